From an optimization exercise on the open Yosys and OpenROAD flow, aimed at small area; shortcuts taken in it are not production practice. RTL that was checked went through simulation tests only; none was proved equivalent to the original. Order is by start time. A run may have started before the one above it ended, and the first run may already hold edits. Some runs may be left out. An edit can pass the tests and still lose a function that they never use. For runs 3 to 8 and 10, only the layout was checked, not whether the RTL still works.

--- flow/constraint.sdc ---
create_clock -name core_clock -period 10.0 [get_ports {clk}]
set_input_delay 2.0000 -clock core_clock [delete_from_list [all_inputs] [get_ports {clk}]]
set_output_delay 2.0000 -clock core_clock [all_outputs]
set_load 0.01 [all_outputs]
--- flow/run.sh ---
#!/bin/bash
# synth_recipe.tcl (not shown) runs the flow's synth.tcl, then flattens the netlist and writes it again
# the make line also repeats each setting of config.mk as NAME=value (left out here)
make -C /OpenROAD-flow-scripts/flow DESIGN_CONFIG=/design/flow/config.mk WORK_HOME=/design/flow/orfs CLKGATE_MAP_FILE= SYNTH_SCRIPT=/design/flow/synth_recipe.tcl finish
--- flow/config.mk ---
export PLATFORM = sky130hd
export DESIGN_NAME = rfm70_dispatch
export DESIGN_NICKNAME = rfm70_dispatch
export VERILOG_FILES = /design/flow/design.v
export SDC_FILE = /design/flow/constraint.sdc
export NUM_CORES = 4
export LEC_CHECK = 0
export CAP_MARGIN = 20
export CORE_MARGIN = 2
export CORE_UTILIZATION = 40
export SLEW_MARGIN = 20
--- flow/design.v ---
module rfm70_init_rom (
    input  wire [4:0] entry,
    input  wire [3:0] idx,
    output reg  [7:0] entry_la,
    output reg  [5:0] entry_width,
    output reg  [7:0] rom_byte
);
    always @(*) begin
        if (entry < 5'd14) begin
            entry_la    = 8'h80 + {3'd0, entry};
            entry_width = 6'd4;
        end else if (entry == 5'd14) begin
            entry_la    = 8'h8E;
            entry_width = 6'd11;
        end else begin
            entry_la    = 8'h84;
            entry_width = 6'd4;
        end
    end
    always @(*) begin
        case ({entry, idx})
{5'd0, 4'd0}: rom_byte = 8'h40;
            {5'd0, 4'd1}: rom_byte = 8'h4B;
            {5'd0, 4'd2}: rom_byte = 8'h01;
            {5'd0, 4'd3}: rom_byte = 8'hE2;
            {5'd1, 4'd0}: rom_byte = 8'hC0;
            {5'd1, 4'd1}: rom_byte = 8'h4B;
            {5'd2, 4'd0}: rom_byte = 8'hD0;
            {5'd2, 4'd1}: rom_byte = 8'hFC;
            {5'd2, 4'd2}: rom_byte = 8'h8C;
            {5'd2, 4'd3}: rom_byte = 8'h02;
            {5'd3, 4'd0}: rom_byte = 8'h99;
            {5'd3, 4'd2}: rom_byte = 8'h39;
            {5'd3, 4'd3}: rom_byte = 8'h41;
            {5'd4, 4'd0}: rom_byte = 8'hD9;
            {5'd4, 4'd1}: rom_byte = 8'h9E;
            {5'd4, 4'd2}: rom_byte = 8'h86;
            {5'd4, 4'd3}: rom_byte = 8'h0B;
            {5'd5, 4'd0}: rom_byte = 8'h24;
            {5'd5, 4'd1}: rom_byte = 8'h06;
            {5'd5, 4'd2}: rom_byte = 8'h7F;
            {5'd5, 4'd3}: rom_byte = 8'hA6;
            {5'd12, 4'd1}: rom_byte = 8'h73;
            {5'd12, 4'd2}: rom_byte = 8'h12;
            {5'd13, 4'd1}: rom_byte = 8'h80;
            {5'd13, 4'd2}: rom_byte = 8'hB4;
            {5'd13, 4'd3}: rom_byte = 8'h36;
            {5'd14, 4'd0}: rom_byte = 8'h41;
            {5'd14, 4'd1}: rom_byte = 8'h20;
            {5'd14, 4'd2}: rom_byte = 8'h08;
            {5'd14, 4'd3}: rom_byte = 8'h04;
            {5'd14, 4'd4}: rom_byte = 8'h81;
            {5'd14, 4'd5}: rom_byte = 8'h20;
            {5'd14, 4'd6}: rom_byte = 8'hCF;
            {5'd14, 4'd7}: rom_byte = 8'hF7;
            {5'd14, 4'd8}: rom_byte = 8'hFE;
            {5'd14, 4'd9}: rom_byte = 8'hFF;
            {5'd14, 4'd10}: rom_byte = 8'hFF;
            {5'd15, 4'd0}: rom_byte = 8'hDF;
            {5'd15, 4'd1}: rom_byte = 8'h9E;
            {5'd15, 4'd2}: rom_byte = 8'h86;
            {5'd15, 4'd3}: rom_byte = 8'h0B;
            {5'd16, 4'd0}: rom_byte = 8'hD9;
            {5'd16, 4'd1}: rom_byte = 8'h9E;
            {5'd16, 4'd2}: rom_byte = 8'h86;
            {5'd16, 4'd3}: rom_byte = 8'h0B;
            default: rom_byte = 8'h00;
        endcase
    end
endmodule
module rfm70_spi_xfer (
    input  wire        clk,
    input  wire        rst,
    input  wire [19:0] settle_cycles,
    input  wire        start,
    input  wire [7:0]  cmd,
    input  wire [5:0]  len,         
    input  wire        d2h,         
    output wire [5:0]  pl_idx,      
    input  wire [7:0]  pl_byte,     
    output reg         done,        
    output reg         fault,       
    output reg  [7:0]  status,      
    output reg         rx_we,       
    output reg  [4:0]  rx_idx,
    output reg  [7:0]  rx_byte,
    output reg         spi_cs_n,
    output reg         spi_sck,
    output wire        spi_mosi,
    input  wire        spi_miso,
    input  wire        spi_fault
);
    localparam X_IDLE   = 3'd0;
    localparam X_SETUP  = 3'd1;
    localparam X_SHIFT  = 3'd2;
    localparam X_HOLD   = 3'd3;
    localparam X_SETTLE = 3'd4;
    reg [2:0]  state;
    reg [1:0]  ph;         
    reg [2:0]  bitn;
    reg [5:0]  byten;      
    reg [5:0]  len_r;
    reg        d2h_r;
    reg [7:0]  shout;
    reg [7:0]  shin;
    reg [19:0] cnt;
    assign spi_mosi = shout[7];
    assign pl_idx   = byten;
    always @(posedge clk) begin
        done  <= 1'b0;
        rx_we <= 1'b0;
        if (rst) begin
            state    <= X_IDLE;
            spi_cs_n <= 1'b1;
            spi_sck  <= 1'b0;
            fault    <= 1'b0;
            ph       <= 2'd0;
            bitn     <= 3'd0;
            byten    <= 6'd0;
            cnt      <= 20'd0;
        end else begin
            case (state)
            X_IDLE: begin
                if (start) begin
                    spi_cs_n <= 1'b0;
                    shout    <= cmd;
                    len_r    <= len;
                    d2h_r    <= d2h;
                    byten    <= 6'd0;
                    bitn     <= 3'd0;
                    ph       <= 2'd0;
                    fault    <= 1'b0;
                    state    <= X_SETUP;
                end
            end
            X_SETUP: begin
                ph <= ph + 2'd1;
                if (ph == 2'd1) begin
                    ph    <= 2'd0;
                    state <= X_SHIFT;
                end
            end
            X_SHIFT: begin
                ph <= ph + 2'd1;
                if (ph == 2'd1) begin
                    spi_sck <= 1'b1;
                    shin    <= {shin[6:0], spi_miso};
                end
                if (ph == 2'd3) begin
                    spi_sck <= 1'b0;
                    if (bitn == 3'd7) begin
                        if (byten == 6'd0) begin
                            status <= shin;
                        end else if (d2h_r) begin
                            rx_we   <= 1'b1;
                            rx_idx  <= byten[4:0] - 5'd1;
                            rx_byte <= shin;
                        end
                        if (spi_fault) begin
                            fault <= 1'b1;
                            state <= X_HOLD;
                        end else if (byten == len_r) begin
                            state <= X_HOLD;
                        end else begin
                            byten <= byten + 6'd1;
                            bitn  <= 3'd0;
                            shout <= pl_byte;
                        end
                    end else begin
                        bitn  <= bitn + 3'd1;
                        shout <= {shout[6:0], 1'b0};
                    end
                end
            end
            X_HOLD: begin
                ph <= ph + 2'd1;
                if (ph == 2'd1) begin
                    spi_cs_n <= 1'b1;
                    cnt      <= 20'd0;
                    state    <= X_SETTLE;
                end
            end
            X_SETTLE: begin
                if (cnt == settle_cycles) begin
                    done  <= 1'b1;
                    state <= X_IDLE;
                end else begin
                    cnt <= cnt + 20'd1;
                end
            end
            default: state <= X_IDLE;
            endcase
        end
    end
endmodule
module rfm70_dispatch (
    input  wire        clk,
    input  wire        rst,
    input  wire [19:0] settle_cycles,
    input  wire        req_valid,
    output wire        req_ready,
    input  wire [3:0]  req_op,
    input  wire [7:0]  req_arg,
    input  wire [5:0]  req_len,
    output reg         rsp_valid,
    output reg  [1:0]  rsp_err,
    output reg         rsp_has_status,
    output reg  [7:0]  rsp_status,
    input  wire        buf_we,
    input  wire [4:0]  buf_addr,
    input  wire [7:0]  buf_wdata,
    output wire [7:0]  buf_rdata,
    output wire        spi_cs_n,
    output wire        spi_sck,
    output wire        spi_mosi,
    input  wire        spi_miso,
    input  wire        spi_fault,
    output reg         ce
);
    localparam OP_RREG   = 4'd0;
    localparam OP_WREG   = 4'd1;
    localparam OP_RRXPL  = 4'd2;
    localparam OP_WTXPL  = 4'd3;
    localparam OP_WTXNA  = 4'd4;
    localparam OP_WACK   = 4'd5;
    localparam OP_FLTX   = 4'd6;
    localparam OP_FLRX   = 4'd7;
    localparam OP_REUSE  = 4'd8;
    localparam OP_ACT    = 4'd9;
    localparam OP_RPLW   = 4'd10;
    localparam OP_NOP    = 4'd11;
    localparam OP_MODE   = 4'd12;
    localparam OP_SETPWR = 4'd13;
    localparam OP_INIT   = 4'd14;
    localparam E_OK        = 2'd0;
    localparam E_INVALID   = 2'd1;
    localparam E_TOO_LARGE = 2'd2;
    localparam E_TRANSPORT = 2'd3;
    localparam M_PD = 2'd0;
    localparam M_SB = 2'd1;
    localparam M_RX = 2'd2;
    localparam M_TX = 2'd3;
    localparam SRC_BUF  = 2'd0;
    localparam SRC_BYTE = 2'd1;
    localparam SRC_ROM  = 2'd2;
    localparam DST_BUF  = 1'b0;
    localparam DST_TMP  = 1'b1;
    localparam K_MAIN    = 2'd0;
    localparam K_RESOLVE = 2'd1;
    localparam K_TOGGLE  = 2'd2;
    localparam S_IDLE  = 3'd0;
    localparam S_CHECK = 3'd1;
    localparam S_STEP  = 3'd2;
    localparam S_BANK  = 3'd3;
    localparam S_XFER  = 3'd4;
    localparam S_RESP  = 3'd5;
    localparam CONFIG_ADDR   = 8'h00;
    localparam RF_SETUP_ADDR = 8'h06;
    localparam STATUS_ADDR   = 8'h07;
    localparam PWR_UP        = 8'h02;
    localparam PRIM_RX       = 8'h01;
    localparam TOGGLE        = 8'h53;
    localparam POWER_LEVELS  = 8'd4;
    reg [2:0]  state;
    reg [2:0]  step;
    reg [4:0]  entry;
    reg [3:0]  op_r;
    reg [7:0]  arg_r;
    reg [5:0]  len_r;
    reg        bank_known;
    reg        bank;
    reg [7:0]  ra_la;
    reg        ra_write;
    reg [5:0]  ra_len;
    reg        x_start;
    reg [7:0]  x_cmd;
    reg [5:0]  x_len;
    reg        x_d2h;
    reg [1:0]  x_src;
    reg        x_dst;
    reg [7:0]  x_byte;
    reg [1:0]  x_kind;
    reg [7:0]  tmp;           
    reg [7:0]  resolve_byte;  
    reg [7:0]  last_status;
    reg [7:0]  buf_mem [0:31];
    wire [5:0] pl_idx;
    wire       x_done;
    wire       x_fault;
    wire [7:0] x_status;
    wire       rx_we;
    wire [4:0] rx_idx;
    wire [7:0] rx_byte;
    wire [7:0] rom_la;
    wire [5:0] rom_width;
    wire [7:0] rom_byte;
    assign req_ready = (state == S_IDLE);
    assign buf_rdata = buf_mem[buf_addr];
    rfm70_init_rom u_rom (
        .entry       (entry),
        .idx         (pl_idx[3:0]),
        .entry_la    (rom_la),
        .entry_width (rom_width),
        .rom_byte    (rom_byte)
    );
    reg [7:0] pl_byte;
    always @(*) begin
        if (x_kind == K_TOGGLE)
            pl_byte = TOGGLE;
        else case (x_src)
            SRC_BUF:  pl_byte = buf_mem[pl_idx[4:0]];
            SRC_BYTE: pl_byte = x_byte;
            default:  pl_byte = rom_byte;
        endcase
    end
    rfm70_spi_xfer u_xfer (
        .clk           (clk),
        .rst           (rst),
        .settle_cycles (settle_cycles),
        .start         (x_start),
        .cmd           (x_cmd),
        .len           (x_len),
        .d2h           (x_d2h),
        .pl_idx        (pl_idx),
        .pl_byte       (pl_byte),
        .done          (x_done),
        .fault         (x_fault),
        .status        (x_status),
        .rx_we         (rx_we),
        .rx_idx        (rx_idx),
        .rx_byte       (rx_byte),
        .spi_cs_n      (spi_cs_n),
        .spi_sck       (spi_sck),
        .spi_mosi      (spi_mosi),
        .spi_miso      (spi_miso),
        .spi_fault     (spi_fault)
    );
    function [5:0] reg_width(input [7:0] la);
        begin
            if (la[7])
                reg_width = (la[4:0] == 5'h0E) ? 6'd11 : 6'd4;
            else if (la[4:0] == 5'h0A || la[4:0] == 5'h0B || la[4:0] == 5'h10)
                reg_width = 6'd5;
            else
                reg_width = 6'd1;
        end
    endfunction
    function la_defined(input [7:0] la);
        begin
            if (la[6:5] != 2'b00)
                la_defined = 1'b0;
            else if (la[7])
                la_defined = (la[4:0] <= 5'h0E);
            else
                la_defined = (la[4:0] <= 5'h1D);
        end
    endfunction
    reg [1:0] check_err;
    always @(*) begin
        check_err = E_OK;
        case (op_r)
            OP_RREG, OP_WREG: begin
                if (!la_defined(arg_r))
                    check_err = E_INVALID;
                else if (len_r == 6'd0)
                    check_err = E_INVALID;
                else if (len_r > reg_width(arg_r))
                    check_err = E_TOO_LARGE;
            end
            OP_RRXPL, OP_WTXPL, OP_WTXNA, OP_WACK: begin
                if (op_r == OP_WACK && arg_r > 8'd5)
                    check_err = E_INVALID;
                else if (len_r == 6'd0)
                    check_err = E_INVALID;
                else if (len_r > 6'd32)
                    check_err = E_TOO_LARGE;
            end
            OP_FLTX, OP_FLRX, OP_REUSE, OP_ACT, OP_RPLW, OP_NOP,
            OP_MODE, OP_SETPWR, OP_INIT:
                check_err = E_OK;
            default:
                check_err = E_INVALID;
        endcase
    end
    reg [7:0] rmw_value;
    always @(*) begin
        if (op_r == OP_SETPWR)
            rmw_value = (tmp & ~8'h06) | {5'd0, arg_r[1:0], 1'b0};
        else if (step == 3'd1)                      
            rmw_value = tmp;
        else begin
            case (arg_r[1:0])
                M_PD:    rmw_value = tmp & ~PWR_UP;
                M_SB:    rmw_value = tmp | PWR_UP;
                M_RX:    rmw_value = tmp | PWR_UP | PRIM_RX;
                default: rmw_value = (tmp & PWR_UP) & ~PRIM_RX;
            endcase
        end
    end
    always @(posedge clk) begin
        x_start   <= 1'b0;
        rsp_valid <= 1'b0;
        if (buf_we)
            buf_mem[buf_addr] <= buf_wdata;
        if (rx_we && x_kind == K_RESOLVE)
            resolve_byte <= rx_byte;
        else if (rx_we && x_dst == DST_BUF)
            buf_mem[rx_idx] <= rx_byte;
        else if (rx_we && x_dst == DST_TMP)
            tmp <= rx_byte;
        if (rst) begin
            state          <= S_IDLE;
            bank_known     <= 1'b0;
            bank           <= 1'b0;
            ce             <= 1'b0;
            rsp_err        <= E_OK;
            rsp_has_status <= 1'b0;
            rsp_status     <= 8'h00;
            step           <= 3'd0;
            entry          <= 5'd0;
        end else begin
            case (state)
            S_IDLE: begin
                if (req_valid) begin
                    op_r  <= req_op;
                    arg_r <= req_arg;
                    len_r <= req_len;
                    state <= S_CHECK;
                end
            end
            S_CHECK: begin
                entry <= 5'd0;
                if (op_r == OP_MODE && arg_r[1:0] != M_RX)
                    step <= 3'd2;
                else
                    step <= 3'd0;
                if (check_err != E_OK) begin
                    rsp_err        <= check_err;
                    rsp_has_status <= 1'b0;
                    state          <= S_RESP;
                end else begin
                    state <= S_STEP;
                end
            end
            S_STEP: begin
                case (op_r)
                OP_RREG, OP_WREG: begin
                    if (step == 3'd0) begin
                        ra_la    <= arg_r;
                        ra_write <= (op_r == OP_WREG);
                        ra_len   <= len_r;
                        x_src    <= SRC_BUF;
                        x_dst    <= DST_BUF;
                        state    <= S_BANK;
                    end else begin
                        rsp_err        <= E_OK;
                        rsp_has_status <= 1'b1;
                        rsp_status     <= last_status;
                        state          <= S_RESP;
                    end
                end
                OP_MODE: begin
                    case (step)
                    3'd0: begin                          
                        ra_la    <= STATUS_ADDR;
                        ra_write <= 1'b0;
                        ra_len   <= 6'd1;
                        x_dst    <= DST_TMP;
                        state    <= S_BANK;
                    end
                    3'd1: begin                          
                        ra_la    <= STATUS_ADDR;
                        ra_write <= 1'b1;
                        ra_len   <= 6'd1;
                        x_src    <= SRC_BYTE;
                        x_byte   <= rmw_value;
                        state    <= S_BANK;
                    end
                    3'd2: begin
                        ce   <= 1'b0;
                        step <= 3'd3;
                    end
                    3'd3: begin                          
                        ra_la    <= CONFIG_ADDR;
                        ra_write <= 1'b0;
                        ra_len   <= 6'd1;
                        x_dst    <= DST_TMP;
                        state    <= S_BANK;
                    end
                    3'd4: begin                          
                        ra_la    <= CONFIG_ADDR;
                        ra_write <= 1'b1;
                        ra_len   <= 6'd1;
                        x_src    <= SRC_BYTE;
                        x_byte   <= rmw_value;
                        state    <= S_BANK;
                    end
                    3'd5: begin
                        if (arg_r[1:0] == M_RX || arg_r[1:0] == M_TX)
                            ce <= 1'b1;
                        step <= 3'd6;
                    end
                    default: begin
                        rsp_err        <= E_OK;
                        rsp_has_status <= 1'b1;
                        rsp_status     <= last_status;
                        state          <= S_RESP;
                    end
                    endcase
                end
                OP_SETPWR: begin
                    if (arg_r >= POWER_LEVELS || step == 3'd2) begin
                        rsp_err        <= E_OK;
                        rsp_has_status <= (step == 3'd2);
                        rsp_status     <= last_status;
                        state          <= S_RESP;
                    end else if (step == 3'd0) begin     
                        ra_la    <= RF_SETUP_ADDR;
                        ra_write <= 1'b0;
                        ra_len   <= 6'd1;
                        x_dst    <= DST_TMP;
                        state    <= S_BANK;
                    end else begin                       
                        ra_la    <= RF_SETUP_ADDR;
                        ra_write <= 1'b1;
                        ra_len   <= 6'd1;
                        x_src    <= SRC_BYTE;
                        x_byte   <= rmw_value;
                        state    <= S_BANK;
                    end
                end
                OP_INIT: begin
                    if (step == 3'd0) begin
                        ra_la    <= rom_la;
                        ra_write <= 1'b1;
                        ra_len   <= rom_width;
                        x_src    <= SRC_ROM;
                        state    <= S_BANK;
                    end else begin
                        rsp_err        <= E_OK;
                        rsp_has_status <= 1'b1;
                        rsp_status     <= last_status;
                        state          <= S_RESP;
                    end
                end
                default: begin                           
                    if (step == 3'd0) begin
                        x_kind  <= K_MAIN;
                        x_start <= 1'b1;
                        x_src   <= SRC_BUF;
                        x_dst   <= DST_BUF;
                        x_len   <= 6'd0;
                        x_d2h   <= 1'b0;
                        case (op_r)
                            OP_RRXPL: begin x_cmd <= 8'h61; x_len <= len_r; x_d2h <= 1'b1; end
                            OP_WTXPL: begin x_cmd <= 8'hA0; x_len <= len_r; end
                            OP_WTXNA: begin x_cmd <= 8'hB0; x_len <= len_r; end
                            OP_WACK:  begin x_cmd <= 8'hA8 | {5'd0, arg_r[2:0]}; x_len <= len_r; end
                            OP_FLTX:  x_cmd <= 8'hE1;
                            OP_FLRX:  x_cmd <= 8'hE2;
                            OP_REUSE: x_cmd <= 8'hE3;
                            OP_ACT:   begin x_cmd <= 8'h50; x_len <= 6'd1; x_src <= SRC_BYTE; x_byte <= arg_r; end
                            OP_RPLW:  begin x_cmd <= 8'h60; x_len <= 6'd1; x_d2h <= 1'b1; end
                            default:  x_cmd <= 8'hFF;
                        endcase
                        state <= S_XFER;
                    end else begin
                        rsp_err        <= E_OK;
                        rsp_has_status <= 1'b1;
                        rsp_status     <= last_status;
                        state          <= S_RESP;
                    end
                end
                endcase
            end
            S_BANK: begin
                x_start <= 1'b1;
                state   <= S_XFER;
                if (!bank_known) begin
                    x_kind <= K_RESOLVE;
                    x_cmd  <= 8'h00 | STATUS_ADDR;
                    x_len  <= 6'd1;
                    x_d2h  <= 1'b1;
                end else if (bank != ra_la[7]) begin
                    x_kind <= K_TOGGLE;
                    x_cmd  <= 8'h50;
                    x_len  <= 6'd1;
                    x_d2h  <= 1'b0;
                end else begin
                    x_kind <= K_MAIN;
                    x_cmd  <= (ra_write ? 8'h20 : 8'h00) | {3'd0, ra_la[4:0]};
                    x_len  <= ra_len;
                    x_d2h  <= !ra_write;
                end
            end
            S_XFER: begin
                if (x_done) begin
                    if (x_fault) begin
                        rsp_err        <= E_TRANSPORT;
                        rsp_has_status <= 1'b0;
                        state          <= S_RESP;
                    end else begin
                        case (x_kind)
                        K_RESOLVE: begin
                            bank_known <= 1'b1;
                            bank       <= resolve_byte[7];
                            state      <= S_BANK;
                        end
                        K_TOGGLE: begin
                            bank  <= ra_la[7];
                            state <= S_BANK;
                        end
                        default: begin
                            last_status <= x_status;
                            state       <= S_STEP;
                            if (op_r == OP_INIT && entry != 5'd16)
                                entry <= entry + 5'd1;
                            else
                                step <= step + 3'd1;
                        end
                        endcase
                    end
                end
            end
            S_RESP: begin
                rsp_valid <= 1'b1;
                state     <= S_IDLE;
            end
            default: state <= S_IDLE;
            endcase
        end
    end
endmodule
==> results of run 1 <==
## sequential cells by signal (all words and copies together), names as in the netlist, 5 cells and up, named ones only
signal	count
arg_r	8
buf_mem	256
entry	5
last_status	8
len_r	6
ra_la	6
ra_len	6
rsp_status	8
tmp	8
u_xfer.byten	6
u_xfer.cnt	20
u_xfer.len_r	6
u_xfer.rx_byte	8
u_xfer.rx_idx	5
u_xfer.shin	8
u_xfer.shout	8
u_xfer.status	8
x_byte	8
x_cmd	8
x_len	6
## layer usage
| layer | wire (um) | global-route usage [%] | vias to the layer above |
|---|---|---|---|
| met4 | 3200 | 9.23 | 2 |
| met3 | 7590 | 5.34 | 162 |
| met1 | 34700 | 34.8 | 9226 |
| met5 | 12 | 0 | - |
| met2 | 37700 | 38.4 | 974 |
| li1 | - | - | 7721 |
## per-stage QoR
step                      std cells  util (%)  instance area [um2]  setup WS, ns
after global placement         2763      42.4                26700          3.06
after floorplan                1971         -                25300          4.27
after global routing           2855      45.0                28300          2.93
after CTS                      2855      44.9                28200          3.08
final                          2855      45.0                28300          3.15
after detailed placement       2763      42.4                26700          3.09
## cell families (layout without fill, tap and decap cells)
| kind of cell | after synthesis | in the layout | share of synthesized area (%) |
|---|---|---|---|
| AOI/OAI and AO/OA | 354 | 354 | 9.32 |
| xor gates and xnor gates | 42 | 42 | 1.45 |
| adders and majority gates | 31 | 31 | 1.53 |
| buffers and inverters | 196 | 234 | 3.28 |
| DFF | 447 | 447 | 50.2 |
| muxes | 440 | 440 | 24.2 |
| and+or+nand+nor | 461 | 461 | 10.0 |
## cell type report
type | count | share of cell area [%]
clock inverter | 28 | 0.965
sequential | 447 | 45.0
tap | 846 | 3.75
inverter | 34 | 0.452
timing repair buffer | 108 | 3.40
multi-input combinational | 1328 | 41.8
clock buffer | 64 | 4.65
## layout by cell type (no fill, tap or decap), drive strengths merged, types with 9 or more instances in the layout
master	instances
edfxtp	376
mux2	265
mux4	110
nor2	97
nand2	91
a21oi	74
o21ai	74
dfxtp	71
clkdlybuf4s50	70
mux2i	65
clkbuf	64
a22oi	43
inv	38
buf	38
xor2	33
nor3	32
ha	31
nand3	29
nor2b	27
or3	26
nand4	23
o22ai	23
a211oi	18
clkinv	18
and2	17
nor3b	17
nand2b	16
nor4	15
nand3b	14
a22o	14
o31ai	12
a31oi	11
o211ai	9
xnor2	9
or2	9
or3b	9
## critical path: cells and delay by family
family,cells,cell delay (ns)
buffers and inverters,2,1.31
and+or+nand+nor,2,1.23
AOI/OAI and AO/OA,1,0.30
## worst min path at each step
stage                            endpoint  slack [ns]  cells after the start
after floorplan            last_status[0]        0.40                      0
after global placement    u_xfer.len_r[0]        0.41                      0
after detailed placement   last_status[0]        0.40                      0
after CTS                  last_status[0]        0.42                      0
after global routing       last_status[6]        0.43                      0
final                      last_status[0]        0.42                      0
==> results.yml, run 1 <==
setup_path:
  cp_max_fo: 14
  required_ns: 8.00
  crit_slowest_cell: "nor3b_1"
  rrSetupSlack_ns: 6.50
  ff2ff_path_depth: 7
  crit_end: "buf_rdata[2]"
  path_cells: "clkdlybuf4s50_1 > nor3b_1 > a22oi_1 > nand4_1 > clkdlybuf4s50_1"
  timing.rr.end: "u_xfer.shout[4]"
  crit_start: "buf_addr[3]"
  arrival_ns: 4.85
  cp_common_cell: "clkdlybuf4s50_1"
  worstSetupPathType: "primary input to primary output"
  worst_setup_path_end_kind: "primary output"
  max_stage_delay_ns: 0.96
  cp-start-kind: "primary input"
synthesis:
  yosysMostFrequentCell: "edfxtp_1"
  avgSynthCellArea_um2: 12.8
  syn_area_um2: 25300
  syn_nets: 2059
  async_flop_share_pct: 0
  yosysWarnings: 3
  synth.top_cells.by_count: "376 x edfxtp_1, 265 x mux2_2, 113 x clkbuf_1"
  synthCells: 1971
  ys_ff_latch: 447
  synth_top_cell_area_share_pct: 44.6
  synth_area_leaders: "edfxtp_1 45%, mux2_2 12%, mux4_2 9.8%, dfxtp_1 5.6%, mux2i_1 2.6%"
  ys_types: 86
  synthFlopType: "edfxtp_1"
  ys_seq_area_share_pct: 50.2
  synth_top_cell_by_area: "edfxtp_1"
  synth-edff-count: 376
clock_tree:
  cts_hold_buf: 0
  path_clk_slew_ns: 0.06
  clockBufferDepth: 3
  numCtsBuffers: 50
  post-cts-setup-buffers: 0
  cts_max_level: 2
  cts_resized: 0
  cts_tree: "done"
  cts.sinks: 447
  cts_root_buf: "clkbuf_16"
  clk_latency_ns: 0.62
route:
  vias_per_cell: 6.33
  routed_wl_um: 83200
  vias: 18100
  drt-initial-drc-count: 2254
  ant_nets: 0
  wl_per_cell_um: 29.2
  drc_errors: 0
  first_pass_iters: 5
placement:
  port_buffers: 81
  place_congestion: 0.969
  hpwl_um: 56900
timing:
  relSlewSlack_pct: 24.5
  rsz0062_at_grt: "no"
  fin_tns_setup_ns: 0
  min_period_over_period_pct: 68.5
  period_minus_slack_ns: 6.85
  fmax_mhz: 146
  whs_ns: 0.417
  finalSetupViolCount: 0
  clock_skew_ns: 0.0312
  maxSlewViolCount: 0
  worst_slew_pin_slew_ns: 1.13
  hold_viol: 0
cells_and_area:
  diodes: 0
  nets: 2057
  drive_gt1_share_pct: 26.6
  register_area_um2: 12700
  nFillCells: 5751
  multi_input_area_um2: 11800
  area_delta_synth_final_pct: 11.7
worst_hold_path:
  hp-start: "u_xfer.status[0]"
  holdCritPathClass: "flop to flop"
die:
  core_area_um2: 62900
  rows: 92
  die_x_um: 256
  num_io_pins: 82
  die_h_um: 256
  die-area_um2: 65300
  initial_core_util_pct: 40.3
global_routing:
  grt_util_all_layers_pct: 25.0
  grt_pass1_vias: 17600
  antenna_found_initial: 2
  grt_pass1_wl_um: 122000
  overflow: 0
  grt_max_degree: 69
outcome:
  status: "finished clean"
job:
  maxCapViolations: 0
Power of run 1 is not shown: the default activity estimate is doubtful for this run.
==> run 2, diff against run 1 <==
==> flow/design.v (replaced) <==
module rfm70_init_rom (
    input  wire [4:0] entry,
    input  wire [3:0] idx,
    output reg  [7:0] entry_la,
    output reg  [5:0] entry_width,
    output reg  [7:0] rom_byte
);
    always @(*) begin
        if (entry < 5'd14) begin
            entry_la    = 8'h80 + {3'd0, entry};
            entry_width = 6'd4;
        end else if (entry == 5'd14) begin
            entry_la    = 8'h8E;
            entry_width = 6'd11;
        end else begin
            entry_la    = 8'h84;
            entry_width = 6'd4;
        end
    end
    always @(*) begin
        case ({entry, idx})
            {5'd0, 4'd0}: rom_byte = 8'h40;
            {5'd0, 4'd1}: rom_byte = 8'h4B;
            {5'd0, 4'd2}: rom_byte = 8'h01;
            {5'd0, 4'd3}: rom_byte = 8'hE2;
            {5'd1, 4'd0}: rom_byte = 8'hC0;
            {5'd1, 4'd1}: rom_byte = 8'h4B;
            {5'd2, 4'd0}: rom_byte = 8'hD0;
            {5'd2, 4'd1}: rom_byte = 8'hFC;
            {5'd2, 4'd2}: rom_byte = 8'h8C;
            {5'd2, 4'd3}: rom_byte = 8'h02;
            {5'd3, 4'd0}: rom_byte = 8'h99;
            {5'd3, 4'd2}: rom_byte = 8'h39;
            {5'd3, 4'd3}: rom_byte = 8'h41;
            {5'd4, 4'd0}: rom_byte = 8'hD9;
            {5'd4, 4'd1}: rom_byte = 8'h9E;
            {5'd4, 4'd2}: rom_byte = 8'h86;
            {5'd4, 4'd3}: rom_byte = 8'h0B;
            {5'd5, 4'd0}: rom_byte = 8'h24;
            {5'd5, 4'd1}: rom_byte = 8'h06;
            {5'd5, 4'd2}: rom_byte = 8'h7F;
            {5'd5, 4'd3}: rom_byte = 8'hA6;
            {5'd12, 4'd1}: rom_byte = 8'h73;
            {5'd12, 4'd2}: rom_byte = 8'h12;
            {5'd13, 4'd1}: rom_byte = 8'h80;
            {5'd13, 4'd2}: rom_byte = 8'hB4;
            {5'd13, 4'd3}: rom_byte = 8'h36;
            {5'd14, 4'd0}: rom_byte = 8'h41;
            {5'd14, 4'd1}: rom_byte = 8'h20;
            {5'd14, 4'd2}: rom_byte = 8'h08;
            {5'd14, 4'd3}: rom_byte = 8'h04;
            {5'd14, 4'd4}: rom_byte = 8'h81;
            {5'd14, 4'd5}: rom_byte = 8'h20;
            {5'd14, 4'd6}: rom_byte = 8'hCF;
            {5'd14, 4'd7}: rom_byte = 8'hF7;
            {5'd14, 4'd8}: rom_byte = 8'hFE;
            {5'd14, 4'd9}: rom_byte = 8'hFF;
            {5'd14, 4'd10}: rom_byte = 8'hFF;
            {5'd15, 4'd0}: rom_byte = 8'hDF;
            {5'd15, 4'd1}: rom_byte = 8'h9E;
            {5'd15, 4'd2}: rom_byte = 8'h86;
            {5'd15, 4'd3}: rom_byte = 8'h0B;
            {5'd16, 4'd0}: rom_byte = 8'hD9;
            {5'd16, 4'd1}: rom_byte = 8'h9E;
            {5'd16, 4'd2}: rom_byte = 8'h86;
            {5'd16, 4'd3}: rom_byte = 8'h0B;
            default: rom_byte = 8'h00;
        endcase
    end
endmodule
module rfm70_dispatch (
    input  wire        clk,
    input  wire        rst,
    input  wire [19:0] settle_cycles,
    input  wire        req_valid,
    output wire        req_ready,
    input  wire [3:0]  req_op,
    input  wire [7:0]  req_arg,
    input  wire [5:0]  req_len,
    output wire        rsp_valid,
    output wire [1:0]  rsp_err,
    output wire        rsp_has_status,
    output wire [7:0]  rsp_status,
    input  wire        buf_we,
    input  wire [4:0]  buf_addr,
    input  wire [7:0]  buf_wdata,
    output wire [7:0]  buf_rdata,
    output wire        spi_cs_n,
    output wire        spi_sck,
    output wire        spi_mosi,
    input  wire        spi_miso,
    input  wire        spi_fault,
    output reg         ce
);
    localparam OP_RREG   = 4'd0;
    localparam OP_WREG   = 4'd1;
    localparam OP_RRXPL  = 4'd2;
    localparam OP_WTXPL  = 4'd3;
    localparam OP_WTXNA  = 4'd4;
    localparam OP_WACK   = 4'd5;
    localparam OP_FLTX   = 4'd6;
    localparam OP_FLRX   = 4'd7;
    localparam OP_REUSE  = 4'd8;
    localparam OP_ACT    = 4'd9;
    localparam OP_RPLW   = 4'd10;
    localparam OP_NOP    = 4'd11;
    localparam OP_MODE   = 4'd12;
    localparam OP_SETPWR = 4'd13;
    localparam OP_INIT   = 4'd14;
    localparam E_OK        = 2'd0;
    localparam E_INVALID   = 2'd1;
    localparam E_TOO_LARGE = 2'd2;
    localparam E_TRANSPORT = 2'd3;
    localparam S_IDLE   = 3'd0;
    localparam S_RUN    = 3'd1;
    localparam S_XFER   = 3'd2;
    localparam S_HOLD   = 3'd3;
    localparam S_SETTLE = 3'd4;
    localparam S_RESP   = 3'd5;
    reg [2:0]  state;
    reg [19:0] cnt;
    reg [4:0]  pc;
    reg [3:0]  op_r;
    reg [7:0]  arg_r;
    reg [5:0]  len_r;
    reg [1:0]  err;
    reg        bank_known;
    reg        bank;
    reg [7:0]  sr;        
    reg [7:0]  status;    
    reg [7:0]  buf_mem [0:31];
    wire idle = (state == S_IDLE);
    wire xfer = (state == S_XFER);
    assign req_ready = idle;
    assign rsp_valid = (state == S_RESP);
    assign rsp_err   = err;
    assign rsp_status = status;
    assign rsp_has_status = (err == E_OK) && !(op_r == OP_SETPWR && arg_r[7:2] != 6'd0);
    assign spi_cs_n = !(xfer || state == S_HOLD);
    assign spi_sck  = xfer && cnt[1];
    wire [5:0]  pidx    = cnt[10:5];
    wire        is_cmd  = &cnt[10:5];
    wire [19:0] cnt_inc = cnt + 20'd1;
    wire        byte_end = xfer && (cnt[4:0] == 5'd31);
    wire [7:0] rom_la;
    wire [5:0] rom_width;
    wire [7:0] rom_byte;
    rfm70_init_rom u_rom (
        .entry       (pc),
        .idx         (pidx[3:0]),
        .entry_la    (rom_la),
        .entry_width (rom_width),
        .rom_byte    (rom_byte)
    );
    wire guarded = (op_r == OP_RREG) || (op_r == OP_WREG) || (op_r == OP_MODE) ||
                   (op_r == OP_SETPWR) || (op_r == OP_INIT);
    reg [7:0] la;
    reg       wr;
    reg [5:0] acc_len;
    always @(*) begin
        case (op_r)
            OP_MODE: begin
                la      = (pc < 5'd2) ? 8'h07 : 8'h00;
                wr      = (pc == 5'd1) || (pc == 5'd4);
                acc_len = 6'd1;
            end
            OP_SETPWR: begin
                la      = 8'h06;
                wr      = (pc == 5'd1);
                acc_len = 6'd1;
            end
            OP_INIT: begin
                la      = rom_la;
                wr      = 1'b1;
                acc_len = rom_width;
            end
            default: begin
                la      = arg_r;
                wr      = (op_r == OP_WREG);
                acc_len = len_r;
            end
        endcase
    end
    wire resolve = guarded && !bank_known;
    wire toggle  = guarded && bank_known && (bank != la[7]);
    wire mainx   = !resolve && !toggle;
    reg [7:0] cmd;
    reg [5:0] n_eff;
    always @(*) begin
        if (resolve) begin
            cmd = 8'h07; n_eff = 6'd1;
        end else if (toggle) begin
            cmd = 8'h50; n_eff = 6'd1;
        end else if (guarded) begin
            cmd = {2'b00, wr, la[4:0]}; n_eff = acc_len;
        end else begin
            n_eff = 6'd0;
            case (op_r)
                OP_RRXPL: begin cmd = 8'h61; n_eff = len_r; end
                OP_WTXPL: begin cmd = 8'hA0; n_eff = len_r; end
                OP_WTXNA: begin cmd = 8'hB0; n_eff = len_r; end
                OP_WACK:  begin cmd = {5'b10101, arg_r[2:0]}; n_eff = len_r; end
                OP_FLTX:  cmd = 8'hE1;
                OP_FLRX:  cmd = 8'hE2;
                OP_REUSE: cmd = 8'hE3;
                OP_ACT:   begin cmd = 8'h50; n_eff = 6'd1; end
                OP_RPLW:  begin cmd = 8'h60; n_eff = 6'd1; end
                default:  cmd = 8'hFF;
            endcase
        end
    end
    wire rx_buf = mainx && (op_r == OP_RREG || op_r == OP_RRXPL || op_r == OP_RPLW);
    wire [4:0] baddr = idle ? buf_addr : pidx[4:0];
    wire [7:0] bdata = buf_mem[baddr];
    wire       bwe   = idle ? buf_we : (byte_end && !is_cmd && rx_buf);
    wire [7:0] bwd   = idle ? buf_wdata : {sr[6:0], spi_miso};
    assign buf_rdata = bdata;
    reg [7:0] rmw;
    always @(*) begin
        if (op_r == OP_SETPWR)
            rmw = (sr & 8'hF9) | {5'd0, arg_r[1:0], 1'b0};
        else if (pc == 5'd1)
            rmw = sr;
        else case (arg_r[1:0])
            2'd0:    rmw = sr & 8'hFD;
            2'd1:    rmw = sr | 8'h02;
            2'd2:    rmw = sr | 8'h03;
            default: rmw = sr & 8'h02;
        endcase
    end
    reg [7:0] txbyte;
    always @(*) begin
        if (toggle)
            txbyte = 8'h53;
        else case (op_r)
            OP_ACT:              txbyte = arg_r;
            OP_MODE, OP_SETPWR:  txbyte = rmw;
            OP_INIT:             txbyte = rom_byte;
            default:             txbyte = bdata;
        endcase
    end
    wire [2:0] bitn = ~cnt[4:2];
    assign spi_mosi = is_cmd ? cmd[bitn] : sr[7];
    reg [1:0] chk;
    reg       la_def;
    reg [5:0] la_w;
    always @(*) begin
        la_def = (req_arg[6:5] == 2'b00) &&
                 (req_arg[7] ? (req_arg[4:0] <= 5'h0E) : (req_arg[4:0] <= 5'h1D));
        if (req_arg[7])
            la_w = (req_arg[4:0] == 5'h0E) ? 6'd11 : 6'd4;
        else if (req_arg[4:0] == 5'h0A || req_arg[4:0] == 5'h0B || req_arg[4:0] == 5'h10)
            la_w = 6'd5;
        else
            la_w = 6'd1;
        chk = E_OK;
        case (req_op)
            OP_RREG, OP_WREG: begin
                if (!la_def || req_len == 6'd0) chk = E_INVALID;
                else if (req_len > la_w)        chk = E_TOO_LARGE;
            end
            OP_RRXPL, OP_WTXPL, OP_WTXNA, OP_WACK: begin
                if ((req_op == OP_WACK && req_arg > 8'd5) || req_len == 6'd0) chk = E_INVALID;
                else if (req_len > 6'd32)                                     chk = E_TOO_LARGE;
            end
            4'd15:   chk = E_INVALID;
            default: chk = E_OK;
        endcase
    end
    reg respond, ce_step;
    always @(*) begin
        ce_step = 1'b0;
        case (op_r)
            OP_MODE: begin
                respond = (pc == 5'd6);
                ce_step = (pc == 5'd2) || (pc == 5'd5);
            end
            OP_SETPWR: respond = (arg_r[7:2] != 6'd0) || (pc == 5'd2);
            OP_INIT:   respond = (pc == 5'd17);
            default:   respond = (pc == 5'd1);
        endcase
        if (err != E_OK)
            respond = 1'b1;
    end
    always @(posedge clk) begin
        if (bwe)
            buf_mem[baddr] <= bwd;
        if (rst) begin
            state      <= S_IDLE;
            bank_known <= 1'b0;
            ce         <= 1'b0;
        end else begin
            case (state)
            S_IDLE: begin
                if (req_valid) begin
                    op_r  <= req_op;
                    arg_r <= req_arg;
                    len_r <= req_len;
                    err   <= chk;
                    pc    <= (req_op == OP_MODE && req_arg[1:0] != 2'd2) ? 5'd2 : 5'd0;
                    state <= S_RUN;
                end
            end
            S_RUN: begin
                if (respond) begin
                    state <= S_RESP;
                end else if (ce_step) begin
                    ce <= (pc == 5'd5) && arg_r[1];
                    pc <= pc + 5'd1;
                end else begin
                    cnt   <= {9'd0, 6'h3F, 5'd0};
                    state <= S_XFER;
                end
            end
            S_XFER: begin
                cnt <= cnt_inc;
                if (cnt[1:0] == 2'd3) begin
                    if (is_cmd) status <= {status[6:0], spi_miso};
                    else        sr     <= {sr[6:0], spi_miso};
                end
                if (cnt[4:0] == 5'd1 && !is_cmd)
                    sr <= txbyte;
                if (cnt[4:0] == 5'd31) begin
                    if (spi_fault) begin
                        err   <= E_TRANSPORT;
                        state <= S_HOLD;
                    end else if (cnt_inc[10:5] == n_eff) begin
                        state <= S_HOLD;
                        if (resolve) begin
                            bank_known <= 1'b1;
                            bank       <= sr[6];
                        end else if (toggle) begin
                            bank <= la[7];
                        end else begin
                            pc <= pc + 5'd1;
                        end
                    end
                end
            end
            S_HOLD: begin
                cnt <= cnt_inc;
                if (cnt[0]) begin
                    cnt   <= 20'd0;
                    state <= S_SETTLE;
                end
            end
            S_SETTLE: begin
                cnt <= cnt_inc;
                if (cnt == settle_cycles)
                    state <= S_RUN;
            end
            default: state <= S_IDLE;
            endcase
        end
    end
endmodule
--- a/flow/config.mk
+++ b/flow/config.mk
@@ -7,2 +7,3 @@
 export LEC_CHECK = 0
+export ABC_AREA = 1
 export CAP_MARGIN = 20
==> run 2 against run 1 <==
Synthesized area is 38% lower. Cell area shrank 35%. Cell count is 24% lower. Highest routed layer unchanged. Global-route usage is 3.2 points lower. Non-clock buffer count shrank 14. Setup slack worse by 0.26 ns.
==> results.yml, run 2 <==
timing:
  worst_slew_pin_slew_ns: 0.966
  maxSlewViolCount: 0
  rsz0062_at_grt: "no"
  period_minus_slack_ns: 7.11
  min_period_over_period_pct: 71.1
  fin_tns_setup_ns: 0
  fmax_mhz: 141
  clock_skew_ns: 0.0166
  hold_viol: 0
  finalSetupViolCount: 0
  relSlewSlack_pct: 35.2
synthesis:
  ys_ff_latch: 323
  syn_nets: 1619
  syn_area_um2: 15700
  yosysMostFrequentCell: "nand2_1"
  synth_area_leaders: "edfxtp_1 61%, nand2_1 11%, nor2_1 3.8%, a22oi_1 3.5%, inv_1 2.9%"
  ys_types: 56
  async_flop_share_pct: 0
  synth.top_cells.by_count: "451 x nand2_1, 318 x edfxtp_1, 159 x nor2_1"
  ys_seq_area_share_pct: 61.3
  synthCells: 1546
  yosysWarnings: 2
  avgSynthCellArea_um2: 10.2
  synth_top_cell_by_area: "edfxtp_1"
  synth_top_cell_area_share_pct: 60.7
  synth-edff-count: 318
  synthFlopType: "edfxtp_1"
worst_hold_path:
  holdCritPathClass: "flop to flop"
  whs_path_depth: 0
global_routing:
  antenna_found_initial: 1
  overflow: 0
  grt_pass1_vias: 11300
  grt_util_all_layers_pct: 21.8
  grt_pass1_wl_um: 68000
  grt_max_degree: 66
clock_tree:
  post-cts-setup-buffers: 0
  path_clk_slew_ns: 0.05
  cts.sinks: 323
  cts_resized: 0
  clk_latency_ns: 0.56
  cts_root_buf: "clkbuf_16"
  clockBufferDepth: 3
  cts_tree: "done"
  cts_max_level: 2
  cts_hold_buf: 0
  numCtsBuffers: 38
route:
  maxUsedRoutingLayer: "met5"
  routed_wl_um: 44500
  drc_errors: 0
  vias_per_cell: 5.48
  ant_nets: 0
  vias: 11900
  wl_met1_um: 20400
  first_pass_iters: 7
  routed-wl-met3_um: 3530
  wl_per_cell_um: 20.5
  drt-initial-drc-count: 1286
  routed-wl-met2_um: 19600
placement:
  dp_cells: 2112
  place_congestion: 0.898
  port_buffers: 81
  hpwl_um: 30100
cells_and_area:
  diodes: 0
  regMostFlops: "buf_mem"
  drive_gt1_share_pct: 7.85
  final_cell_mix: "448 x nand2_1, 318 x edfxtp_1, 155 x nor2_1"
  nets: 1707
  area_delta_synth_final_pct: 16.0
  reg_top3: "buf_mem x256, cnt x20"
  instances_no_fill: 2173
  largest_reg_flops: 256
  final_common_cell: "nand2_1"
outcome:
  status: "finished clean"
setup_path:
  arrival_ns: 5.11
  required_ns: 8.00
  worst_setup_path_end_kind: "primary output"
  crit_buf_inv: 3
  cpLargestDelayFamily: "buffers and inverters"
  cp-start-kind: "primary input"
  crit_slowest_cell: "nor2_4"
  worstSetupPathType: "primary input to primary output"
  cp_max_fo: 45
  path_depth: 12
  ff2ff_path_depth: 7
  path_cells: "clkdlybuf4s50_1 > nand2_1 > nand2_1 > nor2_4 > buf_4 > a22oi_1 > nand2_1 > nand2_1 > nand2_1 > nor2_1 > nand3_1 > clkdlybuf4s50_1"
  max_stage_delay_ns: 0.60
  cp_common_cell: "nand2_1"
job:
  maxCapViolations: 0
die:
  num_io_pins: 82
  die_h_um: 202
  die_x_um: 202
  initial_core_util_pct: 40.6
  core_area_um2: 38700
  die-area_um2: 41000
  rows: 72
-- run 2: final cells by class --
class                   instances  area (um2)
clock inverters                17         191
multi-input cells            1043        5380
fillers                      3557       20500
clock buffers                  44         973
well taps                     518         648
repair buffers                 94         908
flip-flops and latches        323        9650
inverters                     134         513
-- run 2: per-layer routing --
| metal | track usage (%) | up-vias |
|---|---|---|
| li1 | - | 5595 |
| met5 | 0 | - |
| met2 | 32.2 | 503 |
| met4 | 6.47 | 2 |
| met1 | 32.6 | 5736 |
| met3 | 3.87 | 67 |
-- run 2: final timing paths --
kind,from,to,slack (ns)
max,buf_addr[1],buf_rdata[3],2.89
min,status[6],status[7],0.45
max reg2reg,state[2],buf_mem[26][2],5.96
min reg2reg,status[6],status[7],0.45
-- run 2: worst register-to-register path, stage by stage (launching register included) --
cell and delay (ns):
dfxtp_1 0.53, inv_2 0.08, nand2_2 0.46, o21ai_2 0.19, nor2_4 0.48, buf_4 0.61
nand2_1 0.49, nor2_1 0.82
-- run 2: stage by stage --
step / utilization (%) / hold slack [ns] / area [um2] / worst slack, ns
finish: 47.1 / 0.451 / 18300 / 2.89
global route: 47.1 / 0.474 / 18300 / 2.65
CTS: 47.1 / 0.452 / 18200 / 2.90
detailed placement: 44.1 / 0.438 / 17100 / 2.92
global placement: 44.1 / 0.439 / 17100 / 2.93
floorplan: - / 0.499 / 15700 / 4.90
-- run 2: kinds of logic (layout without fill, tap and decap cells) --
| logic type | count (synthesis) | in the layout | synth area share (%) |
|---|---|---|---|
| xor+xnor | 23 | 23 | 1.28 |
| fa+ha+maj | 16 | 16 | 1.27 |
| buf+inv | 180 | 289 | 4.94 |
| compound gates | 206 | 206 | 8.94 |
| simple gates | 798 | 798 | 22.3 |
| flops | 323 | 323 | 61.3 |
Power of run 2 is not shown: the default activity estimate is doubtful for this run.
==> run 3, diff against run 2 <==
--- a/flow/design.v
+++ b/flow/design.v
@@ -142,3 +142,3 @@
     wire        is_cmd  = &cnt[10:5];
-    wire [19:0] cnt_inc = cnt + 20'd1;
+    wire [20:0] cnt_inc = {1'b0, cnt} + 21'd1;    
     wire        byte_end = xfer && (cnt[4:0] == 5'd31);
@@ -287,2 +287,3 @@
             buf_mem[baddr] <= bwd;
+        cnt <= cnt_inc[19:0];
         if (rst) begin
@@ -310,3 +311,3 @@
                 end else begin
-                    cnt   <= {9'd0, 6'h3F, 5'd0};
+                    cnt[10:0] <= {6'h3F, 5'd0};
                     state <= S_XFER;
@@ -315,3 +316,2 @@
             S_XFER: begin
-                cnt <= cnt_inc;
                 if (cnt[1:0] == 2'd3) begin
@@ -340,5 +340,4 @@
             S_HOLD: begin
-                cnt <= cnt_inc;
                 if (cnt[0]) begin
-                    cnt   <= 20'd0;
+                    cnt   <= ~settle_cycles;      
                     state <= S_SETTLE;
@@ -347,7 +346,9 @@
             S_SETTLE: begin
-                cnt <= cnt_inc;
-                if (cnt == settle_cycles)
+                if (cnt_inc[20])
                     state <= S_RUN;
             end
-            default: state <= S_IDLE;
+            default: begin
+                cnt   <= cnt_inc[19:0];
+                state <= S_IDLE;
+            end
             endcase
--- a/flow/config.mk
+++ b/flow/config.mk
@@ -11,2 +11,4 @@
 export CORE_UTILIZATION = 40
+export CTS_BUF_LIST = sky130_fd_sc_hd__clkbuf_8
+export CTS_CLUSTER_SIZE = 30
 export SLEW_MARGIN = 20
==> run 3 against run 2 <==
Cell area decreased by 3.3%. Still clean. Die area fell by 2.2%. Global-route usage down 0.23 points. Maximum frequency shrank 2.4%.
==> results.yml, run 3 <==
cells_and_area:
  nFillCells: 3547
  regMostFlops: "buf_mem"
  reg_top3: "buf_mem x256, cnt x20"
  area_delta_synth_final_pct: 14.7
  multi_input_area_um2: 5250
  drive_gt1_share_pct: 7.27
  diodes: 0
  register_area_um2: 9450
  final_cell_mix: "497 x nand2_1, 298 x edfxtp_1, 156 x nor2_1"
  nets: 1743
  largest_reg_flops: 256
  final_common_cell: "nand2_1"
timing:
  rsz0062_at_grt: "no"
  hold_viol: 0
  period_minus_slack_ns: 7.28
  fin_tns_setup_ns: 0
  relSlewSlack_pct: 39.0
  min_period_over_period_pct: 72.8
  fmax_mhz: 137
  worst_slew_pin_slew_ns: 0.912
  clock_skew_ns: 0.0457
  maxSlewViolCount: 0
  finalSetupViolCount: 0
outcome:
  status: "finished clean"
global_routing:
  grt_pass1_wl_um: 66900
  antenna_found_initial: 1
  grt_pass1_vias: 11500
  overflow: 0
  grt_util_all_layers_pct: 21.5
  grt_max_degree: 43
placement:
  hpwl_um: 29900
  port_buffers: 81
  place_congestion: 0.896
clock_tree:
  cts_tree: "done"
  cts.sinks: 323
  cts_root_buf: "clkbuf_8"
  numCtsBuffers: 53
  cts_max_level: 2
  cts_hold_buf: 0
  clk_latency_ns: 0.66
  post-cts-setup-buffers: 0
  cts_resized: 0
  path_clk_slew_ns: 0.05
  clockBufferDepth: 3
synthesis:
  synth_area_leaders: "edfxtp_1 58%, nand2_1 12%, nor2_1 3.9%, dfxtp_1 3.3%, a22oi_1 3.2%"
  synth.top_cells.by_count: "501 x nand2_1, 298 x edfxtp_1, 161 x nor2_1"
  ys_seq_area_share_pct: 61.4
  synth_top_cell_area_share_pct: 58.2
  synthCells: 1572
  ys_types: 48
  avgSynthCellArea_um2: 9.79
  yosysWarnings: 2
  async_flop_share_pct: 0
  synth-edff-count: 298
  ys_ff_latch: 323
  synth_top_cell_by_area: "edfxtp_1"
  syn_nets: 1644
  syn_area_um2: 15400
  synthFlopType: "edfxtp_1"
  yosysMostFrequentCell: "nand2_1"
worst_hold_path:
  holdCritPathClass: "flop to flop"
setup_path:
  required_ns: 8.00
  cp_max_fo: 36
  cp-start-kind: "primary input"
  arrival_ns: 5.28
  worstSetupPathType: "primary input to primary output"
  worst_setup_path_end_kind: "primary output"
route:
  ant_nets: 0
  vias: 11900
  first_pass_iters: 5
  drt-initial-drc-count: 1141
  vias_per_cell: 5.37
  wl_per_cell_um: 19.6
  drc_errors: 0
  routed_wl_um: 43500
die:
  die_h_um: 200
  num_io_pins: 82
  die-area_um2: 40100
  die_x_um: 200
  initial_core_util_pct: 40.8
  core_area_um2: 37800
  rows: 71
job:
  maxCapViolations: 0
==> run 3: cell types whose count changed after synthesis, moves of 8 or more <==
cell,before,now
nand2_1,451,501
o21ai_0,34,54
a22oi_1,73,65
xnor2_1,16,1
nand3_1,56,69
edfxtp_1,318,298
o211ai_1,1,9
xor2_1,7,15
dfxtp_1,5,25
==> run 3: final timing paths <==
check	start	to	slack (ns)	cells past startpoint
worst max-delay path	buf_addr[0]	buf_rdata[1]	2.72	11
worst min-delay path	status[6]	status[7]	0.45	0
worst min register to register	status[6]	status[7]	0.45	0
worst max register to register	state[2]	buf_mem[27][6]	5.86	7
==> run 3: area by class of cell <==
cell class / instances / share of cell area (%)
clock inverter: 37 / 1.16
sequential: 323 / 53.5
clock buffer: 53 / 4.13
timing repair buffer: 92 / 5.06
multi-input combinational: 1071 / 29.7
inverter: 130 / 2.79
tap: 511 / 3.62
==> run 3: worst max-delay path, stage by stage <==
cell             delay (ns)
clkdlybuf4s50_1        0.49
o21ai_0                0.23
nor2_4                 0.75
buf_4                  0.53
nand2_1                0.09
nand4_1                0.10
nand2_1                0.07
nand2_1                0.19
nor2_1                 0.08
nand2_2                0.15
clkdlybuf4s50_1        0.56
==> run 3: kinds of logic (layout without fill, tap and decap cells) <==
kind of cell	count (synthesis)	count (layout)	share of synthesized area (%)
simple gates	840	840	23.2
flops	323	323	61.4
compound gates	200	200	8.45
buf+inv	178	312	4.85
xor+xnor	16	16	0.911
fa+ha+maj	15	15	1.22
==> run 3: stage by stage <==
| step | worst slack (ns) | util (%) | std cells | area, um2 | hold slack (ns) |
|---|---|---|---|---|---|
| after floorplan | 4.86 | - | 1572 | 15400 | 0.499 |
| after global placement | 2.73 | 44.3 | 2127 | 16700 | 0.435 |
| after detailed placement | 2.73 | 44.3 | 2127 | 16700 | 0.442 |
| after CTS | 2.70 | 46.7 | 2217 | 17600 | 0.454 |
| after global routing | 2.56 | 46.8 | 2217 | 17700 | 0.467 |
| final | 2.72 | 46.8 | 2217 | 17700 | 0.450 |
==> run 3: routing by layer <==
metal	global-route usage (%)	vias up	routed length [um]
met3	3.95	83	3240
li1	-	5637	-
met4	7.62	0	1190
met2	32.3	447	19100
met5	0	-	0
met1	31.2	5737	20000
Power of run 3 is not shown: the default activity estimate is doubtful for this run.
==> run 4, diff against run 3 <==
--- a/flow/config.mk
+++ b/flow/config.mk
@@ -11,4 +11,3 @@
 export CORE_UTILIZATION = 40
-export CTS_BUF_LIST = sky130_fd_sc_hd__clkbuf_8
-export CTS_CLUSTER_SIZE = 30
+export CTS_BUF_LIST = sky130_fd_sc_hd__clkbuf_4
 export SLEW_MARGIN = 20
==> run 4 against run 3 <==
Via count grew 1.5%. Core utilization up 0.44 points. Clock skew grew 0.041 ns. Critical path type unchanged. Critical path depth did not move. Still clean on timing, DRC and antenna. Flip-flop and latch count did not move. First-iteration DRC count up 3.0%. Synthesized cell count stayed put. Setup slack improved by 0.0077 ns. Highest routed layer unchanged. Die area is the same.
==> results.yml, run 4 <==
synthesis:
  ys_seq_area_share_pct: 61.4
  muxShareOfSynthArea_pct: 0
  synth_compound_area_share_pct: 8.45
  synth_top_cell_by_area: "edfxtp_1"
  synthCells: 1572
  syn_area_um2: 15400
  async_flop_share_pct: 0
  synth_fa_ha_area_share_pct: 1.22
  synthFlopType: "edfxtp_1"
  yosysMostFrequentCell: "nand2_1"
  syn_nets: 1644
  avgSynthCellArea_um2: 9.79
  ys_types: 48
  synth.top_cells.by_count: "501 x nand2_1, 298 x edfxtp_1, 161 x nor2_1"
  synth_comb_area_leader: "simple AND/OR/NAND/NOR gates"
  synth-edff-count: 298
  yosysWarnings: 2
  synth_area_leaders: "edfxtp_1 58%, nand2_1 12%, nor2_1 3.9%, dfxtp_1 3.3%, a22oi_1 3.2%"
  synth_xor_xnor_area_share_pct: 0.911
  synth_top_cell_area_share_pct: 58.2
  synthSimpleGateAreaFrac_pct: 23.2
  ys_ff_latch: 323
cells_and_area:
  regMostFlops: "buf_mem"
  area_delta_synth_final_pct: 15.8
  largest_reg_flops: 256
  reg_top3: "buf_mem x256, cnt x20"
  final_common_cell: "nand2_1"
  nets: 1776
  nFillCells: 3553
  drive_gt1_share_pct: 11.1
  fin_util_pct: 47.2
  final_cell_mix: "497 x nand2_1, 298 x edfxtp_1, 156 x nor2_1"
global_routing:
  grt_max_degree: 43
  grt_pass1_wl_um: 67100
  antenna_found_initial: 2
  grt_pass1_vias: 11800
  overflow: 0
  grt_util_all_layers_pct: 21.6
route:
  vias_per_cell: 5.31
  first_pass_iters: 5
  routed_wl_um: 43600
  vias: 12100
  ant_nets: 0
  wl_per_cell_um: 19.1
  drt-initial-drc-count: 1175
  drc_errors: 0
timing:
  fmax_mhz: 137
  relSlewSlack_pct: 36.5
  worst_slew_pin_slew_ns: 0.949
  hold_viol: 0
  clock_skew_ns: 0.0871
  rsz0062_at_grt: "no"
  fin_tns_setup_ns: 0
  worst_slack_ns: 2.72
  min_period_over_period_pct: 72.8
  maxSlewViolCount: 0
  whs_ns: 0.439
  finalSetupViolCount: 0
  period_minus_slack_ns: 7.28
setup_path:
  worstSetupPathType: "primary input to primary output"
  cp-start-kind: "primary input"
  worst_setup_path_end_kind: "primary output"
  cp_max_fo: 36
  required_ns: 8.00
  crit_slowest_cell: "nor2_4"
  arrival_ns: 5.28
  path_cells: "clkdlybuf4s50_1 > o21ai_0 > nor2_4 > buf_4 > nand2_1 > nand4_1 > nand2_1 > nand2_1 > nor2_1 > nand2_2 > clkdlybuf4s50_1"
  crit_buf_inv: 3
  cp_common_cell: "nand2_1"
  max_stage_delay_ns: 0.75
  cpLargestDelayFamily: "buffers and inverters"
clock_tree:
  numCtsBuffers: 86
  path_clk_slew_ns: 0.07
  post-cts-setup-buffers: 0
  clk_latency_ns: 0.78
  cts_resized: 0
  cts_max_level: 3
  cts_root_buf: "clkbuf_4"
  clockBufferDepth: 3
  cts_hold_buf: 0
  cts.sinks: 323
  cts_tree: "done"
die:
  die_h_um: 200
  rows: 71
  num_io_pins: 82
  die_x_um: 200
  die-area_um2: 40100
  initial_core_util_pct: 40.8
  core_area_um2: 37800
outcome:
  status: "finished clean"
job:
  maxCapViolations: 0
worst_hold_path:
  holdCritPathClass: "flop to flop"
placement:
  port_buffers: 81
  place_congestion: 0.896
  dp_worst_setup_slack_ns: 2.73
  hpwl_um: 29900
[run 4: cell counts after synthesis]
Identical to the previous run, type by type.
[run 4: cell type report]
class	count	area [um2]	area share (%)
Antenna cell	1	2.50	0.0140
Inverter	130	493	2.77
Sequential cell	323	9450	53.0
Multi-Input combinational cell	1071	5250	29.4
Timing Repair Buffer	92	893	5.01
Clock buffer	125	938	5.27
Tap cell	511	639	3.59
Clock inverter	24	160	0.899
[run 4: per-stage QoR]
step,std cells,area [um2]
final,2277,17800
after global routing,2277,17800
after CTS,2276,17800
after detailed placement,2127,16700
after global placement,2127,16700
after floorplan,1572,15400
[run 4: per-layer routing]
layer	vias to the layer above	wire (um)	global-route usage (%)
met3	91	3210	4.44
li1	5759	-	-
met4	0	1210	8.24
met5	-	0	0
met1	5770	20000	30.8
met2	464	19200	32.5
[run 4: path summary, 6_finish.rpt]
check | from | endpoint | slack [ns] | cells past startpoint
worst max-delay path | buf_addr[0] | buf_rdata[1] | 2.72 | 11
worst min-delay path | status[2] | status[3] | 0.44 | 0
worst max register to register | state[2] | buf_mem[27][4] | 5.84 | 7
worst min register to register | status[2] | status[3] | 0.44 | 0
[run 4: logic make-up (layout without fill, tap and decap cells)]
logic type / count (synthesis) / after routing
and+or+nand+nor: 840 / 840
buffers and inverters: 178 / 371
other: 0 / 1
DFF: 323 / 323
AOI/OAI and AO/OA: 200 / 200
adders and majority gates: 15 / 15
xor gates and xnor gates: 16 / 16
[run 4: worst register-to-register path: cells and delay by family (launching register included)]
kind	cells	cell delay, ns
AO/OA/AOI/OAI	1	0.36
buffers and inverters	2	0.65
flip-flops	1	0.47
AND/OR/NAND/NOR	4	2.28
Power of run 4 is not shown: the default activity estimate is doubtful for this run.
==> run 5, diff against run 4 <==
==> flow/flow/run.sh (new file) <==
#!/bin/bash
# Own layout flow: the standard layout (standard.sh, ORFS), with
#  - an area-oriented ABC script for the combinational mapping (the
#    registers are mapped by the same dfflibmap step as the standard
#    synthesis, so they keep their names and cell types),
#  - the smallest buffer on each port,
#  - a clock tree of small clock buffers without dummy loads.
# Every tool's output goes to a log file of its own in this folder.
set -euo pipefail
W=$(pwd)
rm -rf "$W/scripts_own"
cp -r "$FLOW_HOME/scripts" "$W/scripts_own"
cp "$W/flow/abc_area.script" "$W/scripts_own/abc_area.script"
CTS="-sink_clustering_enable -repair_clock_nets -dont_use_dummy_load -buf_list sky130_fd_sc_hd__clkbuf_8 -sink_clustering_size 30"
bash standard.sh \
  SCRIPTS_DIR="$W/scripts_own" \
  BUFFER_PORTS_ARGS="-buffer_cell sky130_fd_sc_hd__buf_1" \
  CTS_ARGS="$CTS" \
  finish > "$W/flow_make.log" 2>&1
==> flow/flow/abc_area.script (new file) <==
strash
dch -f
map -a
strash
dch -f
map -a
strash
dch -f
map -a
topo
==> flow/standard.sh (new file) <==
#!/bin/bash
# synth_recipe.tcl (not shown) runs the flow's synth.tcl, then flattens the netlist and writes it again
# the make line also repeats each setting of config.mk as NAME=value (left out here)
make -C /OpenROAD-flow-scripts/flow DESIGN_CONFIG=/design/flow/config.mk WORK_HOME=/design/flow/orfs CLKGATE_MAP_FILE= SYNTH_SCRIPT=/design/flow/synth_recipe.tcl "${@:-finish}"
--- a/flow/config.mk
+++ b/flow/config.mk
@@ -11,3 +11,2 @@
 export CORE_UTILIZATION = 40
-export CTS_BUF_LIST = sky130_fd_sc_hd__clkbuf_4
 export SLEW_MARGIN = 20
removed: flow/run.sh
==> run 5 against run 4 <==
Via count fell by 9.8%. Flip-flop and latch count did not move. Largest cell class unchanged. Sequential share of layout area rose by 5.9 points. Global-route usage rose by 1.2 points. First-iteration DRC count fell by 12%. Die area fell by 7.5%. Clock skew fell by 0.035 ns. Cell area fell by 9.9%. Synthesized cell count fell by 22%. Non-clock buffer count rose by 7. Synthesized area fell by 7.7%.
==> results.yml, run 5 <==
placement:
  dp_cells: 1786
  hpwl_um: 29800
  dp_worst_setup_slack_ns: 2.95
  place_congestion: 0.899
  port_buffers: 81
clock_tree:
  cts_hold_buf: 0
  clk_latency_ns: 0.60
  post-cts-setup-buffers: 0
  numCtsBuffers: 54
  cts_max_level: 2
  cts_root_buf: "clkbuf_8"
  cts_resized: 0
  cts_tree: "done"
  cts.sinks: 323
  path_clk_slew_ns: 0.05
  clockBufferDepth: 3
global_routing:
  overflow: 0
  grt_max_degree: 40
  grt_pass1_vias: 10300
  grt_pass1_wl_um: 63000
  grt_util_all_layers_pct: 22.8
  antenna_found_initial: 0
timing:
  worst_slack_ns: 2.93
  relSlewSlack_pct: 29.3
  finalSetupViolCount: 0
  clock_skew_ns: 0.0524
  worst_slew_pin_slew_ns: 1.06
  min_period_over_period_pct: 70.7
  fmax_mhz: 142
  rsz0062_at_grt: "no"
  maxSlewViolCount: 0
  period_minus_slack_ns: 7.07
  hold_viol: 0
  fin_tns_setup_ns: 0
setup_path:
  max_stage_delay_ns: 0.85
  arrival_ns: 5.07
  worst_setup_path_end_kind: "primary output"
  required_ns: 8.00
  cp_max_fo: 39
  worstSetupPathType: "primary input to primary output"
  cp-start-kind: "primary input"
  path_cells: "buf_1 > nand2_1 > o21ai_0 > clkinv_1 > nor2_4 > buf_4 > a22oi_1 > a21oi_1 > a2111oi_0 > nand2_1 > buf_1"
  crit_slowest_cell: "nor2_4"
die:
  core_area_um2: 35300
  rows: 69
  num_io_pins: 82
  initial_core_util_pct: 40.2
  die-area_um2: 37000
  die_h_um: 192
  die_x_um: 192
job:
  maxCapViolations: 0
synthesis:
  ys_ff_latch: 323
  yosysMostFrequentCell: "edfxtp_1"
  syn_area_um2: 14200
  synth_top_cell_area_share_pct: 63.0
  synth_area_leaders: "edfxtp_1 63%, a22oi_1 7.0%, nor2_1 4.2%, a21oi_1 3.9%, dfxtp_1 3.5%"
  synthCells: 1227
  syn_nets: 1299
  ys_types: 36
  async_flop_share_pct: 0
  synth_top_cell_by_area: "edfxtp_1"
  synth.top_cells.by_count: "298 x edfxtp_1, 160 x nor2_1, 133 x clkinv_1"
  synth-edff-count: 298
  ys_seq_area_share_pct: 66.5
  synthFlopType: "edfxtp_1"
  yosysWarnings: 2
  avgSynthCellArea_um2: 11.6
cells_and_area:
  nets: 1454
  reg_top3: "buf_mem x256, cnt x20"
  regMostFlops: "buf_mem"
  area_delta_synth_final_pct: 13.0
  instances_no_fill: 1841
  largest_reg_flops: 256
  fin_util_pct: 45.4
  final_common_cell: "edfxtp_1"
  diodes: 0
  final_cell_mix: "298 x edfxtp_1, 155 x nor2_1, 133 x clkinv_1"
  drive_gt1_share_pct: 6.59
route:
  drt-initial-drc-count: 1034
  vias_per_cell: 5.92
  vias: 10900
  first_pass_iters: 6
  ant_nets: 0
  routed_wl_um: 42100
  drc_errors: 0
  wl_per_cell_um: 22.9
outcome:
  status: "finished clean"
worst_hold_path:
  holdCritPathClass: "flop to flop"
==> run 5: cell count changes after synthesis, sizes merged, moves of 39 or more <==
cell | before | now
nand2 | 508 | 108
clkinv | 3 | 133
inv | 127 | 0
a21oi | 38 | 112
a22oi | 65 | 132
nand3 | 69 | 24
nand4 | 52 | 12
buf | 39 | 0
==> run 5: worst paths after layout <==
kind,start,depth (start not counted),slack (ns),to
max,buf_addr[0],11,2.93,buf_rdata[7]
max reg2reg,op_r[1],16,4.91,pc[2]
min,status[0],0,0.43,status[1]
min reg2reg,status[0],0,0.43,status[1]
==> run 5: kinds of logic after synthesis <==
kind of cell             share of synthesized area (%)
flip-flops                                        66.5
AND/OR/NAND/NOR                                   10.9
XOR/XNOR                                         0.801
multiplexers                                    0.0705
adder cells (fa/ha/maj)                           1.32
buffers and inverters                             3.51
AO/OA/AOI/OAI                                     16.8
==> run 5: metal layers <==
| metal | wire [um] | share of wire (%) | up-vias | GRT usage (%) |
|---|---|---|---|---|
| li1 | - | - | 4956 | - |
| met1 | 17200 | 41 | 5321 | 29.7 |
| met2 | 20400 | 48 | 530 | 37.9 |
| met3 | 2870 | 6.8 | 98 | 3.71 |
| met4 | 1630 | 3.9 | 0 | 9.84 |
| met5 | 0 | 0 | - | 0 |
==> run 5: layout make-up <==
cell class	instances	area, um2
flip-flops and latches	323	9450
fillers	3246	19300
well taps	461	577
clock buffers	54	743
repair buffers	99	437
multi-input cells	771	4340
inverters	133	499
==> run 5: worst max-delay path: cells and delay by family <==
kind            cells  cell delay [ns]
simple gates        3             1.13
compound gates      4             0.83
buf+inv             4             1.05
==> run 5: stage by stage <==
stage | cell area, um2 | hold WS, ns
6_report | 16000 | 0.432
5_1_grt | 16000 | 0.443
4_1_cts | 16000 | 0.421
3_3_place_gp | 15300 | 0.431
3_5_place_dp | 15300 | 0.440
2_1_floorplan | 14200 | 0.457
Power of run 5 is not shown: the default activity estimate is doubtful for this run.
==> run 6, diff against run 5 <==
--- a/flow/flow/run.sh
+++ b/flow/flow/run.sh
@@ -13,3 +13,3 @@
 cp "$W/flow/abc_area.script" "$W/scripts_own/abc_area.script"
-CTS="-sink_clustering_enable -repair_clock_nets -dont_use_dummy_load -buf_list sky130_fd_sc_hd__clkbuf_8 -sink_clustering_size 30"
+CTS="-sink_clustering_enable -repair_clock_nets -dont_use_dummy_load -buf_list sky130_fd_sc_hd__clkbuf_4 -root_buf sky130_fd_sc_hd__clkbuf_16 -sink_clustering_size 20"
 bash standard.sh \
==> run 6 against run 5 <==
Routed wire length is 1.1% higher. Synthesized cell count stayed put. Via count is 0.83% higher. Clock skew is 0.014 ns lower. First-iteration DRC count is 2.9% higher. Critical path type unchanged. Largest cell class unchanged.
==> results.yml, run 6 <==
timing:
  relSlewSlack_pct: 28.0
  fin_tns_setup_ns: 0
  maxSlewViolCount: 0
  period_minus_slack_ns: 7.08
  clock_skew_ns: 0.0384
  min_period_over_period_pct: 70.8
  hold_viol: 0
  worst_slew_pin_slew_ns: 1.08
  rsz0062_at_grt: "no"
  fmax_mhz: 141
  finalSetupViolCount: 0
synthesis:
  ys_ff_latch: 323
  yosysMostFrequentCell: "edfxtp_1"
  synth_area_leaders: "edfxtp_1 63%, a22oi_1 7.0%, nor2_1 4.2%, a21oi_1 3.9%, dfxtp_1 3.5%"
  async_flop_share_pct: 0
  yosysWarnings: 2
  ys_seq_area_share_pct: 66.5
  synth-edff-count: 298
  synth_top_cell_area_share_pct: 63.0
  syn_area_um2: 14200
  syn_nets: 1299
  synth_top_cell_by_area: "edfxtp_1"
  synthCells: 1227
  synthFlopType: "edfxtp_1"
  avgSynthCellArea_um2: 11.6
  synth.top_cells.by_count: "298 x edfxtp_1, 160 x nor2_1, 133 x clkinv_1"
  ys_types: 36
setup_path:
  cp_max_fo: 39
  rrSetupSlack_ns: 4.95
  ff2ff_path_depth: 16
  timing.rr.end: "pc[2]"
  cpLargestDelayFamily: "simple AND/OR/NAND/NOR gates"
  worstSetupPathType: "primary input to primary output"
  worst_setup_path_end_kind: "primary output"
  arrival_ns: 5.08
  max_stage_delay_ns: 0.88
  crit_slowest_cell: "nor2_4"
  required_ns: 8.00
  crit_start: "buf_addr[0]"
  crit_buf_inv: 4
  path_depth: 11
  path_cells: "buf_1 > nand2_1 > o21ai_0 > clkinv_1 > nor2_4 > buf_4 > a22oi_1 > a21oi_1 > a2111oi_0 > nand2_1 > buf_1"
  cp-start-kind: "primary input"
  reg2reg_from: "op_r[1]"
placement:
  dp_cells: 1786
  place_congestion: 0.899
  port_buffers: 81
  hpwl_um: 29800
cells_and_area:
  final_common_cell: "edfxtp_1"
  nets: 1484
  diodes: 0
  regMostFlops: "buf_mem"
  largest_reg_flops: 256
  instances_no_fill: 1871
  final_cell_mix: "298 x edfxtp_1, 155 x nor2_1, 133 x clkinv_1"
  fin_util_pct: 45.6
  drive_gt1_share_pct: 8.58
  reg_top3: "buf_mem x256, cnt x20"
  area_delta_synth_final_pct: 13.3
outcome:
  status: "finished clean"
worst_hold_path:
  whs_path_depth: 0
  min_to: "status[2]"
  holdCritPathClass: "flop to flop"
  hp-start: "status[1]"
clock_tree:
  clk_latency_ns: 0.54
  cts.sinks: 323
  post-cts-setup-buffers: 0
  cts_resized: 0
  cts_root_buf: "clkbuf_16"
  cts_tree: "done"
  numCtsBuffers: 84
  cts_hold_buf: 0
  cts_max_level: 3
  path_clk_slew_ns: 0.06
  clockBufferDepth: 3
global_routing:
  overflow: 0
  grt_max_degree: 40
  grt_util_all_layers_pct: 23.2
  antenna_found_initial: 0
  grt_pass1_vias: 10600
  grt_pass1_wl_um: 63600
die:
  num_io_pins: 82
  initial_core_util_pct: 40.2
  die_x_um: 192
  core_area_um2: 35300
  die_h_um: 192
  rows: 69
  die-area_um2: 37000
job:
  maxCapViolations: 0
route:
  vias_per_cell: 5.88
  drt-initial-drc-count: 1064
  routed_wl_um: 42600
  vias: 11000
  drc_errors: 0
  wl_per_cell_um: 22.8
  ant_nets: 0
  first_pass_iters: 5
==> run 6: cells by family after synthesis <==
kind of cell,Yosys count,share of synthesized area [%]
AOI/OAI and AO/OA,375,16.8
and+or+nand+nor,367,10.9
DFF,323,66.5
buffers and inverters,133,3.51
adders and majority gates,15,1.32
xor gates and xnor gates,13,0.801
muxes,1,0.0705
==> run 6: cell type report <==
| cell class | instances | area [um2] |
|---|---|---|
| flip-flops and latches | 323 | 9450 |
| multi-input cells | 771 | 4340 |
| well taps | 461 | 577 |
| clock buffers | 84 | 788 |
| repair buffers | 99 | 437 |
| fillers | 3290 | 19200 |
| inverters | 133 | 499 |
==> run 6: stage by stage <==
stage | setup WS (ns) | hold WS (ns) | cell area (um2)
2_1_floorplan | 2.96 | 0.457 | 14200
3_3_place_gp | 2.95 | 0.431 | 15300
3_5_place_dp | 2.95 | 0.440 | 15300
4_1_cts | 2.95 | 0.455 | 16100
5_1_grt | 2.70 | 0.465 | 16100
6_report | 2.92 | 0.452 | 16100
==> run 6: worst max path at each step <==
| stage | endpoint | slack, ns |
|---|---|---|
| after global routing | buf_rdata[7] | 2.70 |
| after floorplan | buf_rdata[2] | 2.96 |
| after detailed placement | buf_rdata[7] | 2.95 |
| after CTS | buf_rdata[7] | 2.95 |
| after global placement | buf_rdata[7] | 2.95 |
| final | buf_rdata[7] | 2.92 |
==> run 6: layer usage <==
metal	global-route usage (%)	share of wire, %	vias to the layer above
met5	0	0	-
met2	37.7	48	500
met3	4.69	6.9	108
li1	-	-	5055
met1	29.4	41	5333
met4	12.3	4.6	0
Power of run 6 is not shown: the default activity estimate is doubtful for this run.
==> run 7, diff against run 6 <==
==> flow/flow/run.sh (replaced) <==
#!/bin/bash
# Own layout flow: the standard layout (standard.sh, ORFS) with
#  - an area-oriented ABC script for the combinational mapping: each
#    script in flow/abc/ is tried on the standard synthesis and the one
#    giving the smallest netlist is kept (the registers are mapped by the
#    same dfflibmap step before ABC runs, so they keep the standard
#    synthesis's names and cell types whatever the script),
#  - the smallest buffer on each port,
#  - a clock tree of a few large clock buffers without dummy loads.
# Each tool run's output goes to a log file of its own in this folder.
set -euo pipefail
W=$(pwd)
rm -rf "$W/scripts_own"
cp -r "$FLOW_HOME/scripts" "$W/scripts_own"

best=""; best_area=""
for f in "$W"/flow/abc/*.script; do
  s=$(basename "$f" .script)
  cp "$f" "$W/scripts_own/abc_area.script"
  rm -rf "$W/orfs"
  if bash standard.sh SCRIPTS_DIR="$W/scripts_own" synth > "$W/synth_try_$s.log" 2>&1; then
    a=$(grep -o "Chip area for module '.rfm70_dispatch': [0-9.]*" \
          "$W"/orfs/reports/*/rfm70_dispatch/base/synth_stat.txt | awk '{print $NF}')
    echo "abc script $s: area $a" >> "$W/synth_tries.log"
    if [[ -n "$a" ]] && { [[ -z "$best_area" ]] || awk -v a="$a" -v b="$best_area" 'BEGIN{exit !(a<b)}'; }; then
      best=$s; best_area=$a
    fi
  else
    echo "abc script $s: failed" >> "$W/synth_tries.log"
  fi
done
echo "chosen: $best ($best_area)" >> "$W/synth_tries.log"
cp "$W/flow/abc/$best.script" "$W/scripts_own/abc_area.script"
rm -rf "$W/orfs"

CTS="-sink_clustering_enable -repair_clock_nets -dont_use_dummy_load"
CTS="$CTS -buf_list sky130_fd_sc_hd__clkbuf_16 -sink_clustering_size 30 -sink_clustering_max_diameter 100"
bash standard.sh \
  SCRIPTS_DIR="$W/scripts_own" \
  BUFFER_PORTS_ARGS="-buffer_cell sky130_fd_sc_hd__buf_1" \
  CTS_ARGS="$CTS" \
  finish > "$W/flow_make.log" 2>&1
==> flow/flow/abc/b3.script (new file) <==
strash
dch -f
map -a
strash
dch -f
map -a
strash
dch -f
map -a
topo
==> flow/flow/abc/c1.script (new file) <==
strash
dch -f
map -a
strash
dch -f
map -a
strash
dch -f
map -a
strash
dch -f
map -a
strash
dch -f
map -a
topo
==> flow/flow/abc/c4.script (new file) <==
strash
dch -f
map -a
strash
dch -f
map -a
strash
dch -f
map -a
strash
dch -f
amap
topo
==> flow/flow/abc/c5.script (new file) <==
strash
ifraig
scorr
dc2
strash
dch -f
map -a
strash
dch -f
map -a
strash
dch -f
map -a
topo
==> flow/flow/abc/d3.script (new file) <==
strash
dch -f
map -a
strash
dch -f
map -a
strash
dch -f
map -a
strash
dch -f
map -a
strash
dch -f
map -a
strash
dch -f
map -a
strash
dch -f
amap
topo
removed: flow/flow/abc_area.script
==> run 7 against run 6 <==
Critical path depth increased by 4. Via count shrank 7.0%. Cell area shrank 4.3%. Clock-buffer cell count decreased by 69. Critical path type is now flop to primary output. Synthesized area is 1.3% lower. Sequential share of layout area is 2.6 points higher. Highest routed layer unchanged. Global-route usage fell by 1.6 points. Cell count shrank 11%. Synthesized cell count decreased by 9.6%. Die area fell by 1.3%.
==> results.yml, run 7 <==
timing:
  finalSetupViolCount: 0
  worst_slew_pin_slew_ns: 1.01
  period_minus_slack_ns: 7.51
  min_period_over_period_pct: 75.1
  clock_skew_ns: 0.0810
  relSlewSlack_pct: 32.5
  maxSlewViolCount: 0
  rsz0062_at_grt: "no"
  fin_tns_setup_ns: 0
  whs_ns: 0.437
  hold_viol: 0
  fmax_mhz: 133
synthesis:
  synth_area_leaders: "edfxtp_1 64%, nor2_1 4.0%, dfxtp_1 3.6%, a221oi_1 3.4%, a22o_1 3.2%"
  async_flop_share_pct: 0
  synthCells: 1109
  synth_top_cell_by_area: "edfxtp_1"
  ys_ff_latch: 323
  avgSynthCellArea_um2: 12.6
  yosysWarnings: 2
  synth_top_cell_area_share_pct: 63.8
  ys_seq_area_share_pct: 67.4
  syn_area_um2: 14000
  ys_types: 49
  synth.top_cells.by_count: "298 x edfxtp_1, 149 x nor2_1, 88 x clkinv_1"
  syn_nets: 1181
  yosysMostFrequentCell: "edfxtp_1"
  synth-edff-count: 298
  synthFlopType: "edfxtp_1"
cells_and_area:
  nets: 1291
  largest_reg_flops: 256
  final_cell_mix: "298 x edfxtp_1, 147 x nor2_1, 86 x clkinv_1"
  diodes: 0
  area_delta_synth_final_pct: 9.87
  regMostFlops: "buf_mem"
  final_common_cell: "edfxtp_1"
  multi_input_area_um2: 4270
  register_area_um2: 9450
  reg_top3: "buf_mem x256, cnt x20"
  drive_gt1_share_pct: 3.12
  nFillCells: 3277
global_routing:
  overflow: 0
  grt_max_degree: 66
  grt_util_all_layers_pct: 21.6
  grt_pass1_vias: 9678
  grt_pass1_wl_um: 60000
  antenna_found_initial: 0
clock_tree:
  cts_hold_buf: 0
  numCtsBuffers: 15
  cts_root_buf: "clkbuf_16"
  cts_max_level: 1
  cts.sinks: 323
  clockBufferDepth: 3
  cts_tree: "done"
  cts_resized: 0
  path_clk_slew_ns: 0.10
  post-cts-setup-buffers: 0
  clk_latency_ns: 0.52
placement:
  place_congestion: 0.920
  port_buffers: 81
  hpwl_um: 27100
die:
  die_x_um: 191
  rows: 68
  core_area_um2: 34500
  num_io_pins: 82
  initial_core_util_pct: 40.6
  die-area_um2: 36600
  die_h_um: 191
setup_path:
  required_ns: 8.00
  arrival_ns: 5.51
  path_cells: "or2_0 > nor2_1 > buf_4 > clkinv_1 > o22ai_1 > clkinv_1 > nand2_1 > inv_2 > buf_4 > a22o_1 > a221oi_1 > o22a_1 > nor4b_1 > clkinv_1 > buf_1"
  cp-start-kind: "flop"
  worstSetupPathType: "flop to primary output"
  cp_max_fo: 33
  worst_setup_path_end_kind: "primary output"
  crit_slowest_cell: "clkinv_1"
  max_stage_delay_ns: 0.59
  cp_common_cell: "clkinv_1"
route:
  drc_errors: 0
  wl_per_cell_um: 23.8
  vias_per_cell: 6.12
  first_pass_iters: 5
  routed_wl_um: 39700
  vias: 10200
  ant_nets: 0
  drt-initial-drc-count: 1083
job:
  maxCapViolations: 0
worst_hold_path:
  holdCritPathClass: "flop to flop"
outcome:
  status: "finished clean"
run 7: cell families after synthesis:
group                      after synthesis  share of synthesized area, %
xor gates and xnor gates                 1                        0.0625
adders and majority gates               15                          1.34
DFF                                    323                          67.4
and+or+nand+nor                        330                          10.6
AOI/OAI and AO/OA                      352                          18.3
buffers and inverters                   88                          2.36
run 7: worst max-delay path: cells and delay by family (launching register included):
family | cells | cell delay [ns]
and+or+nand+nor | 4 | 1.05
buffers and inverters | 7 | 2.25
DFF | 1 | 0.37
AOI/OAI and AO/OA | 4 | 1.30
run 7: per-layer routing:
| metal | part of all wire (%) | track usage (%) | up-vias |
|---|---|---|---|
| li1 | - | - | 4668 |
| met1 | 45 | 31.8 | 5107 |
| met2 | 47 | 34.0 | 404 |
| met3 | 6.2 | 2.57 | 46 |
| met4 | 2.7 | 5.80 | 0 |
| met5 | 0 | 0 | - |
run 7: final timing paths:
| path | end | slack (ns) | cells past startpoint | from |
|---|---|---|---|---|
| setup / recovery | buf_rdata[7] | 2.49 | 15 | state[0] |
| hold / removal | status[2] | 0.44 | 0 | status[1] |
| setup reg to reg | state[1] | 4.26 | 15 | op_r[0] |
| hold reg to reg | status[2] | 0.44 | 0 | status[1] |
run 7: final cells by class:
type	instances	share of cell area [%]
clock buffers	15	2.44
inverters	88	2.14
multi-input cells	698	27.7
flip-flops and latches	323	61.4
well taps	455	3.70
repair buffers	93	2.64
run 7: stage by stage:
stage,setup slack (ns),instance area (um2),util (%),instances
4_1_cts,2.52,15400,44.6,1672
3_3_place_gp,2.84,15000,43.5,1657
2_1_floorplan,2.81,14000,-,1109
5_1_grt,2.10,15400,44.6,1672
6_report,2.49,15400,44.6,1672
3_5_place_dp,2.82,15000,43.5,1657
Power of run 7 is not shown: the default activity estimate is doubtful for this run.
==> run 8, diff against run 7 <==
--- a/flow/config.mk
+++ b/flow/config.mk
@@ -10,3 +10,4 @@
 export CORE_MARGIN = 2
-export CORE_UTILIZATION = 40
+export CORE_UTILIZATION = 55
+export PLACE_DENSITY = 0.7
 export SLEW_MARGIN = 20
==> run 8 against run 7 <==
Die area shrank 27%. Via count grew 1.9%. Register-to-register slack gained 0.03 ns. Critical path depth shrank 1. First-iteration DRC count grew 35%. Synthesized cell count is the same. Synthesized area is the same. Cell area shrank 1.1%. Routed wire length shrank 3.1%. Sequential share of layout area grew 0.71 points. Global-route usage grew 7.0 points. Critical endpoint is now buf_rdata[0].
==> results.yml, run 8 <==
outcome:
  status: "finished clean"
clock_tree:
  path_clk_slew_ns: 0.10
  cts_root_buf: "clkbuf_16"
  cts_max_level: 1
  cts.sinks: 323
  cts_resized: 0
  cts_tree: "done"
  clk_latency_ns: 0.51
  clockBufferDepth: 3
  cts_hold_buf: 0
  post-cts-setup-buffers: 0
  numCtsBuffers: 15
setup_path:
  arrival_ns: 5.07
  crit_slowest_cell: "clkinv_1"
  worstSetupPathType: "flop to primary output"
  cp-start-kind: "flop"
  cp_common_cell: "clkinv_1"
  path_cells: "or2_0 > nor2_1 > clkinv_1 > o22ai_1 > clkinv_1 > nand2_1 > inv_2 > buf_4 > a22o_1 > a221oi_1 > o22ai_1 > nor4_1 > clkinv_1 > buf_1"
  cp_max_fo: 50
  cpLargestDelayFamily: "buffers and inverters"
  required_ns: 8.00
  max_stage_delay_ns: 0.59
  crit_buf_inv: 6
  worst_setup_path_end_kind: "primary output"
cells_and_area:
  nets: 1290
  final_common_cell: "edfxtp_1"
  final_cell_mix: "298 x edfxtp_1, 147 x nor2_1, 86 x clkinv_1"
  largest_reg_flops: 256
  area_delta_synth_final_pct: 8.62
  nFillCells: 2033
  regMostFlops: "buf_mem"
  multi_input_area_um2: 4270
  drive_gt1_share_pct: 2.96
  diodes: 0
  reg_top3: "buf_mem x256, cnt x20"
  register_area_um2: 9450
die:
  die_h_um: 164
  die_x_um: 164
  core_area_um2: 25100
  num_io_pins: 82
  initial_core_util_pct: 55.8
  die-area_um2: 26800
  rows: 58
timing:
  worst_slew_pin_slew_ns: 1.07
  relSlewSlack_pct: 28.0
  clock_skew_ns: 0.0431
  finalSetupViolCount: 0
  min_period_over_period_pct: 70.7
  period_minus_slack_ns: 7.07
  fmax_mhz: 141
  rsz0062_at_grt: "no"
  maxSlewViolCount: 0
  hold_viol: 0
  fin_tns_setup_ns: 0
route:
  routed-wl-met3_um: 3680
  wl_per_cell_um: 24.9
  routed_wl_um: 38500
  ant_nets: 0
  wl_met1_um: 16900
  drt-initial-drc-count: 1458
  maxUsedRoutingLayer: "met5"
  drc_errors: 0
  routed-wl-met2_um: 17000
  vias: 10400
  vias_per_cell: 6.74
  first_pass_iters: 5
placement:
  place_congestion: 0.950
  port_buffers: 81
  hpwl_um: 26300
synthesis:
  ys_types: 49
  synthCells: 1109
  ys_seq_area_share_pct: 67.4
  yosysMostFrequentCell: "edfxtp_1"
  syn_nets: 1181
  synth-edff-count: 298
  synth_top_cell_area_share_pct: 63.8
  syn_area_um2: 14000
  synth.top_cells.by_count: "298 x edfxtp_1, 149 x nor2_1, 88 x clkinv_1"
  synth_area_leaders: "edfxtp_1 64%, nor2_1 4.0%, dfxtp_1 3.6%, a221oi_1 3.4%, a22o_1 3.2%"
  avgSynthCellArea_um2: 12.6
  ys_ff_latch: 323
  yosysWarnings: 2
  synthFlopType: "edfxtp_1"
  async_flop_share_pct: 0
  synth_top_cell_by_area: "edfxtp_1"
global_routing:
  overflow: 0
  antenna_found_initial: 0
  grt_max_degree: 65
  grt_pass1_vias: 9406
  grt_pass1_wl_um: 57400
  grt_util_all_layers_pct: 28.7
worst_hold_path:
  holdCritPathClass: "flop to flop"
job:
  maxCapViolations: 0
[run 8: per-layer routing]
layer,up-vias,GRT usage (%)
met5,-,2.84
met4,2,6.62
met3,48,3.53
met2,591,41.9
met1,5085,45.7
li1,4689,-
[run 8: path summary, 6_finish.rpt]
kind / from / endpoint / slack [ns] / cells after the start
worst min-delay path: status[5] / status[6] / 0.46 / 0
worst min register to register: status[5] / status[6] / 0.46 / 0
worst max-delay path: state[0] / buf_rdata[0] / 2.93 / 14
worst max register to register: op_r[0] / state[1] / 4.29 / 15
[run 8: cell type report]
cell class	instances	share of cell area, %
Inverter	88	2.17
Tap cell	330	2.71
Clock buffer	15	2.47
Multi-Input combinational cell	698	28.0
Timing Repair Buffer	92	2.54
Sequential cell	323	62.1
[run 8: cell families (layout without fill, tap and decap cells)]
group	Yosys count	in the layout	synth area share, %
AO/OA/AOI/OAI	352	352	18.3
AND/OR/NAND/NOR	330	330	10.6
flip-flops	323	323	67.4
buffers and inverters	88	195	2.36
adder cells (fa/ha/maj)	15	15	1.34
XOR/XNOR	1	1	0.0625
[run 8: metrics by stage]
| stage | instance area, um2 | setup slack, ns | hold slack (ns) | util [%] | std cells |
|---|---|---|---|---|---|
| 2_1_floorplan | 14000 | 2.81 | 0.468 | - | 1109 |
| 3_5_place_dp | 14800 | 3.04 | 0.437 | 59.1 | 1531 |
| 6_report | 15200 | 2.93 | 0.460 | 60.6 | 1546 |
| 3_3_place_gp | 14800 | 3.09 | 0.440 | 59.1 | 1531 |
| 5_1_grt | 15200 | 2.68 | 0.490 | 60.6 | 1546 |
| 4_1_cts | 15200 | 2.91 | 0.466 | 60.6 | 1546 |
Power of run 8 is not shown: the default activity estimate is doubtful for this run.
==> run 9, diff against run 8 <==
--- a/flow/design.v
+++ b/flow/design.v
@@ -130,3 +130,3 @@
     reg [7:0]  status;    
-    reg [7:0]  buf_mem [0:31];
+    reg [255:0] bufr;     
     wire idle = (state == S_IDLE);
@@ -213,5 +213,13 @@
     wire [4:0] baddr = idle ? buf_addr : pidx[4:0];
-    wire [7:0] bdata = buf_mem[baddr];
     wire       bwe   = idle ? buf_we : (byte_end && !is_cmd && rx_buf);
     wire [7:0] bwd   = idle ? buf_wdata : {sr[6:0], spi_miso};
+    wire [7:0] bdata;
+    wire [31:0] bwen;
+    rfm70_bufport u_bufport (
+        .mem   (bufr),
+        .addr  (baddr),
+        .we    (bwe),
+        .rdata (bdata),
+        .wen   (bwen)
+    );
     assign buf_rdata = bdata;
@@ -284,5 +292,7 @@
     end
+    integer k;
     always @(posedge clk) begin
-        if (bwe)
-            buf_mem[baddr] <= bwd;
+        for (k = 0; k < 32; k = k + 1)
+            if (bwen[k])
+                bufr[8*k +: 8] <= bwd;
         cnt <= cnt_inc[19:0];
@@ -357 +367,16 @@
 endmodule
+module rfm70_bufport (
+    input  wire [255:0] mem,
+    input  wire [4:0]   addr,
+    input  wire         we,
+    output wire [7:0]   rdata,
+    output wire [31:0]  wen
+);
+    assign rdata = mem[8*addr +: 8];
+    genvar g;
+    generate
+        for (g = 0; g < 32; g = g + 1) begin : g_wen
+            assign wen[g] = we && (addr == g);
+        end
+    endgenerate
+endmodule
==> flow/flow/run.sh (replaced) <==
#!/bin/bash
# Own layout flow: the standard layout (standard.sh, ORFS) with
#  - the payload buffer's read mux and write decoder (module rfm70_bufport,
#    combinational) black-boxed during synthesis and replaced, before the
#    design is flattened, by the hand-mapped netlist flow/bufport_gates.v
#    (own_synth.tcl is synth_recipe.tcl with that step added);
#  - an area-oriented ABC script for the rest of the combinational logic:
#    each script in flow/abc/ is tried and the one giving the smallest
#    netlist is kept (registers are mapped by the same dfflibmap step before
#    ABC runs, so they keep the standard synthesis's names and cell types);
#  - the smallest buffer on each port;
#  - a clock tree of a few large clock buffers, without dummy loads.
# Each tool run's output goes to a log file of its own in this folder.
set -euo pipefail
W=$(pwd)
rm -rf "$W/scripts_own"
cp -r "$FLOW_HOME/scripts" "$W/scripts_own"
SYN=(SCRIPTS_DIR="$W/scripts_own" SYNTH_SCRIPT="$W/flow/own_synth.tcl"
     SYNTH_BLACKBOXES=rfm70_bufport OWN_BUFPORT_V="$W/flow/bufport_gates.v")

best=""; best_area=""
for f in "$W"/flow/abc/*.script; do
  s=$(basename "$f" .script)
  cp "$f" "$W/scripts_own/abc_area.script"
  rm -rf "$W/orfs"
  if bash standard.sh "${SYN[@]}" synth > "$W/synth_try_$s.log" 2>&1; then
    a=$(grep -o "Chip area for module '.rfm70_dispatch': [0-9.]*" \
          "$W"/orfs/reports/*/rfm70_dispatch/base/synth_stat.txt | awk '{print $NF}')
    echo "abc script $s: area $a (without rfm70_bufport)" >> "$W/synth_tries.log"
    if [[ -n "$a" ]] && { [[ -z "$best_area" ]] || awk -v a="$a" -v b="$best_area" 'BEGIN{exit !(a<b)}'; }; then
      best=$s; best_area=$a
    fi
  else
    echo "abc script $s: failed" >> "$W/synth_tries.log"
  fi
done
echo "chosen: $best ($best_area)" >> "$W/synth_tries.log"
cp "$W/flow/abc/$best.script" "$W/scripts_own/abc_area.script"
rm -rf "$W/orfs"

CTS="-sink_clustering_enable -repair_clock_nets -dont_use_dummy_load"
CTS="$CTS -buf_list sky130_fd_sc_hd__clkbuf_16 -sink_clustering_size 25 -sink_clustering_max_diameter 80"
bash standard.sh "${SYN[@]}" \
  BUFFER_PORTS_ARGS="-buffer_cell sky130_fd_sc_hd__buf_1" \
  CTS_ARGS="$CTS" \
  finish > "$W/flow_make.log" 2>&1
==> flow/flow/bufport_gates.v (new file) <==
module rfm70_bufport (mem, addr, we, rdata, wen);
  input [255:0] mem;
  input [4:0] addr;
  input we;
  output [7:0] rdata;
  output [31:0] wen;
  wire [3:0] ln;
  wire [3:0] lwn;
  wire [7:0] hn;
  wire [31:0] s;
  wire x0_0;
  wire x0_1;
  wire x0_2;
  wire x0_3;
  wire x0_4;
  wire x0_5;
  wire x0_6;
  wire x0_7;
  wire x0_8;
  wire x0_9;
  wire x0_10;
  wire p0_0;
  wire p0_1;
  wire p0_2;
  wire x1_0;
  wire x1_1;
  wire x1_2;
  wire x1_3;
  wire x1_4;
  wire x1_5;
  wire x1_6;
  wire x1_7;
  wire x1_8;
  wire x1_9;
  wire x1_10;
  wire p1_0;
  wire p1_1;
  wire p1_2;
  wire x2_0;
  wire x2_1;
  wire x2_2;
  wire x2_3;
  wire x2_4;
  wire x2_5;
  wire x2_6;
  wire x2_7;
  wire x2_8;
  wire x2_9;
  wire x2_10;
  wire p2_0;
  wire p2_1;
  wire p2_2;
  wire x3_0;
  wire x3_1;
  wire x3_2;
  wire x3_3;
  wire x3_4;
  wire x3_5;
  wire x3_6;
  wire x3_7;
  wire x3_8;
  wire x3_9;
  wire x3_10;
  wire p3_0;
  wire p3_1;
  wire p3_2;
  wire x4_0;
  wire x4_1;
  wire x4_2;
  wire x4_3;
  wire x4_4;
  wire x4_5;
  wire x4_6;
  wire x4_7;
  wire x4_8;
  wire x4_9;
  wire x4_10;
  wire p4_0;
  wire p4_1;
  wire p4_2;
  wire x5_0;
  wire x5_1;
  wire x5_2;
  wire x5_3;
  wire x5_4;
  wire x5_5;
  wire x5_6;
  wire x5_7;
  wire x5_8;
  wire x5_9;
  wire x5_10;
  wire p5_0;
  wire p5_1;
  wire p5_2;
  wire x6_0;
  wire x6_1;
  wire x6_2;
  wire x6_3;
  wire x6_4;
  wire x6_5;
  wire x6_6;
  wire x6_7;
  wire x6_8;
  wire x6_9;
  wire x6_10;
  wire p6_0;
  wire p6_1;
  wire p6_2;
  wire x7_0;
  wire x7_1;
  wire x7_2;
  wire x7_3;
  wire x7_4;
  wire x7_5;
  wire x7_6;
  wire x7_7;
  wire x7_8;
  wire x7_9;
  wire x7_10;
  wire p7_0;
  wire p7_1;
  wire p7_2;
  sky130_fd_sc_hd__or2_0 g1 (.A(addr[0]), .B(addr[1]), .X(ln[0]));
  sky130_fd_sc_hd__nand2b_1 g2 (.A_N(addr[1]), .B(addr[0]), .Y(ln[1]));
  sky130_fd_sc_hd__nand2b_1 g3 (.A_N(addr[0]), .B(addr[1]), .Y(ln[2]));
  sky130_fd_sc_hd__nand2_1 g4 (.A(addr[0]), .B(addr[1]), .Y(ln[3]));
  sky130_fd_sc_hd__nand2b_1 g5 (.A_N(ln[0]), .B(we), .Y(lwn[0]));
  sky130_fd_sc_hd__nand2b_1 g6 (.A_N(ln[1]), .B(we), .Y(lwn[1]));
  sky130_fd_sc_hd__nand2b_1 g7 (.A_N(ln[2]), .B(we), .Y(lwn[2]));
  sky130_fd_sc_hd__nand2b_1 g8 (.A_N(ln[3]), .B(we), .Y(lwn[3]));
  sky130_fd_sc_hd__or3_1 g9 (.A(addr[2]), .B(addr[3]), .C(addr[4]), .X(hn[0]));
  sky130_fd_sc_hd__or3b_1 g10 (.A(addr[3]), .B(addr[4]), .C_N(addr[2]), .X(hn[1]));
  sky130_fd_sc_hd__or3b_1 g11 (.A(addr[2]), .B(addr[4]), .C_N(addr[3]), .X(hn[2]));
  sky130_fd_sc_hd__nand3b_1 g12 (.A_N(addr[4]), .B(addr[2]), .C(addr[3]), .Y(hn[3]));
  sky130_fd_sc_hd__or3b_1 g13 (.A(addr[2]), .B(addr[3]), .C_N(addr[4]), .X(hn[4]));
  sky130_fd_sc_hd__nand3b_1 g14 (.A_N(addr[3]), .B(addr[2]), .C(addr[4]), .Y(hn[5]));
  sky130_fd_sc_hd__nand3b_1 g15 (.A_N(addr[2]), .B(addr[3]), .C(addr[4]), .Y(hn[6]));
  sky130_fd_sc_hd__nand3_1 g16 (.A(addr[2]), .B(addr[3]), .C(addr[4]), .Y(hn[7]));
  sky130_fd_sc_hd__nor2_1 g17 (.A(ln[0]), .B(hn[0]), .Y(s[0]));
  sky130_fd_sc_hd__nor2_1 g18 (.A(lwn[0]), .B(hn[0]), .Y(wen[0]));
  sky130_fd_sc_hd__nor2_1 g19 (.A(ln[1]), .B(hn[0]), .Y(s[1]));
  sky130_fd_sc_hd__nor2_1 g20 (.A(lwn[1]), .B(hn[0]), .Y(wen[1]));
  sky130_fd_sc_hd__nor2_1 g21 (.A(ln[2]), .B(hn[0]), .Y(s[2]));
  sky130_fd_sc_hd__nor2_1 g22 (.A(lwn[2]), .B(hn[0]), .Y(wen[2]));
  sky130_fd_sc_hd__nor2_1 g23 (.A(ln[3]), .B(hn[0]), .Y(s[3]));
  sky130_fd_sc_hd__nor2_1 g24 (.A(lwn[3]), .B(hn[0]), .Y(wen[3]));
  sky130_fd_sc_hd__nor2_1 g25 (.A(ln[0]), .B(hn[1]), .Y(s[4]));
  sky130_fd_sc_hd__nor2_1 g26 (.A(lwn[0]), .B(hn[1]), .Y(wen[4]));
  sky130_fd_sc_hd__nor2_1 g27 (.A(ln[1]), .B(hn[1]), .Y(s[5]));
  sky130_fd_sc_hd__nor2_1 g28 (.A(lwn[1]), .B(hn[1]), .Y(wen[5]));
  sky130_fd_sc_hd__nor2_1 g29 (.A(ln[2]), .B(hn[1]), .Y(s[6]));
  sky130_fd_sc_hd__nor2_1 g30 (.A(lwn[2]), .B(hn[1]), .Y(wen[6]));
  sky130_fd_sc_hd__nor2_1 g31 (.A(ln[3]), .B(hn[1]), .Y(s[7]));
  sky130_fd_sc_hd__nor2_1 g32 (.A(lwn[3]), .B(hn[1]), .Y(wen[7]));
  sky130_fd_sc_hd__nor2_1 g33 (.A(ln[0]), .B(hn[2]), .Y(s[8]));
  sky130_fd_sc_hd__nor2_1 g34 (.A(lwn[0]), .B(hn[2]), .Y(wen[8]));
  sky130_fd_sc_hd__nor2_1 g35 (.A(ln[1]), .B(hn[2]), .Y(s[9]));
  sky130_fd_sc_hd__nor2_1 g36 (.A(lwn[1]), .B(hn[2]), .Y(wen[9]));
  sky130_fd_sc_hd__nor2_1 g37 (.A(ln[2]), .B(hn[2]), .Y(s[10]));
  sky130_fd_sc_hd__nor2_1 g38 (.A(lwn[2]), .B(hn[2]), .Y(wen[10]));
  sky130_fd_sc_hd__nor2_1 g39 (.A(ln[3]), .B(hn[2]), .Y(s[11]));
  sky130_fd_sc_hd__nor2_1 g40 (.A(lwn[3]), .B(hn[2]), .Y(wen[11]));
  sky130_fd_sc_hd__nor2_1 g41 (.A(ln[0]), .B(hn[3]), .Y(s[12]));
  sky130_fd_sc_hd__nor2_1 g42 (.A(lwn[0]), .B(hn[3]), .Y(wen[12]));
  sky130_fd_sc_hd__nor2_1 g43 (.A(ln[1]), .B(hn[3]), .Y(s[13]));
  sky130_fd_sc_hd__nor2_1 g44 (.A(lwn[1]), .B(hn[3]), .Y(wen[13]));
  sky130_fd_sc_hd__nor2_1 g45 (.A(ln[2]), .B(hn[3]), .Y(s[14]));
  sky130_fd_sc_hd__nor2_1 g46 (.A(lwn[2]), .B(hn[3]), .Y(wen[14]));
  sky130_fd_sc_hd__nor2_1 g47 (.A(ln[3]), .B(hn[3]), .Y(s[15]));
  sky130_fd_sc_hd__nor2_1 g48 (.A(lwn[3]), .B(hn[3]), .Y(wen[15]));
  sky130_fd_sc_hd__nor2_1 g49 (.A(ln[0]), .B(hn[4]), .Y(s[16]));
  sky130_fd_sc_hd__nor2_1 g50 (.A(lwn[0]), .B(hn[4]), .Y(wen[16]));
  sky130_fd_sc_hd__nor2_1 g51 (.A(ln[1]), .B(hn[4]), .Y(s[17]));
  sky130_fd_sc_hd__nor2_1 g52 (.A(lwn[1]), .B(hn[4]), .Y(wen[17]));
  sky130_fd_sc_hd__nor2_1 g53 (.A(ln[2]), .B(hn[4]), .Y(s[18]));
  sky130_fd_sc_hd__nor2_1 g54 (.A(lwn[2]), .B(hn[4]), .Y(wen[18]));
  sky130_fd_sc_hd__nor2_1 g55 (.A(ln[3]), .B(hn[4]), .Y(s[19]));
  sky130_fd_sc_hd__nor2_1 g56 (.A(lwn[3]), .B(hn[4]), .Y(wen[19]));
  sky130_fd_sc_hd__nor2_1 g57 (.A(ln[0]), .B(hn[5]), .Y(s[20]));
  sky130_fd_sc_hd__nor2_1 g58 (.A(lwn[0]), .B(hn[5]), .Y(wen[20]));
  sky130_fd_sc_hd__nor2_1 g59 (.A(ln[1]), .B(hn[5]), .Y(s[21]));
  sky130_fd_sc_hd__nor2_1 g60 (.A(lwn[1]), .B(hn[5]), .Y(wen[21]));
  sky130_fd_sc_hd__nor2_1 g61 (.A(ln[2]), .B(hn[5]), .Y(s[22]));
  sky130_fd_sc_hd__nor2_1 g62 (.A(lwn[2]), .B(hn[5]), .Y(wen[22]));
  sky130_fd_sc_hd__nor2_1 g63 (.A(ln[3]), .B(hn[5]), .Y(s[23]));
  sky130_fd_sc_hd__nor2_1 g64 (.A(lwn[3]), .B(hn[5]), .Y(wen[23]));
  sky130_fd_sc_hd__nor2_1 g65 (.A(ln[0]), .B(hn[6]), .Y(s[24]));
  sky130_fd_sc_hd__nor2_1 g66 (.A(lwn[0]), .B(hn[6]), .Y(wen[24]));
  sky130_fd_sc_hd__nor2_1 g67 (.A(ln[1]), .B(hn[6]), .Y(s[25]));
  sky130_fd_sc_hd__nor2_1 g68 (.A(lwn[1]), .B(hn[6]), .Y(wen[25]));
  sky130_fd_sc_hd__nor2_1 g69 (.A(ln[2]), .B(hn[6]), .Y(s[26]));
  sky130_fd_sc_hd__nor2_1 g70 (.A(lwn[2]), .B(hn[6]), .Y(wen[26]));
  sky130_fd_sc_hd__nor2_1 g71 (.A(ln[3]), .B(hn[6]), .Y(s[27]));
  sky130_fd_sc_hd__nor2_1 g72 (.A(lwn[3]), .B(hn[6]), .Y(wen[27]));
  sky130_fd_sc_hd__nor2_1 g73 (.A(ln[0]), .B(hn[7]), .Y(s[28]));
  sky130_fd_sc_hd__nor2_1 g74 (.A(lwn[0]), .B(hn[7]), .Y(wen[28]));
  sky130_fd_sc_hd__nor2_1 g75 (.A(ln[1]), .B(hn[7]), .Y(s[29]));
  sky130_fd_sc_hd__nor2_1 g76 (.A(lwn[1]), .B(hn[7]), .Y(wen[29]));
  sky130_fd_sc_hd__nor2_1 g77 (.A(ln[2]), .B(hn[7]), .Y(s[30]));
  sky130_fd_sc_hd__nor2_1 g78 (.A(lwn[2]), .B(hn[7]), .Y(wen[30]));
  sky130_fd_sc_hd__nor2_1 g79 (.A(ln[3]), .B(hn[7]), .Y(s[31]));
  sky130_fd_sc_hd__nor2_1 g80 (.A(lwn[3]), .B(hn[7]), .Y(wen[31]));
  sky130_fd_sc_hd__a222oi_1 g81 (.A1(s[0]), .A2(mem[0]), .B1(s[1]), .B2(mem[8]), .C1(s[2]), .C2(mem[16]), .Y(x0_0));
  sky130_fd_sc_hd__a222oi_1 g82 (.A1(s[3]), .A2(mem[24]), .B1(s[4]), .B2(mem[32]), .C1(s[5]), .C2(mem[40]), .Y(x0_1));
  sky130_fd_sc_hd__a222oi_1 g83 (.A1(s[6]), .A2(mem[48]), .B1(s[7]), .B2(mem[56]), .C1(s[8]), .C2(mem[64]), .Y(x0_2));
  sky130_fd_sc_hd__a222oi_1 g84 (.A1(s[9]), .A2(mem[72]), .B1(s[10]), .B2(mem[80]), .C1(s[11]), .C2(mem[88]), .Y(x0_3));
  sky130_fd_sc_hd__a222oi_1 g85 (.A1(s[12]), .A2(mem[96]), .B1(s[13]), .B2(mem[104]), .C1(s[14]), .C2(mem[112]), .Y(x0_4));
  sky130_fd_sc_hd__a222oi_1 g86 (.A1(s[15]), .A2(mem[120]), .B1(s[16]), .B2(mem[128]), .C1(s[17]), .C2(mem[136]), .Y(x0_5));
  sky130_fd_sc_hd__a222oi_1 g87 (.A1(s[18]), .A2(mem[144]), .B1(s[19]), .B2(mem[152]), .C1(s[20]), .C2(mem[160]), .Y(x0_6));
  sky130_fd_sc_hd__a222oi_1 g88 (.A1(s[21]), .A2(mem[168]), .B1(s[22]), .B2(mem[176]), .C1(s[23]), .C2(mem[184]), .Y(x0_7));
  sky130_fd_sc_hd__a222oi_1 g89 (.A1(s[24]), .A2(mem[192]), .B1(s[25]), .B2(mem[200]), .C1(s[26]), .C2(mem[208]), .Y(x0_8));
  sky130_fd_sc_hd__a222oi_1 g90 (.A1(s[27]), .A2(mem[216]), .B1(s[28]), .B2(mem[224]), .C1(s[29]), .C2(mem[232]), .Y(x0_9));
  sky130_fd_sc_hd__a22oi_1 g91 (.A1(s[30]), .A2(mem[240]), .B1(s[31]), .B2(mem[248]), .Y(x0_10));
  sky130_fd_sc_hd__nand4_1 g92 (.A(x0_0), .B(x0_1), .C(x0_2), .D(x0_3), .Y(p0_0));
  sky130_fd_sc_hd__nand4_1 g93 (.A(x0_4), .B(x0_5), .C(x0_6), .D(x0_7), .Y(p0_1));
  sky130_fd_sc_hd__nand3_1 g94 (.A(x0_8), .B(x0_9), .C(x0_10), .Y(p0_2));
  sky130_fd_sc_hd__or3_1 g95 (.A(p0_0), .B(p0_1), .C(p0_2), .X(rdata[0]));
  sky130_fd_sc_hd__a222oi_1 g96 (.A1(s[0]), .A2(mem[1]), .B1(s[1]), .B2(mem[9]), .C1(s[2]), .C2(mem[17]), .Y(x1_0));
  sky130_fd_sc_hd__a222oi_1 g97 (.A1(s[3]), .A2(mem[25]), .B1(s[4]), .B2(mem[33]), .C1(s[5]), .C2(mem[41]), .Y(x1_1));
  sky130_fd_sc_hd__a222oi_1 g98 (.A1(s[6]), .A2(mem[49]), .B1(s[7]), .B2(mem[57]), .C1(s[8]), .C2(mem[65]), .Y(x1_2));
  sky130_fd_sc_hd__a222oi_1 g99 (.A1(s[9]), .A2(mem[73]), .B1(s[10]), .B2(mem[81]), .C1(s[11]), .C2(mem[89]), .Y(x1_3));
  sky130_fd_sc_hd__a222oi_1 g100 (.A1(s[12]), .A2(mem[97]), .B1(s[13]), .B2(mem[105]), .C1(s[14]), .C2(mem[113]), .Y(x1_4));
  sky130_fd_sc_hd__a222oi_1 g101 (.A1(s[15]), .A2(mem[121]), .B1(s[16]), .B2(mem[129]), .C1(s[17]), .C2(mem[137]), .Y(x1_5));
  sky130_fd_sc_hd__a222oi_1 g102 (.A1(s[18]), .A2(mem[145]), .B1(s[19]), .B2(mem[153]), .C1(s[20]), .C2(mem[161]), .Y(x1_6));
  sky130_fd_sc_hd__a222oi_1 g103 (.A1(s[21]), .A2(mem[169]), .B1(s[22]), .B2(mem[177]), .C1(s[23]), .C2(mem[185]), .Y(x1_7));
  sky130_fd_sc_hd__a222oi_1 g104 (.A1(s[24]), .A2(mem[193]), .B1(s[25]), .B2(mem[201]), .C1(s[26]), .C2(mem[209]), .Y(x1_8));
  sky130_fd_sc_hd__a222oi_1 g105 (.A1(s[27]), .A2(mem[217]), .B1(s[28]), .B2(mem[225]), .C1(s[29]), .C2(mem[233]), .Y(x1_9));
  sky130_fd_sc_hd__a22oi_1 g106 (.A1(s[30]), .A2(mem[241]), .B1(s[31]), .B2(mem[249]), .Y(x1_10));
  sky130_fd_sc_hd__nand4_1 g107 (.A(x1_0), .B(x1_1), .C(x1_2), .D(x1_3), .Y(p1_0));
  sky130_fd_sc_hd__nand4_1 g108 (.A(x1_4), .B(x1_5), .C(x1_6), .D(x1_7), .Y(p1_1));
  sky130_fd_sc_hd__nand3_1 g109 (.A(x1_8), .B(x1_9), .C(x1_10), .Y(p1_2));
  sky130_fd_sc_hd__or3_1 g110 (.A(p1_0), .B(p1_1), .C(p1_2), .X(rdata[1]));
  sky130_fd_sc_hd__a222oi_1 g111 (.A1(s[0]), .A2(mem[2]), .B1(s[1]), .B2(mem[10]), .C1(s[2]), .C2(mem[18]), .Y(x2_0));
  sky130_fd_sc_hd__a222oi_1 g112 (.A1(s[3]), .A2(mem[26]), .B1(s[4]), .B2(mem[34]), .C1(s[5]), .C2(mem[42]), .Y(x2_1));
  sky130_fd_sc_hd__a222oi_1 g113 (.A1(s[6]), .A2(mem[50]), .B1(s[7]), .B2(mem[58]), .C1(s[8]), .C2(mem[66]), .Y(x2_2));
  sky130_fd_sc_hd__a222oi_1 g114 (.A1(s[9]), .A2(mem[74]), .B1(s[10]), .B2(mem[82]), .C1(s[11]), .C2(mem[90]), .Y(x2_3));
  sky130_fd_sc_hd__a222oi_1 g115 (.A1(s[12]), .A2(mem[98]), .B1(s[13]), .B2(mem[106]), .C1(s[14]), .C2(mem[114]), .Y(x2_4));
  sky130_fd_sc_hd__a222oi_1 g116 (.A1(s[15]), .A2(mem[122]), .B1(s[16]), .B2(mem[130]), .C1(s[17]), .C2(mem[138]), .Y(x2_5));
  sky130_fd_sc_hd__a222oi_1 g117 (.A1(s[18]), .A2(mem[146]), .B1(s[19]), .B2(mem[154]), .C1(s[20]), .C2(mem[162]), .Y(x2_6));
  sky130_fd_sc_hd__a222oi_1 g118 (.A1(s[21]), .A2(mem[170]), .B1(s[22]), .B2(mem[178]), .C1(s[23]), .C2(mem[186]), .Y(x2_7));
  sky130_fd_sc_hd__a222oi_1 g119 (.A1(s[24]), .A2(mem[194]), .B1(s[25]), .B2(mem[202]), .C1(s[26]), .C2(mem[210]), .Y(x2_8));
  sky130_fd_sc_hd__a222oi_1 g120 (.A1(s[27]), .A2(mem[218]), .B1(s[28]), .B2(mem[226]), .C1(s[29]), .C2(mem[234]), .Y(x2_9));
  sky130_fd_sc_hd__a22oi_1 g121 (.A1(s[30]), .A2(mem[242]), .B1(s[31]), .B2(mem[250]), .Y(x2_10));
  sky130_fd_sc_hd__nand4_1 g122 (.A(x2_0), .B(x2_1), .C(x2_2), .D(x2_3), .Y(p2_0));
  sky130_fd_sc_hd__nand4_1 g123 (.A(x2_4), .B(x2_5), .C(x2_6), .D(x2_7), .Y(p2_1));
  sky130_fd_sc_hd__nand3_1 g124 (.A(x2_8), .B(x2_9), .C(x2_10), .Y(p2_2));
  sky130_fd_sc_hd__or3_1 g125 (.A(p2_0), .B(p2_1), .C(p2_2), .X(rdata[2]));
  sky130_fd_sc_hd__a222oi_1 g126 (.A1(s[0]), .A2(mem[3]), .B1(s[1]), .B2(mem[11]), .C1(s[2]), .C2(mem[19]), .Y(x3_0));
  sky130_fd_sc_hd__a222oi_1 g127 (.A1(s[3]), .A2(mem[27]), .B1(s[4]), .B2(mem[35]), .C1(s[5]), .C2(mem[43]), .Y(x3_1));
  sky130_fd_sc_hd__a222oi_1 g128 (.A1(s[6]), .A2(mem[51]), .B1(s[7]), .B2(mem[59]), .C1(s[8]), .C2(mem[67]), .Y(x3_2));
  sky130_fd_sc_hd__a222oi_1 g129 (.A1(s[9]), .A2(mem[75]), .B1(s[10]), .B2(mem[83]), .C1(s[11]), .C2(mem[91]), .Y(x3_3));
  sky130_fd_sc_hd__a222oi_1 g130 (.A1(s[12]), .A2(mem[99]), .B1(s[13]), .B2(mem[107]), .C1(s[14]), .C2(mem[115]), .Y(x3_4));
  sky130_fd_sc_hd__a222oi_1 g131 (.A1(s[15]), .A2(mem[123]), .B1(s[16]), .B2(mem[131]), .C1(s[17]), .C2(mem[139]), .Y(x3_5));
  sky130_fd_sc_hd__a222oi_1 g132 (.A1(s[18]), .A2(mem[147]), .B1(s[19]), .B2(mem[155]), .C1(s[20]), .C2(mem[163]), .Y(x3_6));
  sky130_fd_sc_hd__a222oi_1 g133 (.A1(s[21]), .A2(mem[171]), .B1(s[22]), .B2(mem[179]), .C1(s[23]), .C2(mem[187]), .Y(x3_7));
  sky130_fd_sc_hd__a222oi_1 g134 (.A1(s[24]), .A2(mem[195]), .B1(s[25]), .B2(mem[203]), .C1(s[26]), .C2(mem[211]), .Y(x3_8));
  sky130_fd_sc_hd__a222oi_1 g135 (.A1(s[27]), .A2(mem[219]), .B1(s[28]), .B2(mem[227]), .C1(s[29]), .C2(mem[235]), .Y(x3_9));
  sky130_fd_sc_hd__a22oi_1 g136 (.A1(s[30]), .A2(mem[243]), .B1(s[31]), .B2(mem[251]), .Y(x3_10));
  sky130_fd_sc_hd__nand4_1 g137 (.A(x3_0), .B(x3_1), .C(x3_2), .D(x3_3), .Y(p3_0));
  sky130_fd_sc_hd__nand4_1 g138 (.A(x3_4), .B(x3_5), .C(x3_6), .D(x3_7), .Y(p3_1));
  sky130_fd_sc_hd__nand3_1 g139 (.A(x3_8), .B(x3_9), .C(x3_10), .Y(p3_2));
  sky130_fd_sc_hd__or3_1 g140 (.A(p3_0), .B(p3_1), .C(p3_2), .X(rdata[3]));
  sky130_fd_sc_hd__a222oi_1 g141 (.A1(s[0]), .A2(mem[4]), .B1(s[1]), .B2(mem[12]), .C1(s[2]), .C2(mem[20]), .Y(x4_0));
  sky130_fd_sc_hd__a222oi_1 g142 (.A1(s[3]), .A2(mem[28]), .B1(s[4]), .B2(mem[36]), .C1(s[5]), .C2(mem[44]), .Y(x4_1));
  sky130_fd_sc_hd__a222oi_1 g143 (.A1(s[6]), .A2(mem[52]), .B1(s[7]), .B2(mem[60]), .C1(s[8]), .C2(mem[68]), .Y(x4_2));
  sky130_fd_sc_hd__a222oi_1 g144 (.A1(s[9]), .A2(mem[76]), .B1(s[10]), .B2(mem[84]), .C1(s[11]), .C2(mem[92]), .Y(x4_3));
  sky130_fd_sc_hd__a222oi_1 g145 (.A1(s[12]), .A2(mem[100]), .B1(s[13]), .B2(mem[108]), .C1(s[14]), .C2(mem[116]), .Y(x4_4));
  sky130_fd_sc_hd__a222oi_1 g146 (.A1(s[15]), .A2(mem[124]), .B1(s[16]), .B2(mem[132]), .C1(s[17]), .C2(mem[140]), .Y(x4_5));
  sky130_fd_sc_hd__a222oi_1 g147 (.A1(s[18]), .A2(mem[148]), .B1(s[19]), .B2(mem[156]), .C1(s[20]), .C2(mem[164]), .Y(x4_6));
  sky130_fd_sc_hd__a222oi_1 g148 (.A1(s[21]), .A2(mem[172]), .B1(s[22]), .B2(mem[180]), .C1(s[23]), .C2(mem[188]), .Y(x4_7));
  sky130_fd_sc_hd__a222oi_1 g149 (.A1(s[24]), .A2(mem[196]), .B1(s[25]), .B2(mem[204]), .C1(s[26]), .C2(mem[212]), .Y(x4_8));
  sky130_fd_sc_hd__a222oi_1 g150 (.A1(s[27]), .A2(mem[220]), .B1(s[28]), .B2(mem[228]), .C1(s[29]), .C2(mem[236]), .Y(x4_9));
  sky130_fd_sc_hd__a22oi_1 g151 (.A1(s[30]), .A2(mem[244]), .B1(s[31]), .B2(mem[252]), .Y(x4_10));
  sky130_fd_sc_hd__nand4_1 g152 (.A(x4_0), .B(x4_1), .C(x4_2), .D(x4_3), .Y(p4_0));
  sky130_fd_sc_hd__nand4_1 g153 (.A(x4_4), .B(x4_5), .C(x4_6), .D(x4_7), .Y(p4_1));
  sky130_fd_sc_hd__nand3_1 g154 (.A(x4_8), .B(x4_9), .C(x4_10), .Y(p4_2));
  sky130_fd_sc_hd__or3_1 g155 (.A(p4_0), .B(p4_1), .C(p4_2), .X(rdata[4]));
  sky130_fd_sc_hd__a222oi_1 g156 (.A1(s[0]), .A2(mem[5]), .B1(s[1]), .B2(mem[13]), .C1(s[2]), .C2(mem[21]), .Y(x5_0));
  sky130_fd_sc_hd__a222oi_1 g157 (.A1(s[3]), .A2(mem[29]), .B1(s[4]), .B2(mem[37]), .C1(s[5]), .C2(mem[45]), .Y(x5_1));
  sky130_fd_sc_hd__a222oi_1 g158 (.A1(s[6]), .A2(mem[53]), .B1(s[7]), .B2(mem[61]), .C1(s[8]), .C2(mem[69]), .Y(x5_2));
  sky130_fd_sc_hd__a222oi_1 g159 (.A1(s[9]), .A2(mem[77]), .B1(s[10]), .B2(mem[85]), .C1(s[11]), .C2(mem[93]), .Y(x5_3));
  sky130_fd_sc_hd__a222oi_1 g160 (.A1(s[12]), .A2(mem[101]), .B1(s[13]), .B2(mem[109]), .C1(s[14]), .C2(mem[117]), .Y(x5_4));
  sky130_fd_sc_hd__a222oi_1 g161 (.A1(s[15]), .A2(mem[125]), .B1(s[16]), .B2(mem[133]), .C1(s[17]), .C2(mem[141]), .Y(x5_5));
  sky130_fd_sc_hd__a222oi_1 g162 (.A1(s[18]), .A2(mem[149]), .B1(s[19]), .B2(mem[157]), .C1(s[20]), .C2(mem[165]), .Y(x5_6));
  sky130_fd_sc_hd__a222oi_1 g163 (.A1(s[21]), .A2(mem[173]), .B1(s[22]), .B2(mem[181]), .C1(s[23]), .C2(mem[189]), .Y(x5_7));
  sky130_fd_sc_hd__a222oi_1 g164 (.A1(s[24]), .A2(mem[197]), .B1(s[25]), .B2(mem[205]), .C1(s[26]), .C2(mem[213]), .Y(x5_8));
  sky130_fd_sc_hd__a222oi_1 g165 (.A1(s[27]), .A2(mem[221]), .B1(s[28]), .B2(mem[229]), .C1(s[29]), .C2(mem[237]), .Y(x5_9));
  sky130_fd_sc_hd__a22oi_1 g166 (.A1(s[30]), .A2(mem[245]), .B1(s[31]), .B2(mem[253]), .Y(x5_10));
  sky130_fd_sc_hd__nand4_1 g167 (.A(x5_0), .B(x5_1), .C(x5_2), .D(x5_3), .Y(p5_0));
  sky130_fd_sc_hd__nand4_1 g168 (.A(x5_4), .B(x5_5), .C(x5_6), .D(x5_7), .Y(p5_1));
  sky130_fd_sc_hd__nand3_1 g169 (.A(x5_8), .B(x5_9), .C(x5_10), .Y(p5_2));
  sky130_fd_sc_hd__or3_1 g170 (.A(p5_0), .B(p5_1), .C(p5_2), .X(rdata[5]));
  sky130_fd_sc_hd__a222oi_1 g171 (.A1(s[0]), .A2(mem[6]), .B1(s[1]), .B2(mem[14]), .C1(s[2]), .C2(mem[22]), .Y(x6_0));
  sky130_fd_sc_hd__a222oi_1 g172 (.A1(s[3]), .A2(mem[30]), .B1(s[4]), .B2(mem[38]), .C1(s[5]), .C2(mem[46]), .Y(x6_1));
  sky130_fd_sc_hd__a222oi_1 g173 (.A1(s[6]), .A2(mem[54]), .B1(s[7]), .B2(mem[62]), .C1(s[8]), .C2(mem[70]), .Y(x6_2));
  sky130_fd_sc_hd__a222oi_1 g174 (.A1(s[9]), .A2(mem[78]), .B1(s[10]), .B2(mem[86]), .C1(s[11]), .C2(mem[94]), .Y(x6_3));
  sky130_fd_sc_hd__a222oi_1 g175 (.A1(s[12]), .A2(mem[102]), .B1(s[13]), .B2(mem[110]), .C1(s[14]), .C2(mem[118]), .Y(x6_4));
  sky130_fd_sc_hd__a222oi_1 g176 (.A1(s[15]), .A2(mem[126]), .B1(s[16]), .B2(mem[134]), .C1(s[17]), .C2(mem[142]), .Y(x6_5));
  sky130_fd_sc_hd__a222oi_1 g177 (.A1(s[18]), .A2(mem[150]), .B1(s[19]), .B2(mem[158]), .C1(s[20]), .C2(mem[166]), .Y(x6_6));
  sky130_fd_sc_hd__a222oi_1 g178 (.A1(s[21]), .A2(mem[174]), .B1(s[22]), .B2(mem[182]), .C1(s[23]), .C2(mem[190]), .Y(x6_7));
  sky130_fd_sc_hd__a222oi_1 g179 (.A1(s[24]), .A2(mem[198]), .B1(s[25]), .B2(mem[206]), .C1(s[26]), .C2(mem[214]), .Y(x6_8));
  sky130_fd_sc_hd__a222oi_1 g180 (.A1(s[27]), .A2(mem[222]), .B1(s[28]), .B2(mem[230]), .C1(s[29]), .C2(mem[238]), .Y(x6_9));
  sky130_fd_sc_hd__a22oi_1 g181 (.A1(s[30]), .A2(mem[246]), .B1(s[31]), .B2(mem[254]), .Y(x6_10));
  sky130_fd_sc_hd__nand4_1 g182 (.A(x6_0), .B(x6_1), .C(x6_2), .D(x6_3), .Y(p6_0));
  sky130_fd_sc_hd__nand4_1 g183 (.A(x6_4), .B(x6_5), .C(x6_6), .D(x6_7), .Y(p6_1));
  sky130_fd_sc_hd__nand3_1 g184 (.A(x6_8), .B(x6_9), .C(x6_10), .Y(p6_2));
  sky130_fd_sc_hd__or3_1 g185 (.A(p6_0), .B(p6_1), .C(p6_2), .X(rdata[6]));
  sky130_fd_sc_hd__a222oi_1 g186 (.A1(s[0]), .A2(mem[7]), .B1(s[1]), .B2(mem[15]), .C1(s[2]), .C2(mem[23]), .Y(x7_0));
  sky130_fd_sc_hd__a222oi_1 g187 (.A1(s[3]), .A2(mem[31]), .B1(s[4]), .B2(mem[39]), .C1(s[5]), .C2(mem[47]), .Y(x7_1));
  sky130_fd_sc_hd__a222oi_1 g188 (.A1(s[6]), .A2(mem[55]), .B1(s[7]), .B2(mem[63]), .C1(s[8]), .C2(mem[71]), .Y(x7_2));
  sky130_fd_sc_hd__a222oi_1 g189 (.A1(s[9]), .A2(mem[79]), .B1(s[10]), .B2(mem[87]), .C1(s[11]), .C2(mem[95]), .Y(x7_3));
  sky130_fd_sc_hd__a222oi_1 g190 (.A1(s[12]), .A2(mem[103]), .B1(s[13]), .B2(mem[111]), .C1(s[14]), .C2(mem[119]), .Y(x7_4));
  sky130_fd_sc_hd__a222oi_1 g191 (.A1(s[15]), .A2(mem[127]), .B1(s[16]), .B2(mem[135]), .C1(s[17]), .C2(mem[143]), .Y(x7_5));
  sky130_fd_sc_hd__a222oi_1 g192 (.A1(s[18]), .A2(mem[151]), .B1(s[19]), .B2(mem[159]), .C1(s[20]), .C2(mem[167]), .Y(x7_6));
  sky130_fd_sc_hd__a222oi_1 g193 (.A1(s[21]), .A2(mem[175]), .B1(s[22]), .B2(mem[183]), .C1(s[23]), .C2(mem[191]), .Y(x7_7));
  sky130_fd_sc_hd__a222oi_1 g194 (.A1(s[24]), .A2(mem[199]), .B1(s[25]), .B2(mem[207]), .C1(s[26]), .C2(mem[215]), .Y(x7_8));
  sky130_fd_sc_hd__a222oi_1 g195 (.A1(s[27]), .A2(mem[223]), .B1(s[28]), .B2(mem[231]), .C1(s[29]), .C2(mem[239]), .Y(x7_9));
  sky130_fd_sc_hd__a22oi_1 g196 (.A1(s[30]), .A2(mem[247]), .B1(s[31]), .B2(mem[255]), .Y(x7_10));
  sky130_fd_sc_hd__nand4_1 g197 (.A(x7_0), .B(x7_1), .C(x7_2), .D(x7_3), .Y(p7_0));
  sky130_fd_sc_hd__nand4_1 g198 (.A(x7_4), .B(x7_5), .C(x7_6), .D(x7_7), .Y(p7_1));
  sky130_fd_sc_hd__nand3_1 g199 (.A(x7_8), .B(x7_9), .C(x7_10), .Y(p7_2));
  sky130_fd_sc_hd__or3_1 g200 (.A(p7_0), .B(p7_1), .C(p7_2), .X(rdata[7]));
endmodule
==> flow/flow/own_synth.tcl (new file) <==
# synth_recipe.tcl, with the black-boxed rfm70_bufport replaced by its
# gate-level netlist before the design is flattened.
proc synth {args} { yosys synth -nofsm -noshare {*}$args }
source $::env(SCRIPTS_DIR)/synth.tcl
yosys delete rfm70_bufport
yosys read_verilog $::env(OWN_BUFPORT_V)
# left out here: clear keep_hierarchy, flatten, clean up, hide names made inside functions, write 1_2_yosys.v
--- a/flow/config.mk
+++ b/flow/config.mk
@@ -10,4 +10,3 @@
 export CORE_MARGIN = 2
-export CORE_UTILIZATION = 55
-export PLACE_DENSITY = 0.7
+export CORE_UTILIZATION = 40
 export SLEW_MARGIN = 20
==> run 9 against run 8 <==
Still clean on timing, DRC and antenna. Critical path depth is 3 lower. First-iteration DRC count is 10% lower. Non-clock buffer count is 1 lower. Critical endpoint is now buf_rdata[1]. Hold slack worse by 0.016 ns. Clock-buffer cell count is 6 higher. Global-route usage is 6.9 points lower.
==> results.yml, run 9 <==
clock_tree:
  post-cts-setup-buffers: 0
  cts.sinks: 323
  cts_root_buf: "clkbuf_16"
  cts_hold_buf: 0
  cts_max_level: 1
  path_clk_slew_ns: 0.05
  cts_tree: "done"
  clk_latency_ns: 0.55
  clockBufferDepth: 3
  cts_resized: 0
  numCtsBuffers: 21
global_routing:
  grt_pass1_wl_um: 59500
  grt_pass1_vias: 9491
  grt_util_all_layers_pct: 21.8
  overflow: 0
  antenna_found_initial: 0
  grt_max_degree: 33
worst_hold_path:
  whs_path_depth: 0
  holdCritPathClass: "flop to flop"
timing:
  maxSlewViolCount: 0
  fin_tns_setup_ns: 0
  period_minus_slack_ns: 7.69
  fmax_mhz: 130
  finalSetupViolCount: 0
  clock_skew_ns: 0.0730
  min_period_over_period_pct: 76.9
  worst_slew_pin_slew_ns: 1.00
  hold_viol: 0
  rsz0062_at_grt: "no"
  relSlewSlack_pct: 32.8
cells_and_area:
  nFillCells: 3156
  area_delta_synth_final_pct: 10.8
  fin_util_pct: 44.6
  largest_reg_flops: 256
  final_cell_mix: "298 x edfxtp_1, 210 x nor2_1, 82 x clkinv_1, 82 x a222oi_1, 81 x buf_1"
  drive_gt1_share_pct: 3.06
  reg_top3: "bufr x256, cnt x20"
  regMostFlops: "bufr"
  diodes: 0
  nets: 1284
  final_common_cell: "edfxtp_1"
setup_path:
  required_ns: 8.00
  worstSetupPathType: "flop to primary output"
  cp-start-kind: "flop"
  worst_setup_path_end_kind: "primary output"
  arrival_ns: 5.69
  ff2ff_path_depth: 13
  cp_max_fo: 25
job:
  maxCapViolations: 0
route:
  routed_wl_um: 40000
  wl_per_cell_um: 24.0
  ant_nets: 0
  drc_errors: 0
  vias_per_cell: 6.16
  first_pass_iters: 13
  vias: 10300
  drt-initial-drc-count: 1308
die:
  die_x_um: 190
  initial_core_util_pct: 40.3
  core_area_um2: 34300
  num_io_pins: 82
  rows: 68
  die_h_um: 190
  die-area_um2: 36000
synthesis:
  synthCells: 1098
  yosysWarnings: 3
  avgSynthCellArea_um2: 12.6
  syn_nets: 1170
  syn_area_um2: 13800
placement:
  hpwl_um: 28700
  place_congestion: 1.06
  port_buffers: 81
outcome:
  status: "finished clean"
==> run 9: changes by cell type in the layout (fill, tap and decap cells not counted), moves of 7 or more <==
| cell | before | now |
|---|---|---|
| nand4_1 | 7 | 21 |
| or3_1 | 6 | 13 |
| nor2_1 | 147 | 210 |
| a22o_1 | 52 | 0 |
| nand2_1 | 55 | 72 |
| o22ai_1 | 42 | 17 |
| nor3_1 | 41 | 29 |
| a22oi_1 | 24 | 12 |
| a221oi_1 | 55 | 4 |
| a222oi_1 | 1 | 82 |
| a21oi_1 | 53 | 36 |
==> run 9: per-layer routing <==
metal	wire length (um)	track usage, %
met5	0	0
met4	1280	6.23
met3	3100	3.14
met1	16300	29.3
met2	19300	36.8
==> run 9: metrics by stage <==
stage          hold slack, ns  cell area (um2)  cells  worst slack [ns]
6_report                0.444            15300   1665              2.31
5_1_grt                 0.456            15300   1665              2.12
4_1_cts                 0.447            15300   1665              2.42
3_5_place_dp            0.433            14800   1644              2.94
3_3_place_gp            0.431            14800   1644              2.99
2_1_floorplan           0.468            13800   1098              4.40
==> run 9: worst paths after layout <==
path / start / endpoint / slack, ns
min: status[4] / status[5] / 0.44
max: state[0] / buf_rdata[1] / 2.31
min reg2reg: status[4] / status[5] / 0.44
max reg2reg: state[0] / sr[0] / 4.05
==> run 9: worst max-delay path, stage by stage (launching register included) <==
cell	delay, ns
dfxtp_1	0.34
nor2_1	0.19
clkinv_1	0.11
nor2_1	0.55
clkinv_1	0.96
a21oi_1	0.58
or2_0	0.61
nor2_1	0.38
a222oi_1	0.67
nand4_1	0.19
or3_1	0.44
buf_1	0.16
==> run 9: layout make-up <==
type                       count  area [um2]  share of cell area (%)
sequential                   323        9450                    61.7
multi-input combinational    693        4080                    26.6
tap                          455         569                    3.72
clock buffer                  21         526                    3.43
timing repair buffer          91         379                    2.48
inverter                      82         308                    2.01
Power of run 9 is not shown: the default activity estimate is doubtful for this run.
==> run 10, diff against run 9 <==
--- a/flow/design.v
+++ b/flow/design.v
@@ -5,3 +5,3 @@
     output reg  [5:0] entry_width,
-    output reg  [7:0] rom_byte
+    output wire [7:0] rom_byte
 );
@@ -19,52 +19,52 @@
     end
-    always @(*) begin
-        case ({entry, idx})
-            {5'd0, 4'd0}: rom_byte = 8'h40;
-            {5'd0, 4'd1}: rom_byte = 8'h4B;
-            {5'd0, 4'd2}: rom_byte = 8'h01;
-            {5'd0, 4'd3}: rom_byte = 8'hE2;
-            {5'd1, 4'd0}: rom_byte = 8'hC0;
-            {5'd1, 4'd1}: rom_byte = 8'h4B;
-            {5'd2, 4'd0}: rom_byte = 8'hD0;
-            {5'd2, 4'd1}: rom_byte = 8'hFC;
-            {5'd2, 4'd2}: rom_byte = 8'h8C;
-            {5'd2, 4'd3}: rom_byte = 8'h02;
-            {5'd3, 4'd0}: rom_byte = 8'h99;
-            {5'd3, 4'd2}: rom_byte = 8'h39;
-            {5'd3, 4'd3}: rom_byte = 8'h41;
-            {5'd4, 4'd0}: rom_byte = 8'hD9;
-            {5'd4, 4'd1}: rom_byte = 8'h9E;
-            {5'd4, 4'd2}: rom_byte = 8'h86;
-            {5'd4, 4'd3}: rom_byte = 8'h0B;
-            {5'd5, 4'd0}: rom_byte = 8'h24;
-            {5'd5, 4'd1}: rom_byte = 8'h06;
-            {5'd5, 4'd2}: rom_byte = 8'h7F;
-            {5'd5, 4'd3}: rom_byte = 8'hA6;
-            {5'd12, 4'd1}: rom_byte = 8'h73;
-            {5'd12, 4'd2}: rom_byte = 8'h12;
-            {5'd13, 4'd1}: rom_byte = 8'h80;
-            {5'd13, 4'd2}: rom_byte = 8'hB4;
-            {5'd13, 4'd3}: rom_byte = 8'h36;
-            {5'd14, 4'd0}: rom_byte = 8'h41;
-            {5'd14, 4'd1}: rom_byte = 8'h20;
-            {5'd14, 4'd2}: rom_byte = 8'h08;
-            {5'd14, 4'd3}: rom_byte = 8'h04;
-            {5'd14, 4'd4}: rom_byte = 8'h81;
-            {5'd14, 4'd5}: rom_byte = 8'h20;
-            {5'd14, 4'd6}: rom_byte = 8'hCF;
-            {5'd14, 4'd7}: rom_byte = 8'hF7;
-            {5'd14, 4'd8}: rom_byte = 8'hFE;
-            {5'd14, 4'd9}: rom_byte = 8'hFF;
-            {5'd14, 4'd10}: rom_byte = 8'hFF;
-            {5'd15, 4'd0}: rom_byte = 8'hDF;
-            {5'd15, 4'd1}: rom_byte = 8'h9E;
-            {5'd15, 4'd2}: rom_byte = 8'h86;
-            {5'd15, 4'd3}: rom_byte = 8'h0B;
-            {5'd16, 4'd0}: rom_byte = 8'hD9;
-            {5'd16, 4'd1}: rom_byte = 8'h9E;
-            {5'd16, 4'd2}: rom_byte = 8'h86;
-            {5'd16, 4'd3}: rom_byte = 8'h0B;
-            default: rom_byte = 8'h00;
-        endcase
-    end
+    wire [4:0] e = entry;
+    wire [3:0] i = idx;
+    wire f0_0 = (e[3] & e[2] & e[1]) | (e[4]) | (~e[3] & e[2] & ~e[1] & ~e[0]) | (~e[3] & ~e[2] & e[1] & e[0]);
+    wire f0_1 = (e[3] & e[2] & e[1] & e[0]);
+    wire f0_2 = (e[3] & e[2] & e[1] & e[0]) | (~e[3] & e[2] & ~e[1] & e[0]);
+    wire f0_3 = (e[4]) | (e[3] & e[2] & e[1] & e[0]) | (~e[3] & e[2] & ~e[1] & ~e[0]) | (~e[3] & ~e[2] & e[1] & e[0]);
+    wire f0_4 = (~e[3] & ~e[2] & e[1]) | (e[4]) | (e[3] & e[2] & e[1] & e[0]) | (~e[3] & e[2] & ~e[1] & ~e[0]);
+    wire f0_5 = (~e[3] & e[2] & ~e[1] & e[0]);
+    wire f0_6 = (~e[3] & ~e[1] & ~e[0]) | (e[3] & e[2] & e[1]) | (~e[3] & ~e[2] & ~e[0]) | (~e[3] & ~e[2] & ~e[1]);
+    wire f0_7 = (~e[3] & ~e[2] & e[0]) | (e[4]) | (~e[3] & ~e[2] & e[1]) | (e[3] & e[2] & e[1] & e[0]) | (~e[3] & e[2] & ~e[1] & ~e[0]);
+    wire f1_0 = (~e[4] & ~e[3] & ~e[2] & ~e[1]) | (e[3] & e[2] & ~e[1] & ~e[0]);
+    wire f1_1 = (~e[3] & ~e[1]) | (e[2] & ~e[1] & ~e[0]) | (e[3] & e[2] & e[1] & e[0]);
+    wire f1_2 = (~e[3] & e[2] & ~e[1]) | (e[4]) | (e[3] & e[2] & e[1] & e[0]) | (~e[3] & ~e[2] & e[1] & ~e[0]);
+    wire f1_3 = (~e[3] & ~e[1] & ~e[0]) | (~e[3] & ~e[2] & ~e[0]) | (~e[3] & ~e[2] & ~e[1]) | (e[3] & e[2] & e[1] & e[0]);
+    wire f1_4 = (e[2] & ~e[1] & ~e[0]) | (e[4]) | (e[3] & e[2] & e[1] & e[0]) | (~e[3] & ~e[2] & e[1] & ~e[0]);
+    wire f1_5 = (e[3] & e[2] & ~e[0]) | (~e[3] & ~e[2] & e[1] & ~e[0]);
+    wire f1_6 = (~e[4] & ~e[3] & ~e[2] & ~e[1]) | (e[3] & e[2] & ~e[1] & ~e[0]) | (~e[3] & ~e[2] & e[1] & ~e[0]);
+    wire f1_7 = (e[3] & e[2] & e[0]) | (e[4]) | (~e[3] & e[2] & ~e[1] & ~e[0]) | (~e[3] & ~e[2] & e[1] & ~e[0]);
+    wire f2_0 = (~e[3] & e[2] & ~e[1] & e[0]) | (~e[3] & ~e[2] & e[1] & e[0]) | (~e[4] & ~e[3] & ~e[2] & ~e[1] & ~e[0]);
+    wire f2_1 = (~e[3] & e[2] & ~e[1]) | (e[4]) | (e[2] & ~e[1] & ~e[0]) | (e[3] & e[2] & e[1] & e[0]);
+    wire f2_2 = (e[3] & e[2] & e[0]) | (~e[3] & e[2] & ~e[1]) | (e[4]) | (~e[3] & ~e[2] & e[1] & ~e[0]);
+    wire f2_3 = (~e[3] & ~e[2] & e[1]) | (~e[3] & e[2] & ~e[1] & e[0]) | (e[3] & e[2] & e[1] & ~e[0]);
+    wire f2_4 = (e[3] & e[2] & ~e[1]) | (e[2] & ~e[1] & e[0]) | (~e[3] & ~e[2] & e[1] & e[0]);
+    wire f2_5 = (e[2] & ~e[1] & e[0]) | (~e[3] & ~e[2] & e[1] & e[0]);
+    wire f2_6 = (~e[3] & e[2] & ~e[1] & e[0]);
+    wire f2_7 = (e[3] & e[2] & e[0]) | (e[4]) | (~e[3] & e[2] & ~e[1] & ~e[0]) | (~e[3] & ~e[2] & e[1] & ~e[0]);
+    wire f3_0 = (e[4]) | (e[3] & e[2] & e[1] & e[0]) | (~e[3] & e[2] & ~e[1] & ~e[0]) | (~e[3] & ~e[2] & e[1] & e[0]);
+    wire f3_1 = (~e[3] & ~e[1] & ~e[0]) | (e[2] & ~e[1] & e[0]) | (e[3] & e[2] & e[0]) | (~e[3] & ~e[2] & ~e[0]);
+    wire f3_2 = (e[2] & ~e[1] & e[0]) | (e[3] & e[2] & e[1] & ~e[0]);
+    wire f3_3 = (e[4]) | (e[3] & e[2] & e[1] & e[0]) | (~e[3] & e[2] & ~e[1] & ~e[0]);
+    wire f3_4 = (e[3] & e[2] & ~e[1] & e[0]);
+    wire f3_5 = (e[2] & ~e[1] & e[0]) | (~e[4] & ~e[3] & ~e[2] & ~e[1] & ~e[0]);
+    wire f3_6 = (~e[3] & ~e[2] & e[1] & e[0]) | (~e[4] & ~e[3] & ~e[2] & ~e[1] & ~e[0]);
+    wire f3_7 = (~e[3] & e[2] & ~e[1] & e[0]) | (~e[4] & ~e[3] & ~e[2] & ~e[1] & ~e[0]);
+    wire k_0 = (i[1]) | (i[2] & ~i[0]) | (~i[2] & i[0]);
+    wire k_1 = (i[3]) | (i[1]);
+    wire k_2 = (i[3]) | (i[1]);
+    wire k_3 = (i[3]) | (i[1] & ~i[0]);
+    wire k_4 = (~i[2]) | (i[1] & i[0]);
+    wire k_5 = (i[3]) | (i[0]);
+    wire k_6 = (i[3]) | (i[1]);
+    wire k_7 = (~i[0]) | (i[3]) | (i[1]);
+    assign rom_byte[0] = (i[3] | i[2]) ? k_0 : (i[1] ? (i[0] ? f3_0 : f2_0) : (i[0] ? f1_0 : f0_0));
+    assign rom_byte[1] = (i[3] | i[2]) ? k_1 : (i[1] ? (i[0] ? f3_1 : f2_1) : (i[0] ? f1_1 : f0_1));
+    assign rom_byte[2] = (i[3] | i[2]) ? k_2 : (i[1] ? (i[0] ? f3_2 : f2_2) : (i[0] ? f1_2 : f0_2));
+    assign rom_byte[3] = (i[3] | i[2]) ? k_3 : (i[1] ? (i[0] ? f3_3 : f2_3) : (i[0] ? f1_3 : f0_3));
+    assign rom_byte[4] = (i[3] | i[2]) ? k_4 : (i[1] ? (i[0] ? f3_4 : f2_4) : (i[0] ? f1_4 : f0_4));
+    assign rom_byte[5] = (i[3] | i[2]) ? k_5 : (i[1] ? (i[0] ? f3_5 : f2_5) : (i[0] ? f1_5 : f0_5));
+    assign rom_byte[6] = (i[3] | i[2]) ? k_6 : (i[1] ? (i[0] ? f3_6 : f2_6) : (i[0] ? f1_6 : f0_6));
+    assign rom_byte[7] = (i[3] | i[2]) ? k_7 : (i[1] ? (i[0] ? f3_7 : f2_7) : (i[0] ? f1_7 : f0_7));
 endmodule
@@ -128,3 +128,2 @@
     reg        bank;
-    reg [7:0]  sr;        
     reg [7:0]  status;    
@@ -137,3 +136,3 @@
     assign rsp_status = status;
-    assign rsp_has_status = (err == E_OK) && !(op_r == OP_SETPWR && arg_r[7:2] != 6'd0);
+    assign rsp_has_status = (err == E_OK) && !(op_r == OP_SETPWR && pc == 5'd0);
     assign spi_cs_n = !(xfer || state == S_HOLD);
@@ -143,3 +142,3 @@
     wire [20:0] cnt_inc = {1'b0, cnt} + 21'd1;    
-    wire        byte_end = xfer && (cnt[4:0] == 5'd31);
+    wire        shift    = xfer && (cnt[1:0] == 2'd3);    
     wire [7:0] rom_la;
@@ -213,4 +212,4 @@
     wire [4:0] baddr = idle ? buf_addr : pidx[4:0];
-    wire       bwe   = idle ? buf_we : (byte_end && !is_cmd && rx_buf);
-    wire [7:0] bwd   = idle ? buf_wdata : {sr[6:0], spi_miso};
+    wire       bwe   = idle ? buf_we : (shift && !is_cmd && rx_buf);
+    wire [7:0] bwd   = idle ? buf_wdata : {bdata[6:0], spi_miso};
     wire [7:0] bdata;
@@ -225,2 +224,5 @@
     assign buf_rdata = bdata;
+    wire [7:0] t = {arg_r[7:2], len_r[1:0]};
+    wire       t_shift = shift && !is_cmd && mainx && !wr &&
+                         (op_r == OP_MODE || op_r == OP_SETPWR);
     reg [7:0] rmw;
@@ -228,10 +230,10 @@
         if (op_r == OP_SETPWR)
-            rmw = (sr & 8'hF9) | {5'd0, arg_r[1:0], 1'b0};
+            rmw = (t & 8'hF9) | {5'd0, arg_r[1:0], 1'b0};
         else if (pc == 5'd1)
-            rmw = sr;
+            rmw = t;
         else case (arg_r[1:0])
-            2'd0:    rmw = sr & 8'hFD;
-            2'd1:    rmw = sr | 8'h02;
-            2'd2:    rmw = sr | 8'h03;
-            default: rmw = sr & 8'h02;
+            2'd0:    rmw = t & 8'hFD;
+            2'd1:    rmw = t | 8'h02;
+            2'd2:    rmw = t | 8'h03;
+            default: rmw = t & 8'h02;
         endcase
@@ -250,3 +252,3 @@
     wire [2:0] bitn = ~cnt[4:2];
-    assign spi_mosi = is_cmd ? cmd[bitn] : sr[7];
+    assign spi_mosi = is_cmd ? cmd[bitn] : txbyte[bitn];
     reg [1:0] chk;
@@ -285,3 +287,3 @@
             end
-            OP_SETPWR: respond = (arg_r[7:2] != 6'd0) || (pc == 5'd2);
+            OP_SETPWR: respond = (pc == 5'd0 && arg_r[7:2] != 6'd0) || (pc == 5'd2);
             OP_INIT:   respond = (pc == 5'd17);
@@ -326,8 +328,8 @@
             S_XFER: begin
-                if (cnt[1:0] == 2'd3) begin
-                    if (is_cmd) status <= {status[6:0], spi_miso};
-                    else        sr     <= {sr[6:0], spi_miso};
-                end
-                if (cnt[4:0] == 5'd1 && !is_cmd)
-                    sr <= txbyte;
+                if (shift && is_cmd)
+                    status <= {status[6:0], spi_miso};
+                if (t_shift)
+                    {arg_r[7:2], len_r[1:0]} <= {arg_r[6:2], len_r[1:0], spi_miso};
+                if (shift && !is_cmd && resolve && cnt[4:2] == 3'd0)
+                    bank <= spi_miso;
                 if (cnt[4:0] == 5'd31) begin
@@ -340,3 +342,2 @@
                             bank_known <= 1'b1;
-                            bank       <= sr[6];
                         end else if (toggle) begin
==> flow/flow/abc/e1.script (new file) <==
strash
dch -f
map -a
strash
dch -f
map -a
strash
dch -f
map -a
strash
dch -f
map -a
strash
dch -f
map -a
strash
dch -f
map -a
strash
dch -f
map -a
strash
dch -f
map -a
strash
dch -f
amap
topo
==> flow/flow/abc/e4.script (new file) <==
strash
dch -f
amap
strash
dch -f
map -a
strash
dch -f
amap
strash
dch -f
map -a
strash
dch -f
amap
strash
dch -f
map -a
strash
dch -f
amap
topo
==> flow/flow/abc/e7.script (new file) <==
strash
&get -n
&dch -f
&nf -a -R 1000
&put
strash
dch -f
map -a
strash
dch -f
map -a
strash
dch -f
amap
topo
removed: flow/flow/abc/b3.script
removed: flow/flow/abc/c1.script
removed: flow/flow/abc/c5.script
==> run 10 against run 9 <==
Clock-buffer cell count is 4 lower. Still clean on timing, DRC and antenna. Critical path type unchanged. Routed wire length is 4.2% lower. Maximum frequency is 3.1% lower. Cell count is 1.9% lower. Sequential share of layout area is 0.16 points lower. Highest routed layer unchanged. Largest cell class unchanged. Critical endpoint is now spi_mosi. Core utilization is 0.073 points higher. Clock skew is 0.012 ns higher. Global-route usage is 0.54 points lower. Hold slack better by 0.013 ns.
==> results.yml, run 10 <==
timing:
  worst_slew_pin_slew_ns: 1.05
  period_minus_slack_ns: 7.93
  relSlewSlack_pct: 28.3
  finalSetupViolCount: 0
  min_period_over_period_pct: 79.3
  rsz0062_at_grt: "no"
  hold_viol: 0
  clock_skew_ns: 0.0855
  maxSlewViolCount: 0
  fmax_mhz: 126
  worst_slack_ns: 2.07
  fin_tns_setup_ns: 0
clock_tree:
  cts_root_buf: "clkbuf_16"
  cts_max_level: 1
  post-cts-setup-buffers: 0
  cts.sinks: 315
  clk_latency_ns: 0.53
  cts_resized: 0
  clockBufferDepth: 3
  numCtsBuffers: 17
  path_clk_slew_ns: 0.10
  cts_tree: "done"
  cts_hold_buf: 0
cells_and_area:
  nets: 1258
  drive_gt1_share_pct: 2.53
  area_delta_synth_final_pct: 10.2
  reg_top3: "bufr x256, cnt x20"
  final_common_cell: "edfxtp_1"
  regMostFlops: "bufr"
  fin_area_um2: 15000
  largest_reg_flops: 256
  diodes: 0
  final_cell_mix: "290 x edfxtp_1, 200 x nor2_1, 90 x clkinv_1"
  register_area_um2: 9210
  multi_input_area_um2: 4040
  nFillCells: 3020
setup_path:
  ff2ff_path_depth: 18
  arrival_ns: 5.93
  cp-start-kind: "flop"
  worstSetupPathType: "flop to primary output"
  crit_start: "state[0]"
  cp_max_fo: 20
  worst_setup_path_end_kind: "primary output"
  reg2reg_from: "op_r[1]"
  required_ns: 8.00
  timing.rr.end: "pc[3]"
  crit_end: "spi_mosi"
  rrSetupSlack_ns: 4.21
global_routing:
  grt_max_degree: 33
  antenna_found_initial: 0
  grt_pass1_wl_um: 57800
  overflow: 0
  grt_pass1_vias: 9425
  grt_util_all_layers_pct: 21.2
synthesis:
  syn_area_um2: 13600
  syn_nets: 1148
  synthCells: 1077
  yosysWarnings: 3
  avgSynthCellArea_um2: 12.6
route:
  vias_per_cell: 6.19
  wl_per_cell_um: 23.5
  drc_errors: 0
  vias: 10100
  routed_wl_um: 38400
  first_pass_iters: 11
  drt-initial-drc-count: 1559
  ant_nets: 0
die:
  initial_core_util_pct: 40.6
  die-area_um2: 35400
  rows: 67
  num_io_pins: 82
  core_area_um2: 33400
  die_x_um: 188
  die_h_um: 188
worst_hold_path:
  holdCritPathClass: "flop to flop"
placement:
  hpwl_um: 27500
  place_congestion: 0.947
  dp_worst_setup_slack_ns: 2.21
  placed_cell_area_um2: 14500
  port_buffers: 81
job:
  maxCapViolations: 0
outcome:
  status: "finished clean"
[run 10: area by class of cell]
| type | instances | area share, % |
|---|---|---|
| well taps | 448 | 3.75 |
| multi-input cells | 672 | 27.0 |
| clock buffers | 17 | 2.84 |
| inverters | 90 | 2.26 |
| repair buffers | 91 | 2.58 |
| flip-flops and latches | 315 | 61.6 |
[run 10: how the worst min path moves through the flow]
stage,from,endpoint,slack [ns],depth (start not counted)
5_1_grt,status[4],status[5],0.48,0
3_5_place_dp,status[0],status[1],0.44,0
2_1_floorplan,cnt[0],cnt[0],0.47,1
4_1_cts,status[6],status[7],0.46,0
6_report,status[6],status[7],0.46,0
3_3_place_gp,status[0],status[1],0.44,0
[run 10: routing by layer]
layer  wire length, um  track usage [%]
met3              4030             3.74
met4               967             5.97
met5                 0                0
met2             17000             32.4
met1             16300             31.2
[run 10: critical path: stages (launching register included)]
cell      delay [ns]
dfxtp_1         0.35
clkinv_1        0.10
nand2_1         0.11
nor2_1          0.11
buf_4           0.25
clkinv_1        0.60
a21oi_1         0.50
or2_0           0.62
nor2_1          0.34
a222oi_1        0.57
nand4_1         0.24
or3_1           0.49
a221o_1         0.34
a21oi_1         0.12
o21ai_0         0.12
a31oi_1         0.20
o41a_1          0.15
nor2b_1         0.07
buf_1           0.13
[run 10: stage by stage]
step | hold WS, ns | cells | util (%)
2_1_floorplan | 0.467 | 1077 | -
3_3_place_gp | 0.438 | 1615 | 43.4
3_5_place_dp | 0.437 | 1616 | 43.4
4_1_cts | 0.461 | 1633 | 44.7
5_1_grt | 0.484 | 1633 | 44.7
6_report | 0.458 | 1633 | 44.7
Power of run 10 is not shown: the default activity estimate is doubtful for this run.
==> run 11, diff against run 10 <==
--- a/flow/design.v
+++ b/flow/design.v
@@ -253,28 +253,21 @@
     assign spi_mosi = is_cmd ? cmd[bitn] : txbyte[bitn];
-    reg [1:0] chk;
-    reg       la_def;
-    reg [5:0] la_w;
-    always @(*) begin
-        la_def = (req_arg[6:5] == 2'b00) &&
-                 (req_arg[7] ? (req_arg[4:0] <= 5'h0E) : (req_arg[4:0] <= 5'h1D));
-        if (req_arg[7])
-            la_w = (req_arg[4:0] == 5'h0E) ? 6'd11 : 6'd4;
-        else if (req_arg[4:0] == 5'h0A || req_arg[4:0] == 5'h0B || req_arg[4:0] == 5'h10)
-            la_w = 6'd5;
-        else
-            la_w = 6'd1;
-        chk = E_OK;
-        case (req_op)
-            OP_RREG, OP_WREG: begin
-                if (!la_def || req_len == 6'd0) chk = E_INVALID;
-                else if (req_len > la_w)        chk = E_TOO_LARGE;
-            end
-            OP_RRXPL, OP_WTXPL, OP_WTXNA, OP_WACK: begin
-                if ((req_op == OP_WACK && req_arg > 8'd5) || req_len == 6'd0) chk = E_INVALID;
-                else if (req_len > 6'd32)                                     chk = E_TOO_LARGE;
-            end
-            4'd15:   chk = E_INVALID;
-            default: chk = E_OK;
-        endcase
-    end
+    wire [4:0] rn = req_arg[4:0];
+    wire       is01 = (req_op[3:1] == 3'b000);
+    wire       is25 = !req_op[3] && (req_op[2] ^ req_op[1]);
+    wire       n0   = (req_len == 6'd0);
+    wire       la_bad = req_arg[6] | req_arg[5] |
+                        (req_arg[7] ? (rn[4] | (&rn[3:0])) : (&rn[4:1]));
+    wire       w11  = req_arg[7] && (rn == 5'h0E);
+    wire       w4   = req_arg[7] && !w11;
+    wire       w5   = !req_arg[7] && (rn == 5'h0A || rn == 5'h0B || rn == 5'h10);
+    wire       gt1  = |req_len[5:1];
+    wire       gt4  = |req_len[5:3] | (req_len[2] & (req_len[1] | req_len[0]));
+    wire       gt5  = |req_len[5:3] | (req_len[2] & req_len[1]);
+    wire       gt11 = |req_len[5:4] | (req_len[3] & req_len[2]);
+    wire       tl01 = w11 ? gt11 : w4 ? gt4 : w5 ? gt5 : gt1;
+    wire       pipe_bad = req_op[2] && req_op[0] && (|req_arg[7:3] | (req_arg[2] & req_arg[1]));
+    wire       tl25 = req_len[5] && (|req_len[4:0]);
+    wire       inv  = (req_op == 4'd15) | (is01 & (la_bad | n0)) | (is25 & (pipe_bad | n0));
+    wire       big  = (is01 & tl01) | (is25 & tl25);
+    wire [1:0] chk  = inv ? E_INVALID : big ? E_TOO_LARGE : E_OK;
     reg respond, ce_step;
--- a/flow/flow/run.sh
+++ b/flow/flow/run.sh
@@ -41,3 +41,3 @@
 CTS="-sink_clustering_enable -repair_clock_nets -dont_use_dummy_load"
-CTS="$CTS -buf_list sky130_fd_sc_hd__clkbuf_16 -sink_clustering_size 25 -sink_clustering_max_diameter 80"
+CTS="$CTS -buf_list sky130_fd_sc_hd__clkbuf_16 -sink_clustering_size 28 -sink_clustering_max_diameter 90"
 bash standard.sh "${SYN[@]}" \
==> run 11 against run 10 <==
Clock skew fell by 0.026 ns. Synthesized area fell by 0.37%. Sequential share of layout area rose by 0.31 points. Cell area fell by 0.50%. Global-route usage rose by 0.23 points. Non-clock buffer count fell by 1. Largest cell class unchanged. Routed wire length fell by 0.23%. Critical path depth fell by 1.
==> results.yml, run 11 <==
route:
  wl_per_cell_um: 23.5
  vias: 10100
  vias_per_cell: 6.18
  first_pass_iters: 10
  drc_errors: 0
  ant_nets: 0
  drt-initial-drc-count: 1500
  routed_wl_um: 38300
cells_and_area:
  regMostFlops: "bufr"
  area_delta_synth_final_pct: 10.1
  fin_area_um2: 14900
  final_cell_mix: "290 x edfxtp_1, 202 x nor2_1, 85 x clkinv_1"
  reg_top3: "bufr x256, cnt x20"
  drive_gt1_share_pct: 2.46
  final_common_cell: "edfxtp_1"
  nFillCells: 3018
  diodes: 0
  nets: 1251
  largest_reg_flops: 256
synthesis:
  syn_area_um2: 13500
  yosysWarnings: 3
  avgSynthCellArea_um2: 12.6
  synthCells: 1075
  syn_nets: 1143
worst_hold_path:
  holdCritPathClass: "flop to flop"
  hp-start: "status[5]"
  whs_path_depth: 0
  min_to: "status[6]"
setup_path:
  worstSetupPathType: "primary input to primary output"
  cp_common_cell: "nor2_1"
  crit_buf_inv: 2
  cp-start-kind: "primary input"
  reg2reg_from: "op_r[3]"
  max_stage_delay_ns: 0.70
  cp_max_fo: 9
  crit_slowest_cell: "or2_0"
  timing.rr.end: "pc[0]"
  cpLargestDelayFamily: "simple AND/OR/NAND/NOR gates"
  worst_setup_path_end_kind: "primary output"
  rrSetupSlack_ns: 3.43
  ff2ff_path_depth: 19
  path_cells: "buf_1 > nor2_1 > a21oi_1 > or2_0 > nor2_1 > a222oi_1 > nand4_1 > or3_1 > a2111oi_0 > nor2_1 > a21oi_1 > o21ai_0 > nand2_1 > nand2_1 > nor2b_1 > nor2_1 > buf_1"
  arrival_ns: 5.90
  required_ns: 8.00
placement:
  placed_cell_area_um2: 14500
  dp_worst_setup_slack_ns: 2.28
  place_congestion: 0.949
  hpwl_um: 27500
  port_buffers: 81
clock_tree:
  cts_root_buf: "clkbuf_16"
  cts_max_level: 1
  cts_hold_buf: 0
  clk_latency_ns: 0.52
  cts_resized: 0
  cts_tree: "done"
  clockBufferDepth: 3
  numCtsBuffers: 16
  post-cts-setup-buffers: 0
  cts.sinks: 315
  path_clk_slew_ns: 0.06
outcome:
  status: "finished clean"
timing:
  hold_viol: 0
  maxSlewViolCount: 0
  rsz0062_at_grt: "no"
  worst_slew_pin_slew_ns: 1.03
  min_period_over_period_pct: 79.0
  finalSetupViolCount: 0
  period_minus_slack_ns: 7.90
  relSlewSlack_pct: 29.7
  fmax_mhz: 127
  fin_tns_setup_ns: 0
  worst_slack_ns: 2.10
  clock_skew_ns: 0.0597
global_routing:
  grt_util_all_layers_pct: 21.4
  grt_pass1_vias: 9421
  grt_max_degree: 33
  grt_pass1_wl_um: 58100
  overflow: 0
  antenna_found_initial: 1
die:
  die_x_um: 188
  die-area_um2: 35300
  initial_core_util_pct: 40.4
  num_io_pins: 82
  rows: 67
  die_h_um: 188
  core_area_um2: 33400
job:
  maxCapViolations: 0
[run 11: stage by stage]
| stage | cells | utilization, % | hold slack, ns |
|---|---|---|---|
| final | 1629 | 44.5 | 0.458 |
| after global routing | 1629 | 44.5 | 0.477 |
| after detailed placement | 1613 | 43.2 | 0.438 |
| after floorplan | 1075 | - | 0.447 |
| after global placement | 1613 | 43.2 | 0.435 |
| after CTS | 1629 | 44.4 | 0.467 |
[run 11: per-layer routing]
metal | GRT usage, % | wire (um) | share of wire, % | vias to the layer above
met4 | 6.66 | 1290 | 3.4 | 0
li1 | - | - | - | 4544
met5 | 0 | 0 | 0 | -
met2 | 32.8 | 17100 | 45 | 518
met1 | 31.7 | 16800 | 44 | 4929
met3 | 2.96 | 3050 | 8.0 | 70
[run 11: how the worst max path moves through the flow]
stage,startpoint,endpoint,slack (ns),cells after the start
after floorplan,buf_addr[3],spi_mosi,3.31,14
after global placement,buf_addr[1],spi_mosi,2.32,17
after detailed placement,buf_addr[1],spi_mosi,2.28,17
after CTS,buf_addr[1],spi_mosi,2.27,17
after global routing,buf_addr[1],spi_mosi,1.76,16
final,buf_addr[1],spi_mosi,2.10,17
[run 11: worst reg2reg max path: stages (launching register included)]
cell and delay, ns:
edfxtp_1 0.44, clkinv_1 0.26, nor2_1 0.20, clkinv_1 0.14
nor2_1 0.31, clkinv_1 0.36, a21oi_1 0.38, xnor2_1 0.10
nand3_1 0.24, clkinv_1 0.19, nor2_1 0.50, clkinv_1 0.25
nor3_1 0.44, a21oi_1 0.12, or4_1 0.48, a2111oi_0 0.64
nand2_1 0.13, nor2_1 0.26, a31oi_1 0.15, nor4_2 0.63
[run 11: area by class of cell]
cell class / instances / area (um2) / area share [%]
clock buffers: 16 / 400 / 2.69
well taps: 448 / 561 / 3.77
flip-flops and latches: 315 / 9210 / 61.9
repair buffers: 90 / 372 / 2.50
inverters: 85 / 319 / 2.14
multi-input cells: 675 / 4020 / 27.0
Power of run 11 is not shown: the default activity estimate is doubtful for this run.
==> run 12, diff against run 11 <==
--- a/flow/config.mk
+++ b/flow/config.mk
@@ -10,3 +10,4 @@
 export CORE_MARGIN = 2
-export CORE_UTILIZATION = 40
+export CORE_UTILIZATION = 65
+export PLACE_DENSITY = 0.75
 export SLEW_MARGIN = 20
==> run 12 against run 11 <==
Cell count shrank 11%. Hold slack gained 0.0015 ns. Register-to-register slack gained 0.40 ns. Synthesized area is the same. Non-clock buffer count grew 3. Die area shrank 38%. Core utilization grew 28 points. Cell area shrank 1.7%. Setup slack lost 0.22 ns. Critical endpoint unchanged. Highest routed layer unchanged.
==> results.yml, run 12 <==
route:
  routed_wl_um: 37200
  first_pass_iters: 9
  wl_per_cell_um: 25.6
  vias: 10300
  vias_per_cell: 7.07
  drt-initial-drc-count: 1837
  ant_nets: 0
  drc_errors: 0
clock_tree:
  cts_tree: "done"
  post-cts-setup-buffers: 0
  cts_hold_buf: 0
  path_clk_slew_ns: 0.11
  cts_resized: 0
  clk_latency_ns: 0.52
  cts_root_buf: "clkbuf_16"
  cts.sinks: 315
  clockBufferDepth: 3
  numCtsBuffers: 15
  cts_max_level: 1
setup_path:
  ff2ff_path_depth: 20
  required_ns: 8.00
  cp_max_fo: 9
  cp-start-kind: "primary input"
  timing.rr.end: "pc[4]"
  worstSetupPathType: "primary input to primary output"
  arrival_ns: 6.12
  worst_setup_path_end_kind: "primary output"
  reg2reg_from: "op_r[3]"
  rrSetupSlack_ns: 3.83
die:
  core_area_um2: 20300
  die_x_um: 148
  die-area_um2: 22000
  num_io_pins: 82
  rows: 52
  initial_core_util_pct: 66.6
  die_h_um: 148
global_routing:
  grt_util_all_layers_pct: 34.1
  grt_max_degree: 33
  antenna_found_initial: 0
  overflow: 0
  grt_pass1_wl_um: 56700
  grt_pass1_vias: 9577
timing:
  fmax_mhz: 123
  finalSetupViolCount: 0
  worst_slew_pin_slew_ns: 0.917
  fin_tns_setup_ns: 0
  hold_viol: 0
  clock_skew_ns: 0.0488
  min_period_over_period_pct: 81.2
  rsz0062_at_grt: "no"
  relSlewSlack_pct: 38.3
  whs_ns: 0.460
  worst_slack_ns: 1.88
  period_minus_slack_ns: 8.12
  maxSlewViolCount: 0
cells_and_area:
  nFillCells: 1432
  fin_area_um2: 14600
  regMostFlops: "bufr"
  final_common_cell: "edfxtp_1"
  largest_reg_flops: 256
  multi_input_area_um2: 4000
  drive_gt1_share_pct: 2.45
  area_delta_synth_final_pct: 8.25
  register_area_um2: 9210
  final_cell_mix: "290 x edfxtp_1, 202 x nor2_1, 85 x clkinv_1"
  reg_top3: "bufr x256, cnt x20"
  diodes: 0
  nets: 1253
synthesis:
  avgSynthCellArea_um2: 12.6
  syn_nets: 1143
  synthCells: 1075
  yosysWarnings: 3
  syn_area_um2: 13500
worst_hold_path:
  hp-start: "status[3]"
  whs_path_depth: 0
  holdCritPathClass: "flop to flop"
  min_to: "status[4]"
placement:
  port_buffers: 81
  place_congestion: 1.02
  dp_worst_setup_slack_ns: 2.09
  placed_cell_area_um2: 14300
  hpwl_um: 26300
outcome:
  status: "finished clean"
job:
  maxCapViolations: 0
==> run 12: how the worst max path moves through the flow <==
| stage | startpoint | end | slack (ns) |
|---|---|---|---|
| 2_1_floorplan | buf_addr[3] | spi_mosi | 3.31 |
| 3_3_place_gp | buf_addr[0] | spi_mosi | 2.28 |
| 3_5_place_dp | buf_addr[0] | spi_mosi | 2.09 |
| 4_1_cts | buf_addr[0] | spi_mosi | 2.08 |
| 5_1_grt | buf_addr[0] | spi_mosi | 1.68 |
| 6_report | buf_addr[0] | spi_mosi | 1.88 |
==> run 12: worst max-delay path, cell delays in order <==
cell       delay [ns]
buf_1            0.07
nor2_1           0.05
a21oi_1          0.38
or2_0            0.76
nor2_1           0.34
a222oi_1         0.49
nand4_1          0.23
or3_1            0.46
a2111oi_0        0.41
nor2_1           0.06
or3_1            0.36
a21oi_1          0.14
a21oi_1          0.06
nor2_1           0.11
nor2_1           0.09
buf_1            0.13
==> run 12: metal layers <==
layer  track usage, %  part of all wire, %  up-vias
li1                 -                    -     4520
met4             11.6                  4.0        0
met3             5.83                   12      102
met5                0                    0        -
met1             49.4                   38     4894
met2             53.3                   46      752
==> run 12: cell type report <==
cell class              count  share of cell area [%]
flip-flops and latches    315                    62.9
inverters                  85                    2.18
clock buffers              15                    2.56
well taps                 270                    2.31
repair buffers             93                    2.69
multi-input cells         675                    27.3
==> run 12: metrics by stage <==
stage | cells | utilization [%]
3_5_place_dp | 1438 | 70.2
5_1_grt | 1453 | 72.1
4_1_cts | 1453 | 72.1
3_3_place_gp | 1438 | 70.2
2_1_floorplan | 1075 | -
6_report | 1453 | 72.1
Power of run 12 is not shown: the default activity estimate is doubtful for this run.
==> run 13, diff against run 12 <==
--- a/flow/design.v
+++ b/flow/design.v
@@ -125,3 +125,3 @@
     reg [5:0]  len_r;
-    reg [1:0]  err;
+    reg        fault;     
     reg        bank_known;
@@ -134,5 +134,5 @@
     assign rsp_valid = (state == S_RESP);
-    assign rsp_err   = err;
+    assign rsp_err   = fault ? E_TRANSPORT : chk;
     assign rsp_status = status;
-    assign rsp_has_status = (err == E_OK) && !(op_r == OP_SETPWR && pc == 5'd0);
+    assign rsp_has_status = !fault && (chk == E_OK) && !(op_r == OP_SETPWR && pc == 5'd0);
     assign spi_cs_n = !(xfer || state == S_HOLD);
@@ -253,19 +253,19 @@
     assign spi_mosi = is_cmd ? cmd[bitn] : txbyte[bitn];
-    wire [4:0] rn = req_arg[4:0];
-    wire       is01 = (req_op[3:1] == 3'b000);
-    wire       is25 = !req_op[3] && (req_op[2] ^ req_op[1]);
-    wire       n0   = (req_len == 6'd0);
-    wire       la_bad = req_arg[6] | req_arg[5] |
-                        (req_arg[7] ? (rn[4] | (&rn[3:0])) : (&rn[4:1]));
-    wire       w11  = req_arg[7] && (rn == 5'h0E);
-    wire       w4   = req_arg[7] && !w11;
-    wire       w5   = !req_arg[7] && (rn == 5'h0A || rn == 5'h0B || rn == 5'h10);
-    wire       gt1  = |req_len[5:1];
-    wire       gt4  = |req_len[5:3] | (req_len[2] & (req_len[1] | req_len[0]));
-    wire       gt5  = |req_len[5:3] | (req_len[2] & req_len[1]);
-    wire       gt11 = |req_len[5:4] | (req_len[3] & req_len[2]);
+    wire [4:0] rn = arg_r[4:0];
+    wire       is01 = (op_r[3:1] == 3'b000);
+    wire       is25 = !op_r[3] && (op_r[2] ^ op_r[1]);
+    wire       n0   = (len_r == 6'd0);
+    wire       la_bad = arg_r[6] | arg_r[5] |
+                        (arg_r[7] ? (rn[4] | (&rn[3:0])) : (&rn[4:1]));
+    wire       w11  = arg_r[7] && (rn == 5'h0E);
+    wire       w4   = arg_r[7] && !w11;
+    wire       w5   = !arg_r[7] && (rn == 5'h0A || rn == 5'h0B || rn == 5'h10);
+    wire       gt1  = |len_r[5:1];
+    wire       gt4  = |len_r[5:3] | (len_r[2] & (len_r[1] | len_r[0]));
+    wire       gt5  = |len_r[5:3] | (len_r[2] & len_r[1]);
+    wire       gt11 = |len_r[5:4] | (len_r[3] & len_r[2]);
     wire       tl01 = w11 ? gt11 : w4 ? gt4 : w5 ? gt5 : gt1;
-    wire       pipe_bad = req_op[2] && req_op[0] && (|req_arg[7:3] | (req_arg[2] & req_arg[1]));
-    wire       tl25 = req_len[5] && (|req_len[4:0]);
-    wire       inv  = (req_op == 4'd15) | (is01 & (la_bad | n0)) | (is25 & (pipe_bad | n0));
+    wire       pipe_bad = op_r[2] && op_r[0] && (|arg_r[7:3] | (arg_r[2] & arg_r[1]));
+    wire       tl25 = len_r[5] && (|len_r[4:0]);
+    wire       inv  = (op_r == 4'd15) | (is01 & (la_bad | n0)) | (is25 & (pipe_bad | n0));
     wire       big  = (is01 & tl01) | (is25 & tl25);
@@ -284,3 +284,3 @@
         endcase
-        if (err != E_OK)
+        if (chk != E_OK || fault)
             respond = 1'b1;
@@ -304,3 +304,3 @@
                     len_r <= req_len;
-                    err   <= chk;
+                    fault <= 1'b0;
                     pc    <= (req_op == OP_MODE && req_arg[1:0] != 2'd2) ? 5'd2 : 5'd0;
@@ -329,3 +329,3 @@
                     if (spi_fault) begin
-                        err   <= E_TRANSPORT;
+                        fault <= 1'b1;
                         state <= S_HOLD;
--- a/flow/flow/run.sh
+++ b/flow/flow/run.sh
@@ -7,5 +7,7 @@
 #  - an area-oriented ABC script for the rest of the combinational logic:
-#    each script in flow/abc/ is tried and the one giving the smallest
+#    the synthesis is run with each script in flow/abc/ and the smallest
 #    netlist is kept (registers are mapped by the same dfflibmap step before
-#    ABC runs, so they keep the standard synthesis's names and cell types);
+#    ABC runs, so they keep the standard synthesis's names and cell types;
+#    some scripts use ABC's time-limited &deepsyn, so the kept synthesis
+#    results are used as they are, not made again);
 #  - the smallest buffer on each port;
@@ -24,3 +26,3 @@
   cp "$f" "$W/scripts_own/abc_area.script"
-  rm -rf "$W/orfs"
+  rm -rf "$W/orfs" "$W/orfs_try_$s"
   if bash standard.sh "${SYN[@]}" synth > "$W/synth_try_$s.log" 2>&1; then
@@ -29,2 +31,3 @@
     echo "abc script $s: area $a (without rfm70_bufport)" >> "$W/synth_tries.log"
+    mv "$W/orfs" "$W/orfs_try_$s"
     if [[ -n "$a" ]] && { [[ -z "$best_area" ]] || awk -v a="$a" -v b="$best_area" 'BEGIN{exit !(a<b)}'; }; then
@@ -38,3 +41,4 @@
 cp "$W/flow/abc/$best.script" "$W/scripts_own/abc_area.script"
-rm -rf "$W/orfs"
+mv "$W/orfs_try_$best" "$W/orfs"
+rm -rf "$W"/orfs_try_*
 
==> flow/flow/abc/f2.script (new file) <==
strash
dch -f
map -a
strash
&get -n
&deepsyn -T 60
&put
dch -f
map -a
strash
dch -f
amap
topo
==> flow/flow/abc/f2s1.script (new file) <==
strash
dch -f
map -a
strash
&get -n
&deepsyn -T 60 -S 1
&put
dch -f
map -a
strash
dch -f
amap
topo
==> flow/flow/abc/f2s2.script (new file) <==
strash
dch -f
map -a
strash
&get -n
&deepsyn -T 60 -S 2
&put
dch -f
map -a
strash
dch -f
amap
topo
--- a/flow/config.mk
+++ b/flow/config.mk
@@ -10,3 +10,3 @@
 export CORE_MARGIN = 2
-export CORE_UTILIZATION = 65
+export CORE_UTILIZATION = 60
 export PLACE_DENSITY = 0.75
removed: flow/flow/abc/c4.script
removed: flow/flow/abc/e7.script
==> run 13 against run 12 <==
Still clean on timing, DRC and antenna. Maximum frequency increased by 0.53%. Non-clock buffer count is 2 lower. First-iteration DRC count is 22% lower. Die area rose by 6.0%. Sequential share of layout area is 0.75 points higher. Setup slack better by 0.043 ns. Register-to-register slack better by 0.80 ns. Global-route usage fell by 2.7 points. Flip-flop and latch count is 1 lower. Clock-buffer cell count up 1. Cell count down 3.2%. Critical path depth up 1.
==> results.yml, run 13 <==
timing:
  min_period_over_period_pct: 80.8
  fin_tns_setup_ns: 0
  worst_slew_pin_slew_ns: 1.05
  rsz0062_at_grt: "no"
  fmax_mhz: 124
  finalSetupViolCount: 0
  hold_viol: 0
  period_minus_slack_ns: 8.08
  clock_skew_ns: 0.0823
  relSlewSlack_pct: 29.3
  maxSlewViolCount: 0
setup_path:
  worstSetupPathType: "flop to primary output"
  cp-start-kind: "flop"
  cp_max_fo: 22
  arrival_ns: 6.08
  worst_setup_path_end_kind: "primary output"
  required_ns: 8.00
clock_tree:
  clk_latency_ns: 0.53
  cts_root_buf: "clkbuf_16"
  clockBufferDepth: 3
  cts_hold_buf: 0
  cts_tree: "done"
  path_clk_slew_ns: 0.10
  cts.sinks: 314
  cts_max_level: 1
  post-cts-setup-buffers: 0
  cts_resized: 0
  numCtsBuffers: 16
route:
  ant_nets: 0
  vias_per_cell: 7.04
  drt-initial-drc-count: 1432
  vias: 9903
  wl_per_cell_um: 26.4
  routed_wl_um: 37200
  drc_errors: 0
  first_pass_iters: 14
global_routing:
  grt_max_degree: 33
  overflow: 0
  grt_pass1_wl_um: 55700
  antenna_found_initial: 0
  grt_util_all_layers_pct: 31.4
  grt_pass1_vias: 9251
cells_and_area:
  final_cell_mix: "289 x edfxtp_1, 172 x nor2_1, 84 x clkinv_1"
  nets: 1197
  final_common_cell: "edfxtp_1"
  largest_reg_flops: 256
  drive_gt1_share_pct: 2.75
  area_delta_synth_final_pct: 8.82
  reg_top3: "bufr x256, cnt x20"
  regMostFlops: "bufr"
die:
  die-area_um2: 23300
  die_x_um: 153
  die_h_um: 153
  num_io_pins: 82
  initial_core_util_pct: 60.9
  core_area_um2: 21800
  rows: 54
placement:
  port_buffers: 81
  place_congestion: 1.02
  hpwl_um: 26200
worst_hold_path:
  holdCritPathClass: "flop to flop"
synthesis:
  syn_area_um2: 13200
  syn_nets: 1088
  synthCells: 1019
  yosysWarnings: 3
  avgSynthCellArea_um2: 13.0
outcome:
  status: "finished clean"
job:
  maxCapViolations: 0
==> run 13: changes by cell type in the layout (fill, tap and decap cells not counted), sizes merged, moves of 4 or more <==
cell,change
or3,-5
nor2,-29
nor3,-17
o221ai,-6
o22a,-4
nand2,-6
or4,-5
o22ai,-8
o21ai,+9
o21a,-5
nand3,+5
==> run 13: cell type report <==
class,count,area (um2)
repair buffers,91,379
flip-flops and latches,314,9180
inverters,84,315
multi-input cells,621,3790
fillers,1579,7340
diodes,1,2.50
well taps,280,350
clock buffers,16,400
==> run 13: worst paths after layout <==
path	start	endpoint	slack [ns]	depth (start not counted)
min	status[1]	status[2]	0.46	0
max	state[0]	spi_mosi	1.92	17
min reg2reg	status[1]	status[2]	0.46	0
max reg2reg	op_r[2]	pc[1]	4.63	17
==> run 13: per-layer routing <==
layer	global-route usage (%)	part of all wire [%]	up-vias
met2	49.0	46	678
met5	0	0	-
met1	44.3	39	4774
met3	5.23	9.8	123
met4	13.4	5.0	0
li1	-	-	4328
==> run 13: through the flow <==
step                      cells  worst slack, ns  util (%)  instance area (um2)  hold WS (ns)
after floorplan            1019             3.46         -                13200         0.499
after global placement     1389             2.40      64.3                14000         0.427
after detailed placement   1389             2.40      64.3                14000         0.433
after CTS                  1405             2.18      66.1                14400         0.458
after global routing       1406             1.54      66.3                14400         0.472
final                      1407             1.92      66.3                14400         0.458
==> run 13: worst max-delay path: stages, from the launching register on <==
cell	delay (ns)
dfxtp_1	0.33
clkinv_1	0.17
nand2_1	0.14
nor2_2	0.76
clkinv_1	0.50
a21oi_1	0.63
or3b_1	0.39
nor2_1	0.23
a222oi_1	0.64
nand4_1	0.25
or3_1	0.50
a222oi_1	0.33
nand2_1	0.08
o21ai_0	0.10
o2111ai_1	0.13
o311ai_0	0.11
nand2b_1	0.15
buf_1	0.15
Power of run 13 is not shown: the default activity estimate is doubtful for this run.
==> run 14, diff against run 13 <==
==> flow/flow/run.sh (replaced) <==
#!/bin/bash
# Own layout flow: the standard layout (standard.sh, ORFS) with
#  - the payload buffer's read mux and write decoder (module rfm70_bufport,
#    combinational) black-boxed during synthesis and replaced, before the
#    design is flattened, by the hand-mapped netlist flow/bufport_gates.v
#    (own_synth.tcl is synth_recipe.tcl with that step added);
#  - an area-oriented ABC script for the rest of the combinational logic:
#    the synthesis is run (NUM_CORES at a time) with each script in
#    flow/abc/ and the smallest netlist is kept (registers are mapped by the
#    same dfflibmap step before ABC runs, so they keep the standard
#    synthesis's names and cell types; some scripts use ABC's time-limited
#    &deepsyn, so the kept synthesis results are used as they are, not made
#    again);
#  - the smallest buffer on each port;
#  - a clock tree of a few large clock buffers, without dummy loads.
# Each tool run's output goes to a log file of its own in this folder.
set -euo pipefail
W=$(pwd)
JOBS=${NUM_CORES:-4}
syn() {  # syn NAME: synthesis with flow/abc/NAME.script in orfs_try_NAME
  local s=$1
  rm -rf "$W/scripts_try_$s" "$W/orfs_try_$s"
  cp -r "$FLOW_HOME/scripts" "$W/scripts_try_$s"
  cp "$W/flow/abc/$s.script" "$W/scripts_try_$s/abc_area.script"
  bash standard.sh SCRIPTS_DIR="$W/scripts_try_$s" WORK_HOME="$W/orfs_try_$s" \
    SYNTH_SCRIPT="$W/flow/own_synth.tcl" SYNTH_BLACKBOXES=rfm70_bufport \
    OWN_BUFPORT_V="$W/flow/bufport_gates.v" synth > "$W/synth_try_$s.log" 2>&1
}
names=()
for f in "$W"/flow/abc/*.script; do names+=("$(basename "$f" .script)"); done
running=0
for s in "${names[@]}"; do
  syn "$s" &
  running=$((running + 1))
  if (( running >= JOBS )); then wait -n || true; running=$((running - 1)); fi
done
wait || true

best=""; best_area=""
for s in "${names[@]}"; do
  a=$(grep -o "Chip area for module '.rfm70_dispatch': [0-9.]*" \
        "$W"/orfs_try_$s/reports/*/rfm70_dispatch/base/synth_stat.txt 2>/dev/null | awk '{print $NF}' || true)
  if [[ -z "$a" || ! -f "$W/orfs_try_$s/results/sky130hd/rfm70_dispatch/base/1_synth.odb" ]]; then
    echo "abc script $s: failed" >> "$W/synth_tries.log"; continue
  fi
  echo "abc script $s: area $a (without rfm70_bufport)" >> "$W/synth_tries.log"
  if [[ -z "$best_area" ]] || awk -v a="$a" -v b="$best_area" 'BEGIN{exit !(a<b)}'; then
    best=$s; best_area=$a
  fi
done
echo "chosen: $best ($best_area)" >> "$W/synth_tries.log"
rm -rf "$W/orfs" "$W/scripts_own"
mv "$W/orfs_try_$best" "$W/orfs"
mv "$W/scripts_try_$best" "$W/scripts_own"
rm -rf "$W"/orfs_try_* "$W"/scripts_try_*

CTS="-sink_clustering_enable -repair_clock_nets -dont_use_dummy_load"
CTS="$CTS -buf_list sky130_fd_sc_hd__clkbuf_16 -sink_clustering_size 28 -sink_clustering_max_diameter 90"
bash standard.sh SCRIPTS_DIR="$W/scripts_own" \
  SYNTH_SCRIPT="$W/flow/own_synth.tcl" SYNTH_BLACKBOXES=rfm70_bufport \
  OWN_BUFPORT_V="$W/flow/bufport_gates.v" \
  BUFFER_PORTS_ARGS="-buffer_cell sky130_fd_sc_hd__buf_1" \
  CTS_ARGS="$CTS" \
  finish > "$W/flow_make.log" 2>&1
==> flow/flow/abc/f2s3.script (new file) <==
strash
dch -f
map -a
strash
&get -n
&deepsyn -T 90 -S 3
&put
dch -f
map -a
strash
dch -f
amap
topo
==> flow/flow/abc/f2s4.script (new file) <==
strash
dch -f
map -a
strash
&get -n
&deepsyn -T 90 -S 4
&put
dch -f
map -a
strash
dch -f
amap
topo
==> flow/flow/abc/f2s5.script (new file) <==
strash
dch -f
map -a
strash
&get -n
&deepsyn -T 90 -S 5
&put
dch -f
map -a
strash
dch -f
amap
topo
==> run 14 against run 13 <==
Still clean. Non-clock buffer count did not move. Flip-flop and latch count did not move. Maximum frequency rose by 2.6%. Hold slack improved by 0.0028 ns. Clock-buffer cell count fell by 1. Setup slack improved by 0.20 ns. First-iteration DRC count fell by 6.4%. Critical path type unchanged.
==> results.yml, run 14 <==
setup_path:
  arrival_ns: 5.88
  crit_slowest_cell: "or2_0"
  cpLargestDelayFamily: "simple AND/OR/NAND/NOR gates"
  max_stage_delay_ns: 0.65
  cp_common_cell: "nor2_1"
  path_cells: "nor2_1 > clkinv_1 > nor2_1 > buf_4 > clkinv_1 > a21oi_1 > or2_0 > nor2_1 > a222oi_1 > nand4_1 > or3_1 > a2111oi_0 > nor2_1 > o21ai_0 > a21oi_1 > a21oi_1 > nor2_1 > nand2b_1 > buf_1"
  crit_buf_inv: 4
  cp_max_fo: 19
  worst_setup_path_end_kind: "primary output"
  cp-start-kind: "flop"
  required_ns: 8.00
  worstSetupPathType: "flop to primary output"
cells_and_area:
  reg_top3: "bufr x256, cnt x20"
  multi_input_area_um2: 3800
  nFillCells: 1640
  fin_area_um2: 14400
  register_area_um2: 9180
  regMostFlops: "bufr"
  final_cell_mix: "289 x edfxtp_1, 187 x nor2_1, 81 x a222oi_1, 81 x buf_1, 72 x clkinv_1"
  nets: 1196
  drive_gt1_share_pct: 2.49
  area_delta_synth_final_pct: 8.37
  final_common_cell: "edfxtp_1"
  largest_reg_flops: 256
  instances_no_fill: 1405
  diodes: 0
clock_tree:
  cts_root_buf: "clkbuf_16"
  cts.sinks: 314
  clockBufferDepth: 3
  cts_resized: 0
  clk_latency_ns: 0.51
  cts_tree: "done"
  cts_hold_buf: 0
  post-cts-setup-buffers: 0
  cts_max_level: 1
  numCtsBuffers: 15
  path_clk_slew_ns: 0.10
route:
  drc_errors: 0
  vias_per_cell: 6.86
  wl_per_cell_um: 25.0
  ant_nets: 0
  vias: 9637
  drt-initial-drc-count: 1341
  first_pass_iters: 9
  routed_wl_um: 35100
timing:
  worst_slack_ns: 2.12
  finalSetupViolCount: 0
  min_period_over_period_pct: 78.8
  worst_slew_pin_slew_ns: 0.880
  maxSlewViolCount: 0
  rsz0062_at_grt: "no"
  hold_viol: 0
  fmax_mhz: 127
  period_minus_slack_ns: 7.88
  clock_skew_ns: 0.0441
  fin_tns_setup_ns: 0
  relSlewSlack_pct: 40.6
synthesis:
  syn_area_um2: 13200
  synthCells: 1019
  syn_nets: 1088
  yosysWarnings: 3
  avgSynthCellArea_um2: 13.0
die:
  die_x_um: 153
  num_io_pins: 82
  initial_core_util_pct: 60.9
  core_area_um2: 21800
  rows: 54
  die-area_um2: 23300
  die_h_um: 153
worst_hold_path:
  holdCritPathClass: "flop to flop"
placement:
  placed_cell_area_um2: 14000
  dp_worst_setup_slack_ns: 2.31
  dp_cells: 1390
  port_buffers: 81
  place_congestion: 0.960
  hpwl_um: 25100
global_routing:
  grt_util_all_layers_pct: 29.8
  overflow: 0
  grt_pass1_vias: 9211
  grt_max_degree: 33
  grt_pass1_wl_um: 53500
  antenna_found_initial: 0
outcome:
  status: "finished clean"
job:
  maxCapViolations: 0
[run 14: changes by cell type in the layout (fill, tap and decap cells not counted), moves of 7 or more]
cell      previous run  this run
nor2_1             172       187
clkinv_1            84        72
o22ai_1              7        14
o21ai_0             44        28
nor3_1              25        38
o21a_1               2        10
[run 14: worst register-to-register path, cell delays in order (launching register included)]
cell	delay (ns)
edfxtp_1	0.61
clkinv_1	0.37
nor3_1	0.54
or2_0	0.33
nor3_1	0.09
a21oi_1	0.36
nand2_1	0.31
or3_1	0.45
o21ai_0	0.50
xor2_1	0.12
nor3_1	0.23
o211ai_1	0.19
or3_1	0.40
o31ai_1	0.72
[run 14: cell type report]
class | count | area share [%]
Clock buffer | 15 | 2.61
Sequential cell | 314 | 63.9
Inverter | 72 | 1.88
Timing Repair Buffer | 91 | 2.64
Tap cell | 280 | 2.44
Multi-Input combinational cell | 633 | 26.5
[run 14: per-stage QoR]
step | util (%) | hold WS, ns
after floorplan | - | 0.442
after global placement | 64.2 | 0.425
after detailed placement | 64.2 | 0.435
after CTS | 66.0 | 0.459
after global routing | 66.0 | 0.477
final | 66.0 | 0.461
[run 14: metal layers]
metal,global-route usage (%),wire length [um]
met5,0,0
met4,10.9,1450
met3,4.04,3230
met2,50.1,17200
met1,40.1,13200
[run 14: worst paths after layout]
check / from / cells past startpoint / slack [ns] / end
max: state[1] / 19 / 2.12 / spi_mosi
min: status[2] / 0 / 0.46 / status[3]
max reg2reg: op_r[0] / 13 / 4.39 / pc[2]
min reg2reg: status[2] / 0 / 0.46 / status[3]
Power of run 14 is not shown: the default activity estimate is doubtful for this run.
==> run 15, diff against run 14 <==
--- a/flow/config.mk
+++ b/flow/config.mk
@@ -8,3 +8,3 @@
 export ABC_AREA = 1
-export CAP_MARGIN = 20
+export CAP_MARGIN = 5
 export CORE_MARGIN = 2
@@ -12,2 +12,2 @@
 export PLACE_DENSITY = 0.75
-export SLEW_MARGIN = 20
+export SLEW_MARGIN = 5
removed: flow/flow/abc/d3.script
removed: flow/flow/abc/e1.script
removed: flow/flow/abc/e4.script
removed: flow/flow/abc/f2.script
removed: flow/flow/abc/f2s1.script
removed: flow/flow/abc/f2s2.script
removed: flow/flow/abc/f2s4.script
removed: flow/flow/abc/f2s5.script
==> run 15 against run 14 <==
Cell area barely moved. Synthesized cell count increased by 1.1%. Routed wire length rose by 7.4%. Register-to-register slack better by 0.45 ns. Cell count rose by 0.57%. Global-route usage up 2.6 points. Via count increased by 2.3%. Core utilization about the same. Clock-buffer cell count stayed put. Critical path type is now primary input to primary output. Critical endpoint unchanged. Highest routed layer unchanged.
==> results.yml, run 15 <==
outcome:
  status: "finished clean"
route:
  ant_nets: 0
  first_pass_iters: 13
  wl_per_cell_um: 26.7
  vias_per_cell: 6.98
  vias: 9858
  drt-initial-drc-count: 1588
  drc_errors: 0
  routed_wl_um: 37700
timing:
  clock_skew_ns: 0.0379
  relSlewSlack_pct: 24.2
  fin_tns_setup_ns: 0
  min_period_over_period_pct: 81.6
  worst_slew_pin_slew_ns: 1.13
  rsz0062_at_grt: "no"
  finalSetupViolCount: 0
  fmax_mhz: 123
  maxSlewViolCount: 0
  hold_viol: 0
  period_minus_slack_ns: 8.16
global_routing:
  grt_util_all_layers_pct: 32.4
  overflow: 0
  grt_pass1_vias: 9574
  grt_max_degree: 33
  grt_pass1_wl_um: 57800
  antenna_found_initial: 0
setup_path:
  arrival_ns: 6.16
  worstSetupPathType: "primary input to primary output"
  crit_slowest_cell: "or2_0"
  path_cells: "buf_1 > nor2_1 > a21oi_1 > or2_0 > nor2_1 > a222oi_1 > nand4_1 > or3_1 > a211oi_1 > o31ai_1 > o31a_1 > nor3_1 > nor4_1 > or3_1 > nand2b_1 > buf_1"
  crit_start: "buf_addr[1]"
  cp-start-kind: "primary input"
  required_ns: 8.00
  cpLargestDelayFamily: "simple AND/OR/NAND/NOR gates"
  crit_buf_inv: 2
  rrSetupSlack_ns: 4.84
  worst_setup_path_end_kind: "primary output"
  reg2reg_from: "state[2]"
  cp_max_fo: 9
  max_stage_delay_ns: 0.72
clock_tree:
  post-cts-setup-buffers: 0
  cts_max_level: 1
  numCtsBuffers: 15
  cts_root_buf: "clkbuf_16"
  cts.sinks: 314
  path_clk_slew_ns: 0.09
  cts_hold_buf: 0
  clk_latency_ns: 0.52
  clockBufferDepth: 3
  cts_tree: "done"
  cts_resized: 0
synthesis:
  syn_nets: 1099
  syn_area_um2: 13300
  yosysWarnings: 3
  avgSynthCellArea_um2: 12.9
  synthCells: 1030
job:
  maxCapViolations: 0
die:
  die_h_um: 153
  initial_core_util_pct: 60.9
  core_area_um2: 21800
  num_io_pins: 82
  die-area_um2: 23300
  die_x_um: 153
  rows: 54
cells_and_area:
  reg_top3: "bufr x256, cnt x20"
  instances_no_fill: 1413
  diodes: 0
  nets: 1204
  largest_reg_flops: 256
  area_delta_synth_final_pct: 8.29
  final_common_cell: "edfxtp_1"
  nFillCells: 1652
  fin_area_um2: 14400
  final_cell_mix: "289 x edfxtp_1, 184 x nor2_1, 81 x a222oi_1, 81 x buf_1, 77 x clkinv_1"
  drive_gt1_share_pct: 2.29
  regMostFlops: "bufr"
worst_hold_path:
  hp-start: "status[4]"
  holdCritPathClass: "flop to flop"
placement:
  hpwl_um: 26400
  dp_cells: 1398
  port_buffers: 81
  placed_cell_area_um2: 14000
  place_congestion: 1.01
-- run 15: path summary, 6_finish.rpt --
check,to,cells past startpoint
setup reg to reg,bufr[97],10
hold reg to reg,status[5],0
setup / recovery,spi_mosi,16
hold / removal,status[5],0
-- run 15: layout make-up --
type	count	area, um2	area share [%]
Multi-Input combinational cell	639	3810	26.5
Sequential cell	314	9180	63.9
Tap cell	280	350	2.44
Inverter	77	289	2.01
Timing Repair Buffer	88	357	2.48
Clock buffer	15	375	2.61
-- run 15: per-layer routing --
layer / share of wire (%) / global-route usage (%)
met2: 47 / 52.1
met1: 39 / 45.0
met5: 0 / 0
met3: 9.7 / 5.40
met4: 4.3 / 12.5
-- run 15: through the flow --
step	utilization [%]	hold slack, ns	setup slack [ns]
CTS	66.0	0.473	2.00
floorplan	-	0.490	3.17
global placement	64.3	0.431	2.11
detailed placement	64.3	0.449	2.02
finish	66.0	0.469	1.84
global route	66.0	0.479	1.59
-- run 15: worst register-to-register path, stage by stage, from the launching register on --
cell and delay, ns:
dfxtp_1 0.37, clkinv_1 0.21, nand2_1 0.76, nor2_1 0.22, a21oi_1 0.27, or2_0 0.72
nor2_1 0.35, a222oi_1 0.46, nand4_1 0.26, or3_1 0.45, o22a_1 0.62
Power of run 15 is not shown: the default activity estimate is doubtful for this run.
==> run 16, diff against run 15 <==
==> flow/flow/abc/L12.script (new file) <==
strash
dch -f
map -a
strash
&get -n
&deepsyn -T 120 -S 12
&put
dch -f
map -a
strash
dch -f
amap
topo
==> flow/flow/abc/L3.script (new file) <==
strash
dch -f
map -a
strash
&get -n
&deepsyn -T 120 -S 3
&put
dch -f
map -a
strash
dch -f
amap
topo
==> flow/flow/abc/L4.script (new file) <==
strash
dch -f
map -a
strash
&get -n
&deepsyn -T 120 -S 4
&put
dch -f
map -a
strash
dch -f
amap
topo
==> flow/flow/abc/L6.script (new file) <==
strash
dch -f
map -a
strash
&get -n
&deepsyn -T 120 -S 6
&put
dch -f
map -a
strash
dch -f
amap
topo
==> flow/flow/abc/L8.script (new file) <==
strash
dch -f
map -a
strash
&get -n
&deepsyn -T 120 -S 8
&put
dch -f
map -a
strash
dch -f
amap
topo
==> flow/flow/abc/e4.script (new file) <==
strash
dch -f
amap
strash
dch -f
map -a
strash
dch -f
amap
strash
dch -f
map -a
strash
dch -f
amap
strash
dch -f
map -a
strash
dch -f
amap
topo
==> flow/flow/abc/f2.script (new file) <==
strash
dch -f
map -a
strash
&get -n
&deepsyn -T 60
&put
dch -f
map -a
strash
dch -f
amap
topo
--- a/flow/config.mk
+++ b/flow/config.mk
@@ -8,3 +8,3 @@
 export ABC_AREA = 1
-export CAP_MARGIN = 5
+export CAP_MARGIN = 20
 export CORE_MARGIN = 2
@@ -12,2 +12,2 @@
 export PLACE_DENSITY = 0.75
-export SLEW_MARGIN = 5
+export SLEW_MARGIN = 20
==> run 16 against run 15 <==
Non-clock buffer count grew 1. Critical path type unchanged. Synthesized cell count fell by 0.68%. Critical path depth is the same. Synthesized area is 0.30% lower. Register-to-register slack improved by 0.05 ns. Still clean. Flip-flop and latch count did not move. Highest routed layer unchanged.
==> results.yml, run 16 <==
route:
  drc_errors: 0
  vias: 9719
  routed_wl_um: 34900
  first_pass_iters: 10
  ant_nets: 0
  drt-initial-drc-count: 1461
  wl_per_cell_um: 24.8
  vias_per_cell: 6.90
setup_path:
  max_stage_delay_ns: 0.66
  path_cells: "buf_1 > nand2_1 > o21ai_0 > or2_0 > nor2_1 > a222oi_1 > nand4_1 > or3_1 > clkinv_1 > a21oi_1 > o41ai_1 > a311oi_1 > a31oi_1 > nor2_1 > nand2b_1 > buf_1"
  arrival_ns: 5.67
  cp-start-kind: "primary input"
  required_ns: 8.00
  crit_buf_inv: 3
  cpLargestDelayFamily: "simple AND/OR/NAND/NOR gates"
  worstSetupPathType: "primary input to primary output"
  worst_setup_path_end_kind: "primary output"
  crit_slowest_cell: "or2_0"
  cp_max_fo: 9
clock_tree:
  cts_hold_buf: 0
  cts_resized: 0
  cts_root_buf: "clkbuf_16"
  cts_tree: "done"
  path_clk_slew_ns: 0.09
  cts_max_level: 1
  post-cts-setup-buffers: 0
  numCtsBuffers: 16
  cts.sinks: 314
  clk_latency_ns: 0.53
  clockBufferDepth: 3
global_routing:
  grt_util_all_layers_pct: 29.5
  grt_use_met2_pct: 47.8
  grt.met1_usage_pct: 40.2
  grt_max_degree: 33
  use_met3_pct: 4.49
  antenna_found_initial: 0
  gr-max-usage-layer: "met2"
  overflow: 0
  grt_pass1_wl_um: 52900
  grt_pass1_vias: 9244
die:
  initial_core_util_pct: 60.8
  die_h_um: 152
  core_area_um2: 21800
  rows: 54
  num_io_pins: 82
  die_x_um: 152
  die-area_um2: 23200
synthesis:
  syn_nets: 1092
  syn_area_um2: 13200
  synthCells: 1023
  avgSynthCellArea_um2: 12.9
  yosysWarnings: 3
timing:
  relSlewSlack_pct: 37.8
  finalSetupViolCount: 0
  clock_skew_ns: 0.0787
  min_period_over_period_pct: 76.7
  whs_ns: 0.444
  rsz0062_at_grt: "no"
  worst_slew_pin_slew_ns: 0.910
  maxSlewViolCount: 0
  fin_tns_setup_ns: 0
  period_minus_slack_ns: 7.67
  hold_viol: 0
  fmax_mhz: 130
outcome:
  status: "finished clean"
cells_and_area:
  diodes: 0
  largest_reg_flops: 256
  area_delta_synth_final_pct: 8.71
  reg_top3: "bufr x256, cnt x20"
  fin_util_pct: 66.1
  final_cell_mix: "289 x edfxtp_1, 176 x nor2_1, 81 x buf_1"
  nFillCells: 1615
  final_common_cell: "edfxtp_1"
  nets: 1199
  drive_gt1_share_pct: 2.93
  regMostFlops: "bufr"
  instances_no_fill: 1408
placement:
  dp_cells: 1392
  port_buffers: 81
  hpwl_um: 25000
  place_congestion: 0.960
worst_hold_path:
  holdCritPathClass: "flop to flop"
job:
  maxCapViolations: 0
==> run 16: through the flow <==
step	worst slack (ns)	area [um2]
global route	2.23	14400
finish	2.33	14400
floorplan	3.47	13200
global placement	2.68	14000
detailed placement	2.50	14000
CTS	2.49	14400
==> run 16: path summary, 6_finish.rpt <==
path               start   endpoint  slack, ns  cells after the start
max          buf_addr[1]   spi_mosi       2.33                     16
min            status[0]  status[1]       0.44                      0
max reg2reg      op_r[3]      pc[3]       4.89                     14
min reg2reg    status[0]  status[1]       0.44                      0
==> run 16: metal layers <==
metal  wire, um  up-vias  part of all wire [%]
met5          0        -                     0
met4       1560        0                   4.5
met3       3390       87                   9.7
met2      16600      593                    48
met1      13300     4719                    38
li1           -     4320                     -
==> run 16: area by class of cell <==
cell class / instances / area (um2) / area share (%)
clock buffers: 16 / 400 / 2.79
repair buffers: 89 / 364 / 2.53
well taps: 280 / 350 / 2.44
multi-input cells: 631 / 3780 / 26.3
flip-flops and latches: 314 / 9180 / 63.9
inverters: 78 / 293 / 2.04
Power of run 16 is not shown: the default activity estimate is doubtful for this run.
==> run 17, diff against run 16 <==
removed: flow/flow/abc/L12.script
removed: flow/flow/abc/L3.script
removed: flow/flow/abc/L4.script
removed: flow/flow/abc/L6.script
removed: flow/flow/abc/L8.script
removed: flow/flow/abc/f2.script
removed: flow/flow/abc/f2s3.script
==> run 17 against run 16 <==
Synthesized area up 1.8%. First-iteration DRC count fell by 4.9%. Maximum frequency down 8.8%. Setup slack got worse by 0.74 ns. Cell area up 1.7%. Still clean. Hold slack gained 0.0065 ns. Routed wire length rose by 9.9%. Global-route usage grew 2.8 points. Synthesized cell count is 4.6% higher. Critical path type is now flop to primary output. Register-to-register slack lost 1.3 ns. Core utilization up 0.69 points. Flip-flop and latch count unchanged.
==> results.yml, run 17 <==
outcome:
  status: "finished clean"
placement:
  place_congestion: 1.02
  port_buffers: 81
  hpwl_um: 27100
timing:
  finalSetupViolCount: 0
  relSlewSlack_pct: 16.9
  worst_slew_pin_slew_ns: 1.23
  maxSlewViolCount: 0
  fmax_mhz: 119
  period_minus_slack_ns: 8.40
  fin_tns_setup_ns: 0
  rsz0062_at_grt: "no"
  clock_skew_ns: 0.0907
  hold_viol: 0
  min_period_over_period_pct: 84.0
die:
  die_h_um: 154
  initial_core_util_pct: 61.5
  core_area_um2: 21900
  rows: 54
  die_x_um: 154
  num_io_pins: 82
  die-area_um2: 23600
setup_path:
  crit_buf_inv: 3
  required_ns: 8.00
  reg2reg_from: "op_r[2]"
  rrSetupSlack_ns: 3.55
  crit_slowest_cell: "o21ai_0"
  cp-start-kind: "flop"
  path_cells: "nor2_1 > nand2_1 > clkinv_1 > o21ai_0 > or2_0 > nor2_1 > a222oi_1 > nand4_1 > or3_1 > clkinv_1 > nor2_1 > a2111oi_0 > o32ai_1 > a221oi_1 > nor3_1 > o31ai_1 > nor2b_1 > nand2_1 > buf_1"
  arrival_ns: 6.40
  crit_start: "state[0]"
  worstSetupPathType: "flop to primary output"
  cp_common_cell: "nor2_1"
  ff2ff_path_depth: 18
  cpLargestDelayFamily: "simple AND/OR/NAND/NOR gates"
  cp_max_fo: 23
  max_stage_delay_ns: 0.76
  worst_setup_path_end_kind: "primary output"
  path_depth: 19
clock_tree:
  cts_resized: 0
  cts_hold_buf: 0
  path_clk_slew_ns: 0.09
  post-cts-setup-buffers: 0
  clockBufferDepth: 3
  cts_max_level: 1
  cts_root_buf: "clkbuf_16"
  numCtsBuffers: 16
  cts.sinks: 314
  cts_tree: "done"
  clk_latency_ns: 0.53
cells_and_area:
  final_common_cell: "edfxtp_1"
  area_delta_synth_final_pct: 8.57
  regMostFlops: "bufr"
  largest_reg_flops: 256
  multi_input_area_um2: 4010
  diodes: 0
  nFillCells: 1665
  drive_gt1_share_pct: 2.63
  nets: 1248
  final_cell_mix: "289 x edfxtp_1, 201 x nor2_1, 83 x a222oi_1"
  reg_top3: "bufr x256, cnt x20"
  register_area_um2: 9180
route:
  routed_wl_um: 38400
  drt-initial-drc-count: 1390
  drc_errors: 0
  ant_nets: 0
  vias: 10200
  first_pass_iters: 9
  wl_per_cell_um: 26.3
  vias_per_cell: 6.98
worst_hold_path:
  whs_path_depth: 0
  hp-start: "status[3]"
  holdCritPathClass: "flop to flop"
global_routing:
  overflow: 0
  grt_pass1_vias: 9749
  grt_util_all_layers_pct: 32.3
  antenna_found_initial: 1
  grt_pass1_wl_um: 58000
  grt_max_degree: 33
job:
  maxCapViolations: 0
synthesis:
  yosysWarnings: 3
  syn_area_um2: 13500
  synthCells: 1070
  avgSynthCellArea_um2: 12.6
  syn_nets: 1139
[run 17: worst paths after layout]
check         endpoint
max           spi_mosi
min          status[4]
max reg2reg      pc[3]
min reg2reg  status[4]
[run 17: layout make-up]
cell class                 count  area share [%]
clock buffer                  16            2.74
inverter                      79            2.03
multi-input combinational    677            27.4
sequential                   314            62.8
tap                          280            2.40
timing repair buffer          91            2.59
[run 17: metal layers]
layer	track usage [%]	part of all wire, %	vias to the layer above
met5	0	0.029	-
met4	15.8	5.7	2
met3	4.62	9.8	137
met2	51.0	46	675
met1	44.7	38	4848
li1	-	-	4509
[run 17: metrics by stage]
stage | util [%] | setup slack [ns] | std cells | area, um2 | hold WS [ns]
floorplan | - | 3.33 | 1070 | 13500 | 0.462
global placement | 64.9 | 2.23 | 1441 | 14200 | 0.430
detailed placement | 64.9 | 2.27 | 1441 | 14200 | 0.432
CTS | 66.7 | 1.79 | 1457 | 14600 | 0.453
global route | 66.7 | 1.15 | 1457 | 14600 | 0.472
finish | 66.7 | 1.60 | 1457 | 14600 | 0.450
[run 17: worst register-to-register path: cells and delay by family, from the launching register on]
family / cells / cell delay [ns]
AO/OA/AOI/OAI: 7 / 2.45
flip-flops: 1 / 0.56
AND/OR/NAND/NOR: 10 / 2.87
buffers and inverters: 1 / 0.16
Power of run 17 is not shown: the default activity estimate is doubtful for this run.
==> run 18, diff against run 17 <==
--- a/flow/config.mk
+++ b/flow/config.mk
@@ -11,2 +11,4 @@
 export CORE_UTILIZATION = 60
+export GPL_ROUTABILITY_DRIVEN = 0
+export GPL_TIMING_DRIVEN = 0
 export PLACE_DENSITY = 0.75
==> run 18 against run 17 <==
Still clean on timing, DRC and antenna. Clock skew shrank 0.011 ns. Clock-buffer cell count is the same. Routed wire length shrank 5.8%. First-iteration DRC count grew 12%. Synthesized cell count is the same. Critical path type unchanged. Critical endpoint unchanged.
==> results.yml, run 18 <==
route:
  vias_per_cell: 7.03
  first_pass_iters: 10
  wl_per_cell_um: 24.9
  vias: 10200
  drc_errors: 0
  routed_wl_um: 36200
  drt-initial-drc-count: 1558
  ant_nets: 0
global_routing:
  grt_util_all_layers_pct: 29.8
  overflow: 0
  use_met3_pct: 4.71
  grt.met1_usage_pct: 41.0
  grt_max_degree: 33
  grt_pass1_vias: 9422
  grt_use_met2_pct: 47.2
  gr-max-usage-layer: "met2"
  antenna_found_initial: 0
  grt_pass1_wl_um: 53700
timing:
  maxSlewViolCount: 0
  period_minus_slack_ns: 8.99
  relSlewSlack_pct: 27.1
  min_period_over_period_pct: 89.9
  finalSetupViolCount: 0
  hold_viol: 0
  fin_tns_setup_ns: 0
  rsz0062_at_grt: "no"
  worst_slew_pin_slew_ns: 1.09
  clock_skew_ns: 0.0802
  whs_ns: 0.458
  fmax_mhz: 111
cells_and_area:
  largest_reg_flops: 256
  final_common_cell: "edfxtp_1"
  regMostFlops: "bufr"
  instances_no_fill: 1450
  nFillCells: 1657
  area_delta_synth_final_pct: 8.58
  reg_top3: "bufr x256, cnt x20"
  diodes: 0
  nets: 1241
  final_cell_mix: "289 x edfxtp_1, 201 x nor2_1, 83 x a222oi_1"
  drive_gt1_share_pct: 2.39
clock_tree:
  cts_max_level: 1
  cts.sinks: 314
  path_clk_slew_ns: 0.10
  cts_tree: "done"
  clk_latency_ns: 0.53
  post-cts-setup-buffers: 0
  cts_resized: 0
  numCtsBuffers: 16
  cts_hold_buf: 0
  cts_root_buf: "clkbuf_16"
  clockBufferDepth: 3
die:
  die_x_um: 154
  rows: 54
  core_area_um2: 21900
  die_h_um: 154
  die-area_um2: 23600
  initial_core_util_pct: 61.5
  num_io_pins: 82
synthesis:
  syn_area_um2: 13500
  avgSynthCellArea_um2: 12.6
  syn_nets: 1139
  synthCells: 1070
  yosysWarnings: 3
outcome:
  status: "finished clean"
setup_path:
  cp_max_fo: 23
  worstSetupPathType: "flop to primary output"
  arrival_ns: 6.99
  worst_setup_path_end_kind: "primary output"
  cp-start-kind: "flop"
  required_ns: 8.00
job:
  maxCapViolations: 0
placement:
  port_buffers: 81
  dp_cells: 1434
  hpwl_um: 24700
worst_hold_path:
  holdCritPathClass: "flop to flop"
## run 18: path summary, 6_finish.rpt
kind | endpoint | from | slack [ns] | depth (start not counted)
hold reg to reg | status[7] | status[6] | 0.46 | 0
hold / removal | status[7] | status[6] | 0.46 | 0
setup / recovery | spi_mosi | state[0] | 1.01 | 19
setup reg to reg | pc[0] | op_r[2] | 4.09 | 18
## run 18: layer usage
metal	vias to the layer above	part of all wire, %
met5	-	0
met4	0	5.5
met3	128	11
met2	713	47
met1	4856	37
li1	4503	-
## run 18: layout make-up
cell class / count / area (um2) / share of cell area (%)
multi-input combinational: 677 / 4020 / 27.5
sequential: 314 / 9180 / 62.8
tap: 280 / 350 / 2.40
inverter: 79 / 297 / 2.03
timing repair buffer: 84 / 367 / 2.51
clock buffer: 16 / 400 / 2.74
## run 18: through the flow
stage          setup WS (ns)  instance area (um2)  utilization (%)
5_1_grt                0.579                14600             66.7
3_3_place_gp            1.87                14100             64.5
3_5_place_dp            1.78                14200             64.9
2_1_floorplan           3.33                13500                -
6_report                1.01                14600             66.7
4_1_cts                 1.23                14600             66.7
## run 18: critical path, cell delays in order (launching register included)
cell       delay [ns]
dfxtp_1          0.42
nor2_1           0.10
nand2_1          0.36
clkinv_1         0.77
o21ai_0          0.79
or2_0            0.73
nor2_1           0.36
a222oi_1         0.50
nand4_1          0.24
or3_1            0.46
clkinv_1         0.13
nor2_1           0.06
a2111oi_0        0.44
o32ai_1          0.21
a221oi_1         0.34
nor3_1           0.10
o31ai_1          0.07
nor2b_1          0.15
nand2_1          0.11
buf_1            0.15
Power of run 18 is not shown: the default activity estimate is doubtful for this run.

[afterwards: timing with drivers on the ports]
How much do the figures lean on ideal ports? The routed layouts below were timed once more, with nothing changed but the port constraints.
Step 1 (the two cells are an assumption about what drives the block):
set clk [get_ports {clk}]
set_driving_cell -lib_cell sky130_fd_sc_hd__clkbuf_16 $clk
set_driving_cell -lib_cell sky130_fd_sc_hd__buf_2 [delete_from_list [all_inputs] $clk]
Step 2 also shifts input and output timing later by t, the mid clock arrival at the registers, as if the neighbouring blocks saw the same clock.
Three values: ideal, step 1, step 2; two values: the first two.
| run | t (ns) | setup WS [ns] | worst register clock-pin slew, ns |
|---|---|---|---|
| run 1 | 0.671 | 3.152 / 3.108 / 3.108 | 0.07 / 0.07 |
| run 2 | 0.607 | 2.889 / 2.857 / 2.857 | 0.06 / 0.06 |
| run 3 | 0.689 | 2.716 / 2.687 / 2.687 | 0.07 / 0.07 |
| run 4 | 0.787 | 2.724 / 2.695 / 2.695 | 0.08 / 0.08 |
| run 5 | 0.619 | 2.933 / 2.908 / 2.908 | 0.06 / 0.06 |
| run 6 | 0.578 | 2.916 / 2.891 / 2.891 | 0.07 / 0.07 |
| run 7 | 0.530 | 2.486 / 2.435 / 2.713 | 0.11 / 0.11 |
| run 8 | 0.541 | 2.928 / 2.876 / 3.004 | 0.11 / 0.11 |
| run 9 | 0.563 | 2.309 / 2.261 / 2.824 | 0.09 / 0.09 |
| run 10 | 0.545 | 2.066 / 2.013 / 2.144 | 0.10 / 0.10 |
| run 11 | 0.549 | 2.102 / 2.080 / 2.080 | 0.10 / 0.10 |
| run 12 | 0.542 | 1.877 / 1.850 / 1.850 | 0.11 / 0.11 |
| run 13 | 0.537 | 1.920 / 1.872 / 2.164 | 0.11 / 0.11 |
| run 14 | 0.533 | 2.124 / 2.076 / 2.115 | 0.11 / 0.11 |
| run 15 | 0.546 | 1.841 / 1.813 / 1.813 | 0.11 / 0.11 |
| run 16 | 0.538 | 2.333 / 2.307 / 2.307 | 0.11 / 0.11 |
| run 17 | 0.535 | 1.597 / 1.545 / 1.992 | 0.10 / 0.10 |
| run 18 | 0.538 | 1.008 / 0.963 / 1.501 | 0.11 / 0.11 |
After both steps setup and hold are still met in every run listed. For run 1, which loses most, drivers alone change the setup slack by -0.044 ns; drivers and shift together by -0.044 ns.
